From an optimization exercise on the open Yosys and OpenROAD flow, aimed at small area; shortcuts taken in it are not production practice. RTL that was checked went through simulation tests only; none was proved equivalent to the original. Order is by start time. A run may have started before the one above it ended, and the first run may already hold edits. The series may have gaps, and a smaller design here may also do less where the tests do not look. For runs 3 to 6, 8 to 10 and 12 to 14, only the layout was checked, not whether the RTL still works. Power is estimated from default activity; no workload was simulated.

`design.v`:
```
module gen2_tx_core (
    input  wire        clk,
    input  wire        rst,
    input  wire        op_valid,
    output wire        op_ready,
    input  wire [2:0]  op,
    input  wire [31:0] sample_rate,
    input  wire [31:0] dac_rate,
    input  wire        select_enabled,
    input  wire [7:0]  q_param,
    input  wire [15:0] mask_count,
    input  wire [31:0] cap,
    input  wire [15:0] n_in,
    input  wire [15:0] in_bits,
    input  wire [5:0]  reg_num,
    input  wire [31:0] reg_wdata,
    input  wire        mc_valid,
    output wire        mc_ready,
    input  wire [7:0]  mc_char,
    output reg         rsp_valid,
    output reg  [3:0]  status,
    output reg  [31:0] written,
    output reg  [15:0] consumed,
    output reg  [31:0] rdata,
    output reg  [31:0] rpt_nq,
    output reg  [31:0] rpt_round,
    output reg  [31:0] rpt_slot,
    output wire        smp_valid,
    output wire        smp_data,
    input  wire        smp_ready
);
    localparam [15:0] PW_US        = 16'd12;
    localparam [15:0] DELIM_US     = 16'd12;
    localparam [15:0] TRCAL_US     = 16'd200;
    localparam [15:0] CW_US        = 16'd250;
    localparam [15:0] CW_QUERY_US  = 16'd1300;
    localparam [15:0] CW_ACK_US    = 16'd4600;
    localparam [15:0] CW_SELECT_US = 16'd300;
    localparam [15:0] SETTLE_US    = 16'd1500;
    localparam [15:0] P_DOWN_US    = 16'd2000;
    localparam [2:0] OP_CONSTRUCT = 3'd0, OP_STEP = 3'd1, OP_RD = 3'd2,
                     OP_WR = 3'd3, OP_REPORT = 3'd4, OP_SRESET = 3'd5;
    localparam [3:0] PH_START = 4'd0, PH_PDOWN = 4'd1, PH_SELECT = 4'd2,
                     PH_QUERY = 4'd3, PH_ACK = 4'd4, PH_CW = 4'd5,
                     PH_QREP = 4'd6, PH_QADJ = 4'd7, PH_NAKQ = 4'd8,
                     PH_NAKQR = 4'd9, PH_IDLE = 4'd10;
    localparam [3:0] ST_OK = 4'd0, ST_CAPACITY = 4'd1, ST_SEQ = 4'd2,
                     ST_PHASE = 4'd3, ST_CFG_RATE = 4'd4, ST_CFG_Q = 4'd5,
                     ST_CFG_MASK = 4'd6, ST_NOTREADY = 4'd9, ST_REG = 4'd10;
    localparam [3:0] SY_DATA0 = 4'd0, SY_DATA1 = 4'd1, SY_DELIM = 4'd2,
                     SY_RTCAL = 4'd3, SY_TRCAL = 4'd4, SY_CW = 4'd5,
                     SY_CWQ = 4'd6, SY_CWA = 4'd7, SY_CWS = 4'd8,
                     SY_SETTLE = 4'd9, SY_PDOWN = 4'd10;
    localparam [2:0] FS_QUERY = 3'd0, FS_QADJ = 3'd1, FS_SELECT = 3'd2,
                     FS_ACK = 3'd3, FS_QREP = 3'd4, FS_NAK = 3'd5;
    localparam [8:0]  QADJ_FRAME = 9'b1001_00_000;
    localparam [7:0]  NAK_BITS   = 8'b1100_0000;
    localparam [19:0] SEL_HDR    = 20'b1010_100_000_01_00100000;
    localparam [3:0] S_IDLE = 4'd0, S_MASK = 4'd1, S_MUL = 4'd2, S_DIV = 4'd3,
                     S_FIN = 4'd4, S_CRC5 = 4'd5, S_CRC16 = 4'd6,
                     S_CDONE = 4'd7, S_NEED = 4'd8, S_CHK = 4'd9,
                     S_EMIT = 4'd10;
    reg [3:0] state;
    reg        ready;
    reg [3:0]  cfg_status;
    reg [3:0]  phase;
    reg [1:0]  decode_target;
    reg [1:0]  gate_target;
    reg        expect_select;
    reg [31:0] nq;
    reg [31:0] cur_round;
    reg [31:0] cur_slot;
    reg [31:0] cfg_sample_rate;
    reg [31:0] cfg_dac_rate;
    reg        cfg_sel_en;
    reg [3:0]  cfg_q;
    reg [7:0]  mask_len;
    reg [254:0] mask;
    reg [31:0] len [0:10];
    reg [31:0] n_pw;
    reg [34:0] len_preamble;
    reg [34:0] len_fsync;
    reg [34:0] len_qrep;
    reg [34:0] len_nak;
    reg [21:0] query_fr;
    reg [15:0] sel_crc;
    reg [8:0]  sel_ones;
    reg        mask_bad;
    reg [7:0]  mc_idx;
    reg [3:0]  cidx;
    reg [47:0] dq;           
    reg [20:0] rem;
    reg [5:0]  dcnt;
    reg [4:0]  crc5;
    reg [15:0] crc16;
    reg [8:0]  bidx;
    reg [31:0] step_cap;
    reg [15:0] step_nin;
    reg [15:0] rn16;
    reg [43:0] need;
    reg        e_fs;         
    reg        e_tr;         
    reg [2:0]  e_src;        
    reg [8:0]  e_nbits;      
    reg [8:0]  e_ones;       
    reg        e_post;       
    reg [3:0]  e_post_sym;   
    reg [2:0]  seg;          
    reg [31:0] cnt;
    assign op_ready = (state == S_IDLE);
    assign mc_ready = (state == S_MASK) && (mc_idx != mask_len);
    function [15:0] count_dur;
        input [3:0] idx;
        begin
            case (idx)
                4'd0:  count_dur = 16'd2 * PW_US;
                4'd1:  count_dur = 16'd4 * PW_US;
                4'd2:  count_dur = DELIM_US;
                4'd3:  count_dur = PW_US;           
                4'd4:  count_dur = TRCAL_US;
                4'd5:  count_dur = CW_US;
                4'd6:  count_dur = CW_QUERY_US;
                4'd7:  count_dur = CW_ACK_US;
                4'd8:  count_dur = CW_SELECT_US;
                4'd9:  count_dur = SETTLE_US;
                default: count_dur = P_DOWN_US;
            endcase
        end
    endfunction
    function [31:0] sym_high;
        input [3:0] s;
        reg [33:0] t;
        begin
            case (s)
                SY_DATA0: sym_high = {1'b0, len[0][31:1]};
                SY_DATA1: begin
                    t = {2'b00, len[1]} * 34'd3;
                    sym_high = t[33:2];
                end
                SY_DELIM: sym_high = 32'd0;
                SY_RTCAL: sym_high = len[3] - ((n_pw < len[3]) ? n_pw : len[3]);
                SY_TRCAL: sym_high = len[4] - ((n_pw < len[4]) ? n_pw : len[4]);
                SY_PDOWN: sym_high = 32'd0;
                default:  sym_high = len[s];
            endcase
        end
    endfunction
    wire [16:0] query_prefix = {4'b1000, 1'b0, 2'b00, 1'b0,
                                cfg_sel_en ? 2'b11 : 2'b00, 2'b00, 1'b0, cfg_q};
    wire [27:0] sel_header = {SEL_HDR, mask_len};
    wire [9:0]  sel_mask_end = 10'd28 + {2'b00, mask_len};    
    function sel_bit;
        input [8:0] i;
        reg [9:0] k;
        begin
            if (i < 9'd28)
                sel_bit = sel_header[27 - i];
            else if ({1'b0, i} < sel_mask_end) begin
                k = {1'b0, i} - 10'd28;
                sel_bit = mask[k[7:0]];
            end else if ({1'b0, i} == sel_mask_end)
                sel_bit = 1'b0;
            else begin
                k = {1'b0, i} - sel_mask_end - 10'd1;
                sel_bit = sel_crc[15 - k[3:0]];
            end
        end
    endfunction
    function frame_bit;
        input [2:0] src;
        input [8:0] i;
        reg [17:0] ack;
        begin
            ack = {2'b01, rn16};
            case (src)
                FS_QUERY:  frame_bit = query_fr[21 - i];
                FS_QADJ:   frame_bit = QADJ_FRAME[8 - i];
                FS_SELECT: frame_bit = sel_bit(i);
                FS_ACK:    frame_bit = ack[17 - i];
                FS_NAK:    frame_bit = NAK_BITS[7 - i];
                default:   frame_bit = 1'b0;
            endcase
        end
    endfunction
    reg [3:0]  cur_sym;
    reg        cur_act;
    always @(*) begin
        cur_sym = SY_DELIM;
        cur_act = 1'b0;
        case (seg)
            3'd0: begin cur_sym = SY_DELIM; cur_act = e_fs; end
            3'd1: begin cur_sym = SY_DATA0; cur_act = e_fs; end
            3'd2: begin cur_sym = SY_RTCAL; cur_act = e_fs; end
            3'd3: begin cur_sym = SY_TRCAL; cur_act = e_tr; end
            3'd4: begin
                cur_sym = frame_bit(e_src, bidx) ? SY_DATA1 : SY_DATA0;
                cur_act = (bidx < e_nbits);
            end
            3'd5: begin cur_sym = e_post_sym; cur_act = e_post; end
            default: begin cur_sym = SY_DELIM; cur_act = 1'b0; end
        endcase
    end
    wire [31:0] cur_total = cur_act ? len[cur_sym] : 32'd0;
    wire [31:0] cur_high  = sym_high(cur_sym);
    wire        in_sym    = (state == S_EMIT) && (cnt < cur_total);
    assign smp_valid = in_sym;
    assign smp_data  = in_sym && (cnt < cur_high);
    wire [43:0] need_calc =
          (e_fs ? {9'd0, len_fsync} : 44'd0)
        + (e_tr ? {12'd0, len[4]} : 44'd0)
        + ({35'd0, e_ones} * {12'd0, len[1]})
        + ({35'd0, e_nbits - e_ones} * {12'd0, len[0]})
        + (e_post ? {12'd0, len[e_post_sym]} : 44'd0);
    wire [20:0] rem_sh  = {rem[19:0], dq[47]};
    wire        rem_ge  = (rem_sh >= 21'd1000000);
    function [31:0] sat32;
        input [34:0] v;
        begin
            sat32 = (v[34:32] != 3'd0) ? 32'hFFFFFFFF : v[31:0];
        end
    endfunction
    reg [31:0] rd_val;
    reg        rd_ok;
    always @(*) begin
        rd_ok  = 1'b1;
        rd_val = 32'd0;
        case (reg_num)
            6'h00: rd_val = {28'd0, phase};
            6'h01: rd_val = {30'd0, decode_target};
            6'h02: rd_val = {30'd0, gate_target};
            6'h03: rd_val = {31'd0, expect_select};
            6'h04: rd_val = nq;
            6'h05: rd_val = cur_round;
            6'h06: rd_val = cur_slot;
            6'h07: rd_val = {31'd0, ready};
            6'h08: rd_val = {28'd0, cfg_status};
            6'h10: rd_val = cfg_sample_rate;
            6'h11: rd_val = cfg_dac_rate;
            6'h12: rd_val = {31'd0, cfg_sel_en};
            6'h13: rd_val = {28'd0, cfg_q};
            6'h14: rd_val = {24'd0, mask_len};
            6'h15: rd_val = 32'd22;
            6'h16: rd_val = 32'd9;
            6'h17: rd_val = 32'd45 + {24'd0, mask_len};
            6'h20, 6'h21, 6'h22, 6'h23, 6'h24, 6'h25,
            6'h26, 6'h27, 6'h28, 6'h29, 6'h2A:
                   rd_val = len[reg_num[3:0]];
            6'h2B: rd_val = sat32(len_preamble);
            6'h2C: rd_val = sat32(len_fsync);
            6'h2D: rd_val = sat32(len_qrep);
            6'h2E: rd_val = sat32(len_nak);
            default: rd_ok = 1'b0;
        endcase
    end
    always @(posedge clk) begin
        rsp_valid <= 1'b0;
        if (rst) begin
            state      <= S_IDLE;
            ready      <= 1'b0;
            cfg_status <= ST_OK;
        end else begin
            case (state)
            S_IDLE: if (op_valid) begin
                written  <= 32'd0;
                consumed <= 16'd0;
                rdata    <= 32'd0;
                case (op)
                OP_CONSTRUCT: begin
                    ready           <= 1'b0;
                    cfg_sample_rate <= sample_rate;
                    cfg_dac_rate    <= dac_rate;
                    cfg_sel_en      <= select_enabled;
                    cfg_q           <= q_param[3:0];
                    mask_len        <= mask_count[7:0];
                    mask_bad        <= 1'b0;
                    mc_idx          <= 8'd0;
                    if (sample_rate == 32'd0 || dac_rate == 32'd0) begin
                        cfg_status <= ST_CFG_RATE;
                        status     <= ST_CFG_RATE;
                        rsp_valid  <= 1'b1;
                    end else if (q_param > 8'd15) begin
                        cfg_status <= ST_CFG_Q;
                        status     <= ST_CFG_Q;
                        rsp_valid  <= 1'b1;
                    end else if (mask_count > 16'd255) begin
                        cfg_status <= ST_CFG_MASK;
                        status     <= ST_CFG_MASK;
                        rsp_valid  <= 1'b1;
                    end else begin
                        state <= S_MASK;
                    end
                end
                OP_STEP: begin
                    step_cap <= cap;
                    step_nin <= n_in;
                    rn16     <= in_bits;
                    if (!ready) begin
                        status    <= ST_NOTREADY;
                        rsp_valid <= 1'b1;
                    end else if (phase > PH_IDLE) begin
                        status    <= ST_PHASE;
                        rsp_valid <= 1'b1;
                    end else if (phase == PH_ACK && n_in != 16'd16) begin
                        status    <= ST_SEQ;
                        consumed  <= n_in;
                        rsp_valid <= 1'b1;
                    end else begin
                        e_fs       <= 1'b0;
                        e_tr       <= 1'b0;
                        e_src      <= FS_QREP;
                        e_nbits    <= 9'd0;
                        e_ones     <= 9'd0;
                        e_post     <= 1'b0;
                        e_post_sym <= SY_CW;
                        case (phase)
                        PH_START: begin
                            e_post <= 1'b1; e_post_sym <= SY_SETTLE;
                        end
                        PH_PDOWN: begin
                            e_post <= 1'b1; e_post_sym <= SY_PDOWN;
                        end
                        PH_SELECT: begin
                            e_fs <= 1'b1;
                            e_src <= FS_SELECT;
                            e_nbits <= 9'd45 + {1'b0, mask_len};
                            e_ones <= sel_ones;
                            e_post <= 1'b1; e_post_sym <= SY_CWS;
                        end
                        PH_QUERY: begin
                            e_fs <= 1'b1; e_tr <= 1'b1;
                            e_src <= FS_QUERY;
                            e_nbits <= 9'd22;
                            e_ones <= $countones(query_fr);
                            e_post <= 1'b1; e_post_sym <= SY_CWQ;
                        end
                        PH_ACK: begin
                            e_fs <= 1'b1;
                            e_src <= FS_ACK;
                            e_nbits <= 9'd18;
                            e_ones <= 9'd1 + $countones(in_bits);
                        end
                        PH_CW: begin
                            e_post <= 1'b1; e_post_sym <= SY_CWA;
                        end
                        PH_QREP: begin
                            e_fs <= 1'b1;
                            e_src <= FS_QREP;
                            e_nbits <= 9'd4;
                            e_ones <= 9'd0;
                            e_post <= 1'b1; e_post_sym <= SY_CWQ;
                        end
                        PH_QADJ: begin
                            e_fs <= 1'b1;
                            e_src <= FS_QADJ;
                            e_nbits <= 9'd9;
                            e_ones <= 9'd2;
                            e_post <= 1'b1; e_post_sym <= SY_CWQ;
                        end
                        PH_NAKQ, PH_NAKQR: begin
                            e_fs <= 1'b1;
                            e_src <= FS_NAK;
                            e_nbits <= 9'd8;
                            e_ones <= 9'd2;
                            e_post <= 1'b1; e_post_sym <= SY_CW;
                        end
                        default: ;    
                        endcase
                        state <= S_NEED;
                    end
                end
                OP_RD: begin
                    if (reg_num == 6'h07 || reg_num == 6'h08) begin
                        status <= ST_OK;
                        rdata  <= rd_val;
                    end else if (!ready) begin
                        status <= ST_NOTREADY;
                    end else if (!rd_ok) begin
                        status <= ST_REG;
                    end else begin
                        status <= ST_OK;
                        rdata  <= rd_val;
                    end
                    rsp_valid <= 1'b1;
                end
                OP_WR: begin
                    if (!ready)
                        status <= ST_NOTREADY;
                    else if (reg_num == 6'h00) begin
                        phase  <= reg_wdata[3:0];
                        status <= ST_OK;
                    end else if (reg_num == 6'h01) begin
                        decode_target <= reg_wdata[1:0];
                        status <= ST_OK;
                    end else if (reg_num == 6'h02) begin
                        gate_target <= reg_wdata[1:0];
                        status <= ST_OK;
                    end else
                        status <= ST_REG;
                    rsp_valid <= 1'b1;
                end
                OP_REPORT: begin
                    if (!ready)
                        status <= ST_NOTREADY;
                    else begin
                        rpt_nq    <= nq;
                        rpt_round <= cur_round;
                        rpt_slot  <= cur_slot;
                        phase     <= PH_START;
                        status    <= ST_OK;
                    end
                    rsp_valid <= 1'b1;
                end
                default: begin    
                    if (!ready)
                        status <= ST_NOTREADY;
                    else begin
                        phase  <= PH_START;
                        status <= ST_OK;
                    end
                    rsp_valid <= 1'b1;
                end
                endcase
            end
            S_MASK: begin
                if (mc_idx == mask_len) begin
                    if (mask_bad) begin
                        cfg_status <= ST_CFG_MASK;
                        status     <= ST_CFG_MASK;
                        rsp_valid  <= 1'b1;
                        state      <= S_IDLE;
                    end else begin
                        cidx  <= 4'd0;
                        state <= S_MUL;
                    end
                end else if (mc_valid) begin
                    mask[mc_idx] <= (mc_char == 8'h31);
                    if (mc_char != 8'h30 && mc_char != 8'h31)
                        mask_bad <= 1'b1;
                    mc_idx <= mc_idx + 8'd1;
                end
            end
            S_MUL: begin
                dq    <= count_dur(cidx) * cfg_dac_rate;
                rem   <= 21'd0;
                dcnt  <= 6'd0;
                state <= S_DIV;
            end
            S_DIV: begin
                if (rem_ge)
                    rem <= rem_sh - 21'd1000000;
                else
                    rem <= rem_sh;
                dq   <= {dq[46:0], rem_ge};
                dcnt <= dcnt + 6'd1;
                if (dcnt == 6'd47) begin
                    if (cidx == 4'd3)
                        n_pw <= {dq[30:0], rem_ge};
                    else
                        len[cidx] <= {dq[30:0], rem_ge};
                    if (cidx == 4'd10)
                        state <= S_FIN;
                    else begin
                        cidx  <= cidx + 4'd1;
                        state <= S_MUL;
                    end
                end
            end
            S_FIN: begin
                len[3]       <= len[0] + len[1];
                len_fsync    <= {3'd0, len[2]} + {3'd0, len[0]} + {3'd0, len[0]} + {3'd0, len[1]};
                len_preamble <= {3'd0, len[2]} + {3'd0, len[0]} + {3'd0, len[0]} + {3'd0, len[1]}
                              + {3'd0, len[4]};
                len_qrep     <= {3'd0, len[2]} + {3'd0, len[0]} + {3'd0, len[0]} + {3'd0, len[1]}
                              + 35'd4 * {3'd0, len[0]};
                len_nak      <= {3'd0, len[2]} + {3'd0, len[0]} + {3'd0, len[0]} + {3'd0, len[1]}
                              + 35'd2 * {3'd0, len[1]} + 35'd6 * {3'd0, len[0]};
                crc5  <= 5'b01001;
                bidx  <= 9'd0;
                state <= S_CRC5;
            end
            S_CRC5: begin
                if (crc5[4] ^ query_prefix[16 - bidx])
                    crc5 <= {crc5[3:0], 1'b0} ^ 5'b01001;
                else
                    crc5 <= {crc5[3:0], 1'b0};
                if (bidx == 9'd16) begin
                    bidx     <= 9'd0;
                    crc16    <= 16'hFFFF;
                    sel_ones <= 9'd0;
                    state    <= S_CRC16;
                end else
                    bidx <= bidx + 9'd1;
            end
            S_CRC16: begin
                if (bidx == 9'd0)
                    query_fr <= {query_prefix, crc5};
                if (crc16[15] ^ sel_bit(bidx))
                    crc16 <= {crc16[14:0], 1'b0} ^ 16'h1021;
                else
                    crc16 <= {crc16[14:0], 1'b0};
                sel_ones <= sel_ones + {8'd0, sel_bit(bidx)};
                if ({1'b0, bidx} == sel_mask_end)
                    state <= S_CDONE;
                else
                    bidx <= bidx + 9'd1;
            end
            S_CDONE: begin
                sel_crc       <= ~crc16;
                sel_ones      <= sel_ones + $countones(~crc16);
                phase         <= PH_START;
                nq            <= 32'd0;
                cur_round     <= 32'd0;
                cur_slot      <= 32'd0;
                decode_target <= 2'd0;
                gate_target   <= 2'd0;
                expect_select <= 1'b0;
                cfg_status    <= ST_OK;
                ready         <= 1'b1;
                status        <= ST_OK;
                rsp_valid     <= 1'b1;
                state         <= S_IDLE;
            end
            S_NEED: begin
                need  <= need_calc;
                state <= S_CHK;
            end
            S_CHK: begin
                if (need > {12'd0, step_cap}) begin
                    status    <= ST_CAPACITY;
                    rsp_valid <= 1'b1;
                    state     <= S_IDLE;
                end else begin
                    seg   <= 3'd0;
                    bidx  <= 9'd0;
                    cnt   <= 32'd0;
                    state <= S_EMIT;
                end
            end
            S_EMIT: begin
                if (seg == 3'd6) begin
                    case (phase)
                    PH_START: begin
                        if (cfg_sel_en) begin
                            expect_select <= 1'b1;
                            phase <= PH_SELECT;
                        end else
                            phase <= PH_QUERY;
                    end
                    PH_PDOWN:  phase <= PH_START;
                    PH_SELECT: phase <= PH_QUERY;
                    PH_QUERY: begin
                        nq            <= nq + 32'd1;
                        decode_target <= 2'd1;
                        gate_target   <= 2'd1;
                        cur_round     <= cur_round + 32'd1;
                        cur_slot      <= 32'd0;
                        phase         <= PH_IDLE;
                    end
                    PH_ACK: begin
                        decode_target <= 2'd2;
                        gate_target   <= 2'd2;
                        phase         <= PH_CW;
                    end
                    PH_CW: phase <= PH_IDLE;
                    PH_QREP, PH_QADJ: begin
                        nq       <= nq + 32'd1;
                        cur_slot <= cur_slot + 32'd1;
                        phase    <= PH_IDLE;
                    end
                    PH_NAKQ:  phase <= PH_QUERY;
                    PH_NAKQR: phase <= PH_QREP;
                    default: ;
                    endcase
                    status    <= ST_OK;
                    written   <= need[31:0];
                    consumed  <= step_nin;
                    rsp_valid <= 1'b1;
                    state     <= S_IDLE;
                end else if (in_sym) begin
                    if (smp_ready)
                        cnt <= cnt + 32'd1;
                end else begin
                    cnt <= 32'd0;
                    if (seg == 3'd4 && cur_act && (bidx + 9'd1 < e_nbits))
                        bidx <= bidx + 9'd1;
                    else begin
                        bidx <= 9'd0;
                        seg  <= seg + 3'd1;
                    end
                end
            end
            default: state <= S_IDLE;
            endcase
        end
    end
endmodule
```
`run.sh`:
```
#!/bin/bash
# synth_recipe.tcl (not shown) runs the flow's synth.tcl, then flattens the netlist and writes it again
# the make line also repeats each setting of config.mk as NAME=value (left out here)
make -C /OpenROAD-flow-scripts/flow DESIGN_CONFIG=/design/flow/config.mk WORK_HOME=/design/flow/orfs CLKGATE_MAP_FILE= SYNTH_SCRIPT=/design/flow/synth_recipe.tcl finish
```
`config.mk`:
```
export PLATFORM = sky130hd
export DESIGN_NAME = gen2_tx_core
export DESIGN_NICKNAME = gen2_tx_core
export VERILOG_FILES = /design/flow/design.v
export SDC_FILE = /design/flow/constraint.sdc
export NUM_CORES = 4
export LEC_CHECK = 0
export CAP_MARGIN = 20
export CORE_MARGIN = 2
export CORE_UTILIZATION = 40
export SLEW_MARGIN = 20
```
`constraint.sdc`:
```
create_clock -name core_clock -period 15.0 [get_ports {clk}]
set_input_delay 3.0000 -clock core_clock [delete_from_list [all_inputs] [get_ports {clk}]]
set_output_delay 3.0000 -clock core_clock [all_outputs]
set_load 0.01 [all_outputs]
```
==> results.py, run 1 <==
metrics = {
    "clocking": {
        "clkSinkCount": 1643,
        "clock_latency_ns": 0.94,
        "cts_tree": "done",
        "ctsResizeCount": 0,
        "cts_root_buffer": "clkbuf_16",
        "post_cts_buffers": 0,
        "cts_max_level": 4,
        "cts_buffer_depth": 4,
        "hold_buffers": 0,
        "path_clk_slew_ns": 0.07,
        "cts_buffers": 195,
    },
    "place": {
        "portBuffers": 363,
        "gp_congestion": 0.997,
        "hpwl_um": 366000,
    },
    "timing": {
        "max-slew-margin-rel_pct": 12.0,
        "holdWs_ns": 0.452,
        "hold_violations": 0,
        "finalCritPeriodShare_pct": 94.1,
        "fin_skew_ns": 0.0833,
        "setup_tns_ns": 0,
        "fmax_ghz": 0.0709,
        "setup_viol": 0,
        "rsz0062_at_grt": "false",
        "final.min_clock_period_ns": 14.11,
        "worstMarginPinSlew_ns": 1.28,
        "drv_slew": 0,
    },
    "setup_path": {
        "cp_max_fo": 45,
        "critPathMaxStageDelay_ns": 0.99,
        "critPathRequiredTime_ns": 12.00,
        "crit_path_frequent_cell": "a21o_1",
        "cp.arrival_ns": 11.11,
        "cp_slowest_cell": "a211oi_2",
        "crit_type": "flip-flop to output pin",
        "startpoint_type": "flip-flop",
        "worstSetupEndpointType": "output pin",
    },
    "run_status": {
        "status": "no timing/DRC/antenna violations",
    },
    "global_route": {
        "grt_pass1_wl_um": 688000,
        "grt_max_degree": 175,
        "antenna_found_initial": 34,
        "overflow": 0,
        "grt_pass1_vias": 98800,
        "grt_use_total_pct": 27.9,
    },
    "yosys": {
        "ys.flop_type": "edfxtp_1",
        "synth-seq-cells": 1643,
        "avgSynthCellArea_um2": 10.8,
        "yosys_warnings": 1,
        "synthArstFlopShare_pct": 0,
        "synth-edff-count": 1620,
        "yosysSeqAreaShare_pct": 37.0,
        "ys_types": 99,
        "syn_inst": 12300,
        "syn_area_mm2": 0.133,
    },
    "detailed_routing": {
        "drt_pass1_iterations": 9,
        "drt-total-wl_um": 478000,
        "final_antenna_net_count": 0,
        "dr_total_vias": 101000,
        "dr.first_iter.drc_count": 11800,
        "via_per_inst": 5.92,
        "drc": 0,
        "wl_per_cell_um": 28.0,
    },
    "finish": {
        "final_cell_mix": "edfxtp_1 (1,620), nand2_1 (1,277), inv_1 (1,255), fa_1 (964), o21ai_0 (919)",
        "final_common_cell": "edfxtp_1",
        "fin_nets": 14500,
        "drive_gt1_share_pct": 8.76,
        "final_core_util_pct": 45.0,
        "area_delta_synth_final_pct": 11.9,
    },
    "die": {
        "rows": 211,
        "dieArea_mm2": 0.336,
        "die_h_um": 580,
        "num_io_pins": 392,
        "initial_core_util_pct": 40.2,
        "core-area_mm2": 0.330,
        "die_x_um": 580,
    },
    "power_and_ir_drop": {
        "fin_total_pwr_uw": 15700,
        "p_leak_uw": 0.0585,
        "irDropWorstVdd_v": 0.000209,
        "p_per_area_mw_per_mm2": 106,
    },
    "worst_hold_path": {
        "hold_class": "flip-flop to flip-flop",
    },
    "run": {
        "cap_viol_max_count": 0,
    },
}
logic make-up (layout without fill, tap and decap cells):
group / count (synthesis) / in the layout / share of synthesized area (%)
other cells: 0 / 31 / 0
buf+inv: 1879 / 2263 / 5.52
mux: 674 / 674 / 8.32
fa+ha+maj: 1788 / 1788 / 22.3
simple gates: 3341 / 3341 / 12.0
compound gates: 2426 / 2426 / 11.3
flops: 1643 / 1643 / 37.0
xor+xnor: 521 / 521 / 3.44
final cells by class:
cell class              count  area [µm²]
fillers                 31100      182000
multi-input cells        8750       76600
flip-flops and latches   1643       49100
repair buffers            649        5880
well taps                4366        5460
clock buffers             240        5140
inverters                1261        4740
clock inverters           113        1340
diodes                     31        77.6
layer usage:
layer | track usage, % | vias up | wire length, µm
met5 | 0 | - | 106
met4 | 13.3 | 16 | 26700
met3 | 6.95 | 897 | 53800
met2 | 41.7 | 5119 | 204000
met1 | 38.0 | 51000 | 193000
li1 | - | 44000 | -
power by group:
group,internal (µW),switching [µW]
logic,2170,3000
registers,5410,108
clock network,2890,2090
total,10500,5190
per-stage QoR:
stage | area (µm²) | setup WS, ns | cells
finish | 148000 | 0.892 | 17100
global route | 148000 | 0.706 | 17000
CTS | 148000 | 1.00 | 17000
detailed placement | 142000 | 2.04 | 16700
global placement | 142000 | 2.04 | 16700
floorplan | 133000 | 1.13 | 12300
final timing paths:
check        startpoint          end  slack [ns]  depth (start not counted)
max             bidx[2]     smp_data        0.89                         31
min             crc5[3]  query_fr[3]        0.45                          0
max reg2reg   e_ones[0]     need[42]        4.54                         37
min reg2reg     crc5[3]  query_fr[3]        0.45                          0
sequential cells by signal, indices dropped and copies added, names as in the netlist, 34 cells and up, named ones only:
| register | flops |
|---|---|
| len_nak | 35 |
| len_preamble | 35 |
| mask | 255 |
| need | 44 |
| len_qrep | 34 |
| len | 512 |
| dq | 48 |
synth_stat cells, drive strengths merged, types with 87 or more instances:
cell type	count	area (µm²)
edfxtp	1620	48600
nand2	1281	4810
inv	1261	4730
fa	964	19300
o21ai	933	4680
ha	824	10300
nor2	608	2290
clkbuf	518	1950
a21oi	477	2390
and2	462	2890
mux4	337	7590
mux2i	288	2880
xnor2	286	2500
xor2	235	2060
nand3	197	991
a21o	187	1400
nor3	131	656
and3	129	807
nand2b	117	732
nand4	112	701
buf	100	634
o211ai	87	653
worst max-delay path: cells and delay by family (launching register included):
kind,cells,cell delay (ns)
multiplexers,3,1.14
buffers and inverters,4,1.71
AND/OR/NAND/NOR,7,1.47
flip-flops,1,0.40
AO/OA/AOI/OAI,15,4.45
adder cells (fa/ha/maj),2,0.92
==> inputs of run 2 (changes only) <==
==> design.v (replaced) <==
module gen2_tx_core (
    input  wire        clk,
    input  wire        rst,
    input  wire        op_valid,
    output wire        op_ready,
    input  wire [2:0]  op,
    input  wire [31:0] sample_rate,
    input  wire [31:0] dac_rate,
    input  wire        select_enabled,
    input  wire [7:0]  q_param,
    input  wire [15:0] mask_count,
    input  wire [31:0] cap,
    input  wire [15:0] n_in,
    input  wire [15:0] in_bits,
    input  wire [5:0]  reg_num,
    input  wire [31:0] reg_wdata,
    input  wire        mc_valid,
    output wire        mc_ready,
    input  wire [7:0]  mc_char,
    output reg         rsp_valid,
    output reg  [3:0]  status,
    output wire [31:0] written,
    output wire [15:0] consumed,
    output wire [31:0] rdata,
    output wire [31:0] rpt_nq,
    output wire [31:0] rpt_round,
    output wire [31:0] rpt_slot,
    output wire        smp_valid,
    output wire        smp_data,
    input  wire        smp_ready
);
    localparam [2:0] OP_CONSTRUCT = 3'd0, OP_STEP = 3'd1, OP_RD = 3'd2,
                     OP_WR = 3'd3, OP_REPORT = 3'd4;
    localparam [2:0] FT_NONE = 3'd0, FT_QUERY = 3'd1, FT_QADJ = 3'd2,
                     FT_SEL = 3'd3, FT_ACK = 3'd4, FT_QREP = 3'd5,
                     FT_NAK = 3'd6, FT_B01 = 3'd7;
    localparam [3:0] ST_IDLE = 4'd0, ST_MASK = 4'd1, ST_CQ = 4'd2,
                     ST_RESP = 4'd3, ST_WCLR = 4'd4, ST_WALK = 4'd5,
                     ST_NEED = 4'd6, ST_CMP = 4'd7, ST_WCOPY = 4'd8,
                     ST_UPD = 4'd9, ST_RDS = 4'd10;
    localparam [2:0] EM_FETCH = 3'd0, EM_ADV = 3'd1, EM_LOAD = 3'd2,
                     EM_RUN = 3'd3, EM_XPREP = 3'd4, EM_XWAIT = 3'd5,
                     EM_XLD = 3'd6;
    localparam [3:0] V_ZERO = 4'd0, V_N = 4'd1, V_X0 = 4'd2, V_XQ = 4'd3,
                     V_FR = 4'd4, V_SR = 4'd5, V_NQ = 4'd6, V_RND = 4'd7,
                     V_SLT = 4'd8, V_SM = 4'd9, V_45 = 4'd10;
    localparam [1:0] W_NONE = 2'd0, W_CLR = 2'd1, W_COPY = 2'd2, W_CMP = 2'd3;
    localparam [19:0] D1M = 20'd1000000;
    reg  [7:0] pc;
    wire [5:0] t   = pc[5:0];
    wire       tlo = ~pc[5];
    wire       t63 = (t == 6'd63);
    wire       t31 = (pc[4:0] == 5'd31);
    always @(posedge clk)
        if (rst) pc <= 8'd0;
        else     pc <= pc + 8'd1;
    reg [3:0]  st;
    reg [2:0]  ns;
    reg        ready;
    reg [2:0]  cfgst;
    reg [3:0]  phase;
    reg [1:0]  dect, gatet;
    reg        expsel;
    reg        sel;
    reg [3:0]  qv;
    reg [7:0]  L;
    reg [17:0] q48;
    reg        cvalid;
    reg [15:0] C;
    reg [15:0] D;
    reg        isrd;
    reg        mbad;
    reg        fs, tr, post, pv, dry, xvalid;
    reg [2:0]  ft;
    reg [3:0]  psym;
    reg [2:0]  seg;
    reg [1:0]  sec;
    reg [7:0]  bi;
    reg        cb;
    reg [2:0]  ss;
    reg [2:0]  em;
    reg [8:0]  n1;
    reg [24:0] S;
    reg [15:0] crc;
    reg        nwa, nwk;
    reg [3:0]  nwv;
    reg [1:0]  wop;
    reg        cop, inc_nq, inc_rnd, inc_slt, clr_slt, clr_all;
    reg        qld;
    reg        xsub;
    reg        xact, xph, xmode, xfirst, xneg, xnn;
    reg [3:0]  xsym;
    reg [3:0]  hc;
    reg [4:0]  jc;
    reg [1:0]  xc;
    reg        xprev, qd;
    reg        cmpc;
    reg [31:0]  NQ, RND, SLT, SR, FR, W, NW;
    reg [63:0]  X;
    reg [255:0] M;
    reg         nqc, rndc, sltc, nwc;
    assign op_ready  = (st == ST_IDLE) && t31;
    assign written   = W;
    assign rdata     = W;
    assign rpt_nq    = NQ;
    assign rpt_round = RND;
    assign rpt_slot  = SLT;
    assign consumed  = cvalid ? C : 16'd0;
    wire accept = op_valid && op_ready;
    wire [7:0] dlt  = bi - pc;
    wire       algn = (dlt[3:0] == 4'd0);
    wire [3:0] mtap = dlt[7:4];
    wire       mrd  = M[{mtap, 4'b0000}];
    assign mc_ready = (st == ST_MASK) && (bi != L) && algn;
    wire mwe   = mc_ready && mc_valid;
    wire mwbit = (mc_char == 8'h31);
    integer k;
    always @(posedge clk) begin
        for (k = 0; k < 256; k = k + 1) begin
            if ((k % 16) == 15 && mwe && mtap == (((k + 1) / 16) % 16))
                M[k] <= mwbit;
            else
                M[k] <= M[(k + 1) % 256];
        end
    end
    reg  [5:0] qoff;
    always @(*) begin
        if (xsub)                   qoff = 6'd45;      
        else if (nwa && nwv == V_N) qoff = 6'd2;
        else                        qoff = 6'd1;
    end
    wire [5:0] qidx = t + qoff;
    wire       qbit = (qidx < 6'd18) ? q48[qidx[4:0]] : 1'b0;
    wire       len0b = qbit & (t != 6'd63);
    wire       len1b = (t == 6'd0) ? q48[0] : qd;
    wire       nshb  = qbit & (t >= 6'd21);
    wire [15:0] nval = q48[17:2];
    wire [1:0]  fq   = q48[1:0];
    function [12:0] dval;
        input [3:0] s;
        begin
            case (s)
                4'd0:  dval = 13'd24;
                4'd1:  dval = 13'd48;
                4'd2:  dval = 13'd12;
                4'd4:  dval = 13'd200;
                4'd5:  dval = 13'd250;
                4'd6:  dval = 13'd1300;
                4'd7:  dval = 13'd4600;
                4'd8:  dval = 13'd300;
                4'd9:  dval = 13'd1500;
                4'd10: dval = 13'd2000;
                default: dval = 13'd0;
            endcase
        end
    endfunction
    wire [12:0] dv    = dval(xsym);
    wire        dmulb = dv[hc];
    wire        n1b   = (hc < 4'd9) ? n1[hc] : 1'b0;
    wire        n0b   = ~S[hc];
    wire [5:0] kdiv = t - {1'b0, jc};
    wire       dbit = (kdiv < 6'd20) ? D1M[kdiv[4:0]] : 1'b0;
    wire       dsub = ~xneg;
    wire [5:0] t20j = 6'd20 + {1'b0, jc};
    reg       xa, xo1, xo2, xcin0, xin;
    reg [1:0] xcur;
    always @(*) begin
        xa = 1'b0; xo1 = 1'b0; xo2 = 1'b0; xcin0 = 1'b0;
        if (xact && !xph) begin
            xa = (xfirst || t == 6'd0) ? 1'b0 : xprev;
            if (!xmode) xo1 = dmulb & tlo & FR[0];
            else begin
                xo1 = n1b & len1b;
                xo2 = n0b & len0b;
            end
        end else if (xact) begin
            xa = X[0];
            xo1 = dbit ^ dsub;
            xcin0 = dsub;
        end else if (xsub) begin
            xa = X[0];
            xo1 = ~nshb;
            xcin0 = 1'b1;
        end
        xcur = (t == 6'd0) ? {1'b0, xcin0} : xc;
    end
    wire [2:0] xsum = {2'b00, xa} + {2'b00, xo1} + {2'b00, xo2} + {1'b0, xcur};
    always @(*) begin
        if (xact && !xph)
            xin = xsum[0];
        else if (xact) begin
            if (t <= t20j)             xin = xsum[0];
            else if (t == t20j + 6'd1) xin = ~xnn;
            else                       xin = X[0];
        end else if (xsub)
            xin = xsum[0];
        else
            xin = X[0];
    end
    always @(posedge clk) begin
        X     <= {xin, X[63:1]};
        xc    <= xsum[2:1];
        xprev <= X[0];
        qd    <= qbit;
        if (xact && xph && t == t20j)
            xnn <= xsum[0];
    end
    wire xdone = xact && t63 &&
                 ((!xph && hc == 4'd0 && xmode) || (xph && jc == 5'd0));
    reg [7:0] small8;
    always @(*) begin
        case (D[5:0])
            6'h00:   small8 = {4'd0, phase};
            6'h01:   small8 = {6'd0, dect};
            6'h02:   small8 = {6'd0, gatet};
            6'h03:   small8 = {7'd0, expsel};
            6'h07:   small8 = {7'd0, ready};
            6'h08:   small8 = {5'd0, cfgst};
            6'h12:   small8 = {7'd0, sel};
            6'h13:   small8 = {4'd0, qv};
            6'h15:   small8 = 8'd22;
            6'h16:   small8 = 8'd9;
            default: small8 = L;
        endcase
    end
    localparam [5:0] C45 = 6'd45;
    reg vb;
    always @(*) begin
        case (nwv)
            V_N:     vb = qbit;
            V_X0:    vb = X[0];
            V_XQ:    vb = X[21];
            V_FR:    vb = FR[0];
            V_SR:    vb = SR[0];
            V_NQ:    vb = NQ[0];
            V_RND:   vb = RND[0];
            V_SLT:   vb = SLT[0];
            V_SM:    vb = (t < 6'd8) ? small8[t[2:0]] : 1'b0;
            V_45:    vb = (t < 6'd6) ? C45[t[2:0]] : 1'b0;
            default: vb = 1'b0;
        endcase
    end
    wire nwon = nwa && tlo;
    wire nw_a = nwk ? NW[0] : 1'b0;
    wire nw_b = vb;
    wire nw_s = nw_a ^ nw_b ^ nwc;
    wire nw_co = (nw_a & nw_b) | (nw_a & nwc) | (nw_b & nwc);
    always @(posedge clk) begin
        NW  <= {nwon ? nw_s : NW[0], NW[31:1]};
        nwc <= nwon ? nw_co : 1'b0;
    end
    wire wld = accept && (op == OP_STEP);
    wire w_in = (wop == W_CLR && tlo)  ? 1'b0 :
                (wop == W_COPY && tlo) ? NW[0] : W[0];
    wire cmp_ci = (t == 6'd0) ? 1'b1 : cmpc;
    wire cmp_co = (W[0] & ~NW[0]) | (W[0] & cmp_ci) | (~NW[0] & cmp_ci);
    always @(posedge clk) begin
        if (wld) W <= cap;
        else     W <= {w_in, W[31:1]};
        if (wop == W_CMP && tlo) cmpc <= cmp_co;
    end
    wire ldcfg = accept && (op == OP_CONSTRUCT);
    always @(posedge clk) begin
        if (ldcfg) begin
            SR <= sample_rate;
            FR <= dac_rate;
        end else begin
            SR <= {SR[0], SR[31:1]};
            FR <= {FR[0], FR[31:1]};
        end
    end
    wire con   = cop && tlo;
    wire nq_ci = (t == 6'd0) ? inc_nq  : nqc;
    wire rn_ci = (t == 6'd0) ? inc_rnd : rndc;
    wire sl_ci = (t == 6'd0) ? inc_slt : sltc;
    always @(posedge clk) begin
        NQ  <= {con ? (~clr_all & (NQ[0] ^ nq_ci)) : NQ[0], NQ[31:1]};
        RND <= {con ? (~clr_all & (RND[0] ^ rn_ci)) : RND[0], RND[31:1]};
        SLT <= {con ? (~clr_all & ~clr_slt & (SLT[0] ^ sl_ci)) : SLT[0], SLT[31:1]};
        nqc  <= NQ[0] & nq_ci;
        rndc <= RND[0] & rn_ci;
        sltc <= SLT[0] & sl_ci;
    end
    function [4:0] crc5f;
        input [16:0] p;
        integer i;
        reg [4:0] c;
        begin
            c = 5'b01001;
            for (i = 16; i >= 0; i = i - 1) begin
                if (c[4] ^ p[i]) c = {c[3:0], 1'b0} ^ 5'b01001;
                else             c = {c[3:0], 1'b0};
            end
            crc5f = c;
        end
    endfunction
    wire [16:0] qpre = {4'b1000, 1'b0, 2'b00, 1'b0, sel, sel, 2'b00, 1'b0, qv};
    wire [21:0] qfr  = {qpre, crc5f(qpre)};
    wire [27:0] shdr = {20'b1010_100_000_01_00100000, L};
    wire [17:0] ackf = {2'b01, D};
    localparam [8:0] QADJ_FRAME = 9'b1001_00_000;
    localparam [7:0] NAK_BITS   = 8'b1100_0000;
    reg fbit;
    always @(*) begin
        case (ft)
            FT_QUERY: fbit = qfr[5'd21 - bi[4:0]];
            FT_QADJ:  fbit = QADJ_FRAME[4'd8 - bi[3:0]];
            FT_SEL: begin
                case (sec)
                    2'd0:    fbit = shdr[5'd27 - bi[4:0]];
                    2'd1:    fbit = mrd;
                    2'd2:    fbit = 1'b0;
                    default: fbit = ~crc[15];
                endcase
            end
            FT_ACK:   fbit = ackf[5'd17 - bi[4:0]];
            FT_NAK:   fbit = NAK_BITS[3'd7 - bi[2:0]];
            FT_B01:   fbit = bi[0];
            default:  fbit = 1'b0;
        endcase
    end
    reg lastbit;
    always @(*) begin
        case (ft)
            FT_QUERY: lastbit = (bi == 8'd21);
            FT_QADJ:  lastbit = (bi == 8'd8);
            FT_SEL: begin
                case (sec)
                    2'd0:    lastbit = (bi == 8'd27);
                    2'd1:    lastbit = (bi == L - 8'd1);
                    2'd2:    lastbit = 1'b1;
                    default: lastbit = (bi == 8'd15);
                endcase
            end
            FT_ACK:   lastbit = (bi == 8'd17);
            FT_QREP:  lastbit = (bi == 8'd3);
            FT_NAK:   lastbit = (bi == 8'd7);
            default:  lastbit = (bi == 8'd1);
        endcase
    end
    wire        crc_b  = (sec == 2'd3) ? crc[15] : cb;
    wire        crc_fb = crc[15] ^ crc_b;
    wire [15:0] crc_nx = {crc[14:0], 1'b0} ^ (crc_fb ? 16'h1021 : 16'h0000);
    reg present;
    always @(*) begin
        case (seg)
            3'd0, 3'd1, 3'd2: present = fs;
            3'd3:             present = tr;
            3'd4:             present = (ft != FT_NONE);
            3'd5:             present = post;
            default:          present = 1'b0;
        endcase
    end
    localparam [1:0] SRC_N = 2'd0, SRC_K = 2'd1, SRC_X = 2'd2;
    wire       e0  = fq[1];
    wire [2:0] h1  = (fq == 2'd3) ? 3'd2 : (fq == 2'd2) ? 3'd1 : 3'd0;
    wire [2:0] fnz = {2'b00, |fq};
    wire [2:0] e0f = {1'b0, fq} + {2'b00, e0};
    reg [2:0] sy;
    always @(*) begin
        case (seg)
            3'd0:    sy = 3'd0;               
            3'd1:    sy = 3'd1;               
            3'd2:    sy = 3'd3;               
            3'd3:    sy = 3'd4;               
            3'd4:    sy = cb ? 3'd2 : 3'd1;   
            default: sy = 3'd5;               
        endcase
    end
    reg       sval, slast;
    reg [1:0] ssrc;
    reg [2:0] skv;
    always @(*) begin
        sval = 1'b0; slast = 1'b0; ssrc = SRC_N; skv = 3'd0;
        case (sy)
            3'd0: begin slast = 1'b1; end
            3'd1: begin
                case (ss)
                    3'd0:    sval = 1'b1;
                    3'd1:    ;
                    default: begin ssrc = SRC_K; skv = {2'b00, e0}; slast = 1'b1; end
                endcase
            end
            3'd2: begin
                case (ss)
                    3'd0, 3'd1, 3'd2: sval = 1'b1;
                    3'd3:    begin sval = 1'b1; ssrc = SRC_K; skv = h1; end
                    3'd4:    ;
                    default: begin ssrc = SRC_K; skv = fnz; slast = 1'b1; end
                endcase
            end
            3'd3: begin
                case (ss)
                    3'd0, 3'd1, 3'd2, 3'd3, 3'd4: sval = 1'b1;
                    3'd5:    begin sval = 1'b1; ssrc = SRC_K; skv = e0f; end
                    default: slast = 1'b1;
                endcase
            end
            3'd4: begin
                if (ss == 3'd0) begin sval = 1'b1; ssrc = SRC_X; end
                else slast = 1'b1;
            end
            default: begin sval = pv; ssrc = SRC_X; slast = 1'b1; end
        endcase
    end
    wire semit = (st == ST_WALK) && !dry && (em == EM_RUN);
    wire snz   = (S != 25'd0);
    assign smp_valid = semit && snz;
    assign smp_data  = sval;
    wire [5:0] rn = reg_num;
    wire rd_ok = (rn <= 6'h08) || (rn >= 6'h10 && rn <= 6'h17) ||
                 (rn >= 6'h20 && rn <= 6'h2E);
    wire rd_walk = (rn >= 6'h20);
    reg [3:0] rdv;
    always @(*) begin
        case (D[5:0])
            6'h04:   rdv = V_NQ;
            6'h05:   rdv = V_RND;
            6'h06:   rdv = V_SLT;
            6'h10:   rdv = V_SR;
            6'h11:   rdv = V_FR;
            default: rdv = V_SM;
        endcase
    end
    always @(posedge clk) begin
        rsp_valid <= 1'b0;
        if (t63) begin
            nwa  <= 1'b0;
            wop  <= W_NONE;
            cop  <= 1'b0;
            qld  <= 1'b0;
            xsub <= 1'b0;
        end
        if (xact && t63) begin
            if (!xph) begin
                xfirst <= 1'b0;
                if (hc == 4'd0) begin
                    if (!xmode) begin
                        xph  <= 1'b1;
                        jc   <= 5'd24;
                        xneg <= 1'b0;
                    end else
                        xact <= 1'b0;
                end else
                    hc <= hc - 4'd1;
            end else begin
                xneg <= xnn;
                if (jc == 5'd0) xact <= 1'b0;
                else            jc <= jc - 5'd1;
            end
        end
        if (qld && t < 6'd18)
            q48 <= {X[21], q48[17:1]};
        if (rst) begin
            st     <= ST_IDLE;
            ready  <= 1'b0;
            cfgst  <= 3'd0;
            xact   <= 1'b0;
            nwa    <= 1'b0;
            wop    <= W_NONE;
            cop    <= 1'b0;
            qld    <= 1'b0;
            xsub   <= 1'b0;
        end else begin
            case (st)
            ST_IDLE: if (accept) begin
                ns     <= 3'd0;
                isrd   <= 1'b0;
                cvalid <= 1'b0;
                fs <= 1'b0; tr <= 1'b0; post <= 1'b0; pv <= 1'b1;
                ft <= FT_NONE; psym <= 4'd0;
                dry <= 1'b1;
                seg <= 3'd0; sec <= 2'd0; bi <= 8'd0; em <= EM_FETCH;
                S <= {25{1'b1}};
                n1 <= 9'd0;
                crc <= 16'hFFFF;
                case (op)
                OP_CONSTRUCT: begin
                    ready <= 1'b0;
                    sel   <= select_enabled;
                    qv    <= q_param[3:0];
                    L     <= mask_count[7:0];
                    mbad  <= 1'b0;
                    if (sample_rate == 32'd0 || dac_rate == 32'd0) begin
                        cfgst <= 3'd4; status <= 4'd4; st <= ST_RESP;
                    end else if (q_param > 8'd15) begin
                        cfgst <= 3'd5; status <= 4'd5; st <= ST_RESP;
                    end else if (mask_count > 16'd255) begin
                        cfgst <= 3'd6; status <= 4'd6; st <= ST_RESP;
                    end else
                        st <= ST_MASK;
                end
                OP_STEP: begin
                    C <= n_in;
                    D <= in_bits;
                    if (!ready) begin
                        status <= 4'd9; st <= ST_WCLR;
                    end else if (phase > 4'd10) begin
                        status <= 4'd3; st <= ST_WCLR;
                    end else if (phase == 4'd4 && n_in != 16'd16) begin
                        status <= 4'd2; cvalid <= 1'b1; st <= ST_WCLR;
                    end else begin
                        st <= ST_WALK;
                        case (phase)
                        4'd0: begin post <= 1'b1; psym <= 4'd9; end
                        4'd1: begin post <= 1'b1; psym <= 4'd10; pv <= 1'b0; end
                        4'd2: begin fs <= 1'b1; ft <= FT_SEL; post <= 1'b1; psym <= 4'd8; end
                        4'd3: begin fs <= 1'b1; tr <= 1'b1; ft <= FT_QUERY; post <= 1'b1; psym <= 4'd6; end
                        4'd4: begin fs <= 1'b1; ft <= FT_ACK; end
                        4'd5: begin post <= 1'b1; psym <= 4'd7; end
                        4'd6: begin fs <= 1'b1; ft <= FT_QREP; post <= 1'b1; psym <= 4'd6; end
                        4'd7: begin fs <= 1'b1; ft <= FT_QADJ; post <= 1'b1; psym <= 4'd6; end
                        4'd8, 4'd9: begin fs <= 1'b1; ft <= FT_NAK; post <= 1'b1; psym <= 4'd5; end
                        default: ;
                        endcase
                    end
                end
                OP_RD: begin
                    isrd <= 1'b1;
                    D    <= {10'd0, reg_num};
                    if (rn == 6'h07 || rn == 6'h08) begin
                        status <= 4'd0; st <= ST_RDS;
                    end else if (!ready) begin
                        status <= 4'd9; st <= ST_WCLR;
                    end else if (!rd_ok) begin
                        status <= 4'd10; st <= ST_WCLR;
                    end else begin
                        status <= 4'd0;
                        if (rd_walk) begin
                            st <= ST_WALK;
                            case (rn)
                            6'h23: ft <= FT_B01;
                            6'h2B: begin fs <= 1'b1; tr <= 1'b1; end
                            6'h2C: fs <= 1'b1;
                            6'h2D: begin fs <= 1'b1; ft <= FT_QREP; end
                            6'h2E: begin fs <= 1'b1; ft <= FT_NAK; end
                            default: begin post <= 1'b1; psym <= rn[3:0]; end
                            endcase
                        end else
                            st <= ST_RDS;
                    end
                end
                OP_WR: begin
                    st <= ST_RESP;
                    if (!ready)
                        status <= 4'd9;
                    else if (rn == 6'h00) begin
                        phase <= reg_wdata[3:0]; status <= 4'd0;
                    end else if (rn == 6'h01) begin
                        dect <= reg_wdata[1:0]; status <= 4'd0;
                    end else if (rn == 6'h02) begin
                        gatet <= reg_wdata[1:0]; status <= 4'd0;
                    end else
                        status <= 4'd10;
                end
                default: begin    
                    st <= ST_RESP;
                    if (!ready)
                        status <= 4'd9;
                    else begin
                        phase  <= 4'd0;
                        status <= 4'd0;
                    end
                end
                endcase
            end
            ST_MASK: begin
                if (bi == L) begin
                    if (mbad) begin
                        cfgst <= 3'd6; status <= 4'd6; st <= ST_RESP;
                    end else
                        st <= ST_CQ;
                end else if (mwe) begin
                    if (mc_char != 8'h30 && mc_char != 8'h31)
                        mbad <= 1'b1;
                    bi <= bi + 8'd1;
                end
            end
            ST_CQ: if (t63) begin
                case (ns)
                3'd0: begin
                    xact <= 1'b1; xph <= 1'b0; xmode <= 1'b0; xfirst <= 1'b1;
                    hc <= 4'd12; xsym <= 4'd1;
                    ns <= 3'd1;
                end
                3'd1: if (xdone) begin
                    qld <= 1'b1;
                    cop <= 1'b1; clr_all <= 1'b1;
                    inc_nq <= 1'b0; inc_rnd <= 1'b0; inc_slt <= 1'b0; clr_slt <= 1'b0;
                    ns <= 3'd2;
                end
                default: begin
                    phase  <= 4'd0;
                    dect   <= 2'd0;
                    gatet  <= 2'd0;
                    expsel <= 1'b0;
                    cfgst  <= 3'd0;
                    ready  <= 1'b1;
                    status <= 4'd0;
                    st     <= ST_RESP;
                end
                endcase
            end
            ST_WALK: begin
                case (em)
                EM_FETCH: begin
                    if (seg == 3'd6) begin
                        if (dry) begin
                            st <= ST_NEED; ns <= 3'd0;
                        end else
                            st <= ST_UPD;
                    end else if (!present) begin
                        seg <= seg + 3'd1; sec <= 2'd0; bi <= 8'd0;
                    end else if (!(seg == 3'd4 && ft == FT_SEL && sec == 2'd1 && !algn)) begin
                        cb <= fbit;
                        ss <= 3'd0;
                        em <= dry ? EM_ADV : EM_LOAD;
                    end
                end
                EM_ADV: begin
                    if (dry) begin
                        if (seg == 3'd1 || seg == 3'd2 || (seg == 3'd4 && !cb))
                            S <= S - 25'd1;
                        if (seg == 3'd2 || (seg == 3'd4 && cb))
                            n1 <= n1 + 9'd1;
                    end
                    if (seg == 3'd4) begin
                        crc <= crc_nx;
                        if (lastbit) begin
                            bi <= 8'd0;
                            if (ft == FT_SEL && sec == 2'd0)
                                sec <= (L == 8'd0) ? 2'd2 : 2'd1;
                            else if (ft == FT_SEL && sec != 2'd3)
                                sec <= sec + 2'd1;
                            else begin
                                seg <= 3'd5; sec <= 2'd0;
                            end
                        end else
                            bi <= bi + 8'd1;
                    end else begin
                        seg <= seg + 3'd1;
                    end
                    em <= EM_FETCH;
                end
                EM_LOAD: begin
                    case (ssrc)
                    SRC_N: begin S <= {9'd0, nval}; em <= EM_RUN; end
                    SRC_K: begin S <= {22'd0, skv}; em <= EM_RUN; end
                    default: em <= EM_XPREP;
                    endcase
                end
                EM_RUN: begin
                    if (!snz) begin
                        if (slast) em <= EM_ADV;
                        else begin
                            ss <= ss + 3'd1;
                            em <= EM_LOAD;
                        end
                    end else if (smp_ready)
                        S <= S - 25'd1;
                end
                EM_XPREP: if (t63) begin
                    if (sy == 3'd4) begin
                        xsub <= 1'b1;
                        em   <= EM_XWAIT;
                    end else if (!xvalid) begin
                        xact <= 1'b1; xph <= 1'b0; xmode <= 1'b0; xfirst <= 1'b1;
                        hc <= 4'd12; xsym <= psym;
                        em <= EM_XWAIT;
                    end else
                        em <= EM_XLD;
                end
                EM_XWAIT: if (t63 && (sy == 3'd4 || xdone)) em <= EM_XLD;
                default: begin    
                    if (t <= 6'd24) S <= {X[21], S[24:1]};
                    if (t == 6'd24) em <= EM_RUN;
                end
                endcase
            end
            ST_NEED: if (t63) begin
                case (ns)
                3'd0: begin
                    nwa <= 1'b1; nwk <= 1'b0; nwv <= fs ? V_N : V_ZERO;
                    ns <= 3'd1;
                end
                3'd1: begin
                    xact <= 1'b1; xph <= 1'b0; xmode <= 1'b1; xfirst <= 1'b1;
                    hc <= 4'd12;
                    ns <= 3'd2;
                end
                3'd2: if (xdone) begin
                    nwa <= 1'b1; nwk <= 1'b1; nwv <= V_X0;
                    ns <= 3'd3;
                end
                3'd3: begin
                    if (post) begin
                        xact <= 1'b1; xph <= 1'b0; xmode <= 1'b0; xfirst <= 1'b1;
                        hc <= 4'd12; xsym <= psym;
                        ns <= 3'd4;
                    end else
                        ns <= 3'd5;
                end
                3'd4: if (xdone) begin
                    nwa <= 1'b1; nwk <= 1'b1; nwv <= V_XQ;
                    ns <= 3'd5;
                end
                3'd5: begin
                    if (tr) begin
                        xact <= 1'b1; xph <= 1'b0; xmode <= 1'b0; xfirst <= 1'b1;
                        hc <= 4'd12; xsym <= 4'd4;
                        ns <= 3'd6;
                    end else
                        ns <= 3'd7;
                end
                3'd6: if (xdone) begin
                    nwa <= 1'b1; nwk <= 1'b1; nwv <= V_XQ;
                    ns <= 3'd7;
                end
                default: begin
                    ns <= 3'd0;
                    if (isrd) begin
                        wop <= W_COPY; st <= ST_RESP;
                    end else begin
                        wop <= W_CMP; st <= ST_CMP;
                    end
                end
                endcase
            end
            ST_CMP: if (t63) begin
                if (cmpc) begin
                    wop    <= W_COPY;
                    xvalid <= post && !tr;
                    dry    <= 1'b0;
                    seg <= 3'd0; sec <= 2'd0; bi <= 8'd0; em <= EM_FETCH;
                    crc <= 16'hFFFF;
                    st     <= ST_WALK;
                end else begin
                    wop    <= W_CLR;
                    status <= 4'd1;
                    st     <= ST_RESP;
                end
            end
            ST_UPD: if (t63) begin
                cop     <= 1'b1;
                clr_all <= 1'b0;
                inc_nq  <= (phase == 4'd3) || (phase == 4'd6) || (phase == 4'd7);
                inc_rnd <= (phase == 4'd3);
                inc_slt <= (phase == 4'd6) || (phase == 4'd7);
                clr_slt <= (phase == 4'd3);
                case (phase)
                4'd0: begin
                    if (sel) begin
                        expsel <= 1'b1;
                        phase  <= 4'd2;
                    end else
                        phase <= 4'd3;
                end
                4'd1: phase <= 4'd0;
                4'd2: phase <= 4'd3;
                4'd3: begin
                    dect <= 2'd1; gatet <= 2'd1; phase <= 4'd10;
                end
                4'd4: begin
                    dect <= 2'd2; gatet <= 2'd2; phase <= 4'd5;
                end
                4'd5, 4'd6, 4'd7: phase <= 4'd10;
                4'd8: phase <= 4'd3;
                4'd9: phase <= 4'd6;
                default: ;
                endcase
                status <= 4'd0;
                cvalid <= 1'b1;
                st     <= ST_RESP;
            end
            ST_RDS: if (t63) begin
                case (ns)
                3'd0: begin
                    nwa <= 1'b1; nwk <= 1'b0; nwv <= rdv;
                    ns <= 3'd1;
                end
                3'd1: begin
                    if (D[5:0] == 6'h17) begin
                        nwa <= 1'b1; nwk <= 1'b1; nwv <= V_45;
                        ns <= 3'd2;
                    end else begin
                        wop <= W_COPY; st <= ST_RESP;
                    end
                end
                default: begin
                    wop <= W_COPY; st <= ST_RESP;
                end
                endcase
            end
            ST_WCLR: if (t63) begin
                wop <= W_CLR;
                st  <= ST_RESP;
            end
            ST_WCOPY: if (t63) begin
                wop <= W_COPY;
                st  <= ST_RESP;
            end
            default: begin    
                if (t31) begin
                    rsp_valid <= 1'b1;
                    st        <= ST_IDLE;
                end
            end
            endcase
        end
    end
endmodule
==> results.py, run 2 <==
metrics = {
    "timing": {
        "fmax_ghz": 0.149,
        "holdWs_ns": 0.316,
        "drv_slew": 0,
        "rsz0062_at_grt": "false",
        "setup_viol": 0,
        "finalCritPeriodShare_pct": 44.8,
        "worstMarginPinSlew_ns": 1.03,
        "fin_skew_ns": 0.0528,
        "setup_tns_ns": 0,
        "max-slew-margin-rel_pct": 31.5,
        "fin_ws_ns": 8.28,
        "hold_violations": 0,
        "final.min_clock_period_ns": 6.72,
    },
    "clocking": {
        "cts_buffer_depth": 3,
        "hold_buffers": 0,
        "post_cts_buffers": 0,
        "cts_tree": "done",
        "clock_latency_ns": 0.65,
        "cts_root_buffer": "clkbuf_16",
        "cts_max_level": 3,
        "clkSinkCount": 779,
        "ctsResizeCount": 0,
        "cts_buffers": 83,
        "path_clk_slew_ns": 0.06,
    },
    "setup_path": {
        "cp.arrival_ns": 3.72,
        "worstSetupEndpointType": "output pin",
        "crit_type": "flip-flop to output pin",
        "rrSetupSlack_ns": 9.63,
        "startpoint_type": "flip-flop",
        "cp_max_fo": 7,
        "critPathRequiredTime_ns": 12.00,
    },
    "power_and_ir_drop": {
        "irDropWorstVdd_v": 0.000102,
        "p_leak_uw": 0.0134,
        "p_per_area_mw_per_mm2": 134,
    },
    "finish": {
        "fin_nets": 3149,
        "antenna_cells": 0,
        "final_cell_area_mm2": 0.0368,
        "reg.largest.list": "M (256), X (64)",
        "final_core_util_pct": 50.4,
        "final_common_cell": "dfxtp_1",
        "drive_gt1_share_pct": 12.8,
        "final_cell_mix": "dfxtp_1 (592), clkdlybuf4s50_1 (363), edfxtp_1 (187), nor2_1 (159), nand2_1 (140)",
        "max_flop_register": "M",
        "area_delta_synth_final_pct": 24.9,
        "largest_reg_flops": 256,
    },
    "yosys": {
        "avgSynthCellArea_um2": 11.6,
        "yosysTopAreaCell": "dfxtp_1",
        "synthArstFlopShare_pct": 0,
        "syn_inst": 2543,
        "synth-seq-cells": 779,
        "yosysSeqAreaShare_pct": 59.3,
        "ys_types": 92,
        "synthTopCellsByArea": "dfxtp_1 (40%), edfxtp_1 (19%), mux2_2 (5.2%)",
        "yosys_warnings": 1,
        "synth.most_common_cell": "dfxtp_1",
        "synth_top_area_share_pct": 40.2,
        "syn_area_mm2": 0.0295,
        "synth_commonest_cells": "dfxtp_1 (592), edfxtp_1 (187), nor2_1 (162), nand2_1 (140), mux2_2 (135)",
        "synth-edff-count": 187,
        "ys.flop_type": "dfxtp_1",
    },
    "place": {
        "hpwl_um": 54100,
        "gp_congestion": 0.895,
        "placed_area_mm2": 0.0338,
        "dp_slack_ns": 8.43,
        "portBuffers": 363,
    },
    "global_route": {
        "antenna_found_initial": 0,
        "overflow": 0,
        "grt_pass1_vias": 20000,
        "grt_use_total_pct": 19.2,
        "grt_max_degree": 68,
        "grt_pass1_wl_um": 115000,
    },
    "run_status": {
        "status": "no timing/DRC/antenna violations",
    },
    "die": {
        "rows": 99,
        "dieArea_mm2": 0.0759,
        "num_io_pins": 392,
        "initial_core_util_pct": 40.4,
        "core-area_mm2": 0.0730,
        "die_x_um": 275,
        "die_h_um": 275,
    },
    "detailed_routing": {
        "via_per_inst": 5.31,
        "drt_pass1_iterations": 7,
        "drt-total-wl_um": 75000,
        "dr_total_vias": 20700,
        "wl_per_cell_um": 19.3,
        "dr.first_iter.drc_count": 2066,
        "final_antenna_net_count": 0,
        "drc": 0,
    },
    "worst_hold_path": {
        "hold_class": "flip-flop to flip-flop",
    },
    "run": {
        "cap_viol_max_count": 0,
    },
}
==> run 2: report_power, final <==
group | internal, µW | switching, µW | leakage [µW]
Sequential | 2200 | 57.8 | 0.00638
Clock | 1300 | 860 | 0.00146
Combinational | 205 | 298 | 0.00554
Total | 3710 | 1220 | 0.0134
==> run 2: cell families (layout without fill, tap and decap cells) <==
logic type | count (synthesis) | after routing | synth area share [%]
AO/OA/AOI/OAI | 462 | 462 | 10.3
XOR/XNOR | 106 | 106 | 3.15
adder cells (fa/ha/maj) | 76 | 76 | 3.38
buffers and inverters | 230 | 622 | 3.61
flip-flops | 779 | 779 | 59.3
multiplexers | 188 | 188 | 7.91
AND/OR/NAND/NOR | 702 | 702 | 12.4
==> run 2: stage by stage <==
| step | std cells | total power (µW) |
|---|---|---|
| floorplan | 2543 | 2600 |
| global placement | 3739 | 2790 |
| detailed placement | 3739 | 2790 |
| CTS | 3893 | 4970 |
| global route | 3894 | 5110 |
| finish | 3894 | 4920 |
==> run 2: layout make-up <==
type / instances / area [µm²]
Fill cell: 6362 / 36200
Clock buffer: 113 / 2370
Inverter: 76 / 285
Clock inverter: 41 / 607
Tap cell: 959 / 1200
Multi-Input combinational cell: 1534 / 11000
Sequential cell: 779 / 17500
Timing Repair Buffer: 392 / 3870
==> run 2: path summary, 6_finish.rpt <==
path,cells after the start,start,end
max reg2reg,14,nwv[1],X[63]
min,0,M[84],M[83]
min reg2reg,0,M[84],M[83]
max,7,S[5],smp_valid
==> run 2: routing by layer <==
metal,routed length (µm),vias to the layer above,track usage (%)
met4,1660,0,5.97
met2,36000,675,31.5
met1,32900,10100,26.2
met5,0,-,0
li1,-,9785,-
met3,4460,122,2.98
==> run 2: worst max-delay path, cell delays in order, from the launching register on <==
cell and delay [ns]:
edfxtp_1 0.45, or4_4 0.58, or4_4 0.45, or4_4 0.51, nor3_4 0.28, or2_4 0.20
nor3_1 0.11, clkdlybuf4s50_1 0.52
==> inputs of run 3 (changes only) <==
--- a/design.v
+++ b/design.v
@@ -39,5 +39,5 @@
                      ST_NEED = 4'd6, ST_CMP = 4'd7, ST_WCOPY = 4'd8,
                      ST_UPD = 4'd9, ST_RDS = 4'd10;
-    localparam [2:0] EM_FETCH = 3'd0, EM_ADV = 3'd1, EM_LOAD = 3'd2,
+    localparam [2:0] EM_FETCH = 3'd0, EM_LOAD = 3'd2,
                      EM_RUN = 3'd3, EM_XPREP = 3'd4, EM_XWAIT = 3'd5,
                      EM_XLD = 3'd6;
@@ -115,13 +115,14 @@
     wire mwe   = mc_ready && mc_valid;
     wire mwbit = (mc_char == 8'h31);
+    reg [255:0] Mn;
     integer k;
-    always @(posedge clk) begin
-        for (k = 0; k < 256; k = k + 1) begin
-            if ((k % 16) == 15 && mwe && mtap == (((k + 1) / 16) % 16))
-                M[k] <= mwbit;
-            else
-                M[k] <= M[(k + 1) % 256];
-        end
+    always @(*) begin
+        Mn = {M[0], M[255:1]};
+        for (k = 0; k < 16; k = k + 1)
+            if (mwe && mtap == k[3:0])
+                Mn[(16 * k + 255) % 256] = mwbit;
     end
+    always @(posedge clk)
+        M <= Mn;
     reg  [5:0] qoff;
     always @(*) begin
@@ -339,7 +340,4 @@
         endcase
     end
-    wire        crc_b  = (sec == 2'd3) ? crc[15] : cb;
-    wire        crc_fb = crc[15] ^ crc_b;
-    wire [15:0] crc_nx = {crc[14:0], 1'b0} ^ (crc_fb ? 16'h1021 : 16'h0000);
     reg present;
     always @(*) begin
@@ -406,4 +404,12 @@
     wire semit = (st == ST_WALK) && !dry && (em == EM_RUN);
     wire snz   = (S != 25'd0);
+    wire fetch_ok = !(seg == 3'd4 && ft == FT_SEL && sec == 2'd1 && !algn);
+    wire adv = (st == ST_WALK) &&
+               ((em == EM_FETCH && dry && seg != 3'd6 && present && fetch_ok) ||
+                (em == EM_RUN && !snz && slast));
+    wire cbv = (em == EM_FETCH) ? fbit : cb;
+    wire        crc_b  = (sec == 2'd3) ? crc[15] : cbv;
+    wire        crc_fb = crc[15] ^ crc_b;
+    wire [15:0] crc_nx = {crc[14:0], 1'b0} ^ (crc_fb ? 16'h1021 : 16'h0000);
     assign smp_valid = semit && snz;
     assign smp_data  = sval;
@@ -603,24 +609,9 @@
             end
             ST_WALK: begin
-                case (em)
-                EM_FETCH: begin
-                    if (seg == 3'd6) begin
-                        if (dry) begin
-                            st <= ST_NEED; ns <= 3'd0;
-                        end else
-                            st <= ST_UPD;
-                    end else if (!present) begin
-                        seg <= seg + 3'd1; sec <= 2'd0; bi <= 8'd0;
-                    end else if (!(seg == 3'd4 && ft == FT_SEL && sec == 2'd1 && !algn)) begin
-                        cb <= fbit;
-                        ss <= 3'd0;
-                        em <= dry ? EM_ADV : EM_LOAD;
-                    end
-                end
-                EM_ADV: begin
+                if (adv) begin
                     if (dry) begin
-                        if (seg == 3'd1 || seg == 3'd2 || (seg == 3'd4 && !cb))
+                        if (seg == 3'd1 || seg == 3'd2 || (seg == 3'd4 && !cbv))
                             S <= S - 25'd1;
-                        if (seg == 3'd2 || (seg == 3'd4 && cb))
+                        if (seg == 3'd2 || (seg == 3'd4 && cbv))
                             n1 <= n1 + 9'd1;
                     end
@@ -638,9 +629,23 @@
                         end else
                             bi <= bi + 8'd1;
-                    end else begin
+                    end else
                         seg <= seg + 3'd1;
-                    end
                     em <= EM_FETCH;
                 end
+                case (em)
+                EM_FETCH: begin
+                    if (seg == 3'd6) begin
+                        if (dry) begin
+                            st <= ST_NEED; ns <= 3'd0;
+                        end else
+                            st <= ST_UPD;
+                    end else if (!present) begin
+                        seg <= seg + 3'd1; sec <= 2'd0; bi <= 8'd0;
+                    end else if (fetch_ok && !dry) begin
+                        cb <= fbit;
+                        ss <= 3'd0;
+                        em <= EM_LOAD;
+                    end
+                end
                 EM_LOAD: begin
                     case (ssrc)
@@ -652,6 +657,5 @@
                 EM_RUN: begin
                     if (!snz) begin
-                        if (slast) em <= EM_ADV;
-                        else begin
+                        if (!slast) begin
                             ss <= ss + 3'd1;
                             em <= EM_LOAD;
==> flow/run.sh (new file) <==
#!/bin/bash
set -euo pipefail
export BUFFER_PORTS_ARGS="-buffer_cell sky130_fd_sc_hd__buf_1"
export CTS_ARGS="-sink_clustering_enable -repair_clock_nets -dont_use_dummy_load -buf_list sky130_fd_sc_hd__clkbuf_8"
bash standard.sh > standard_flow.log 2>&1
==> standard.sh (new file) <==
#!/bin/bash
# synth_recipe.tcl (not shown) runs the flow's synth.tcl, then flattens the netlist and writes it again
# the make line also repeats each setting of config.mk as NAME=value (left out here)
make -C /OpenROAD-flow-scripts/flow DESIGN_CONFIG=/design/flow/config.mk WORK_HOME=/design/flow/orfs CLKGATE_MAP_FILE= SYNTH_SCRIPT=/design/flow/synth_recipe.tcl "${@:-finish}"
removed: run.sh
==> results.py, run 3 <==
metrics = {
    "run_status": {
        "status": "no timing/DRC/antenna violations",
    },
    "yosys": {
        "synthTopCellsByArea": "dfxtp_1 (39%), edfxtp_1 (18%), mux2_2 (4.8%)",
        "synth_commonest_cells": "dfxtp_1 (592), nor2_1 (216), nand2_1 (213), edfxtp_1 (187), a21oi_1 (136)",
        "yosysTopAreaCell": "dfxtp_1",
        "yosysSeqAreaShare_pct": 57.4,
        "synth-seq-cells": 779,
        "ys_types": 88,
        "synthSimpleGateAreaFrac_pct": 13.8,
        "syn_area_mm2": 0.0304,
        "synth.most_common_cell": "dfxtp_1",
        "synthAdderAreaFrac_pct": 3.37,
        "avgSynthCellArea_um2": 10.9,
        "synth_top_area_share_pct": 39.0,
        "synth-edff-count": 187,
        "synth_compound_gate_area_share_pct": 11.7,
        "ys.flop_type": "dfxtp_1",
        "synthXorXnorAreaFrac_pct": 2.85,
        "syn_inst": 2784,
        "yosys_warnings": 1,
        "muxShareOfSynthArea_pct": 7.20,
        "synth_comb_area_leader": "simple AND/OR/NAND/NOR gates",
        "synthArstFlopShare_pct": 0,
    },
    "setup_path": {
        "cp_max_fo": 17,
        "rrSetupSlack_ns": 8.93,
        "cp_num_buf_inv": 2,
        "r2r_start": "pc[5]",
        "r2r-end": "S[7]",
        "cp.arrival_ns": 4.20,
        "crit_chain": "inv_1 > ha_1 > and4b_1 > nor2_1 > a21oi_1 > a221oi_1 > nand2_1 > o211ai_1 > o31ai_1 > a22oi_1 > o21ai_0 > buf_1",
        "cp_slowest_cell": "edfxtp_1",
        "worstSetupEndpointType": "output pin",
        "critPathRequiredTime_ns": 12.00,
        "r2r_cells": 12,
        "critPathMaxStageDelay_ns": 0.61,
        "crit_type": "flip-flop to output pin",
        "cp_top_family": "compound AO/OA/AOI/OAI gates",
        "startpoint_type": "flip-flop",
    },
    "die": {
        "initial_core_util_pct": 40.3,
        "die_x_um": 280,
        "dieArea_mm2": 0.0783,
        "core-area_mm2": 0.0756,
        "num_io_pins": 392,
        "die_h_um": 280,
        "rows": 101,
    },
    "detailed_routing": {
        "dr.first_iter.drc_count": 1587,
        "wl_per_cell_um": 18.2,
        "final_antenna_net_count": 0,
        "via_per_inst": 5.31,
        "dr_total_vias": 21800,
        "drt_pass1_iterations": 5,
        "drc": 0,
        "drt-total-wl_um": 74500,
    },
    "clocking": {
        "clock_latency_ns": 0.73,
        "cts_root_buffer": "clkbuf_8",
        "path_clk_slew_ns": 0.06,
        "cts_buffers": 120,
        "clkSinkCount": 779,
        "post_cts_buffers": 0,
        "cts_tree": "done",
        "ctsResizeCount": 0,
        "hold_buffers": 0,
        "cts_max_level": 3,
        "cts_buffer_depth": 3,
    },
    "place": {
        "hpwl_um": 52700,
        "gp_congestion": 0.896,
        "portBuffers": 363,
    },
    "finish": {
        "largest_reg_flops": 256,
        "fin_nets": 3405,
        "drive_gt1_share_pct": 10.8,
        "final_common_cell": "dfxtp_1",
        "reg.largest.list": "M (256), X (64)",
        "area_delta_synth_final_pct": 12.1,
        "final_core_util_pct": 45.2,
        "final_cell_mix": "dfxtp_1 (592), buf_1 (362), nor2_1 (213), nand2_1 (212), edfxtp_1 (187)",
        "max_flop_register": "M",
    },
    "global_route": {
        "grt_max_degree": 66,
        "antenna_found_initial": 3,
        "grt_use_total_pct": 18.5,
        "grt_pass1_vias": 20300,
        "overflow": 0,
        "grt_pass1_wl_um": 114000,
    },
    "timing": {
        "setup_tns_ns": 0,
        "max-slew-margin-rel_pct": 34.6,
        "final.min_clock_period_ns": 7.20,
        "rsz0062_at_grt": "false",
        "holdWs_ns": 0.281,
        "finalCritPeriodShare_pct": 48.0,
        "worstMarginPinSlew_ns": 0.972,
        "setup_viol": 0,
        "fmax_ghz": 0.139,
        "drv_slew": 0,
        "hold_violations": 0,
        "fin_skew_ns": 0.0805,
    },
    "power_and_ir_drop": {
        "p_leak_uw": 0.0125,
        "fin_total_pwr_uw": 4350,
        "p_per_area_mw_per_mm2": 127,
        "irDropWorstVdd_v": 0.0000789,
    },
    "worst_hold_path": {
        "hp-start": "M[44]",
        "min_path_cells": 0,
        "hold_class": "flip-flop to flip-flop",
        "hold_end": "M[43]",
    },
    "run": {
        "cap_viol_max_count": 0,
    },
}
## run 3: cell types whose count changed after synthesis, sizes merged, moves of 9 or more
cell	delta
nand2	+74
nor2	+55
clkbuf	+34
o21ai	+34
or3	+25
nand3b	-13
a31oi	+12
a211oi	-10
a21oi	+9
buf	-9
mux2i	-9
o221ai	+9
or2	-9
## run 3: layout make-up
cell class,instances,area [µm²]
multi-input combinational,1740,11800
inverter,86,323
tap,978,1220
timing repair buffer,392,1600
antenna,2,5.00
clock buffer,120,1650
fill,7183,41400
sequential,779,17500
## run 3: where the power goes
group / switching (µW) / leakage, µW / internal, µW / total, µW
registers: 86.1 / 0.00645 / 2230 / 2320
clock network: 702 / 0.000863 / 699 / 1400
logic: 389 / 0.00516 / 243 / 632
total: 1180 / 0.0125 / 3170 / 4350
## run 3: logic make-up after synthesis
kind of cell	after synthesis
adder cells (fa/ha/maj)	79
XOR/XNOR	99
buffers and inverters	265
AO/OA/AOI/OAI	542
AND/OR/NAND/NOR	845
flip-flops	779
multiplexers	175
## run 3: worst max path at each step
stage | startpoint | cells after the start | end
floorplan | seg[2] | 13 | smp_data
global placement | seg[2] | 12 | smp_data
detailed placement | seg[2] | 12 | smp_data
CTS | seg[2] | 12 | smp_data
global route | seg[2] | 12 | smp_data
finish | seg[2] | 12 | smp_data
## run 3: through the flow
stage | setup slack [ns] | cells | cell area, µm²
after floorplan | 9.60 | 2784 | 30400
after global placement | 8.64 | 3974 | 32400
after detailed placement | 8.60 | 3974 | 32400
after CTS | 7.81 | 4094 | 34100
after global routing | 7.54 | 4097 | 34100
final | 7.80 | 4097 | 34100
## run 3: worst reg2reg max path, stage by stage (launching register included)
cell	delay, ns
dfxtp_1	0.78
inv_1	0.40
ha_1	0.50
nand3_1	0.09
o221ai_1	0.54
mux2_2	0.40
o21ai_0	0.22
o221ai_1	0.34
a211oi_2	0.77
or2_1	0.79
o21ai_0	0.55
a311o_1	0.48
o211ai_1	0.08
## run 3: per-layer routing
| layer | vias to the layer above | track usage, % | wire length (µm) |
|---|---|---|---|
| met5 | - | 0 | 0 |
| met4 | 0 | 7.17 | 2130 |
| met3 | 128 | 3.94 | 4700 |
| met2 | 687 | 28.5 | 33900 |
| met1 | 10400 | 25.5 | 33700 |
| li1 | 10600 | - | - |
==> inputs of run 4 (changes only) <==
==> flow/run.sh (replaced) <==
#!/bin/bash
set -euo pipefail
export BUFFER_PORTS_ARGS="-buffer_cell sky130_fd_sc_hd__buf_1"
export CTS_ARGS="-sink_clustering_enable -repair_clock_nets -dont_use_dummy_load -buf_list sky130_fd_sc_hd__clkbuf_4"
bash standard.sh > standard_flow.log 2>&1
==> results.py, run 4 <==
metrics = {
    "run_status": {
        "status": "no timing/DRC/antenna violations",
    },
    "detailed_routing": {
        "dr.first_iter.drc_count": 1573,
        "wl_per_cell_um": 17.9,
        "drc": 0,
        "drt-total-wl_um": 74800,
        "via_per_inst": 5.32,
        "dr_total_vias": 22200,
        "drt_pass1_iterations": 6,
        "final_antenna_net_count": 0,
    },
    "global_route": {
        "gr-usage-met2_pct": 28.9,
        "use_met1_pct": 25.1,
        "top_usage_layer": "met2",
        "grt_pass1_vias": 21000,
        "grt_max_degree": 66,
        "grt_pass1_wl_um": 115000,
        "antenna_found_initial": 3,
        "grt_use_met3_pct": 5.04,
        "overflow": 0,
        "grt_use_total_pct": 18.8,
    },
    "setup_path": {
        "startpoint_type": "flip-flop",
        "cp_max_fo": 17,
        "r2r_start": "pc[5]",
        "cp.arrival_ns": 4.41,
        "crit_start": "seg[2]",
        "critPathRequiredTime_ns": 12.00,
        "worstSetupEndpointType": "output pin",
        "rrSetupSlack_ns": 8.96,
        "crit_type": "flip-flop to output pin",
    },
    "worst_hold_path": {
        "hp-start": "M[44]",
        "hold_class": "flip-flop to flip-flop",
    },
    "timing": {
        "setup_viol": 0,
        "worstMarginPinSlew_ns": 0.990,
        "fin_skew_ns": 0.103,
        "hold_violations": 0,
        "max-slew-margin-rel_pct": 34.0,
        "finalCritPeriodShare_pct": 49.4,
        "rsz0062_at_grt": "false",
        "drv_slew": 0,
        "fmax_ghz": 0.135,
        "final.min_clock_period_ns": 7.41,
        "setup_tns_ns": 0,
    },
    "place": {
        "portBuffers": 363,
        "gp_congestion": 0.896,
        "hpwl_um": 52700,
        "placed_cells": 3974,
    },
    "die": {
        "num_io_pins": 392,
        "die_h_um": 280,
        "initial_core_util_pct": 40.3,
        "rows": 101,
        "die_x_um": 280,
        "core-area_mm2": 0.0756,
        "dieArea_mm2": 0.0783,
    },
    "clocking": {
        "path_clk_slew_ns": 0.06,
        "clkSinkCount": 779,
        "clock_latency_ns": 1.01,
        "ctsResizeCount": 0,
        "hold_buffers": 0,
        "cts_buffers": 195,
        "cts_root_buffer": "clkbuf_4",
        "post_cts_buffers": 0,
        "cts_tree": "done",
        "cts_max_level": 4,
        "cts_buffer_depth": 3,
    },
    "finish": {
        "area_delta_synth_final_pct": 11.5,
        "final_common_cell": "dfxtp_1",
        "max_flop_register": "M",
        "reg.largest.list": "M (256), X (64)",
        "drive_gt1_share_pct": 12.9,
        "largest_reg_flops": 256,
        "fin_nets": 3480,
        "stdcell_count": 4172,
        "final_cell_mix": "dfxtp_1 (592), buf_1 (362), nor2_1 (213), nand2_1 (212), clkbuf_4 (195)",
    },
    "power_and_ir_drop": {
        "irDropWorstVdd_v": 0.0000649,
        "p_per_area_mw_per_mm2": 125,
        "p_leak_uw": 0.0125,
    },
    "yosys": {
        "synth_commonest_cells": "dfxtp_1 (592), nor2_1 (216), nand2_1 (213), edfxtp_1 (187), a21oi_1 (136)",
        "synthTopCellsByArea": "dfxtp_1 (39%), edfxtp_1 (18%), mux2_2 (4.8%)",
        "synth_top_area_share_pct": 39.0,
        "synthArstFlopShare_pct": 0,
        "yosysSeqAreaShare_pct": 57.4,
        "synth_compound_gate_area_share_pct": 11.7,
        "synthAdderAreaFrac_pct": 3.37,
        "yosysTopAreaCell": "dfxtp_1",
        "synth-edff-count": 187,
        "synthXorXnorAreaFrac_pct": 2.85,
        "ys.flop_type": "dfxtp_1",
        "muxShareOfSynthArea_pct": 7.20,
        "synthSimpleGateAreaFrac_pct": 13.8,
        "ys_types": 88,
        "synth.most_common_cell": "dfxtp_1",
        "syn_inst": 2784,
        "syn_area_mm2": 0.0304,
        "avgSynthCellArea_um2": 10.9,
        "yosys_warnings": 1,
        "synth-seq-cells": 779,
        "synth_comb_area_leader": "simple AND/OR/NAND/NOR gates",
    },
    "run": {
        "cap_viol_max_count": 0,
    },
}
==> run 4: report_power, final <==
| part | internal (µW) | switching [µW] | leakage [µW] | total, µW |
|---|---|---|---|---|
| Clock | 585 | 704 | 0.000897 | 1290 |
| Combinational | 243 | 389 | 0.00516 | 632 |
| Sequential | 2230 | 86.1 | 0.00645 | 2320 |
| Total | 3060 | 1180 | 0.0125 | 4240 |
==> run 4: logic make-up (layout without fill, tap and decap cells) <==
| logic type | Yosys count | after routing |
|---|---|---|
| and+or+nand+nor | 845 | 845 |
| adders and majority gates | 79 | 79 |
| buffers and inverters | 265 | 673 |
| muxes | 175 | 175 |
| xor gates and xnor gates | 99 | 99 |
| other | 0 | 2 |
| AOI/OAI and AO/OA | 542 | 542 |
| DFF | 779 | 779 |
==> run 4: worst paths after layout <==
check,to,cells past startpoint
max,smp_data,12
min,M[43],0
max reg2reg,S[7],12
min reg2reg,M[43],0
==> run 4: final cells by class <==
type                            instances  area, µm²
Antenna cell                            2       5.00
Clock buffer                          195       1460
Fill cell                            7241      41600
Inverter                               86        323
Multi-Input combinational cell       1740      11800
Sequential cell                       779      17500
Tap cell                              978       1220
Timing Repair Buffer                  392       1600
==> run 4: worst max-delay path: stages (launching register included) <==
cell and delay, ns:
edfxtp_1 0.61, inv_1 0.26, ha_1 0.50, and4b_1 0.34, nor2_1 0.13, a21oi_1 0.07
a221oi_1 0.48, nand2_1 0.10, o211ai_1 0.11, o31ai_1 0.09, a22oi_1 0.20, o21ai_0 0.33
buf_1 0.24
==> run 4: per-stage QoR <==
step | utilization (%) | setup slack [ns] | hold slack, ns | total power, µW | instance area, µm²
floorplan | - | 9.60 | 0.310 | 2790 | 30400
global placement | 42.9 | 8.64 | 0.310 | 2980 | 32400
detailed placement | 42.9 | 8.60 | 0.312 | 2980 | 32400
CTS | 44.9 | 7.48 | 0.251 | 4300 | 33900
global route | 44.9 | 7.19 | 0.269 | 4480 | 33900
finish | 44.9 | 7.59 | 0.272 | 4240 | 33900
==> run 4: routing by layer <==
layer	wire (µm)	vias up
met4	1790	0
met5	0	-
li1	-	10800
met1	33300	10500
met3	5080	118
met2	34600	758
==> inputs of run 5 (changes only) <==
--- a/design.v
+++ b/design.v
@@ -37,5 +37,5 @@
     localparam [3:0] ST_IDLE = 4'd0, ST_MASK = 4'd1, ST_CQ = 4'd2,
                      ST_RESP = 4'd3, ST_WCLR = 4'd4, ST_WALK = 4'd5,
-                     ST_NEED = 4'd6, ST_CMP = 4'd7, ST_WCOPY = 4'd8,
+                     ST_NEED = 4'd6, ST_CHK = 4'd7, ST_FIN = 4'd8,
                      ST_UPD = 4'd9, ST_RDS = 4'd10;
     localparam [2:0] EM_FETCH = 3'd0, EM_LOAD = 3'd2,
@@ -45,5 +45,4 @@
                      V_FR = 4'd4, V_SR = 4'd5, V_NQ = 4'd6, V_RND = 4'd7,
                      V_SLT = 4'd8, V_SM = 4'd9, V_45 = 4'd10;
-    localparam [1:0] W_NONE = 2'd0, W_CLR = 2'd1, W_COPY = 2'd2, W_CMP = 2'd3;
     localparam [19:0] D1M = 20'd1000000;
     reg  [7:0] pc;
@@ -80,10 +79,8 @@
     reg [2:0]  ss;
     reg [2:0]  em;
-    reg [8:0]  n1;
     reg [24:0] S;
     reg [15:0] crc;
-    reg        nwa, nwk;
-    reg [3:0]  nwv;
-    reg [1:0]  wop;
+    reg        wa, wk, wsub, wneg, fin;
+    reg [3:0]  wv;
     reg        cop, inc_nq, inc_rnd, inc_slt, clr_slt, clr_all;
     reg        qld;
@@ -95,9 +92,8 @@
     reg [1:0]  xc;
     reg        xprev, qd;
-    reg        cmpc;
-    reg [31:0]  NQ, RND, SLT, SR, FR, W, NW;
+    reg [31:0]  NQ, RND, SLT, SR, FR, W;
     reg [63:0]  X;
     reg [255:0] M;
-    reg         nqc, rndc, sltc, nwc;
+    reg         nqc, rndc, sltc, wc;
     assign op_ready  = (st == ST_IDLE) && t31;
     assign written   = W;
@@ -128,5 +124,5 @@
     always @(*) begin
         if (xsub)                   qoff = 6'd45;      
-        else if (nwa && nwv == V_N) qoff = 6'd2;
+        else if (wa && wv == V_N)   qoff = 6'd2;
         else                        qoff = 6'd1;
     end
@@ -158,5 +154,6 @@
     wire [12:0] dv    = dval(xsym);
     wire        dmulb = dv[hc];
-    wire        n1b   = (hc < 4'd9) ? n1[hc] : 1'b0;
+    wire [4:0]  hc16  = {1'b1, hc};
+    wire        n1b   = (hc < 4'd9) ? ~S[hc16] : 1'b0;
     wire        n0b   = ~S[hc];
     wire [5:0] kdiv = t - {1'b0, jc};
@@ -228,5 +225,5 @@
     reg vb;
     always @(*) begin
-        case (nwv)
+        case (wv)
             V_N:     vb = qbit;
             V_X0:    vb = X[0];
@@ -242,22 +239,19 @@
         endcase
     end
-    wire nwon = nwa && tlo;
-    wire nw_a = nwk ? NW[0] : 1'b0;
-    wire nw_b = vb;
-    wire nw_s = nw_a ^ nw_b ^ nwc;
-    wire nw_co = (nw_a & nw_b) | (nw_a & nwc) | (nw_b & nwc);
-    always @(posedge clk) begin
-        NW  <= {nwon ? nw_s : NW[0], NW[31:1]};
-        nwc <= nwon ? nw_co : 1'b0;
-    end
-    wire wld = accept && (op == OP_STEP);
-    wire w_in = (wop == W_CLR && tlo)  ? 1'b0 :
-                (wop == W_COPY && tlo) ? NW[0] : W[0];
-    wire cmp_ci = (t == 6'd0) ? 1'b1 : cmpc;
-    wire cmp_co = (W[0] & ~NW[0]) | (W[0] & cmp_ci) | (~NW[0] & cmp_ci);
+    wire won  = wa && tlo;
+    wire w_a  = wk ? W[0] : 1'b0;
+    wire w_b  = vb ^ wsub;
+    wire w_ci = (t == 6'd0) ? wsub : wc;
+    wire w_s  = w_a ^ w_b ^ w_ci;
+    wire w_co = (w_a & w_b) | (w_a & w_ci) | (w_b & w_ci);
+    wire wld  = accept && (op == OP_STEP);
     always @(posedge clk) begin
         if (wld) W <= cap;
-        else     W <= {w_in, W[31:1]};
-        if (wop == W_CMP && tlo) cmpc <= cmp_co;
+        else     W <= {won ? w_s : W[0], W[31:1]};
+        wc <= w_co;
+        if (wld)
+            wneg <= 1'b0;
+        else if (won && wsub && t == 6'd31)
+            wneg <= wneg ^ ~w_co;
     end
     wire ldcfg = accept && (op == OP_CONSTRUCT);
@@ -403,4 +397,6 @@
     end
     wire semit = (st == ST_WALK) && !dry && (em == EM_RUN);
+    wire [15:0] slo_dec = S[15:0] - 16'd1;
+    wire [8:0]  shi_dec = S[24:16] - 9'd1;
     wire snz   = (S != 25'd0);
     wire fetch_ok = !(seg == 3'd4 && ft == FT_SEL && sec == 2'd1 && !algn);
@@ -432,6 +428,5 @@
         rsp_valid <= 1'b0;
         if (t63) begin
-            nwa  <= 1'b0;
-            wop  <= W_NONE;
+            wa   <= 1'b0;
             cop  <= 1'b0;
             qld  <= 1'b0;
@@ -463,6 +458,5 @@
             cfgst  <= 3'd0;
             xact   <= 1'b0;
-            nwa    <= 1'b0;
-            wop    <= W_NONE;
+            wa     <= 1'b0;
             cop    <= 1'b0;
             qld    <= 1'b0;
@@ -479,6 +473,6 @@
                 seg <= 3'd0; sec <= 2'd0; bi <= 8'd0; em <= EM_FETCH;
                 S <= {25{1'b1}};
-                n1 <= 9'd0;
                 crc <= 16'hFFFF;
+                fin <= 1'b0;
                 case (op)
                 OP_CONSTRUCT: begin
@@ -611,8 +605,8 @@
                 if (adv) begin
                     if (dry) begin
-                        if (seg == 3'd1 || seg == 3'd2 || (seg == 3'd4 && !cbv))
-                            S <= S - 25'd1;
+                        if (seg == 3'd0 || seg == 3'd1 || (seg == 3'd4 && !cbv))
+                            S <= {S[24:16], slo_dec};
                         if (seg == 3'd2 || (seg == 3'd4 && cbv))
-                            n1 <= n1 + 9'd1;
+                            S <= {shi_dec, S[15:0]};
                     end
                     if (seg == 3'd4) begin
@@ -636,8 +630,14 @@
                 EM_FETCH: begin
                     if (seg == 3'd6) begin
-                        if (dry) begin
-                            st <= ST_NEED; ns <= 3'd0;
-                        end else
-                            st <= ST_UPD;
+                        ns <= 3'd0;
+                        if (!dry) begin
+                            dry <= 1'b1; fin <= 1'b1;
+                            seg <= 3'd0; sec <= 2'd0; bi <= 8'd0;
+                            S <= {25{1'b1}};
+                            crc <= 16'hFFFF;
+                        end else if (fin)
+                            st <= ST_FIN;
+                        else
+                            st <= ST_NEED;
                     end else if (!present) begin
                         seg <= seg + 3'd1; sec <= 2'd0; bi <= 8'd0;
@@ -662,5 +662,5 @@
                         end
                     end else if (smp_ready)
-                        S <= S - 25'd1;
+                        S <= {(S[15:0] == 16'd0) ? shi_dec : S[24:16], slo_dec};
                 end
                 EM_XPREP: if (t63) begin
@@ -672,8 +672,13 @@
                         hc <= 4'd12; xsym <= psym;
                         em <= EM_XWAIT;
-                    end else
+                    end else begin
                         em <= EM_XLD;
+                        wa <= 1'b1; wk <= 1'b1; wsub <= 1'b0; wv <= V_XQ;
+                    end
+                end
+                EM_XWAIT: if (t63 && (sy == 3'd4 || xdone)) begin
+                    em <= EM_XLD;
+                    wa <= 1'b1; wk <= 1'b1; wsub <= 1'b0; wv <= V_XQ;
                 end
-                EM_XWAIT: if (t63 && (sy == 3'd4 || xdone)) em <= EM_XLD;
                 default: begin    
                     if (t <= 6'd24) S <= {X[21], S[24:1]};
@@ -685,5 +690,5 @@
                 case (ns)
                 3'd0: begin
-                    nwa <= 1'b1; nwk <= 1'b0; nwv <= fs ? V_N : V_ZERO;
+                    wa <= 1'b1; wk <= !isrd; wsub <= !isrd; wv <= fs ? V_N : V_ZERO;
                     ns <= 3'd1;
                 end
@@ -694,5 +699,5 @@
                 end
                 3'd2: if (xdone) begin
-                    nwa <= 1'b1; nwk <= 1'b1; nwv <= V_X0;
+                    wa <= 1'b1; wk <= 1'b1; wsub <= !isrd; wv <= V_X0;
                     ns <= 3'd3;
                 end
@@ -706,5 +711,5 @@
                 end
                 3'd4: if (xdone) begin
-                    nwa <= 1'b1; nwk <= 1'b1; nwv <= V_XQ;
+                    wa <= 1'b1; wk <= 1'b1; wsub <= !isrd; wv <= V_XQ;
                     ns <= 3'd5;
                 end
@@ -718,20 +723,16 @@
                 end
                 3'd6: if (xdone) begin
-                    nwa <= 1'b1; nwk <= 1'b1; nwv <= V_XQ;
+                    wa <= 1'b1; wk <= 1'b1; wsub <= !isrd; wv <= V_XQ;
                     ns <= 3'd7;
                 end
                 default: begin
                     ns <= 3'd0;
-                    if (isrd) begin
-                        wop <= W_COPY; st <= ST_RESP;
-                    end else begin
-                        wop <= W_CMP; st <= ST_CMP;
-                    end
+                    st <= isrd ? ST_RESP : ST_CHK;
                 end
                 endcase
             end
-            ST_CMP: if (t63) begin
-                if (cmpc) begin
-                    wop    <= W_COPY;
+            ST_CHK: if (t63) begin
+                wa <= 1'b1; wk <= 1'b0; wsub <= 1'b0; wv <= V_ZERO;
+                if (!wneg) begin
                     xvalid <= post && !tr;
                     dry    <= 1'b0;
@@ -740,9 +741,30 @@
                     st     <= ST_WALK;
                 end else begin
-                    wop    <= W_CLR;
                     status <= 4'd1;
                     st     <= ST_RESP;
                 end
             end
+            ST_FIN: if (t63) begin
+                case (ns)
+                3'd0: begin
+                    xact <= 1'b1; xph <= 1'b0; xmode <= 1'b1; xfirst <= 1'b1;
+                    hc <= 4'd12;
+                    ns <= 3'd1;
+                end
+                3'd1: if (xdone) begin
+                    wa <= 1'b1; wk <= 1'b1; wsub <= 1'b0; wv <= V_X0;
+                    ns <= 3'd2;
+                end
+                3'd2: begin
+                    wa <= 1'b1; wk <= 1'b1; wsub <= 1'b0; wv <= fs ? V_N : V_ZERO;
+                    ns <= 3'd3;
+                end
+                3'd3: begin
+                    wa <= 1'b1; wk <= 1'b1; wsub <= 1'b0; wv <= tr ? V_N : V_ZERO;
+                    ns <= 3'd4;
+                end
+                default: st <= ST_UPD;
+                endcase
+            end
             ST_UPD: if (t63) begin
                 cop     <= 1'b1;
@@ -780,27 +802,17 @@
                 case (ns)
                 3'd0: begin
-                    nwa <= 1'b1; nwk <= 1'b0; nwv <= rdv;
+                    wa <= 1'b1; wk <= 1'b0; wsub <= 1'b0; wv <= rdv;
                     ns <= 3'd1;
-                end
-                3'd1: begin
-                    if (D[5:0] == 6'h17) begin
-                        nwa <= 1'b1; nwk <= 1'b1; nwv <= V_45;
-                        ns <= 3'd2;
-                    end else begin
-                        wop <= W_COPY; st <= ST_RESP;
-                    end
+                    if (D[5:0] != 6'h17) st <= ST_RESP;
                 end
                 default: begin
-                    wop <= W_COPY; st <= ST_RESP;
+                    wa <= 1'b1; wk <= 1'b1; wsub <= 1'b0; wv <= V_45;
+                    st <= ST_RESP;
                 end
                 endcase
             end
             ST_WCLR: if (t63) begin
-                wop <= W_CLR;
-                st  <= ST_RESP;
-            end
-            ST_WCOPY: if (t63) begin
-                wop <= W_COPY;
-                st  <= ST_RESP;
+                wa <= 1'b1; wk <= 1'b0; wsub <= 1'b0; wv <= V_ZERO;
+                st <= ST_RESP;
             end
             default: begin    
==> flow/run.sh (replaced) <==
#!/bin/bash
# The standard layout (standard.sh) with these changes:
#  - ports are buffered with the smallest buffer (buf_1);
#  - buffers that ABC inserted during synthesis are removed at floorplan,
#    then the combinational logic is remapped for area (restructure);
#  - the clock tree is built from clkbuf_4 in larger clusters, without
#    dummy loads.
# The make/tool output goes to standard_flow.log; ORFS keeps each step's log
# under orfs/logs.
set -euo pipefail
export BUFFER_PORTS_ARGS="-buffer_cell sky130_fd_sc_hd__buf_1"
export REMOVE_ABC_BUFFERS=1
export POST_FLOORPLAN_TCL="$PWD/flow/post_floorplan.tcl"
export CTS_ARGS="-sink_clustering_enable -repair_clock_nets -dont_use_dummy_load -buf_list sky130_fd_sc_hd__clkbuf_4 -sink_clustering_size 30 -sink_clustering_max_diameter 80"
bash standard.sh > standard_flow.log 2>&1
==> flow/post_floorplan.tcl (new file) <==
# Remap the combinational logic for area; registers are left as they are.
restructure -target area -liberty_file $::env(PLATFORM_DIR)/lib/sky130_fd_sc_hd__tt_025C_1v80.lib \
  -tielo_port sky130_fd_sc_hd__conb_1/LO -tiehi_port sky130_fd_sc_hd__conb_1/HI \
  -work_dir $::env(OBJECTS_DIR)/rmp
==> results.py, run 5 <==
metrics = {
    "run_status": {
        "status": "did not finish",
        "stop_stage": "floorplan",
        "error_line": "[ERROR RMP-0003] Cannot open file /design/flow/orfs/objects/sky130hd/gen2_tx_core/base/rmp/gen2_tx_core0ord_abc_script.tcl for writing.",
    },
    "die": {
        "die_x_um": 275,
        "die_h_um": 275,
        "initial_core_util_pct": 40.4,
        "rows": 99,
    },
    "yosys": {
        "synth-edff-count": 179,
        "synth-seq-cells": 738,
        "synth_commonest_cells": "dfxtp_1 (559), nand2_1 (213), nor2_1 (204), edfxtp_1 (179), a21oi_1 (138)",
        "synthArstFlopShare_pct": 0,
        "synth_top_area_share_pct": 38.0,
        "yosysTopAreaCell": "dfxtp_1",
        "synthTopCellsByArea": "dfxtp_1 (38%), edfxtp_1 (18%), mux2_2 (5.0%)",
        "synth.most_common_cell": "dfxtp_1",
        "avgSynthCellArea_um2": 10.8,
        "yosys_warnings": 1,
        "yosysSeqAreaShare_pct": 56.2,
        "syn_area_mm2": 0.0295,
        "ys_types": 94,
        "ys.flop_type": "dfxtp_1",
        "syn_inst": 2728,
    },
}
run 5: logic make-up after synthesis:
kind of cell / count (synthesis) / share of synthesized area [%]
flip-flops: 738 / 56.2
XOR/XNOR: 79 / 2.44
adder cells (fa/ha/maj): 79 / 3.48
AO/OA/AOI/OAI: 534 / 11.8
multiplexers: 179 / 7.61
buffers and inverters: 262 / 3.93
AND/OR/NAND/NOR: 857 / 14.5
==> inputs of run 6 (changes only) <==
--- a/design.v
+++ b/design.v
@@ -50,5 +50,4 @@
     wire       tlo = ~pc[5];
     wire       t63 = (t == 6'd63);
-    wire       t31 = (pc[4:0] == 5'd31);
     always @(posedge clk)
         if (rst) pc <= 8'd0;
@@ -66,6 +65,6 @@
     reg [17:0] q48;
     reg        cvalid;
-    reg [15:0] C;
-    reg [15:0] D;
+    reg [5:0]  rnl;
+    reg        ackx;
     reg        isrd;
     reg        mbad;
@@ -96,5 +95,5 @@
     reg [255:0] M;
     reg         nqc, rndc, sltc, wc;
-    assign op_ready  = (st == ST_IDLE) && t31;
+    assign op_ready  = (st == ST_IDLE) && t63;
     assign written   = W;
     assign rdata     = W;
@@ -102,5 +101,5 @@
     assign rpt_round = RND;
     assign rpt_slot  = SLT;
-    assign consumed  = cvalid ? C : 16'd0;
+    assign consumed  = !cvalid ? 16'd0 : ackx ? 16'd16 : X[61:46];
     wire accept = op_valid && op_ready;
     wire [7:0] dlt  = bi - pc;
@@ -184,7 +183,14 @@
     end
     wire [2:0] xsum = {2'b00, xa} + {2'b00, xo1} + {2'b00, xo2} + {1'b0, xcur};
+    wire xlow = (t < 6'd46);
+    wire ackin = (phase == 4'd4) && (n_in == 16'd16);
+    reg [15:0] inrev;
+    integer r;
+    always @(*)
+        for (r = 0; r < 16; r = r + 1)
+            inrev[r] = in_bits[15 - r];
     always @(*) begin
         if (xact && !xph)
-            xin = xsum[0];
+            xin = xlow ? xsum[0] : X[0];
         else if (xact) begin
             if (t <= t20j)             xin = xsum[0];
@@ -192,10 +198,13 @@
             else                       xin = X[0];
         end else if (xsub)
-            xin = xsum[0];
+            xin = xlow ? xsum[0] : X[0];
         else
             xin = X[0];
     end
     always @(posedge clk) begin
-        X     <= {xin, X[63:1]};
+        if (accept && op == OP_STEP)
+            X <= {X[0], X[63], ackin ? inrev : n_in, X[46:1]};
+        else
+            X <= {xin, X[63:1]};
         xc    <= xsum[2:1];
         xprev <= X[0];
@@ -208,5 +217,5 @@
     reg [7:0] small8;
     always @(*) begin
-        case (D[5:0])
+        case (rnl)
             6'h00:   small8 = {4'd0, phase};
             6'h01:   small8 = {6'd0, dect};
@@ -228,5 +237,5 @@
             V_N:     vb = qbit;
             V_X0:    vb = X[0];
-            V_XQ:    vb = X[21];
+            V_XQ:    vb = X[21] & (t < 6'd25);
             V_FR:    vb = FR[0];
             V_SR:    vb = SR[0];
@@ -293,5 +302,4 @@
     wire [21:0] qfr  = {qpre, crc5f(qpre)};
     wire [27:0] shdr = {20'b1010_100_000_01_00100000, L};
-    wire [17:0] ackf = {2'b01, D};
     localparam [8:0] QADJ_FRAME = 9'b1001_00_000;
     localparam [7:0] NAK_BITS   = 8'b1100_0000;
@@ -309,5 +317,5 @@
                 endcase
             end
-            FT_ACK:   fbit = ackf[5'd17 - bi[4:0]];
+            FT_ACK:   fbit = (bi[4:1] == 4'd0) ? bi[0] : X[0];
             FT_NAK:   fbit = NAK_BITS[3'd7 - bi[2:0]];
             FT_B01:   fbit = bi[0];
@@ -400,5 +408,6 @@
     wire [8:0]  shi_dec = S[24:16] - 9'd1;
     wire snz   = (S != 25'd0);
-    wire fetch_ok = !(seg == 3'd4 && ft == FT_SEL && sec == 2'd1 && !algn);
+    wire fetch_ok = !(seg == 3'd4 && ((ft == FT_SEL && sec == 2'd1 && !algn) ||
+                                      (ft == FT_ACK && bi[4:1] != 4'd0 && t != bi[5:0] + 6'd44)));
     wire adv = (st == ST_WALK) &&
                ((em == EM_FETCH && dry && seg != 3'd6 && present && fetch_ok) ||
@@ -416,5 +425,5 @@
     reg [3:0] rdv;
     always @(*) begin
-        case (D[5:0])
+        case (rnl)
             6'h04:   rdv = V_NQ;
             6'h05:   rdv = V_RND;
@@ -492,6 +501,5 @@
                 end
                 OP_STEP: begin
-                    C <= n_in;
-                    D <= in_bits;
+                    ackx <= ackin;
                     if (!ready) begin
                         status <= 4'd9; st <= ST_WCLR;
@@ -518,5 +526,5 @@
                 OP_RD: begin
                     isrd <= 1'b1;
-                    D    <= {10'd0, reg_num};
+                    rnl  <= reg_num;
                     if (rn == 6'h07 || rn == 6'h08) begin
                         status <= 4'd0; st <= ST_RDS;
@@ -804,5 +812,5 @@
                     wa <= 1'b1; wk <= 1'b0; wsub <= 1'b0; wv <= rdv;
                     ns <= 3'd1;
-                    if (D[5:0] != 6'h17) st <= ST_RESP;
+                    if (rnl != 6'h17) st <= ST_RESP;
                 end
                 default: begin
@@ -817,5 +825,5 @@
             end
             default: begin    
-                if (t31) begin
+                if (t63) begin
                     rsp_valid <= 1'b1;
                     st        <= ST_IDLE;
==> flow/run.sh (replaced) <==
#!/bin/bash
# The standard layout (standard.sh, standard synthesis unchanged) with
# these changes:
#  - ports are buffered with the smallest buffer (buf_1);
#  - buffers that ABC inserted during synthesis are removed at floorplan,
#    then the combinational logic is remapped for area with OpenROAD's
#    restructure (registers are not touched), using the platform library
#    without the cells the platform marks don't-use;
#  - the clock tree is built from clkbuf_8 in larger clusters, without
#    dummy loads.
# Output: standard_flow.log (make and every tool it runs), lib_filter.log;
# ORFS also keeps each step's log under orfs/logs.
set -euo pipefail
mkdir -p rmp
python3 flow/lib_filter.py "$FLOW_HOME/platforms/sky130hd/lib/sky130_fd_sc_hd__tt_025C_1v80.lib" \
  "$FLOW_HOME/platforms/sky130hd/config.mk" rmp/filtered.lib > lib_filter.log 2>&1
export RMP_LIB="$PWD/rmp/filtered.lib"
export BUFFER_PORTS_ARGS="-buffer_cell sky130_fd_sc_hd__buf_1"
export REMOVE_ABC_BUFFERS=1
export POST_FLOORPLAN_TCL="$PWD/flow/post_floorplan.tcl"
export CTS_ARGS="-sink_clustering_enable -repair_clock_nets -dont_use_dummy_load -buf_list sky130_fd_sc_hd__clkbuf_8 -sink_clustering_size 20 -sink_clustering_max_diameter 60"
bash standard.sh > standard_flow.log 2>&1
==> flow/lib_filter.py (new file) <==
"""Copy a liberty file without the cells that the platform's config.mk lists in
DONT_USE_CELLS. usage: lib_filter.py LIB CONFIG_MK OUT"""
import re
import sys

lib, cfg, out = sys.argv[1:4]
text = open(cfg).read()
m = re.search(r"DONT_USE_CELLS\s*\+?=\s*((?:.*\\\n)*.*)", text)
dont = set(re.findall(r"sky130_fd_sc_hd__\w+", m.group(1)))
src = open(lib).read()
res = []
pos = 0
dropped = []
for cm in re.finditer(r"\n(\s*)cell\s*\(\s*\"?(\w+)\"?\s*\)\s*\{", src):
    if cm.start() < pos:
        continue
    name = cm.group(2)
    # find the end of this cell group by brace matching
    i = cm.end()
    depth = 1
    while depth:
        c = src[i]
        if c == "{":
            depth += 1
        elif c == "}":
            depth -= 1
        i += 1
    if name in dont:
        res.append(src[pos:cm.start()])
        pos = i
        dropped.append(name)
res.append(src[pos:])
open(out, "w").write("".join(res))
print("dropped", len(dropped), "cells:", " ".join(dropped))
==> flow/post_floorplan.tcl (replaced) <==
# Remap the combinational logic for area; registers are left as they are.
file mkdir $::env(OBJECTS_DIR)/rmp
restructure -target area -liberty_file $::env(RMP_LIB) \
  -tielo_port sky130_fd_sc_hd__conb_1/LO -tiehi_port sky130_fd_sc_hd__conb_1/HI \
  -work_dir $::env(OBJECTS_DIR)/rmp
==> results.py, run 6 <==
metrics = {
    "run_status": {
        "status": "no timing/DRC/antenna violations",
    },
    "clocking": {
        "post_cts_buffers": 0,
        "cts_max_level": 2,
        "cts_buffer_depth": 3,
        "cts_root_buffer": "clkbuf_8",
        "cts_tree": "done",
        "clock_latency_ns": 0.70,
        "cts_buffers": 55,
        "path_clk_slew_ns": 0.11,
        "clkSinkCount": 713,
        "hold_buffers": 0,
        "ctsResizeCount": 0,
    },
    "power_and_ir_drop": {
        "p_per_area_mw_per_mm2": 117,
        "p_leak_uw": 0.00956,
        "irDropWorstVdd_v": 0.0000916,
    },
    "timing": {
        "hold_violations": 0,
        "finalCritPeriodShare_pct": 52.3,
        "final.min_clock_period_ns": 7.84,
        "fin_skew_ns": 0.104,
        "setup_tns_ns": 0,
        "max-slew-margin-rel_pct": 27.4,
        "drv_slew": 0,
        "rsz0062_at_grt": "false",
        "fmax_ghz": 0.128,
        "setup_viol": 0,
        "worstMarginPinSlew_ns": 1.08,
    },
    "place": {
        "gp_congestion": 0.949,
        "hpwl_um": 59000,
        "placed_area_mm2": 0.0283,
        "placed_cells": 3740,
        "portBuffers": 363,
    },
    "worst_hold_path": {
        "hold_class": "flip-flop to flip-flop",
        "hold_end": "X[2]",
        "hp-start": "X[3]",
        "min_path_cells": 0,
    },
    "finish": {
        "fin_nets": 3054,
        "final_cell_area_mm2": 0.0290,
        "largest_reg_flops": 256,
        "final_cell_mix": "dfxtp_1 (559), buf_1 (363), clkinv_1 (288), nor2_1 (223), o21ai_0 (172)",
        "multi_input_area_mm2": 0.00863,
        "regArea_mm2": 0.0158,
        "final_common_cell": "dfxtp_1",
        "area_delta_synth_final_pct": 1.30,
        "max_flop_register": "M",
        "fillers": 6963,
        "reg.largest.list": "M (256), X (64)",
        "drive_gt1_share_pct": 2.99,
        "stdcell_count": 3796,
    },
    "yosys": {
        "synth_commonest_cells": "dfxtp_1 (559), nor2_1 (202), nand2_1 (196), a21oi_1 (159), edfxtp_1 (154)",
        "yosysTopAreaCell": "dfxtp_1",
        "ys_types": 92,
        "avgSynthCellArea_um2": 10.6,
        "yosysSeqAreaShare_pct": 55.2,
        "synth_top_area_share_pct": 39.1,
        "yosys_warnings": 1,
        "synthTopCellsByArea": "dfxtp_1 (39%), edfxtp_1 (16%), mux2_2 (4.3%)",
        "syn_inst": 2713,
        "synth-edff-count": 154,
        "synth-seq-cells": 713,
        "ys.flop_type": "dfxtp_1",
        "synthArstFlopShare_pct": 0,
        "synth.most_common_cell": "dfxtp_1",
        "syn_area_mm2": 0.0287,
    },
    "detailed_routing": {
        "drt_pass1_iterations": 7,
        "dr_total_vias": 21300,
        "final_antenna_net_count": 0,
        "drt-total-wl_um": 78700,
        "drc": 0,
        "wl_per_cell_um": 20.7,
        "via_per_inst": 5.62,
        "dr.first_iter.drc_count": 2499,
    },
    "setup_path": {
        "r2r_cells": 17,
        "r2r_start": "pc[3]",
        "cp.arrival_ns": 8.17,
        "crit_chain": "clkinv_1 > o221ai_1 > o221a_1 > nor2_1 > a21oi_1 > clkinv_1 > o22ai_1 > o221ai_1 > a222oi_1 > a31o_1 > a22oi_1 > o221ai_1 > clkinv_1 > nor2_1 > nor3_1 > a2111oi_0 > o31ai_1",
        "worstSetupEndpointType": "flip-flop",
        "cp_max_fo": 14,
        "r2r-end": "S[4]",
        "rrSetupSlack_ns": 7.16,
        "critPathMaxStageDelay_ns": 0.78,
        "critPathRequiredTime_ns": 15.33,
        "startpoint_type": "flip-flop",
        "cp_slowest_cell": "a21oi_1",
        "crit_type": "flip-flop to flip-flop",
    },
    "die": {
        "core-area_mm2": 0.0712,
        "num_io_pins": 392,
        "die_x_um": 272,
        "die_h_um": 272,
        "initial_core_util_pct": 40.2,
        "dieArea_mm2": 0.0738,
        "rows": 98,
    },
    "run": {
        "cap_viol_max_count": 0,
    },
    "global_route": {
        "overflow": 0,
        "grt_pass1_vias": 19900,
        "grt_pass1_wl_um": 119000,
        "grt_max_degree": 68,
        "antenna_found_initial": 2,
        "grt_use_total_pct": 20.4,
    },
}
## run 6: cell types whose count changed after synthesis, moves of 10 or more
cell,previous run,this run
nand4_1,21,32
a21oi_1,138,159
o21ai_0,120,147
edfxtp_1,179,154
clkbuf_1,110,126
o41ai_1,3,18
mux2_2,131,110
buf_2,16,1
o21ai_1,14,4
nand3_1,71,60
nand2_1,213,196
## run 6: per-layer routing
layer	GRT usage [%]	share of wire, %	wire length, µm	vias to the layer above
li1	-	-	-	9912
met1	28.9	45	35500	10400
met2	32.5	46	36000	924
met3	2.74	6.4	5060	143
met4	6.20	2.8	2170	0
met5	0	0	0	-
## run 6: logic make-up (layout without fill, tap and decap cells)
family,Yosys count,count (layout),share of synthesized area [%]
AOI/OAI and AO/OA,595,856,13.5
xor gates and xnor gates,92,8,2.91
adders and majority gates,79,0,3.61
buffers and inverters,259,732,3.93
DFF,713,713,55.2
muxes,155,0,6.55
other,0,1,0
and+or+nand+nor,820,536,14.3
## run 6: how the worst max path moves through the flow
stage               start        end  slack [ns]  cells past startpoint
global route        pc[3]       S[4]        6.72                     17
CTS                  S[0]  smp_valid        7.24                     14
global placement    pc[3]       S[4]        7.58                     17
finish              pc[3]       S[4]        7.16                     17
floorplan           op[1]   cfgst[0]        7.74                      7
detailed placement  pc[2]       S[4]        7.50                     17
## run 6: report_power, final
part	switching, µW	leakage, µW	internal (µW)
logic	316	0.00330	137
registers	39.6	0.00586	1990
clock network	572	0.000395	326
## run 6: area by class of cell
cell class	instances	area share, %
repair buffers	388	5.34
diodes	1	0.00862
clock buffers	55	2.61
inverters	289	3.74
flip-flops and latches	713	54.5
multi-input cells	1400	29.7
well taps	950	4.10
## run 6: stage by stage
| stage | power, µW | hold WS (ns) | util, % | worst slack [ns] |
|---|---|---|---|---|
| CTS | 3410 | 0.201 | 40.7 | 7.24 |
| detailed placement | 2510 | 0.312 | 39.7 | 7.50 |
| finish | 3380 | 0.240 | 40.7 | 7.16 |
| global route | 3540 | 0.205 | 40.7 | 6.72 |
| floorplan | 2630 | 0.310 | - | 7.74 |
| global placement | 2510 | 0.310 | 39.7 | 7.58 |
## run 6: critical path, delay by kind of cell, from the launching register on
| kind | cells | cell delay [ns] |
|---|---|---|
| and+or+nand+nor | 3 | 0.78 |
| AOI/OAI and AO/OA | 11 | 4.28 |
| buffers and inverters | 3 | 1.65 |
| DFF | 1 | 0.76 |
==> inputs of run 7 (changes only) <==
--- a/design.v
+++ b/design.v
@@ -69,7 +69,5 @@
     reg        isrd;
     reg        mbad;
-    reg        fs, tr, post, pv, dry, xvalid;
-    reg [2:0]  ft;
-    reg [3:0]  psym;
+    reg        dry, xvalid;
     reg [2:0]  seg;
     reg [1:0]  sec;
@@ -86,5 +84,4 @@
     reg        xsub;
     reg        xact, xph, xmode, xfirst, xneg, xnn;
-    reg [3:0]  xsym;
     reg [3:0]  hc;
     reg [4:0]  jc;
@@ -151,4 +148,35 @@
         end
     endfunction
+    reg        fs, tr, post, pv;
+    reg [2:0]  ft;
+    reg [3:0]  psym;
+    always @(*) begin
+        fs = 1'b0; tr = 1'b0; post = 1'b0; pv = 1'b1; ft = FT_NONE; psym = 4'd0;
+        if (isrd) begin
+            case (rnl)
+            6'h23: ft = FT_B01;
+            6'h2B: begin fs = 1'b1; tr = 1'b1; end
+            6'h2C: fs = 1'b1;
+            6'h2D: begin fs = 1'b1; ft = FT_QREP; end
+            6'h2E: begin fs = 1'b1; ft = FT_NAK; end
+            default: begin post = 1'b1; psym = rnl[3:0]; end
+            endcase
+        end else begin
+            case (phase)
+            4'd0: begin post = 1'b1; psym = 4'd9; end
+            4'd1: begin post = 1'b1; psym = 4'd10; pv = 1'b0; end
+            4'd2: begin fs = 1'b1; ft = FT_SEL; post = 1'b1; psym = 4'd8; end
+            4'd3: begin fs = 1'b1; tr = 1'b1; ft = FT_QUERY; post = 1'b1; psym = 4'd6; end
+            4'd4: begin fs = 1'b1; ft = FT_ACK; end
+            4'd5: begin post = 1'b1; psym = 4'd7; end
+            4'd6: begin fs = 1'b1; ft = FT_QREP; post = 1'b1; psym = 4'd6; end
+            4'd7: begin fs = 1'b1; ft = FT_QADJ; post = 1'b1; psym = 4'd6; end
+            4'd8, 4'd9: begin fs = 1'b1; ft = FT_NAK; post = 1'b1; psym = 4'd5; end
+            default: ;
+            endcase
+        end
+    end
+    wire [3:0]  xsym = (st == ST_CQ) ? 4'd1 :
+                       (st == ST_NEED && ns >= 3'd5) ? 4'd4 : psym;
     wire [12:0] dv    = dval(xsym);
     wire        dmulb = dv[hc];
@@ -477,6 +505,4 @@
                 isrd   <= 1'b0;
                 cvalid <= 1'b0;
-                fs <= 1'b0; tr <= 1'b0; post <= 1'b0; pv <= 1'b1;
-                ft <= FT_NONE; psym <= 4'd0;
                 dry <= 1'b1;
                 seg <= 3'd0; sec <= 2'd0; bi <= 8'd0; em <= EM_FETCH;
@@ -510,16 +536,4 @@
                     end else begin
                         st <= ST_WALK;
-                        case (phase)
-                        4'd0: begin post <= 1'b1; psym <= 4'd9; end
-                        4'd1: begin post <= 1'b1; psym <= 4'd10; pv <= 1'b0; end
-                        4'd2: begin fs <= 1'b1; ft <= FT_SEL; post <= 1'b1; psym <= 4'd8; end
-                        4'd3: begin fs <= 1'b1; tr <= 1'b1; ft <= FT_QUERY; post <= 1'b1; psym <= 4'd6; end
-                        4'd4: begin fs <= 1'b1; ft <= FT_ACK; end
-                        4'd5: begin post <= 1'b1; psym <= 4'd7; end
-                        4'd6: begin fs <= 1'b1; ft <= FT_QREP; post <= 1'b1; psym <= 4'd6; end
-                        4'd7: begin fs <= 1'b1; ft <= FT_QADJ; post <= 1'b1; psym <= 4'd6; end
-                        4'd8, 4'd9: begin fs <= 1'b1; ft <= FT_NAK; post <= 1'b1; psym <= 4'd5; end
-                        default: ;
-                        endcase
                     end
                 end
@@ -535,15 +549,7 @@
                     end else begin
                         status <= 4'd0;
-                        if (rd_walk) begin
+                        if (rd_walk)
                             st <= ST_WALK;
-                            case (rn)
-                            6'h23: ft <= FT_B01;
-                            6'h2B: begin fs <= 1'b1; tr <= 1'b1; end
-                            6'h2C: fs <= 1'b1;
-                            6'h2D: begin fs <= 1'b1; ft <= FT_QREP; end
-                            6'h2E: begin fs <= 1'b1; ft <= FT_NAK; end
-                            default: begin post <= 1'b1; psym <= rn[3:0]; end
-                            endcase
-                        end else
+                        else
                             st <= ST_RDS;
                     end
@@ -589,5 +595,5 @@
                 3'd0: begin
                     xact <= 1'b1; xph <= 1'b0; xmode <= 1'b0; xfirst <= 1'b1;
-                    hc <= 4'd12; xsym <= 4'd1;
+                    hc <= 4'd12;
                     ns <= 3'd1;
                 end
@@ -678,5 +684,5 @@
                     end else if (!xvalid) begin
                         xact <= 1'b1; xph <= 1'b0; xmode <= 1'b0; xfirst <= 1'b1;
-                        hc <= 4'd12; xsym <= psym;
+                        hc <= 4'd12;
                         em <= EM_XWAIT;
                     end else begin
@@ -713,5 +719,5 @@
                     if (post) begin
                         xact <= 1'b1; xph <= 1'b0; xmode <= 1'b0; xfirst <= 1'b1;
-                        hc <= 4'd12; xsym <= psym;
+                        hc <= 4'd12;
                         ns <= 3'd4;
                     end else
@@ -725,5 +731,5 @@
                     if (tr) begin
                         xact <= 1'b1; xph <= 1'b0; xmode <= 1'b0; xfirst <= 1'b1;
-                        hc <= 4'd12; xsym <= 4'd4;
+                        hc <= 4'd12;
                         ns <= 3'd6;
                     end else
--- a/flow/run.sh
+++ b/flow/run.sh
@@ -7,5 +7,5 @@
 #    restructure (registers are not touched), using the platform library
 #    without the cells the platform marks don't-use;
-#  - the clock tree is built from clkbuf_8 in larger clusters, without
+#  - the clock tree is built from clkbuf_8 in clusters of 16, without
 #    dummy loads.
 # Output: standard_flow.log (make and every tool it runs), lib_filter.log;
@@ -19,4 +19,4 @@
 export REMOVE_ABC_BUFFERS=1
 export POST_FLOORPLAN_TCL="$PWD/flow/post_floorplan.tcl"
-export CTS_ARGS="-sink_clustering_enable -repair_clock_nets -dont_use_dummy_load -buf_list sky130_fd_sc_hd__clkbuf_8 -sink_clustering_size 20 -sink_clustering_max_diameter 60"
+export CTS_ARGS="-sink_clustering_enable -repair_clock_nets -dont_use_dummy_load -buf_list sky130_fd_sc_hd__clkbuf_8 -sink_clustering_size 16 -sink_clustering_max_diameter 50"
 bash standard.sh > standard_flow.log 2>&1
==> results.py, run 7 <==
metrics = {
    "finish": {
        "final_cell_mix": "dfxtp_1 (560), buf_1 (363), clkinv_1 (299), nor2_1 (274), o21ai_0 (149)",
        "reg.largest.list": "M (256), X (64)",
        "drive_gt1_share_pct": 3.70,
        "multi_input_area_mm2": 0.00863,
        "fin_nets": 3098,
        "area_delta_synth_final_pct": 1.83,
        "fillers": 7010,
        "largest_reg_flops": 256,
        "max_flop_register": "M",
        "regArea_mm2": 0.0154,
        "final_common_cell": "dfxtp_1",
        "final_core_util_pct": 41.2,
    },
    "yosys": {
        "synth.most_common_cell": "dfxtp_1",
        "yosysTopAreaCell": "dfxtp_1",
        "ys_types": 99,
        "syn_area_mm2": 0.0284,
        "synth-seq-cells": 699,
        "yosys_warnings": 1,
        "avgSynthCellArea_um2": 10.1,
        "synthTopCellsByArea": "dfxtp_1 (39%), edfxtp_1 (15%), nand2_1 (4.6%)",
        "synth_commonest_cells": "dfxtp_1 (560), nand2_1 (351), nor2_1 (182), a21oi_1 (155), o21ai_0 (141)",
        "synth-edff-count": 139,
        "synthArstFlopShare_pct": 0,
        "synth_top_area_share_pct": 39.5,
        "syn_inst": 2805,
        "ys.flop_type": "dfxtp_1",
        "yosysSeqAreaShare_pct": 54.1,
    },
    "global_route": {
        "grt_pass1_wl_um": 122000,
        "antenna_found_initial": 5,
        "grt_use_total_pct": 21.2,
        "grt_max_degree": 66,
        "grt_pass1_vias": 20400,
        "overflow": 0,
    },
    "power_and_ir_drop": {
        "p_leak_uw": 0.00956,
        "p_per_area_mw_per_mm2": 144,
        "irDropWorstVdd_v": 0.000101,
    },
    "detailed_routing": {
        "drc": 0,
        "final_antenna_net_count": 0,
        "drt_pass1_iterations": 9,
        "dr.first_iter.drc_count": 1766,
        "dr_total_vias": 21400,
        "via_per_inst": 5.58,
        "wl_per_cell_um": 20.9,
        "drt-total-wl_um": 80000,
    },
    "timing": {
        "fmax_ghz": 0.143,
        "max-slew-margin-rel_pct": 33.4,
        "rsz0062_at_grt": "false",
        "hold_violations": 0,
        "worstMarginPinSlew_ns": 0.990,
        "setup_viol": 0,
        "fin_skew_ns": 0.0879,
        "finalCritPeriodShare_pct": 46.5,
        "final.min_clock_period_ns": 6.98,
        "drv_slew": 0,
        "setup_tns_ns": 0,
    },
    "clocking": {
        "post_cts_buffers": 0,
        "cts_buffer_depth": 3,
        "cts_max_level": 3,
        "cts_tree": "done",
        "clkSinkCount": 699,
        "clock_latency_ns": 0.68,
        "cts_root_buffer": "clkbuf_8",
        "path_clk_slew_ns": 0.09,
        "cts_buffers": 75,
        "ctsResizeCount": 0,
        "hold_buffers": 0,
    },
    "run_status": {
        "status": "no timing/DRC/antenna violations",
    },
    "setup_path": {
        "startpoint_type": "flip-flop",
        "cp_max_fo": 15,
        "crit_type": "flip-flop to flip-flop",
        "worstSetupEndpointType": "flip-flop",
        "crit_path_frequent_cell": "o22ai_1",
        "critPathRequiredTime_ns": 15.38,
        "critPathMaxStageDelay_ns": 0.69,
        "crit_chain": "clkinv_1 > a22oi_1 > o22a_1 > o22ai_1 > o22ai_1 > o22ai_1 > o22ai_1 > a2bb2oi_1 > clkinv_1 > nor2_1 > clkinv_1 > o32ai_1 > o41ai_2 > a22oi_1 > nor2_1 > o21bai_1 > clkinv_1 > nor2_1 > o22ai_1 > a221o_1",
        "cp.arrival_ns": 7.36,
        "cp_slowest_cell": "edfxtp_1",
    },
    "worst_hold_path": {
        "hold_class": "flip-flop to flip-flop",
    },
    "place": {
        "portBuffers": 363,
        "gp_congestion": 0.926,
        "hpwl_um": 59400,
    },
    "die": {
        "die_h_um": 271,
        "num_io_pins": 392,
        "core-area_mm2": 0.0701,
        "initial_core_util_pct": 40.5,
        "dieArea_mm2": 0.0732,
        "die_x_um": 271,
        "rows": 97,
    },
    "run": {
        "cap_viol_max_count": 0,
    },
}
-- run 7: cell types whose count changed in the layout (fill, tap and decap cells not counted), moves of 14 or more --
cell,change
edfxtp_1,-15
o22a_1,-18
o21ai_0,-23
or3_1,+14
a21oi_1,+16
nor2_1,+51
clkbuf_8,+20
a21o_1,-15
-- run 7: logic make-up (layout without fill, tap and decap cells) --
family | after synthesis | count (layout) | synth area share [%]
AOI/OAI and AO/OA | 603 | 825 | 13.8
and+or+nand+nor | 955 | 595 | 16.4
xor gates and xnor gates | 88 | 7 | 2.81
DFF | 699 | 699 | 54.1
buffers and inverters | 262 | 763 | 4.04
other | 0 | 3 | 0
adders and majority gates | 80 | 0 | 3.65
muxes | 118 | 0 | 5.16
-- run 7: cell type report --
class / instances / area share (%)
inverters: 299 / 3.88
multi-input cells: 1427 / 29.8
repair buffers: 389 / 5.47
well taps: 940 / 4.06
diodes: 3 / 0.0259
clock buffers: 75 / 3.57
flip-flops and latches: 699 / 53.2
-- run 7: path summary, 6_finish.rpt --
check,from,cells past startpoint,slack (ns),end
min,X[45],0,0.26,X[44]
max,bi[1],20,8.02,S[19]
min reg2reg,X[45],0,0.26,X[44]
max reg2reg,bi[1],20,8.02,S[19]
-- run 7: routing by layer --
metal	GRT usage (%)	wire length, µm
met5	0	27
met4	8.45	3120
met3	3.67	5360
met2	34.7	37700
met1	27.7	33900
-- run 7: critical path: cells and delay by family (launching register included) --
kind / cells / cell delay, ns
buf+inv: 4 / 1.37
compound gates: 13 / 4.00
flops: 1 / 0.69
simple gates: 3 / 0.68
-- run 7: where the power goes --
part / internal, µW / switching [µW] / total [µW]
Sequential: 2090 / 122 / 2210
Clock: 444 / 599 / 1040
Combinational: 325 / 591 / 916
Total: 2860 / 1310 / 4170
-- run 7: stage by stage --
step	hold slack, ns	setup WS, ns	instances	instance area [µm²]	total power, µW
floorplan	0.310	8.29	2625	27600	2850
global placement	0.312	8.42	3752	27900	3120
detailed placement	0.312	8.34	3753	27900	3140
CTS	0.263	8.31	3828	28900	4190
global route	0.253	7.48	3831	28900	4380
finish	0.263	8.02	3832	28900	4170
==> inputs of run 8 (changes only) <==
--- a/design.v
+++ b/design.v
@@ -80,6 +80,4 @@
     reg        wa, wk, wsub, wneg, fin;
     reg [3:0]  wv;
-    reg        cop, inc_nq, inc_rnd, inc_slt, clr_slt, clr_all;
-    reg        qld;
     reg        xsub;
     reg        xact, xph, xmode, xfirst, xneg, xnn;
@@ -302,4 +300,11 @@
         end
     end
+    wire cop     = (st == ST_CQ && ns == 3'd2) || (st == ST_UPD && ns == 3'd1);
+    wire clr_all = (st == ST_CQ);
+    wire inc_nq  = (phase == 4'd3) || (phase == 4'd6) || (phase == 4'd7);
+    wire inc_rnd = (phase == 4'd3);
+    wire inc_slt = (phase == 4'd6) || (phase == 4'd7);
+    wire clr_slt = (phase == 4'd3);
+    wire qld     = (st == ST_CQ && ns == 3'd2);
     wire con   = cop && tlo;
     wire nq_ci = (t == 6'd0) ? inc_nq  : nqc;
@@ -466,6 +471,4 @@
         if (t63) begin
             wa   <= 1'b0;
-            cop  <= 1'b0;
-            qld  <= 1'b0;
             xsub <= 1'b0;
         end
@@ -496,6 +499,4 @@
             xact   <= 1'b0;
             wa     <= 1'b0;
-            cop    <= 1'b0;
-            qld    <= 1'b0;
             xsub   <= 1'b0;
         end else begin
@@ -599,7 +600,4 @@
                 end
                 3'd1: if (xdone) begin
-                    qld <= 1'b1;
-                    cop <= 1'b1; clr_all <= 1'b1;
-                    inc_nq <= 1'b0; inc_rnd <= 1'b0; inc_slt <= 1'b0; clr_slt <= 1'b0;
                     ns <= 3'd2;
                 end
@@ -778,14 +776,13 @@
                     ns <= 3'd4;
                 end
-                default: st <= ST_UPD;
+                default: begin
+                    ns <= 3'd0;
+                    st <= ST_UPD;
+                end
                 endcase
             end
-            ST_UPD: if (t63) begin
-                cop     <= 1'b1;
-                clr_all <= 1'b0;
-                inc_nq  <= (phase == 4'd3) || (phase == 4'd6) || (phase == 4'd7);
-                inc_rnd <= (phase == 4'd3);
-                inc_slt <= (phase == 4'd6) || (phase == 4'd7);
-                clr_slt <= (phase == 4'd3);
+            ST_UPD: if (t63 && ns == 3'd0)
+                ns <= 3'd1;      
+            else if (t63) begin
                 case (phase)
                 4'd0: begin
==> results.py, run 8 <==
metrics = {
    "yosys": {
        "synth-seq-cells": 693,
        "synthTopCellsByArea": "dfxtp_1 (39%), edfxtp_1 (14%), nand2_1 (5.5%)",
        "synth-edff-count": 135,
        "ys_types": 98,
        "synthArstFlopShare_pct": 0,
        "syn_area_mm2": 0.0285,
        "syn_inst": 2885,
        "synth_top_area_share_pct": 39.2,
        "yosysTopAreaCell": "dfxtp_1",
        "synth_commonest_cells": "dfxtp_1 (558), nand2_1 (416), nor2_1 (177), a21oi_1 (152), edfxtp_1 (135)",
        "avgSynthCellArea_um2": 9.87,
        "synth.most_common_cell": "dfxtp_1",
        "yosysSeqAreaShare_pct": 53.5,
        "ys.flop_type": "dfxtp_1",
        "yosys_warnings": 1,
    },
    "timing": {
        "setup_tns_ns": 0,
        "max-slew-margin-rel_pct": 25.4,
        "worstMarginPinSlew_ns": 1.10,
        "fin_ws_ns": 6.44,
        "fin_skew_ns": 0.106,
        "rsz0062_at_grt": "false",
        "fmax_ghz": 0.117,
        "finalCritPeriodShare_pct": 57.1,
        "holdWs_ns": 0.277,
        "hold_violations": 0,
        "setup_viol": 0,
        "drv_slew": 0,
        "final.min_clock_period_ns": 8.56,
    },
    "run": {
        "cap_viol_max_count": 0,
    },
    "finish": {
        "regArea_mm2": 0.0152,
        "max_flop_register": "M",
        "multi_input_area_mm2": 0.00886,
        "largest_reg_flops": 256,
        "final_common_cell": "dfxtp_1",
        "drive_gt1_share_pct": 3.56,
        "final_core_util_pct": 41.1,
        "final_cell_mix": "dfxtp_1 (558), buf_1 (363), clkinv_1 (294), nor2_1 (272), edfxtp_1 (135)",
        "fillers": 6868,
        "reg.largest.list": "M (256), X (64)",
        "fin_nets": 3100,
        "area_delta_synth_final_pct": 1.43,
    },
    "place": {
        "portBuffers": 363,
        "gp_congestion": 0.979,
        "dp_slack_ns": 7.04,
        "hpwl_um": 61400,
    },
    "worst_hold_path": {
        "hold_class": "flip-flop to flip-flop",
        "hold_end": "M[94]",
        "min_path_cells": 0,
        "hp-start": "M[95]",
    },
    "setup_path": {
        "r2r_cells": 22,
        "worstSetupEndpointType": "output pin",
        "rrSetupSlack_ns": 7.29,
        "cp_slowest_cell": "or3_1",
        "critPathRequiredTime_ns": 12.00,
        "critPathMaxStageDelay_ns": 0.50,
        "startpoint_type": "flip-flop",
        "crit_type": "flip-flop to output pin",
        "r2r-end": "bi[2]",
        "cp_max_fo": 6,
        "cp.arrival_ns": 5.56,
        "crit_chain": "or3_1 > or3_1 > or2_0 > or3_1 > or3_1 > nor2_1 > clkinv_1 > nor2_1 > clkinv_1 > nor2_1 > nand3_1 > or3_1 > nor2_1 > nor2_1 > clkinv_1 > nor3_1 > buf_1",
        "r2r_start": "S[0]",
    },
    "die": {
        "num_io_pins": 392,
        "dieArea_mm2": 0.0733,
        "die_h_um": 271,
        "initial_core_util_pct": 40.5,
        "die_x_um": 271,
        "rows": 97,
        "core-area_mm2": 0.0703,
    },
    "clocking": {
        "cts_tree": "done",
        "clock_latency_ns": 0.70,
        "cts_buffers": 70,
        "post_cts_buffers": 0,
        "cts_root_buffer": "clkbuf_8",
        "cts_max_level": 3,
        "cts_buffer_depth": 3,
        "hold_buffers": 0,
        "path_clk_slew_ns": 0.09,
        "ctsResizeCount": 0,
        "clkSinkCount": 693,
    },
    "detailed_routing": {
        "via_per_inst": 5.72,
        "drt_pass1_iterations": 6,
        "dr.first_iter.drc_count": 2251,
        "drc": 0,
        "final_antenna_net_count": 0,
        "drt-total-wl_um": 82100,
        "wl_per_cell_um": 21.4,
        "dr_total_vias": 21900,
    },
    "power_and_ir_drop": {
        "fin_total_pwr_uw": 3740,
        "p_leak_uw": 0.00954,
        "irDropWorstVdd_v": 0.0000698,
        "p_per_area_mw_per_mm2": 130,
    },
    "global_route": {
        "grt_use_total_pct": 21.6,
        "grt_pass1_vias": 21100,
        "antenna_found_initial": 5,
        "grt_pass1_wl_um": 124000,
        "grt_max_degree": 67,
        "overflow": 0,
    },
    "run_status": {
        "status": "no timing/DRC/antenna violations",
    },
}
run 8: changes by cell type in the layout (fill, tap and decap cells not counted), sizes merged, moves of 8 or more:
cell,previous run,this run
o2bb2ai,12,20
a31oi,28,44
o21a,35,43
or4,6,30
o21ai,149,131
a22oi,32,23
a221o,1,12
nor4,40,25
o22a,26,16
nand3,31,39
run 8: cell type report:
type                       instances  area share, %
multi-input combinational       1446           30.7
inverter                         295           3.83
sequential                       693           52.7
antenna                            3         0.0260
tap                              940           4.07
timing repair buffer             387           5.34
clock buffer                      70           3.34
run 8: kinds of logic (layout without fill, tap and decap cells):
group / after synthesis / in the layout / synth area share (%)
AND/OR/NAND/NOR: 1070 / 601 / 18.1
flip-flops: 693 / 693 / 53.5
AO/OA/AOI/OAI: 582 / 836 / 13.4
buffers and inverters: 273 / 752 / 4.09
multiplexers: 102 / 1 / 4.63
XOR/XNOR: 85 / 8 / 2.66
adder cells (fa/ha/maj): 80 / 0 / 3.64
other: 0 / 3 / 0
run 8: power breakdown:
group / switching, µW / internal (µW)
clock network: 587 / 415
logic: 448 / 200
registers: 109 / 1990
run 8: per-layer routing:
layer / global-route usage [%] / vias up / part of all wire, %
met3: 4.17 / 192 / 8.3
met1: 27.1 / 10500 / 40
li1: - / 10100 / -
met5: 0 / - / 0.030
met2: 35.2 / 1168 / 46
met4: 11.7 / 4 / 5.1
run 8: worst max path at each step:
stage	to	from	cells past startpoint
finish	smp_valid	S[0]	17
detailed placement	bi[6]	S[0]	22
CTS	smp_valid	S[0]	17
global placement	bi[7]	S[0]	24
global route	smp_valid	S[0]	17
floorplan	L[0]	op[2]	3
run 8: per-stage QoR:
stage          cell area, µm²  instances
2_1_floorplan           27600       2699
3_3_place_gp            27900       3761
3_5_place_dp            27900       3761
4_1_cts                 28900       3831
5_1_grt                 28900       3834
6_report                28900       3834
run 8: critical path: cells and delay by family (launching register included):
family	cells	cell delay (ns)
and+or+nand+nor	13	3.93
DFF	1	0.47
buffers and inverters	4	0.55
==> inputs of run 9 (changes only) <==
--- a/flow/run.sh
+++ b/flow/run.sh
@@ -7,5 +7,5 @@
 #    restructure (registers are not touched), using the platform library
 #    without the cells the platform marks don't-use;
-#  - the clock tree is built from clkbuf_8 in clusters of 16, without
+#  - the clock tree is built from clkbuf_4 in clusters of 8, without
 #    dummy loads.
 # Output: standard_flow.log (make and every tool it runs), lib_filter.log;
@@ -19,4 +19,4 @@
 export REMOVE_ABC_BUFFERS=1
 export POST_FLOORPLAN_TCL="$PWD/flow/post_floorplan.tcl"
-export CTS_ARGS="-sink_clustering_enable -repair_clock_nets -dont_use_dummy_load -buf_list sky130_fd_sc_hd__clkbuf_8 -sink_clustering_size 16 -sink_clustering_max_diameter 50"
+export CTS_ARGS="-sink_clustering_enable -repair_clock_nets -dont_use_dummy_load -buf_list sky130_fd_sc_hd__clkbuf_4 -sink_clustering_size 8 -sink_clustering_max_diameter 40"
 bash standard.sh > standard_flow.log 2>&1
==> results.py, run 9 <==
metrics = {
    "run_status": {
        "status": "no timing/DRC/antenna violations",
    },
    "yosys": {
        "ys_types": 98,
        "yosys_warnings": 1,
        "yosysSeqAreaShare_pct": 53.5,
        "syn_area_mm2": 0.0285,
        "ys.flop_type": "dfxtp_1",
        "synth.most_common_cell": "dfxtp_1",
        "synth_top_area_share_pct": 39.2,
        "synth-seq-cells": 693,
        "synthTopCellsByArea": "dfxtp_1 (39%), edfxtp_1 (14%), nand2_1 (5.5%)",
        "avgSynthCellArea_um2": 9.87,
        "synthArstFlopShare_pct": 0,
        "synth_commonest_cells": "dfxtp_1 (558), nand2_1 (416), nor2_1 (177), a21oi_1 (152), edfxtp_1 (135)",
        "yosysTopAreaCell": "dfxtp_1",
        "syn_inst": 2885,
        "synth-edff-count": 135,
    },
    "place": {
        "placed_area_mm2": 0.0279,
        "portBuffers": 363,
        "hpwl_um": 61400,
        "gp_congestion": 0.979,
        "placed_cells": 3761,
    },
    "power_and_ir_drop": {
        "p_per_area_mw_per_mm2": 127,
        "irDropWorstVdd_v": 0.0000667,
        "p_leak_uw": 0.00954,
    },
    "setup_path": {
        "crit_chain": "or3_1 > or3_1 > or2_0 > or3_1 > or3_1 > nor2_1 > clkinv_1 > nor2_1 > clkinv_1 > nor2_1 > nand3_1 > or3_1 > nor2_1 > nor2_1 > clkinv_1 > nor3_1 > buf_1",
        "critPathMaxStageDelay_ns": 0.49,
        "cp_slowest_cell": "or3_1",
        "cp.arrival_ns": 5.77,
        "cp_max_fo": 6,
        "worstSetupEndpointType": "output pin",
        "startpoint_type": "flip-flop",
        "critPathRequiredTime_ns": 12.00,
        "crit_type": "flip-flop to output pin",
    },
    "die": {
        "die_h_um": 271,
        "num_io_pins": 392,
        "initial_core_util_pct": 40.5,
        "dieArea_mm2": 0.0733,
        "die_x_um": 271,
        "core-area_mm2": 0.0703,
        "rows": 97,
    },
    "global_route": {
        "grt_pass1_wl_um": 125000,
        "overflow": 0,
        "grt_max_degree": 67,
        "grt_pass1_vias": 21400,
        "antenna_found_initial": 6,
        "grt_use_total_pct": 21.7,
    },
    "finish": {
        "final_cell_mix": "dfxtp_1 (558), buf_1 (363), clkinv_1 (294), nor2_1 (272), edfxtp_1 (135)",
        "fin_nets": 3140,
        "drive_gt1_share_pct": 4.88,
        "area_delta_synth_final_pct": 0.945,
        "final_cell_area_mm2": 0.0287,
        "reg.largest.list": "M (256), X (64)",
        "final_core_util_pct": 40.9,
        "final_common_cell": "dfxtp_1",
        "stdcell_count": 3874,
        "largest_reg_flops": 256,
        "max_flop_register": "M",
    },
    "detailed_routing": {
        "drt-total-wl_um": 82200,
        "drc": 0,
        "dr.first_iter.drc_count": 2079,
        "final_antenna_net_count": 0,
        "drt_pass1_iterations": 6,
        "dr_total_vias": 22100,
        "wl_per_cell_um": 21.2,
        "via_per_inst": 5.71,
    },
    "clocking": {
        "cts_buffers": 110,
        "clock_latency_ns": 0.95,
        "ctsResizeCount": 0,
        "hold_buffers": 0,
        "cts_buffer_depth": 3,
        "cts_tree": "done",
        "post_cts_buffers": 0,
        "clkSinkCount": 693,
        "path_clk_slew_ns": 0.08,
        "cts_root_buffer": "clkbuf_4",
        "cts_max_level": 3,
    },
    "timing": {
        "setup_viol": 0,
        "hold_violations": 0,
        "finalCritPeriodShare_pct": 58.5,
        "max-slew-margin-rel_pct": 18.3,
        "final.min_clock_period_ns": 8.77,
        "setup_tns_ns": 0,
        "worstMarginPinSlew_ns": 1.21,
        "rsz0062_at_grt": "false",
        "drv_slew": 0,
        "fmax_ghz": 0.114,
        "fin_skew_ns": 0.198,
    },
    "worst_hold_path": {
        "hold_class": "flip-flop to flip-flop",
    },
    "run": {
        "cap_viol_max_count": 0,
    },
}
-- run 9: changes by cell type in the layout (fill, tap and decap cells not counted) --
| cell | change |
|---|---|
| clkbuf_8 | -70 |
| clkbuf_4 | +110 |
-- run 9: where the power goes --
group,internal (µW),total [µW],switching [µW]
sequential,1980,2090,108
combinational,200,645,445
clock,333,926,593
total,2520,3660,1150
-- run 9: metal layers --
metal	global-route usage [%]	part of all wire (%)	vias up
li1	-	-	10200
met1	27.0	40	10500
met2	35.2	46	1153
met3	4.57	8.3	217
met4	12.1	5.3	6
met5	0	0.049	-
-- run 9: path summary, 6_finish.rpt --
path         startpoint         to  slack (ns)  cells past startpoint
max                S[0]  smp_valid        6.23                     17
min               M[56]      M[55]        0.17                      0
max reg2reg       bi[1]      S[18]        7.31                     20
min reg2reg       M[56]      M[55]        0.17                      0
-- run 9: critical path: cells and delay by family, from the launching register on --
kind	cells	cell delay, ns
and+or+nand+nor	13	3.91
buffers and inverters	4	0.55
DFF	1	0.48
-- run 9: kinds of logic (layout without fill, tap and decap cells) --
logic type	after synthesis	in the layout	share of synthesized area (%)
buf+inv	273	792	4.09
compound gates	582	836	13.4
other cells	0	3	0
mux	102	1	4.63
simple gates	1070	601	18.1
fa+ha+maj	80	0	3.64
flops	693	693	53.5
xor+xnor	85	8	2.66
-- run 9: final cells by class --
cell class                 count  area (µm²)
tap                          940        1180
clock buffer                 110         826
fill                        6914       41500
timing repair buffer         387        1540
antenna                        3        7.51
inverter                     295        1110
multi-input combinational   1446        8860
sequential                   693       15200
-- run 9: through the flow --
stage	hold WS (ns)	total power, µW	worst slack (ns)
5_1_grt	0.169	3840	5.86
3_5_place_dp	0.312	2750	7.04
2_1_floorplan	0.310	2390	8.83
3_3_place_gp	0.310	2740	7.13
6_report	0.170	3660	6.23
4_1_cts	0.162	3680	6.22
==> inputs of run 10 (changes only) <==
--- a/flow/run.sh
+++ b/flow/run.sh
@@ -7,5 +7,5 @@
 #    restructure (registers are not touched), using the platform library
 #    without the cells the platform marks don't-use;
-#  - the clock tree is built from clkbuf_4 in clusters of 8, without
+#  - the clock tree is built from clkbuf_16 in clusters of 30, without
 #    dummy loads.
 # Output: standard_flow.log (make and every tool it runs), lib_filter.log;
@@ -19,4 +19,4 @@
 export REMOVE_ABC_BUFFERS=1
 export POST_FLOORPLAN_TCL="$PWD/flow/post_floorplan.tcl"
-export CTS_ARGS="-sink_clustering_enable -repair_clock_nets -dont_use_dummy_load -buf_list sky130_fd_sc_hd__clkbuf_4 -sink_clustering_size 8 -sink_clustering_max_diameter 40"
+export CTS_ARGS="-sink_clustering_enable -repair_clock_nets -dont_use_dummy_load -buf_list sky130_fd_sc_hd__clkbuf_16 -sink_clustering_size 30 -sink_clustering_max_diameter 80"
 bash standard.sh > standard_flow.log 2>&1
==> results.py, run 10 <==
metrics = {
    "timing": {
        "setup_viol": 0,
        "hold_violations": 0,
        "rsz0062_at_grt": "false",
        "drv_slew": 0,
        "fmax_ghz": 0.118,
        "worstMarginPinSlew_ns": 1.07,
        "final.min_clock_period_ns": 8.50,
        "fin_skew_ns": 0.110,
        "max-slew-margin-rel_pct": 27.6,
        "fin_ws_ns": 6.50,
        "finalCritPeriodShare_pct": 56.7,
        "holdWs_ns": 0.282,
        "setup_tns_ns": 0,
    },
    "die": {
        "die_x_um": 271,
        "num_io_pins": 392,
        "rows": 97,
        "initial_core_util_pct": 40.5,
        "dieArea_mm2": 0.0733,
        "die_h_um": 271,
        "core-area_mm2": 0.0703,
    },
    "setup_path": {
        "cp_max_fo": 6,
        "crit_type": "flip-flop to output pin",
        "cp.arrival_ns": 5.50,
        "r2r-end": "S[18]",
        "critPathRequiredTime_ns": 12.00,
        "worstSetupEndpointType": "output pin",
        "cp-endpoint": "smp_valid",
        "r2r_start": "bi[1]",
        "r2r_cells": 20,
        "crit_start": "S[0]",
        "rrSetupSlack_ns": 7.31,
        "startpoint_type": "flip-flop",
    },
    "run": {
        "cap_viol_max_count": 0,
    },
    "clocking": {
        "cts_tree": "done",
        "cts_buffers": 36,
        "cts_buffer_depth": 3,
        "path_clk_slew_ns": 0.11,
        "clock_latency_ns": 0.62,
        "cts_root_buffer": "clkbuf_16",
        "post_cts_buffers": 0,
        "clkSinkCount": 693,
        "cts_max_level": 2,
        "hold_buffers": 0,
        "ctsResizeCount": 0,
    },
    "yosys": {
        "ys_types": 98,
        "ys.flop_type": "dfxtp_1",
        "yosys_warnings": 1,
        "syn_inst": 2885,
        "synthTopCellsByArea": "dfxtp_1 (39%), edfxtp_1 (14%), nand2_1 (5.5%)",
        "synth_commonest_cells": "dfxtp_1 (558), nand2_1 (416), nor2_1 (177), a21oi_1 (152), edfxtp_1 (135)",
        "synth.most_common_cell": "dfxtp_1",
        "yosysSeqAreaShare_pct": 53.5,
        "yosysTopAreaCell": "dfxtp_1",
        "synthArstFlopShare_pct": 0,
        "synth_top_area_share_pct": 39.2,
        "synth-edff-count": 135,
        "avgSynthCellArea_um2": 9.87,
        "syn_area_mm2": 0.0285,
        "synth-seq-cells": 693,
    },
    "detailed_routing": {
        "dr_total_vias": 21600,
        "dr.first_iter.drc_count": 2215,
        "drc": 0,
        "via_per_inst": 5.69,
        "drt_pass1_iterations": 6,
        "drt-total-wl_um": 81400,
        "final_antenna_net_count": 0,
        "wl_per_cell_um": 21.4,
    },
    "power_and_ir_drop": {
        "p_leak_uw": 0.00948,
        "p_per_area_mw_per_mm2": 129,
        "irDropWorstVdd_v": 0.0000734,
        "fin_total_pwr_uw": 3730,
    },
    "global_route": {
        "grt_max_degree": 67,
        "grt_use_total_pct": 21.4,
        "antenna_found_initial": 5,
        "overflow": 0,
        "grt_pass1_vias": 20700,
        "grt_pass1_wl_um": 123000,
    },
    "worst_hold_path": {
        "hp-start": "X[39]",
        "hold_class": "flip-flop to flip-flop",
    },
    "finish": {
        "drive_gt1_share_pct": 2.42,
        "final_cell_mix": "dfxtp_1 (558), buf_1 (363), clkinv_1 (294), nor2_1 (272), edfxtp_1 (135)",
        "reg.largest.list": "M (256), X (64)",
        "largest_reg_flops": 256,
        "max_flop_register": "M",
        "area_delta_synth_final_pct": 1.20,
        "final_cell_area_mm2": 0.0288,
        "final_common_cell": "dfxtp_1",
        "fin_nets": 3066,
    },
    "place": {
        "dp_slack_ns": 7.04,
        "hpwl_um": 61400,
        "gp_congestion": 0.979,
        "placed_area_mm2": 0.0279,
        "portBuffers": 363,
    },
    "run_status": {
        "status": "no timing/DRC/antenna violations",
    },
}
## run 10: stage by stage
step,instances,utilization [%]
2_1_floorplan,2699,-
3_3_place_gp,3761,39.7
3_5_place_dp,3761,39.7
4_1_cts,3797,41.0
5_1_grt,3799,41.0
6_report,3799,41.0
## run 10: report_power, final
part	internal (µW)	switching, µW	total, µW
sequential	1980	108	2090
clock	430	561	991
combinational	200	446	646
## run 10: logic make-up after synthesis
group | synth area share (%)
and+or+nand+nor | 18.1
muxes | 4.63
DFF | 53.5
AOI/OAI and AO/OA | 13.4
adders and majority gates | 3.64
buffers and inverters | 4.09
xor gates and xnor gates | 2.66
## run 10: worst min path at each step
| stage | cells past startpoint | endpoint | slack, ns |
|---|---|---|---|
| 4_1_cts | 0 | X[38] | 0.27 |
| 2_1_floorplan | 0 | M[0] | 0.31 |
| 5_1_grt | 0 | X[38] | 0.29 |
| 6_report | 0 | X[38] | 0.28 |
| 3_5_place_dp | 0 | X[2] | 0.31 |
| 3_3_place_gp | 0 | X[22] | 0.31 |
## run 10: layer usage
| metal | share of wire, % | GRT usage (%) |
|---|---|---|
| met1 | 40 | 26.9 |
| met2 | 47 | 35.2 |
| met3 | 8.8 | 4.35 |
| met4 | 4.7 | 9.73 |
| met5 | 0.052 | 0 |
## run 10: worst max-delay path, stage by stage (launching register included)
cell and delay (ns):
edfxtp_1 0.48, or3_1 0.49, or3_1 0.43, or2_0 0.25
or3_1 0.38, or3_1 0.46, nor2_1 0.16, clkinv_1 0.13
nor2_1 0.15, clkinv_1 0.10, nor2_1 0.26, nand3_1 0.20
or3_1 0.42, nor2_1 0.39, nor2_1 0.20, clkinv_1 0.15
nor3_1 0.13, buf_1 0.17
## run 10: cell type report
type / count / area, µm²
inverters: 295 / 1110
flip-flops and latches: 693 / 15200
multi-input cells: 1446 / 8860
repair buffers: 387 / 1540
clock buffers: 36 / 901
fillers: 6842 / 41500
diodes: 2 / 5.00
well taps: 940 / 1180
==> inputs of run 11 (changes only) <==
--- a/design.v
+++ b/design.v
@@ -80,5 +80,5 @@
     reg        wa, wk, wsub, wneg, fin;
     reg [3:0]  wv;
-    reg        xsub;
+    reg        sbor;
     reg        xact, xph, xmode, xfirst, xneg, xnn;
     reg [3:0]  hc;
@@ -115,8 +115,9 @@
     always @(posedge clk)
         M <= Mn;
+    wire       trld;
+    wire       xq_n, xq_s, xq_bo;
     reg  [5:0] qoff;
     always @(*) begin
-        if (xsub)                   qoff = 6'd45;      
-        else if (wa && wv == V_N)   qoff = 6'd2;
+        if ((wa && wv == V_N) || trld) qoff = 6'd2;
         else                        qoff = 6'd1;
     end
@@ -125,5 +126,4 @@
     wire       len0b = qbit & (t != 6'd63);
     wire       len1b = (t == 6'd0) ? q48[0] : qd;
-    wire       nshb  = qbit & (t >= 6'd21);
     wire [15:0] nval = q48[17:2];
     wire [1:0]  fq   = q48[1:0];
@@ -178,4 +178,10 @@
                        (st == ST_NEED && ns >= 3'd5) ? 4'd4 : psym;
     wire [12:0] dv    = dval(xsym);
+    assign trld  = (st == ST_WALK) && (em == EM_XLD) && (sy == 3'd4);
+    assign xq_n  = trld & qbit;
+    wire   xq_bi = (t == 6'd0) ? 1'b0 : sbor;
+    assign xq_s  = X[21] ^ xq_n ^ xq_bi;
+    assign xq_bo = (~X[21] & xq_n) | (~X[21] & xq_bi) | (xq_n & xq_bi);
+    always @(posedge clk) sbor <= xq_bo;
     wire        dmulb = dv[hc];
     wire [4:0]  hc16  = {1'b1, hc};
@@ -201,8 +207,4 @@
             xo1 = dbit ^ dsub;
             xcin0 = dsub;
-        end else if (xsub) begin
-            xa = X[0];
-            xo1 = ~nshb;
-            xcin0 = 1'b1;
         end
         xcur = (t == 6'd0) ? {1'b0, xcin0} : xc;
@@ -223,7 +225,5 @@
             else if (t == t20j + 6'd1) xin = ~xnn;
             else                       xin = X[0];
-        end else if (xsub)
-            xin = xlow ? xsum[0] : X[0];
-        else
+        end else
             xin = X[0];
     end
@@ -471,5 +471,4 @@
         if (t63) begin
             wa   <= 1'b0;
-            xsub <= 1'b0;
         end
         if (xact && t63) begin
@@ -499,5 +498,4 @@
             xact   <= 1'b0;
             wa     <= 1'b0;
-            xsub   <= 1'b0;
         end else begin
             case (st)
@@ -677,8 +675,5 @@
                 end
                 EM_XPREP: if (t63) begin
-                    if (sy == 3'd4) begin
-                        xsub <= 1'b1;
-                        em   <= EM_XWAIT;
-                    end else if (!xvalid) begin
+                    if (sy != 3'd4 && !xvalid) begin
                         xact <= 1'b1; xph <= 1'b0; xmode <= 1'b0; xfirst <= 1'b1;
                         hc <= 4'd12;
@@ -689,10 +684,10 @@
                     end
                 end
-                EM_XWAIT: if (t63 && (sy == 3'd4 || xdone)) begin
+                EM_XWAIT: if (t63 && xdone) begin
                     em <= EM_XLD;
                     wa <= 1'b1; wk <= 1'b1; wsub <= 1'b0; wv <= V_XQ;
                 end
                 default: begin    
-                    if (t <= 6'd24) S <= {X[21], S[24:1]};
+                    if (t <= 6'd24) S <= {xq_s, S[24:1]};
                     if (t == 6'd24) em <= EM_RUN;
                 end
@@ -772,8 +767,4 @@
                     ns <= 3'd3;
                 end
-                3'd3: begin
-                    wa <= 1'b1; wk <= 1'b1; wsub <= 1'b0; wv <= tr ? V_N : V_ZERO;
-                    ns <= 3'd4;
-                end
                 default: begin
                     ns <= 3'd0;
--- a/flow/run.sh
+++ b/flow/run.sh
@@ -7,5 +7,5 @@
 #    restructure (registers are not touched), using the platform library
 #    without the cells the platform marks don't-use;
-#  - the clock tree is built from clkbuf_16 in clusters of 30, without
+#  - the clock tree is built from clkbuf_4 in clusters of 8, without
 #    dummy loads.
 # Output: standard_flow.log (make and every tool it runs), lib_filter.log;
@@ -19,4 +19,4 @@
 export REMOVE_ABC_BUFFERS=1
 export POST_FLOORPLAN_TCL="$PWD/flow/post_floorplan.tcl"
-export CTS_ARGS="-sink_clustering_enable -repair_clock_nets -dont_use_dummy_load -buf_list sky130_fd_sc_hd__clkbuf_16 -sink_clustering_size 30 -sink_clustering_max_diameter 80"
+export CTS_ARGS="-sink_clustering_enable -repair_clock_nets -dont_use_dummy_load -buf_list sky130_fd_sc_hd__clkbuf_4 -sink_clustering_size 8 -sink_clustering_max_diameter 40"
 bash standard.sh > standard_flow.log 2>&1
--- a/flow/post_floorplan.tcl
+++ b/flow/post_floorplan.tcl
@@ -4,2 +4,4 @@
   -tielo_port sky130_fd_sc_hd__conb_1/LO -tiehi_port sky130_fd_sc_hd__conb_1/HI \
   -work_dir $::env(OBJECTS_DIR)/rmp
+# restructure can leave buffers behind
+remove_buffers
==> results.py, run 11 <==
metrics = {
    "die": {
        "dieArea_mm2": 0.0730,
        "die_x_um": 270,
        "rows": 97,
        "die_h_um": 270,
        "initial_core_util_pct": 40.5,
        "num_io_pins": 392,
        "core-area_mm2": 0.0700,
    },
    "clocking": {
        "cts_max_level": 3,
        "cts_root_buffer": "clkbuf_4",
        "clock_latency_ns": 0.87,
        "cts_tree": "done",
        "cts_buffers": 116,
        "post_cts_buffers": 0,
        "path_clk_slew_ns": 0.09,
        "clkSinkCount": 693,
        "hold_buffers": 0,
        "cts_buffer_depth": 3,
        "ctsResizeCount": 0,
    },
    "worst_hold_path": {
        "min_path_cells": 0,
        "hold_end": "M[30]",
        "hp-start": "M[31]",
        "hold_class": "flip-flop to flip-flop",
    },
    "detailed_routing": {
        "wl_per_cell_um": 20.8,
        "dr.first_iter.drc_count": 1717,
        "drc": 0,
        "final_antenna_net_count": 0,
        "via_per_inst": 5.56,
        "drt-total-wl_um": 80200,
        "dr_total_vias": 21400,
        "drt_pass1_iterations": 6,
    },
    "power_and_ir_drop": {
        "p_leak_uw": 0.00952,
        "p_per_area_mw_per_mm2": 126,
        "p_clk_share_pct": 26.2,
        "intPower_uw": 2520,
        "irDropWorstVdd_v": 0.000105,
        "p_sw_share_pct": 30.2,
        "p_switching_uw": 1090,
        "combinationalPowerShare_pct": 16.6,
        "pwr-share-seq_pct": 57.3,
    },
    "setup_path": {
        "cp_slowest_cell": "edfxtp_1",
        "worstSetupEndpointType": "output pin",
        "cp.arrival_ns": 4.77,
        "r2r_cells": 24,
        "cp_max_fo": 7,
        "critPathRequiredTime_ns": 12.00,
        "crit_start": "S[0]",
        "crit_type": "flip-flop to output pin",
        "rrSetupSlack_ns": 7.57,
        "crit_chain": "nor3_1 > nand2_1 > or3_1 > or2_0 > nor2_1 > nand4_1 > nor2_1 > nand4_1 > or2_0 > nor2_1 > nor2_1 > clkinv_1 > nor3_1 > buf_1",
        "r2r_start": "bi[0]",
        "r2r-end": "S[23]",
        "crit_path_frequent_cell": "nor2_1",
        "critPathMaxStageDelay_ns": 0.48,
        "startpoint_type": "flip-flop",
    },
    "finish": {
        "reg.largest.list": "M (256), X (64)",
        "area_delta_synth_final_pct": 0.945,
        "final_core_util_pct": 40.8,
        "max_flop_register": "M",
        "fin_nets": 3117,
        "fillers": 6870,
        "final_cell_mix": "dfxtp_1 (558), buf_1 (363), clkinv_1 (314), nor2_1 (268), edfxtp_1 (135)",
        "largest_reg_flops": 256,
        "final_common_cell": "dfxtp_1",
        "drive_gt1_share_pct": 5.12,
    },
    "run": {
        "cap_viol_max_count": 0,
    },
    "yosys": {
        "synthArstFlopShare_pct": 0,
        "yosysTopAreaCell": "dfxtp_1",
        "ys_types": 105,
        "synthSimpleGateAreaFrac_pct": 15.5,
        "syn_area_mm2": 0.0283,
        "synthTopCellsByArea": "dfxtp_1 (39%), edfxtp_1 (14%), mux2_2 (4.7%)",
        "syn_inst": 2711,
        "muxShareOfSynthArea_pct": 7.66,
        "synth-seq-cells": 693,
        "synth_comb_area_leader": "simple AND/OR/NAND/NOR gates",
        "ys.flop_type": "dfxtp_1",
        "synthXorXnorAreaFrac_pct": 2.71,
        "synth_commonest_cells": "dfxtp_1 (558), nand2_1 (237), nor2_1 (196), a21oi_1 (136), edfxtp_1 (135)",
        "yosys_warnings": 1,
        "synth_top_area_share_pct": 39.4,
        "synth_compound_gate_area_share_pct": 12.8,
        "synth-edff-count": 135,
        "yosysSeqAreaShare_pct": 53.7,
        "synth.most_common_cell": "dfxtp_1",
        "avgSynthCellArea_um2": 10.5,
        "synthAdderAreaFrac_pct": 3.60,
    },
    "timing": {
        "setup_tns_ns": 0,
        "max-slew-margin-rel_pct": 24.0,
        "rsz0062_at_grt": "false",
        "fmax_ghz": 0.129,
        "worstMarginPinSlew_ns": 1.12,
        "finalCritPeriodShare_pct": 51.8,
        "setup_viol": 0,
        "drv_slew": 0,
        "hold_violations": 0,
        "final.min_clock_period_ns": 7.77,
        "fin_skew_ns": 0.106,
    },
    "global_route": {
        "grt_pass1_wl_um": 122000,
        "grt_max_degree": 67,
        "grt_pass1_vias": 21100,
        "antenna_found_initial": 6,
        "grt_use_total_pct": 21.2,
        "overflow": 0,
    },
    "place": {
        "gp_congestion": 0.949,
        "hpwl_um": 60300,
        "portBuffers": 363,
    },
    "run_status": {
        "status": "no timing/DRC/antenna violations",
    },
}
-- run 11: changes by cell type in the layout (fill, tap and decap cells not counted), sizes merged, moves of 8 or more --
cell	previous run	this run
a31oi	44	30
nor4	25	39
or3	31	8
clkinv	294	315
o32ai	17	25
clkbuf	36	116
o22a	16	29
or4	30	9
nand3	39	25
nand4	9	27
o21a	43	30
-- run 11: power by group through the flow --
stage                     clock (µW)  sequential, µW  combinational, µW
after detailed placement           0            2110                585
after global placement             0            2110                577
final                            945            2070                599
after global routing            1070            2080                654
after floorplan                    0            2150                448
after CTS                        991            2070                589
-- run 11: layer usage --
metal  part of all wire (%)  GRT usage (%)
met5                  0.090              0
met4                    4.4           9.88
met3                    7.0           4.93
met2                     49           36.4
met1                     40           25.1
-- run 11: cells by family after synthesis --
| kind of cell | after synthesis |
|---|---|
| buffers and inverters | 253 |
| adders and majority gates | 78 |
| AOI/OAI and AO/OA | 546 |
| and+or+nand+nor | 879 |
| DFF | 693 |
| xor gates and xnor gates | 86 |
| muxes | 176 |
-- run 11: layout make-up --
| class | instances | area (µm²) | share of cell area [%] |
|---|---|---|---|
| Multi-Input combinational cell | 1397 | 8590 | 30.0 |
| Timing Repair Buffer | 387 | 1540 | 5.39 |
| Antenna cell | 4 | 10.0 | 0.0350 |
| Inverter | 315 | 1180 | 4.14 |
| Clock buffer | 116 | 871 | 3.04 |
| Sequential cell | 693 | 15200 | 53.2 |
| Tap cell | 940 | 1180 | 4.11 |
-- run 11: worst max-delay path by stage --
stage                     depth (start not counted)  slack (ns)         to
after floorplan                                   3        9.16      FR[0]
after global placement                           24        7.93      S[23]
after detailed placement                         23        7.83      S[18]
after CTS                                        14        7.20  smp_valid
after global routing                             14        6.73  smp_valid
final                                            14        7.23  smp_valid
-- run 11: critical path: cells and delay by family, from the launching register on --
| family | cells | cell delay [ns] |
|---|---|---|
| and+or+nand+nor | 12 | 3.15 |
| DFF | 1 | 0.48 |
| buffers and inverters | 2 | 0.33 |
-- run 11: through the flow --
step | total power [µW] | cells | setup slack, ns | hold WS [ns] | instance area [µm²]
finish | 3610 | 3852 | 7.23 | 0.270 | 28600
global route | 3800 | 3850 | 6.73 | 0.260 | 28600
CTS | 3650 | 3848 | 7.20 | 0.266 | 28600
detailed placement | 2690 | 3732 | 7.83 | 0.312 | 27700
global placement | 2680 | 3732 | 7.93 | 0.310 | 27700
floorplan | 2590 | 2541 | 9.16 | 0.310 | 27500
==> inputs of run 12 (changes only) <==
--- a/design.v
+++ b/design.v
@@ -335,4 +335,13 @@
     wire [21:0] qfr  = {qpre, crc5f(qpre)};
     wire [27:0] shdr = {20'b1010_100_000_01_00100000, L};
+    reg  [21:0] qfrr;
+    reg  [27:0] shdrr;
+    integer fi;
+    always @(*) begin
+        for (fi = 0; fi < 22; fi = fi + 1) qfrr[fi] = qfr[21 - fi];
+        for (fi = 0; fi < 28; fi = fi + 1) shdrr[fi] = shdr[27 - fi];
+    end
+    localparam [8:0] QADJ_R = 9'b0000_01001;
+    localparam [7:0] NAK_R  = 8'b0000_0011;
     localparam [8:0] QADJ_FRAME = 9'b1001_00_000;
     localparam [7:0] NAK_BITS   = 8'b1100_0000;
@@ -340,9 +349,9 @@
     always @(*) begin
         case (ft)
-            FT_QUERY: fbit = qfr[5'd21 - bi[4:0]];
-            FT_QADJ:  fbit = QADJ_FRAME[4'd8 - bi[3:0]];
+            FT_QUERY: fbit = qfrr[bi[4:0]];
+            FT_QADJ:  fbit = QADJ_R[bi[3:0]];
             FT_SEL: begin
                 case (sec)
-                    2'd0:    fbit = shdr[5'd27 - bi[4:0]];
+                    2'd0:    fbit = shdrr[bi[4:0]];
                     2'd1:    fbit = mrd;
                     2'd2:    fbit = 1'b0;
@@ -351,5 +360,5 @@
             end
             FT_ACK:   fbit = (bi[4:1] == 4'd0) ? bi[0] : X[0];
-            FT_NAK:   fbit = NAK_BITS[3'd7 - bi[2:0]];
+            FT_NAK:   fbit = NAK_R[bi[2:0]];
             FT_B01:   fbit = bi[0];
             default:  fbit = 1'b0;
@@ -364,5 +373,5 @@
                 case (sec)
                     2'd0:    lastbit = (bi == 8'd27);
-                    2'd1:    lastbit = (bi == L - 8'd1);
+                    2'd1:    lastbit = (bi + 8'd1 == L);
                     2'd2:    lastbit = 1'b1;
                     default: lastbit = (bi == 8'd15);
==> results.py, run 12 <==
metrics = {
    "run_status": {
        "status": "no timing/DRC/antenna violations",
    },
    "clocking": {
        "cts_buffer_depth": 3,
        "cts_max_level": 3,
        "hold_buffers": 0,
        "cts_root_buffer": "clkbuf_4",
        "cts_buffers": 114,
        "clkSinkCount": 693,
        "cts_tree": "done",
        "ctsResizeCount": 0,
        "path_clk_slew_ns": 0.09,
        "clock_latency_ns": 0.90,
        "post_cts_buffers": 0,
    },
    "global_route": {
        "grt_use_total_pct": 19.9,
        "grt_pass1_vias": 20400,
        "antenna_found_initial": 4,
        "grt_max_degree": 66,
        "grt_pass1_wl_um": 117000,
        "overflow": 0,
    },
    "setup_path": {
        "startpoint_type": "flip-flop",
        "critPathRequiredTime_ns": 12.00,
        "cp.arrival_ns": 5.24,
        "r2r_cells": 21,
        "cp_max_fo": 9,
        "worstSetupEndpointType": "output pin",
        "crit_type": "flip-flop to output pin",
    },
    "detailed_routing": {
        "dr.first_iter.drc_count": 2020,
        "wl_per_cell_um": 19.9,
        "final_antenna_net_count": 0,
        "drt-total-wl_um": 76000,
        "drc": 0,
        "drt_pass1_iterations": 6,
        "via_per_inst": 5.63,
        "dr_total_vias": 21500,
    },
    "timing": {
        "setup_tns_ns": 0,
        "setup_viol": 0,
        "hold_violations": 0,
        "fmax_ghz": 0.121,
        "fin_skew_ns": 0.129,
        "worstMarginPinSlew_ns": 1.10,
        "fin_ws_ns": 6.76,
        "drv_slew": 0,
        "rsz0062_at_grt": "false",
        "final.min_clock_period_ns": 8.24,
        "max-slew-margin-rel_pct": 26.6,
        "finalCritPeriodShare_pct": 54.9,
    },
    "power_and_ir_drop": {
        "p_switching_uw": 1060,
        "irDropWorstVdd_v": 0.0000680,
        "p_leak_uw": 0.00945,
        "p_clk_share_pct": 26.2,
        "combinationalPowerShare_pct": 16.1,
        "intPower_uw": 2500,
        "pwr-share-seq_pct": 57.7,
        "p_per_area_mw_per_mm2": 125,
        "p_sw_share_pct": 29.7,
    },
    "yosys": {
        "synth.most_common_cell": "dfxtp_1",
        "yosysTopAreaCell": "dfxtp_1",
        "ys.flop_type": "dfxtp_1",
        "syn_area_mm2": 0.0286,
        "synthArstFlopShare_pct": 0,
        "syn_inst": 2778,
        "ys_types": 96,
        "synth-edff-count": 135,
        "synth_top_area_share_pct": 39.1,
        "yosysSeqAreaShare_pct": 53.3,
        "synth-seq-cells": 693,
        "synth_commonest_cells": "dfxtp_1 (558), nand2_1 (233), nor2_1 (198), a21oi_1 (167)",
        "avgSynthCellArea_um2": 10.3,
        "yosys_warnings": 1,
        "synthTopCellsByArea": "dfxtp_1 (39%), edfxtp_1 (14%), mux2_2 (4.9%)",
    },
    "finish": {
        "final_cell_mix": "dfxtp_1 (558), buf_1 (363), clkinv_1 (294), nor2_1 (254), edfxtp_1 (135)",
        "largest_reg_flops": 256,
        "fin_nets": 3088,
        "max_flop_register": "M",
        "area_delta_synth_final_pct": -0.202,
        "final_common_cell": "dfxtp_1",
        "drive_gt1_share_pct": 5.28,
        "stdcell_count": 3821,
        "reg.largest.list": "M (256), X (64)",
    },
    "worst_hold_path": {
        "min_path_cells": 0,
        "hold_class": "flip-flop to flip-flop",
    },
    "place": {
        "dp_slack_ns": 7.40,
        "hpwl_um": 55700,
        "placed_cells": 3705,
        "gp_congestion": 0.984,
        "portBuffers": 363,
    },
    "die": {
        "num_io_pins": 392,
        "rows": 97,
        "initial_core_util_pct": 40.6,
        "die_x_um": 271,
        "core-area_mm2": 0.0704,
        "dieArea_mm2": 0.0736,
        "die_h_um": 271,
    },
    "run": {
        "cap_viol_max_count": 0,
    },
}
run 12: cell types whose count changed after synthesis, moves of 12 or more:
| cell | previous run | this run |
|---|---|---|
| clkbuf_1 | 105 | 126 |
| a21oi_1 | 136 | 167 |
| a211oi_1 | 16 | 29 |
| inv_1 | 80 | 92 |
| xor2_1 | 40 | 18 |
| o21ai_0 | 123 | 135 |
run 12: routing by layer:
layer,global-route usage (%),vias up,wire (µm)
li1,-,10000,-
met1,27.6,10400,33800
met2,31.4,916,34600
met3,3.54,189,5620
met4,6.30,4,1980
met5,0,-,30
run 12: path summary, 6_finish.rpt:
| check | start | endpoint | slack, ns |
|---|---|---|---|
| worst max-delay path | S[0] | smp_valid | 6.76 |
| worst min-delay path | M[76] | M[75] | 0.29 |
| worst max register to register | pc[1] | S[8] | 7.15 |
| worst min register to register | M[76] | M[75] | 0.29 |
run 12: logic make-up (layout without fill, tap and decap cells):
group                    after synthesis  after routing  share of synthesized area [%]
other                                  0              2                              0
multiplexers                         169              0                           7.18
flip-flops                           693            693                           53.3
adder cells (fa/ha/maj)               71              0                           3.27
AO/OA/AOI/OAI                        630            814                           14.7
XOR/XNOR                              71              6                           2.25
buffers and inverters                273            800                           4.08
AND/OR/NAND/NOR                      871            566                           15.2
run 12: final cells by class:
type,count,area [µm²]
Tap cell,940,1180
Inverter,294,1100
Multi-Input combinational cell,1386,8560
Clock buffer,114,856
Fill cell,7107,41900
Antenna cell,2,5.00
Timing Repair Buffer,392,1580
Sequential cell,693,15200
run 12: per-stage QoR:
step	util [%]	area, µm²	hold WS [ns]	total power, µW
floorplan	-	27800	0.310	2600
global placement	39.3	27600	0.310	2640
detailed placement	39.3	27600	0.312	2650
CTS	40.5	28500	0.283	3590
global route	40.5	28500	0.295	3740
finish	40.5	28500	0.288	3550
run 12: critical path: stages, from the launching register on:
cell,delay [ns]
edfxtp_1,0.49
nor2_1,0.23
clkinv_1,0.15
or3_1,0.43
nor2_1,0.18
nand2_1,0.14
nor2_1,0.24
nand3_1,0.24
or2_0,0.28
nor2_1,0.27
nand3_1,0.18
nor2_1,0.16
nand2_1,0.11
nor2_1,0.20
nand3_1,0.41
nand2_1,0.39
nor3_1,0.16
buf_1,0.16
run 12: power by group through the flow:
stage                     registers (µW)  clock network, µW  logic (µW)
after floorplan                     2120                  0         480
after global placement              2090                  0         551
after detailed placement            2090                  0         558
after CTS                           2050                985         561
after global routing                2060               1060         622
final                               2050                932         572
==> inputs of run 13 (changes only) <==
--- a/flow/run.sh
+++ b/flow/run.sh
@@ -7,5 +7,5 @@
 #    restructure (registers are not touched), using the platform library
 #    without the cells the platform marks don't-use;
-#  - the clock tree is built from clkbuf_4 in clusters of 8, without
+#  - the clock tree is built from clkbuf_4 in clusters of 9, without
 #    dummy loads.
 # Output: standard_flow.log (make and every tool it runs), lib_filter.log;
@@ -19,4 +19,4 @@
 export REMOVE_ABC_BUFFERS=1
 export POST_FLOORPLAN_TCL="$PWD/flow/post_floorplan.tcl"
-export CTS_ARGS="-sink_clustering_enable -repair_clock_nets -dont_use_dummy_load -buf_list sky130_fd_sc_hd__clkbuf_4 -sink_clustering_size 8 -sink_clustering_max_diameter 40"
+export CTS_ARGS="-sink_clustering_enable -repair_clock_nets -dont_use_dummy_load -buf_list sky130_fd_sc_hd__clkbuf_4 -sink_clustering_size 9 -sink_clustering_max_diameter 45"
 bash standard.sh > standard_flow.log 2>&1
==> results.py, run 13 <==
metrics = {
    "detailed_routing": {
        "dr_total_vias": 21400,
        "final_antenna_net_count": 0,
        "dr.first_iter.drc_count": 2109,
        "drt_pass1_iterations": 8,
        "via_per_inst": 5.61,
        "drc": 0,
        "wl_per_cell_um": 19.9,
        "drt-total-wl_um": 76000,
    },
    "global_route": {
        "grt_max_degree": 66,
        "antenna_found_initial": 4,
        "overflow": 0,
        "grt_pass1_wl_um": 117000,
        "grt_pass1_vias": 20300,
        "grt_use_total_pct": 19.8,
    },
    "clocking": {
        "cts_max_level": 3,
        "clkSinkCount": 693,
        "cts_buffer_depth": 3,
        "hold_buffers": 0,
        "ctsResizeCount": 0,
        "cts_buffers": 103,
        "path_clk_slew_ns": 0.09,
        "clock_latency_ns": 0.89,
        "post_cts_buffers": 0,
        "cts_tree": "done",
        "cts_root_buffer": "clkbuf_4",
    },
    "setup_path": {
        "cp_max_fo": 9,
        "cp_num_buf_inv": 2,
        "worstSetupEndpointType": "output pin",
        "crit_type": "flip-flop to output pin",
        "cp_top_family": "simple AND/OR/NAND/NOR gates",
        "cp.depth": 17,
        "r2r_cells": 21,
        "crit_path_frequent_cell": "nor2_1",
        "cp.arrival_ns": 5.22,
        "startpoint_type": "flip-flop",
        "critPathMaxStageDelay_ns": 0.48,
        "crit_chain": "nor2_1 > clkinv_1 > or3_1 > nor2_1 > nand2_1 > nor2_1 > nand3_1 > or2_0 > nor2_1 > nand3_1 > nor2_1 > nand2_1 > nor2_1 > nand3_1 > nand2_1 > nor3_1 > buf_1",
        "critPathRequiredTime_ns": 12.00,
        "cp_slowest_cell": "edfxtp_1",
    },
    "power_and_ir_drop": {
        "irDropWorstVdd_v": 0.0000659,
        "p_per_area_mw_per_mm2": 124,
        "p_leak_uw": 0.00940,
        "fin_total_pwr_uw": 3520,
    },
    "worst_hold_path": {
        "hold_class": "flip-flop to flip-flop",
        "min_path_cells": 0,
    },
    "die": {
        "dieArea_mm2": 0.0736,
        "die_h_um": 271,
        "core-area_mm2": 0.0704,
        "die_x_um": 271,
        "rows": 97,
        "initial_core_util_pct": 40.6,
        "num_io_pins": 392,
    },
    "finish": {
        "max_flop_register": "M",
        "drive_gt1_share_pct": 4.91,
        "reg.largest.list": "M (256), X (64)",
        "fillers": 7110,
        "final_cell_mix": "dfxtp_1 (558), buf_1 (363), clkinv_1 (294), nor2_1 (254), edfxtp_1 (135)",
        "area_delta_synth_final_pct": -0.486,
        "final_common_cell": "dfxtp_1",
        "largest_reg_flops": 256,
        "fin_nets": 3078,
    },
    "place": {
        "portBuffers": 363,
        "hpwl_um": 55700,
        "gp_congestion": 0.984,
    },
    "timing": {
        "fin_skew_ns": 0.120,
        "setup_viol": 0,
        "hold_violations": 0,
        "final.min_clock_period_ns": 8.22,
        "fmax_ghz": 0.122,
        "drv_slew": 0,
        "finalCritPeriodShare_pct": 54.8,
        "rsz0062_at_grt": "false",
        "max-slew-margin-rel_pct": 30.9,
        "worstMarginPinSlew_ns": 1.03,
        "setup_tns_ns": 0,
    },
    "yosys": {
        "synth_commonest_cells": "dfxtp_1 (558), nand2_1 (233), nor2_1 (198), a21oi_1 (167)",
        "yosys_warnings": 1,
        "yosysSeqAreaShare_pct": 53.3,
        "synthArstFlopShare_pct": 0,
        "synth_top_area_share_pct": 39.1,
        "ys.flop_type": "dfxtp_1",
        "synth-seq-cells": 693,
        "synth.most_common_cell": "dfxtp_1",
        "ys_types": 96,
        "synth-edff-count": 135,
        "avgSynthCellArea_um2": 10.3,
        "synthTopCellsByArea": "dfxtp_1 (39%), edfxtp_1 (14%), mux2_2 (4.9%)",
        "syn_area_mm2": 0.0286,
        "syn_inst": 2778,
        "yosysTopAreaCell": "dfxtp_1",
    },
    "run_status": {
        "status": "no timing/DRC/antenna violations",
    },
    "run": {
        "cap_viol_max_count": 0,
    },
}
==> run 13: final timing paths <==
kind | from | endpoint | slack [ns]
hold reg to reg | M[188] | M[187] | 0.28
setup reg to reg | pc[1] | S[8] | 7.19
hold / removal | M[188] | M[187] | 0.28
setup / recovery | S[1] | smp_valid | 6.78
==> run 13: final cells by class <==
type,count,area [µm²],area share [%]
Antenna cell,3,7.51,0.0264
Timing Repair Buffer,393,1590,5.58
Multi-Input combinational cell,1386,8560,30.1
Tap cell,940,1180,4.14
Clock buffer,103,773,2.72
Sequential cell,693,15200,53.6
Inverter,294,1100,3.88
==> run 13: per-stage QoR <==
step / std cells / hold WS [ns] / area [µm²] / util (%) / setup slack, ns
3_3_place_gp: 3705 / 0.310 / 27600 / 39.3 / 7.47
4_1_cts: 3808 / 0.264 / 28400 / 40.4 / 6.82
3_5_place_dp: 3705 / 0.312 / 27600 / 39.3 / 7.40
5_1_grt: 3812 / 0.275 / 28400 / 40.4 / 6.35
6_report: 3812 / 0.282 / 28400 / 40.4 / 6.78
2_1_floorplan: 2601 / 0.310 / 27800 / - / 8.28
==> run 13: worst reg2reg max path: cells and delay by family, from the launching register on <==
family          cells  cell delay (ns)
buf+inv             3             1.21
compound gates     14             4.30
simple gates        4             1.31
flops               1             0.69
==> run 13: cells by family after synthesis <==
family / synth area share [%]
fa+ha+maj: 3.27
compound gates: 14.7
buf+inv: 4.08
xor+xnor: 2.25
simple gates: 15.2
flops: 53.3
mux: 7.18
==> run 13: where the power goes <==
part           internal (µW)  total, µW  switching, µW
clock                    312        896            583
sequential              1980       2050           71.7
combinational            176        573            397
==> run 13: layer usage <==
layer  GRT usage [%]  up-vias  part of all wire, %
li1                -     9995                    -
met1            27.5    10300                   45
met2            31.3      905                   46
met3            3.67      167                  7.3
met4            6.10        4                  2.4
met5               0        -                0.037
==> inputs of run 14 (changes only) <==
--- a/flow/run.sh
+++ b/flow/run.sh
@@ -7,5 +7,5 @@
 #    restructure (registers are not touched), using the platform library
 #    without the cells the platform marks don't-use;
-#  - the clock tree is built from clkbuf_4 in clusters of 9, without
+#  - the clock tree is built from clkbuf_4 in clusters of 10, without
 #    dummy loads.
 # Output: standard_flow.log (make and every tool it runs), lib_filter.log;
@@ -19,4 +19,4 @@
 export REMOVE_ABC_BUFFERS=1
 export POST_FLOORPLAN_TCL="$PWD/flow/post_floorplan.tcl"
-export CTS_ARGS="-sink_clustering_enable -repair_clock_nets -dont_use_dummy_load -buf_list sky130_fd_sc_hd__clkbuf_4 -sink_clustering_size 9 -sink_clustering_max_diameter 45"
+export CTS_ARGS="-sink_clustering_enable -repair_clock_nets -dont_use_dummy_load -buf_list sky130_fd_sc_hd__clkbuf_4 -sink_clustering_size 10 -sink_clustering_max_diameter 45"
 bash standard.sh > standard_flow.log 2>&1
==> results.py, run 14 <==
metrics = {
    "timing": {
        "drv_slew": 0,
        "setup_tns_ns": 0,
        "final.min_clock_period_ns": 8.20,
        "hold_violations": 0,
        "max-slew-margin-rel_pct": 30.7,
        "worstMarginPinSlew_ns": 1.04,
        "rsz0062_at_grt": "false",
        "fin_ws_ns": 6.80,
        "fin_skew_ns": 0.142,
        "fmax_ghz": 0.122,
        "setup_viol": 0,
        "finalCritPeriodShare_pct": 54.7,
    },
    "worst_hold_path": {
        "hold_class": "flip-flop to flip-flop",
        "min_path_cells": 0,
    },
    "global_route": {
        "grt_use_total_pct": 19.8,
        "grt_max_degree": 66,
        "overflow": 0,
        "grt_pass1_vias": 20300,
        "antenna_found_initial": 3,
        "grt_pass1_wl_um": 117000,
    },
    "yosys": {
        "yosys_warnings": 1,
        "syn_area_mm2": 0.0286,
        "avgSynthCellArea_um2": 10.3,
        "synthTopCellsByArea": "dfxtp_1 (39%), edfxtp_1 (14%), mux2_2 (4.9%)",
        "yosysSeqAreaShare_pct": 53.3,
        "ys_types": 96,
        "synth.most_common_cell": "dfxtp_1",
        "synth-seq-cells": 693,
        "synth_commonest_cells": "dfxtp_1 (558), nand2_1 (233), nor2_1 (198), a21oi_1 (167)",
        "synth-edff-count": 135,
        "yosysTopAreaCell": "dfxtp_1",
        "synth_top_area_share_pct": 39.1,
        "synthArstFlopShare_pct": 0,
        "ys.flop_type": "dfxtp_1",
        "syn_inst": 2778,
    },
    "place": {
        "gp_congestion": 0.984,
        "portBuffers": 363,
        "hpwl_um": 55700,
        "placed_cells": 3705,
        "dp_slack_ns": 7.40,
    },
    "clocking": {
        "cts_tree": "done",
        "clkSinkCount": 693,
        "path_clk_slew_ns": 0.10,
        "cts_buffer_depth": 3,
        "cts_max_level": 3,
        "hold_buffers": 0,
        "clock_latency_ns": 0.88,
        "post_cts_buffers": 0,
        "cts_buffers": 95,
        "cts_root_buffer": "clkbuf_4",
        "ctsResizeCount": 0,
    },
    "run": {
        "cap_viol_max_count": 0,
    },
    "die": {
        "rows": 97,
        "dieArea_mm2": 0.0736,
        "num_io_pins": 392,
        "core-area_mm2": 0.0704,
        "die_x_um": 271,
        "initial_core_util_pct": 40.6,
        "die_h_um": 271,
    },
    "detailed_routing": {
        "dr.first_iter.drc_count": 2052,
        "via_per_inst": 5.60,
        "wl_per_cell_um": 20.0,
        "final_antenna_net_count": 0,
        "drt-total-wl_um": 75900,
        "drc": 0,
        "drt_pass1_iterations": 8,
        "dr_total_vias": 21300,
    },
    "setup_path": {
        "worstSetupEndpointType": "output pin",
        "cp_max_fo": 9,
        "critPathRequiredTime_ns": 12.00,
        "r2r_cells": 21,
        "crit_type": "flip-flop to output pin",
        "cp.arrival_ns": 5.20,
        "startpoint_type": "flip-flop",
        "rrSetupSlack_ns": 7.13,
    },
    "finish": {
        "largest_reg_flops": 256,
        "final_common_cell": "dfxtp_1",
        "area_delta_synth_final_pct": -0.705,
        "stdcell_count": 3803,
        "max_flop_register": "M",
        "drive_gt1_share_pct": 4.65,
        "final_cell_mix": "dfxtp_1 (558), buf_1 (363), clkinv_1 (294), nor2_1 (254), edfxtp_1 (135)",
        "final_core_util_pct": 40.3,
        "reg.largest.list": "M (256), X (64)",
        "fin_nets": 3070,
    },
    "power_and_ir_drop": {
        "irDropWorstVdd_v": 0.0000772,
        "p_per_area_mw_per_mm2": 123,
        "p_leak_uw": 0.00936,
    },
    "run_status": {
        "status": "no timing/DRC/antenna violations",
    },
}
[run 14: cell counts after synthesis]
Identical to the previous run, type by type.
[run 14: cells by family (layout without fill, tap and decap cells)]
group	after synthesis	in the layout	synth area share, %
other	0	2	0
AND/OR/NAND/NOR	871	566	15.2
AO/OA/AOI/OAI	630	814	14.7
XOR/XNOR	71	6	2.25
adder cells (fa/ha/maj)	71	0	3.27
multiplexers	169	0	7.18
buffers and inverters	273	782	4.08
flip-flops	693	693	53.3
[run 14: through the flow]
| stage | instance area (µm²) | hold WS (ns) | total power, µW |
|---|---|---|---|
| 6_report | 28400 | 0.261 | 3480 |
| 2_1_floorplan | 27800 | 0.310 | 2600 |
| 5_1_grt | 28400 | 0.227 | 3670 |
| 3_5_place_dp | 27600 | 0.312 | 2650 |
| 3_3_place_gp | 27600 | 0.310 | 2640 |
| 4_1_cts | 28300 | 0.228 | 3520 |
[run 14: final timing paths]
check | end | start
setup / recovery | smp_valid | S[0]
hold / removal | M[104] | M[105]
setup reg to reg | S[8] | pc[1]
hold reg to reg | M[104] | M[105]
[run 14: where the power goes]
| part | switching (µW) | internal (µW) | total, µW |
|---|---|---|---|
| Combinational | 397 | 176 | 573 |
| Sequential | 71.5 | 1980 | 2050 |
| Clock | 573 | 289 | 862 |
| Total | 1040 | 2440 | 3480 |
[run 14: layout make-up]
type                       count  area [µm²]
antenna                        2        5.00
clock buffer                  95         713
fill                        7113       42000
inverter                     294        1100
multi-input combinational   1386        8560
sequential                   693       15200
tap                          940        1180
timing repair buffer         393        1590
[run 14: worst max-delay path, stage by stage, from the launching register on]
cell	delay, ns
edfxtp_1	0.50
nor2_1	0.23
clkinv_1	0.15
or3_1	0.42
nor2_1	0.18
nand2_1	0.14
nor2_1	0.24
nand3_1	0.24
or2_0	0.29
nor2_1	0.26
nand3_1	0.18
nor2_1	0.16
nand2_1	0.11
nor2_1	0.19
nand3_1	0.42
nand2_1	0.38
nor3_1	0.16
buf_1	0.17
[run 14: metal layers]
| layer | GRT usage, % | vias to the layer above | wire [µm] |
|---|---|---|---|
| met1 | 27.5 | 10300 | 33500 |
| li1 | - | 9955 | - |
| met2 | 31.1 | 888 | 34500 |
| met5 | 0 | - | 13 |
| met4 | 6.84 | 2 | 2280 |
| met3 | 3.59 | 179 | 5670 |
==> inputs of run 15 (changes only) <==
--- a/design.v
+++ b/design.v
@@ -31,5 +31,5 @@
 );
     localparam [2:0] OP_CONSTRUCT = 3'd0, OP_STEP = 3'd1, OP_RD = 3'd2,
-                     OP_WR = 3'd3, OP_REPORT = 3'd4;
+                     OP_WR = 3'd3;
     localparam [2:0] FT_NONE = 3'd0, FT_QUERY = 3'd1, FT_QADJ = 3'd2,
                      FT_SEL = 3'd3, FT_ACK = 3'd4, FT_QREP = 3'd5,
@@ -344,6 +344,4 @@
     localparam [8:0] QADJ_R = 9'b0000_01001;
     localparam [7:0] NAK_R  = 8'b0000_0011;
-    localparam [8:0] QADJ_FRAME = 9'b1001_00_000;
-    localparam [7:0] NAK_BITS   = 8'b1100_0000;
     reg fbit;
     always @(*) begin
==> results.py, run 15 <==
metrics = {
    "yosys": {
        "avgSynthCellArea_um2": 10.3,
        "synth-edff-count": 135,
        "ys.flop_type": "dfxtp_1",
        "ys_types": 96,
        "synthTopCellsByArea": "dfxtp_1 (39%), edfxtp_1 (14%), mux2_2 (4.9%)",
        "syn_area_mm2": 0.0286,
        "yosysTopAreaCell": "dfxtp_1",
        "synth.most_common_cell": "dfxtp_1",
        "synth-seq-cells": 693,
        "synth_commonest_cells": "dfxtp_1 (558), nand2_1 (233), nor2_1 (198), a21oi_1 (167)",
        "yosys_warnings": 1,
        "synthArstFlopShare_pct": 0,
        "synth_top_area_share_pct": 39.1,
        "syn_inst": 2778,
        "yosysSeqAreaShare_pct": 53.3,
    },
    "setup_path": {
        "crit_start": "S[0]",
        "critPathRequiredTime_ns": 12.00,
        "r2r-end": "S[8]",
        "cp_max_fo": 9,
        "r2r_cells": 21,
        "worstSetupEndpointType": "output pin",
        "rrSetupSlack_ns": 7.13,
        "startpoint_type": "flip-flop",
        "crit_type": "flip-flop to output pin",
        "cp-endpoint": "smp_valid",
        "cp.arrival_ns": 5.20,
        "r2r_start": "pc[1]",
    },
    "place": {
        "portBuffers": 363,
        "gp_congestion": 0.984,
        "hpwl_um": 55700,
        "placed_cells": 3705,
    },
    "timing": {
        "setup_tns_ns": 0,
        "setup_viol": 0,
        "drv_slew": 0,
        "finalCritPeriodShare_pct": 54.7,
        "worstMarginPinSlew_ns": 1.04,
        "hold_violations": 0,
        "fmax_ghz": 0.122,
        "rsz0062_at_grt": "false",
        "final.min_clock_period_ns": 8.20,
        "max-slew-margin-rel_pct": 30.7,
        "fin_skew_ns": 0.142,
    },
    "clocking": {
        "cts_tree": "done",
        "path_clk_slew_ns": 0.10,
        "hold_buffers": 0,
        "cts_buffer_depth": 3,
        "cts_buffers": 95,
        "cts_root_buffer": "clkbuf_4",
        "clock_latency_ns": 0.88,
        "ctsResizeCount": 0,
        "cts_max_level": 3,
        "post_cts_buffers": 0,
        "clkSinkCount": 693,
    },
    "power_and_ir_drop": {
        "fin_total_pwr_uw": 3480,
        "p_clk_share_pct": 24.7,
        "p_per_area_mw_per_mm2": 123,
        "intPower_uw": 2440,
        "p_switching_uw": 1040,
        "combinationalPowerShare_pct": 16.4,
        "p_sw_share_pct": 29.9,
        "p_leak_uw": 0.00936,
        "irDropWorstVdd_v": 0.0000772,
        "pwr-share-seq_pct": 58.8,
    },
    "run_status": {
        "status": "no timing/DRC/antenna violations",
    },
    "detailed_routing": {
        "drc": 0,
        "wl_per_cell_um": 20.0,
        "dr.first_iter.drc_count": 2052,
        "final_antenna_net_count": 0,
        "drt_pass1_iterations": 8,
        "drt-total-wl_um": 75900,
        "via_per_inst": 5.60,
        "dr_total_vias": 21300,
    },
    "global_route": {
        "grt_use_total_pct": 19.8,
        "grt_pass1_wl_um": 117000,
        "grt_pass1_vias": 20300,
        "overflow": 0,
        "grt_max_degree": 66,
        "antenna_found_initial": 3,
    },
    "finish": {
        "reg.largest.list": "M (256), X (64)",
        "largest_reg_flops": 256,
        "drive_gt1_share_pct": 4.65,
        "final_common_cell": "dfxtp_1",
        "final_cell_mix": "dfxtp_1 (558), buf_1 (363), clkinv_1 (294), nor2_1 (254), edfxtp_1 (135)",
        "max_flop_register": "M",
        "area_delta_synth_final_pct": -0.705,
        "stdcell_count": 3803,
        "fin_nets": 3070,
    },
    "die": {
        "initial_core_util_pct": 40.6,
        "core-area_mm2": 0.0704,
        "num_io_pins": 392,
        "rows": 97,
        "die_x_um": 271,
        "dieArea_mm2": 0.0736,
        "die_h_um": 271,
    },
    "worst_hold_path": {
        "hold_class": "flip-flop to flip-flop",
    },
    "run": {
        "cap_viol_max_count": 0,
    },
}
-- run 15: cell counts after synthesis --
No cell type changed its count.
-- run 15: worst min path at each step --
stage          startpoint  endpoint  cells past startpoint
5_1_grt            M[105]    M[104]                      0
3_3_place_gp        M[59]     M[58]                      0
2_1_floorplan        M[1]      M[0]                      0
3_5_place_dp       M[102]    M[101]                      0
4_1_cts            M[105]    M[104]                      0
6_report           M[105]    M[104]                      0
-- run 15: kinds of logic after synthesis --
family          count (synthesis)  synth area share, %
mux                           169                 7.18
simple gates                  871                 15.2
flops                         693                 53.3
xor+xnor                       71                 2.25
fa+ha+maj                      71                 3.27
buf+inv                       273                 4.08
compound gates                630                 14.7
-- run 15: power groups by stage --
stage	Combinational (µW)	Clock, µW	Sequential [µW]
after floorplan	480	0	2120
after global placement	551	0	2090
after detailed placement	558	0	2090
after CTS	561	911	2050
after global routing	622	988	2060
final	573	862	2050
-- run 15: area by class of cell --
class | count | area (µm²)
antenna | 2 | 5.00
clock buffer | 95 | 713
fill | 7113 | 42000
inverter | 294 | 1100
multi-input combinational | 1386 | 8560
sequential | 693 | 15200
tap | 940 | 1180
timing repair buffer | 393 | 1590
-- run 15: routing by layer --
metal,GRT usage [%],up-vias,wire (µm)
met5,0,-,13
met4,6.84,2,2280
met3,3.59,179,5670
met2,31.1,888,34500
met1,27.5,10300,33500
li1,-,9955,-
-- run 15: metrics by stage --
stage | area (µm²) | util (%) | hold slack, ns | worst slack (ns)
2_1_floorplan | 27800 | - | 0.310 | 8.28
3_3_place_gp | 27600 | 39.3 | 0.310 | 7.47
3_5_place_dp | 27600 | 39.3 | 0.312 | 7.40
4_1_cts | 28300 | 40.3 | 0.228 | 6.83
5_1_grt | 28400 | 40.3 | 0.227 | 6.38
6_report | 28400 | 40.3 | 0.261 | 6.80
-- run 15: worst max-delay path, stage by stage, from the launching register on --
cell and delay (ns):
edfxtp_1 0.50, nor2_1 0.23, clkinv_1 0.15, or3_1 0.42, nor2_1 0.18, nand2_1 0.14
nor2_1 0.24, nand3_1 0.24, or2_0 0.29, nor2_1 0.26, nand3_1 0.18, nor2_1 0.16
nand2_1 0.11, nor2_1 0.19, nand3_1 0.42, nand2_1 0.38, nor3_1 0.16, buf_1 0.17
==> inputs of run 16 (changes only) <==
--- a/config.mk
+++ b/config.mk
@@ -8,4 +8,4 @@
 export CAP_MARGIN = 20
 export CORE_MARGIN = 2
-export CORE_UTILIZATION = 40
+export CORE_UTILIZATION = 60
 export SLEW_MARGIN = 20
==> results.py, run 16 <==
metrics = {
    "run_status": {
        "status": "no timing/DRC/antenna violations",
    },
    "setup_path": {
        "crit_start": "S[0]",
        "cp_max_fo": 9,
        "crit_type": "flip-flop to output pin",
        "worstSetupEndpointType": "output pin",
        "r2r_cells": 21,
        "critPathRequiredTime_ns": 12.00,
        "r2r-end": "S[8]",
        "startpoint_type": "flip-flop",
        "rrSetupSlack_ns": 7.50,
        "r2r_start": "pc[1]",
        "cp.arrival_ns": 4.96,
    },
    "global_route": {
        "grt_pass1_vias": 20100,
        "overflow": 0,
        "antenna_found_initial": 1,
        "grt_use_total_pct": 28.7,
        "grt_max_degree": 66,
        "grt_pass1_wl_um": 112000,
    },
    "yosys": {
        "ys.flop_type": "dfxtp_1",
        "synth-seq-cells": 693,
        "yosysTopAreaCell": "dfxtp_1",
        "ys_types": 96,
        "yosys_warnings": 1,
        "syn_inst": 2778,
        "synth_top_area_share_pct": 39.1,
        "synth_commonest_cells": "dfxtp_1 (558), nand2_1 (233), nor2_1 (198), a21oi_1 (167)",
        "synthArstFlopShare_pct": 0,
        "synth.most_common_cell": "dfxtp_1",
        "synthTopCellsByArea": "dfxtp_1 (39%), edfxtp_1 (14%), mux2_2 (4.9%)",
        "syn_area_mm2": 0.0286,
        "yosysSeqAreaShare_pct": 53.3,
        "synth-edff-count": 135,
        "avgSynthCellArea_um2": 10.3,
    },
    "timing": {
        "drv_slew": 0,
        "final.min_clock_period_ns": 7.96,
        "max-slew-margin-rel_pct": 27.4,
        "hold_violations": 0,
        "worstMarginPinSlew_ns": 1.08,
        "rsz0062_at_grt": "false",
        "finalCritPeriodShare_pct": 53.1,
        "fin_ws_ns": 7.04,
        "fin_skew_ns": 0.101,
        "fmax_ghz": 0.126,
        "setup_viol": 0,
        "setup_tns_ns": 0,
    },
    "clocking": {
        "clkSinkCount": 693,
        "cts_tree": "done",
        "path_clk_slew_ns": 0.10,
        "ctsResizeCount": 0,
        "cts_max_level": 3,
        "clock_latency_ns": 0.88,
        "post_cts_buffers": 0,
        "hold_buffers": 0,
        "cts_buffers": 90,
        "cts_root_buffer": "clkbuf_4",
        "cts_buffer_depth": 3,
    },
    "finish": {
        "drive_gt1_share_pct": 4.52,
        "stdcell_count": 3467,
        "largest_reg_flops": 256,
        "final_common_cell": "dfxtp_1",
        "reg.largest.list": "M (256), X (64)",
        "area_delta_synth_final_pct": -2.25,
        "final_cell_area_mm2": 0.0279,
        "max_flop_register": "M",
        "fin_nets": 3066,
        "final_cell_mix": "dfxtp_1 (558), buf_1 (363), clkinv_1 (294), nor2_1 (254), edfxtp_1 (135)",
    },
    "die": {
        "dieArea_mm2": 0.0494,
        "die_h_um": 222,
        "initial_core_util_pct": 61.1,
        "num_io_pins": 392,
        "rows": 79,
        "die_x_um": 222,
        "core-area_mm2": 0.0468,
    },
    "place": {
        "placed_area_mm2": 0.0272,
        "dp_slack_ns": 7.71,
        "hpwl_um": 52900,
        "gp_congestion": 0.979,
        "placed_cells": 3374,
        "portBuffers": 363,
    },
    "power_and_ir_drop": {
        "p_switching_uw": 1020,
        "p_sw_share_pct": 29.5,
        "irDropWorstVdd_v": 0.0000993,
        "p_clk_share_pct": 24.2,
        "p_leak_uw": 0.00934,
        "pwr-share-seq_pct": 59.3,
        "intPower_uw": 2430,
        "combinationalPowerShare_pct": 16.5,
        "p_per_area_mw_per_mm2": 123,
    },
    "worst_hold_path": {
        "hold_class": "flip-flop to flip-flop",
        "hold_end": "M[210]",
        "min_path_cells": 0,
        "hp-start": "M[211]",
    },
    "detailed_routing": {
        "dr.first_iter.drc_count": 2170,
        "wl_per_cell_um": 20.9,
        "drc": 0,
        "dr_total_vias": 21300,
        "drt_pass1_iterations": 10,
        "final_antenna_net_count": 0,
        "via_per_inst": 6.15,
        "drt-total-wl_um": 72600,
    },
    "run": {
        "cap_viol_max_count": 0,
    },
}
[run 16: cell types whose count changed in the layout (fill, tap and decap cells not counted)]
cell / before / now
buf_4: 29 / 31
clkbuf_2: 1 / 0
clkbuf_4: 95 / 90
diode_2: 2 / 3
nor3_1: 78 / 79
nor3_2: 1 / 0
nor4_1: 40 / 39
nor4_2: 1 / 2
o21ai_0: 128 / 129
o21ai_1: 2 / 1
[run 16: cell type report]
class,count,area [µm²]
antenna,3,7.51
clock buffer,90,676
fill,4083,18800
inverter,294,1100
multi-input combinational,1386,8560
sequential,693,15200
tap,607,759
timing repair buffer,394,1600
[run 16: cell families (layout without fill, tap and decap cells)]
| group | Yosys count | after routing | synth area share (%) |
|---|---|---|---|
| DFF | 693 | 693 | 53.3 |
| and+or+nand+nor | 871 | 566 | 15.2 |
| muxes | 169 | 0 | 7.18 |
| buffers and inverters | 273 | 778 | 4.08 |
| AOI/OAI and AO/OA | 630 | 814 | 14.7 |
| adders and majority gates | 71 | 0 | 3.27 |
| other | 0 | 3 | 0 |
| xor gates and xnor gates | 71 | 6 | 2.25 |
[run 16: stage by stage]
stage                     hold WS, ns  total power [µW]  util [%]
final                           0.249              3450      59.7
after global routing            0.217              3610      59.7
after CTS                       0.226              3460      59.7
after global placement          0.310              2630      58.2
after detailed placement        0.312              2640      58.2
after floorplan                 0.310              2600         -
[run 16: layer usage]
metal  vias to the layer above  wire (µm)  GRT usage, %
met4                         0       2440          11.0
met2                      1085      33200          45.1
li1                       9907          -             -
met5                         -          0             0
met1                     10100      31300          39.2
met3                       188       5660          5.54
[run 16: worst max-delay path by stage]
stage	end	slack [ns]	depth (start not counted)
6_report	smp_valid	7.04	18
3_3_place_gp	S[8]	7.76	21
4_1_cts	smp_valid	7.08	18
2_1_floorplan	FR[0]	8.28	3
3_5_place_dp	S[8]	7.71	21
5_1_grt	smp_valid	6.56	18
[run 16: critical path: stages (launching register included)]
cell and delay (ns):
edfxtp_1 0.47, nor2_1 0.25, clkinv_1 0.15, or3_1 0.42
nor2_1 0.20, nand2_1 0.14, nor2_1 0.24, nand3_1 0.22
or2_0 0.28, nor2_1 0.26, nand3_1 0.18, nor2_1 0.17
nand2_1 0.10, nor2_1 0.28, nand3_1 0.12, buf_4 0.21
nand2_1 0.20, nor3_1 0.11, buf_1 0.16
[run 16: power groups by stage]
stage	Sequential, µW	Clock, µW	Combinational [µW]
floorplan	2120	0	480
global placement	2080	0	547
detailed placement	2090	0	552
CTS	2040	866	555
global route	2050	943	618
finish	2040	833	570
==> inputs of run 17 (changes only) <==
--- a/design.v
+++ b/design.v
@@ -65,5 +65,4 @@
     reg [17:0] q48;
     reg        cvalid;
-    reg [5:0]  rnl;
     reg        ackx;
     reg        isrd;
@@ -77,4 +76,5 @@
     reg [2:0]  em;
     reg [24:0] S;
+    wire [5:0] rnl = S[14:9];
     reg [15:0] crc;
     reg        wa, wk, wsub, wneg, fin;
@@ -187,5 +187,5 @@
     wire [4:0]  hc16  = {1'b1, hc};
     wire        n1b   = (hc < 4'd9) ? ~S[hc16] : 1'b0;
-    wire        n0b   = ~S[hc];
+    wire        n0b   = (hc < 4'd9) ? ~S[hc] : 1'b0;
     wire [5:0] kdiv = t - {1'b0, jc};
     wire       dbit = (kdiv < 6'd20) ? D1M[kdiv[4:0]] : 1'b0;
@@ -513,5 +513,5 @@
                 dry <= 1'b1;
                 seg <= 3'd0; sec <= 2'd0; bi <= 8'd0; em <= EM_FETCH;
-                S <= {25{1'b1}};
+                S <= {10'h3FF, reg_num, 9'h1FF};
                 crc <= 16'hFFFF;
                 fin <= 1'b0;
@@ -546,5 +546,4 @@
                 OP_RD: begin
                     isrd <= 1'b1;
-                    rnl  <= reg_num;
                     if (rn == 6'h07 || rn == 6'h08) begin
                         status <= 4'd0; st <= ST_RDS;
--- a/config.mk
+++ b/config.mk
@@ -8,4 +8,4 @@
 export CAP_MARGIN = 20
 export CORE_MARGIN = 2
-export CORE_UTILIZATION = 60
+export CORE_UTILIZATION = 40
 export SLEW_MARGIN = 20
==> results.py, run 17 <==
metrics = {
    "finish": {
        "largest_reg_flops": 256,
        "fin_nets": 3041,
        "drive_gt1_share_pct": 4.77,
        "max_flop_register": "M",
        "regArea_mm2": 0.0150,
        "reg.largest.list": "M (256), X (64)",
        "final_cell_area_mm2": 0.0281,
        "final_cell_mix": "dfxtp_1 (558), buf_1 (363), clkinv_1 (266), nor2_1 (244), edfxtp_1 (129)",
        "area_delta_synth_final_pct": 2.40,
        "fillers": 6682,
        "final_common_cell": "dfxtp_1",
        "multi_input_area_mm2": 0.00868,
    },
    "clocking": {
        "path_clk_slew_ns": 0.09,
        "cts_max_level": 3,
        "cts_root_buffer": "clkbuf_4",
        "hold_buffers": 0,
        "ctsResizeCount": 0,
        "cts_buffer_depth": 3,
        "post_cts_buffers": 0,
        "clock_latency_ns": 0.89,
        "clkSinkCount": 687,
        "cts_buffers": 93,
        "cts_tree": "done",
    },
    "setup_path": {
        "cp.arrival_ns": 4.94,
        "cp_max_fo": 6,
        "worstSetupEndpointType": "output pin",
        "crit_type": "flip-flop to output pin",
        "rrSetupSlack_ns": 7.70,
        "r2r_start": "bi[1]",
        "r2r_cells": 23,
        "startpoint_type": "flip-flop",
        "r2r-end": "S[17]",
        "critPathRequiredTime_ns": 12.00,
        "crit_start": "S[0]",
        "cp-endpoint": "smp_valid",
    },
    "detailed_routing": {
        "final_antenna_net_count": 0,
        "dr.first_iter.drc_count": 2082,
        "drc": 0,
        "dr_total_vias": 21000,
        "drt-total-wl_um": 76900,
        "wl_per_cell_um": 20.7,
        "drt_pass1_iterations": 7,
        "via_per_inst": 5.66,
    },
    "die": {
        "dieArea_mm2": 0.0708,
        "die_h_um": 266,
        "rows": 96,
        "num_io_pins": 392,
        "initial_core_util_pct": 40.2,
        "core-area_mm2": 0.0683,
        "die_x_um": 266,
    },
    "power_and_ir_drop": {
        "p_leak_uw": 0.00940,
        "p_per_area_mw_per_mm2": 131,
        "fin_total_pwr_uw": 3690,
        "irDropWorstVdd_v": 0.0000464,
    },
    "worst_hold_path": {
        "min_path_cells": 0,
        "hold_class": "flip-flop to flip-flop",
    },
    "timing": {
        "hold_violations": 0,
        "worstMarginPinSlew_ns": 1.22,
        "holdWs_ns": 0.261,
        "drv_slew": 0,
        "fin_ws_ns": 7.06,
        "rsz0062_at_grt": "false",
        "fmax_ghz": 0.126,
        "max-slew-margin-rel_pct": 17.9,
        "final.min_clock_period_ns": 7.94,
        "setup_viol": 0,
        "setup_tns_ns": 0,
        "finalCritPeriodShare_pct": 52.9,
        "fin_skew_ns": 0.130,
    },
    "place": {
        "portBuffers": 363,
        "hpwl_um": 56900,
        "dp_slack_ns": 7.98,
        "placed_area_mm2": 0.0274,
        "gp_congestion": 0.977,
    },
    "run": {
        "cap_viol_max_count": 0,
    },
    "yosys": {
        "ys_types": 97,
        "ys.flop_type": "dfxtp_1",
        "synthArstFlopShare_pct": 0,
        "synth-edff-count": 129,
        "synth_top_area_share_pct": 40.6,
        "synth_commonest_cells": "dfxtp_1 (558), nand2_1 (218), nor2_1 (193), a21oi_1 (157), edfxtp_1 (129)",
        "yosys_warnings": 1,
        "synth-seq-cells": 687,
        "syn_area_mm2": 0.0275,
        "yosysSeqAreaShare_pct": 54.7,
        "yosysTopAreaCell": "dfxtp_1",
        "syn_inst": 2630,
        "synth.most_common_cell": "dfxtp_1",
        "avgSynthCellArea_um2": 10.5,
        "synthTopCellsByArea": "dfxtp_1 (41%), edfxtp_1 (14%), mux2_2 (5.2%)",
    },
    "global_route": {
        "overflow": 0,
        "grt_use_met3_pct": 3.87,
        "top_usage_layer": "met2",
        "grt_use_total_pct": 21.1,
        "grt_pass1_wl_um": 117000,
        "use_met1_pct": 29.5,
        "gr-usage-met2_pct": 32.3,
        "grt_max_degree": 67,
        "grt_pass1_vias": 20100,
        "antenna_found_initial": 1,
    },
    "run_status": {
        "status": "no timing/DRC/antenna violations",
    },
}
## run 17: cell count changes after synthesis, moves of 10 or more
cell	previous run	this run
nor4_1	57	46
buf_1	5	16
mux2i_1	29	18
a21oi_1	167	157
nor3_1	75	65
a211oi_1	29	15
clkbuf_1	126	113
nand2_1	233	218
inv_1	92	78
o21ai_0	135	118
## run 17: cell families after synthesis
kind of cell               share of synthesized area (%)
and+or+nand+nor                                     14.8
DFF                                                 54.7
AOI/OAI and AO/OA                                   13.7
buffers and inverters                               3.97
muxes                                               6.97
xor gates and xnor gates                            2.41
adders and majority gates                           3.43
## run 17: layout make-up
type / count / area share, %
Tap cell: 882 / 3.92
Clock buffer: 93 / 2.48
Inverter: 267 / 3.56
Timing Repair Buffer: 396 / 5.72
Sequential cell: 687 / 53.5
Multi-Input combinational cell: 1389 / 30.8
Antenna cell: 2 / 0.0178
## run 17: worst min-delay path by stage
stage	startpoint	end	slack, ns
floorplan	M[1]	M[0]	0.31
global placement	M[127]	M[126]	0.31
detailed placement	M[209]	M[208]	0.31
CTS	M[139]	M[138]	0.26
global route	M[139]	M[138]	0.26
finish	M[139]	M[138]	0.26
## run 17: through the flow
step	cells	utilization, %
after global routing	3715	41.2
after global placement	3621	40.1
after floorplan	2461	-
after detailed placement	3621	40.1
after CTS	3714	41.2
final	3716	41.2
## run 17: per-layer routing
metal / up-vias / routed length [µm]
met5: - / 0
met4: 0 / 2570
met3: 163 / 6100
met2: 990 / 34100
met1: 10100 / 34200
li1: 9832 / -
## run 17: power by group
group          internal (µW)  switching [µW]  leakage, µW  total, µW
Sequential              2010            97.3      0.00561       2110
Clock                    284             565     0.000428        848
Combinational            234             502      0.00336        737
## run 17: critical path, stage by stage, from the launching register on
cell      delay (ns)
edfxtp_1        0.47
nor2_1          0.18
clkinv_1        0.12
nor2_1          0.20
nand4_1         0.15
or3_1           0.38
or3_1           0.44
or3_1           0.43
or2_0           0.27
nor2_1          0.15
nand2_1         0.15
nor3_1          0.48
nor2_1          0.26
clkinv_1        0.14
nor3_1          0.09
buf_1           0.16
==> inputs of run 18 (changes only) <==
--- a/config.mk
+++ b/config.mk
@@ -8,4 +8,4 @@
 export CAP_MARGIN = 20
 export CORE_MARGIN = 2
-export CORE_UTILIZATION = 40
+export CORE_UTILIZATION = 60
 export SLEW_MARGIN = 20
==> results.py, run 18 <==
metrics = {
    "run_status": {
        "status": "no timing/DRC/antenna violations",
    },
    "setup_path": {
        "crit_path_frequent_cell": "nor2_1",
        "critPathMaxStageDelay_ns": 0.54,
        "worstSetupEndpointType": "output pin",
        "critPathRequiredTime_ns": 12.00,
        "crit_type": "flip-flop to output pin",
        "cp.arrival_ns": 4.93,
        "cp_max_fo": 6,
        "crit_start": "S[0]",
        "cp_slowest_cell": "nor3_1",
        "startpoint_type": "flip-flop",
        "rrSetupSlack_ns": 7.75,
        "crit_chain": "nor2_1 > clkinv_1 > nor2_1 > nand4_1 > or3_1 > or3_1 > or3_1 > or2_0 > nor2_1 > nand2_1 > nor3_1 > nor2_1 > clkinv_1 > nor3_1 > buf_1",
        "r2r_start": "bi[1]",
    },
    "finish": {
        "area_delta_synth_final_pct": 0.810,
        "final_cell_mix": "dfxtp_1 (558), buf_1 (363), clkinv_1 (266), nor2_1 (245), edfxtp_1 (129)",
        "max_flop_register": "M",
        "final_common_cell": "dfxtp_1",
        "stdcell_count": 3424,
        "reg.largest.list": "M (256), X (64)",
        "fin_nets": 3030,
        "largest_reg_flops": 256,
        "drive_gt1_share_pct": 4.29,
    },
    "timing": {
        "fin_skew_ns": 0.0890,
        "drv_slew": 0,
        "setup_tns_ns": 0,
        "rsz0062_at_grt": "false",
        "holdWs_ns": 0.287,
        "max-slew-margin-rel_pct": 24.3,
        "finalCritPeriodShare_pct": 52.9,
        "hold_violations": 0,
        "setup_viol": 0,
        "fin_ws_ns": 7.07,
        "final.min_clock_period_ns": 7.93,
        "fmax_ghz": 0.126,
        "worstMarginPinSlew_ns": 1.13,
    },
    "power_and_ir_drop": {
        "p_switching_uw": 1140,
        "pwr-share-seq_pct": 57.9,
        "irDropWorstVdd_v": 0.000104,
        "combinationalPowerShare_pct": 19.6,
        "intPower_uw": 2510,
        "p_clk_share_pct": 22.5,
        "p_per_area_mw_per_mm2": 132,
        "p_leak_uw": 0.00935,
        "p_sw_share_pct": 31.2,
        "fin_total_pwr_uw": 3650,
    },
    "clocking": {
        "hold_buffers": 0,
        "clkSinkCount": 687,
        "ctsResizeCount": 0,
        "clock_latency_ns": 0.83,
        "path_clk_slew_ns": 0.10,
        "cts_buffer_depth": 3,
        "cts_tree": "done",
        "cts_buffers": 88,
        "cts_root_buffer": "clkbuf_4",
        "cts_max_level": 3,
        "post_cts_buffers": 0,
    },
    "place": {
        "gp_congestion": 0.976,
        "hpwl_um": 54900,
        "placed_cells": 3332,
        "portBuffers": 363,
        "dp_slack_ns": 8.01,
    },
    "detailed_routing": {
        "drt_pass1_iterations": 8,
        "drc": 0,
        "via_per_inst": 6.18,
        "dr_total_vias": 21200,
        "final_antenna_net_count": 0,
        "dr.first_iter.drc_count": 2275,
        "wl_per_cell_um": 21.5,
        "drt-total-wl_um": 73700,
    },
    "yosys": {
        "yosys_warnings": 1,
        "avgSynthCellArea_um2": 10.5,
        "synthArstFlopShare_pct": 0,
        "syn_area_mm2": 0.0275,
        "synth-edff-count": 129,
        "synth_commonest_cells": "dfxtp_1 (558), nand2_1 (218), nor2_1 (193), a21oi_1 (157), edfxtp_1 (129)",
        "yosysTopAreaCell": "dfxtp_1",
        "synthTopCellsByArea": "dfxtp_1 (41%), edfxtp_1 (14%), mux2_2 (5.2%)",
        "synth_top_area_share_pct": 40.6,
        "syn_inst": 2630,
        "yosysSeqAreaShare_pct": 54.7,
        "synth-seq-cells": 687,
        "ys.flop_type": "dfxtp_1",
        "ys_types": 97,
        "synth.most_common_cell": "dfxtp_1",
    },
    "die": {
        "rows": 78,
        "num_io_pins": 392,
        "die_x_um": 218,
        "dieArea_mm2": 0.0475,
        "core-area_mm2": 0.0453,
        "initial_core_util_pct": 60.7,
        "die_h_um": 218,
    },
    "global_route": {
        "antenna_found_initial": 4,
        "grt_use_total_pct": 30.6,
        "overflow": 0,
        "grt_pass1_vias": 19900,
        "grt_max_degree": 66,
        "grt_pass1_wl_um": 112000,
    },
    "worst_hold_path": {
        "hold_class": "flip-flop to flip-flop",
        "hp-start": "X[37]",
    },
    "run": {
        "cap_viol_max_count": 0,
    },
}
run 18: cells by family after synthesis:
family / count (synthesis) / share of synthesized area (%)
simple gates: 819 / 14.8
xor+xnor: 74 / 2.41
flops: 687 / 54.7
buf+inv: 251 / 3.97
fa+ha+maj: 72 / 3.43
mux: 158 / 6.97
compound gates: 569 / 13.7
run 18: stage by stage:
step | util [%] | area [µm²]
2_1_floorplan | - | 26700
3_5_place_dp | 59.7 | 27000
5_1_grt | 61.2 | 27700
3_3_place_gp | 59.7 | 27000
6_report | 61.2 | 27700
4_1_cts | 61.1 | 27700
run 18: critical path, delay by kind of cell (launching register included):
| family | cells | cell delay (ns) |
|---|---|---|
| buf+inv | 3 | 0.41 |
| simple gates | 12 | 3.25 |
| flops | 1 | 0.47 |
run 18: worst paths after layout:
check | endpoint | depth (start not counted)
max | smp_valid | 15
min | X[36] | 0
max reg2reg | S[6] | 25
min reg2reg | X[36] | 0
run 18: cell type report:
type	instances	area, µm²
Timing Repair Buffer	390	1580
Inverter	267	1000
Antenna cell	3	7.51
Clock buffer	88	661
Multi-Input combinational cell	1389	8660
Tap cell	600	751
Sequential cell	687	15000
Fill cell	3930	17600
run 18: metal layers:
metal	wire, µm	share of wire (%)	vias up	global-route usage [%]
li1	-	-	9827	-
met1	30600	42	9985	40.8
met2	33000	45	1165	47.5
met3	6810	9.2	194	7.07
met4	3260	4.4	0	13.8
met5	0	0	-	0
run 18: power by group through the flow:
stage,logic [µW],registers (µW),clock network (µW)
2_1_floorplan,424,2090,0
3_3_place_gp,681,2150,0
3_5_place_dp,691,2150,0
4_1_cts,694,2110,855
5_1_grt,774,2130,921
6_report,714,2110,822
==> inputs of run 19 (changes only) <==
--- a/config.mk
+++ b/config.mk
@@ -8,4 +8,4 @@
 export CAP_MARGIN = 20
 export CORE_MARGIN = 2
-export CORE_UTILIZATION = 60
+export CORE_UTILIZATION = 70
 export SLEW_MARGIN = 20
==> results.py, run 19 <==
metrics = {
    "run_status": {
        "status": "no timing/DRC/antenna violations",
    },
    "finish": {
        "largest_reg_flops": 256,
        "fin_nets": 3028,
        "final_common_cell": "dfxtp_1",
        "area_delta_synth_final_pct": 0.351,
        "drive_gt1_share_pct": 4.29,
        "max_flop_register": "M",
        "fillers": 2903,
        "final_cell_mix": "dfxtp_1 (558), buf_1 (363), clkinv_1 (266), nor2_1 (244), edfxtp_1 (129)",
        "reg.largest.list": "M (256), X (64)",
        "stdcell_count": 3338,
        "final_core_util_pct": 71.2,
    },
    "setup_path": {
        "cp_top_family": "simple AND/OR/NAND/NOR gates",
        "cp_num_buf_inv": 4,
        "worstSetupEndpointType": "output pin",
        "crit_path_frequent_cell": "nor2_1",
        "r2r_start": "bi[1]",
        "cp_slowest_cell": "edfxtp_1",
        "cp.arrival_ns": 4.77,
        "critPathMaxStageDelay_ns": 0.49,
        "critPathRequiredTime_ns": 12.00,
        "crit_chain": "nor2_1 > clkinv_1 > nor2_1 > nand4_1 > or3_1 > or3_1 > or3_1 > or2_0 > nor2_1 > nand2_1 > nor3_1 > buf_4 > nor2_1 > clkinv_1 > nor3_1 > buf_1",
        "startpoint_type": "flip-flop",
        "crit_start": "S[0]",
        "crit_type": "flip-flop to output pin",
        "cp_max_fo": 6,
    },
    "yosys": {
        "syn_area_mm2": 0.0275,
        "yosys_warnings": 1,
        "synth_commonest_cells": "dfxtp_1 (558), nand2_1 (218), nor2_1 (193), a21oi_1 (157), edfxtp_1 (129)",
        "avgSynthCellArea_um2": 10.5,
        "ys_types": 97,
        "yosysSeqAreaShare_pct": 54.7,
        "synth.most_common_cell": "dfxtp_1",
        "synth_top_area_share_pct": 40.6,
        "synth-seq-cells": 687,
        "yosysTopAreaCell": "dfxtp_1",
        "synthArstFlopShare_pct": 0,
        "synth-edff-count": 129,
        "ys.flop_type": "dfxtp_1",
        "synthTopCellsByArea": "dfxtp_1 (41%), edfxtp_1 (14%), mux2_2 (5.2%)",
        "syn_inst": 2630,
    },
    "power_and_ir_drop": {
        "p_leak_uw": 0.00933,
        "irDropWorstVdd_v": 0.0000723,
        "p_per_area_mw_per_mm2": 132,
        "fin_total_pwr_uw": 3630,
        "p_clk_share_pct": 22.2,
        "pwr-share-seq_pct": 58.2,
        "p_sw_share_pct": 31.2,
        "intPower_uw": 2500,
        "combinationalPowerShare_pct": 19.6,
        "p_switching_uw": 1130,
    },
    "clocking": {
        "cts_max_level": 3,
        "ctsResizeCount": 0,
        "cts_buffer_depth": 3,
        "clkSinkCount": 687,
        "hold_buffers": 0,
        "clock_latency_ns": 0.87,
        "cts_root_buffer": "clkbuf_4",
        "post_cts_buffers": 0,
        "path_clk_slew_ns": 0.10,
        "cts_tree": "done",
        "cts_buffers": 84,
    },
    "detailed_routing": {
        "drt-total-wl_um": 77600,
        "via_per_inst": 6.60,
        "dr.first_iter.drc_count": 3161,
        "drc": 0,
        "dr_total_vias": 22000,
        "final_antenna_net_count": 0,
        "drt_pass1_iterations": 10,
        "wl_per_cell_um": 23.2,
    },
    "die": {
        "initial_core_util_pct": 70.9,
        "rows": 72,
        "die_x_um": 202,
        "core-area_mm2": 0.0387,
        "die_h_um": 202,
        "dieArea_mm2": 0.0409,
        "num_io_pins": 392,
    },
    "timing": {
        "setup_tns_ns": 0,
        "fmax_ghz": 0.129,
        "worstMarginPinSlew_ns": 1.08,
        "holdWs_ns": 0.258,
        "setup_viol": 0,
        "hold_violations": 0,
        "final.min_clock_period_ns": 7.77,
        "fin_skew_ns": 0.121,
        "rsz0062_at_grt": "false",
        "drv_slew": 0,
        "finalCritPeriodShare_pct": 51.8,
        "max-slew-margin-rel_pct": 27.8,
    },
    "global_route": {
        "grt_pass1_vias": 21100,
        "antenna_found_initial": 1,
        "overflow": 0,
        "grt_pass1_wl_um": 117000,
        "grt_max_degree": 67,
        "grt_use_total_pct": 37.3,
    },
    "place": {
        "placed_cells": 3253,
        "hpwl_um": 58200,
        "gp_congestion": 1.00,
        "portBuffers": 363,
    },
    "run": {
        "cap_viol_max_count": 0,
    },
    "worst_hold_path": {
        "hold_class": "flip-flop to flip-flop",
        "hp-start": "M[34]",
    },
}
run 19: cell counts after synthesis:
Identical to the previous run, type by type.
run 19: power groups by stage:
stage	Combinational, µW	Clock, µW	Sequential (µW)
after floorplan	424	0	2090
after global routing	762	897	2130
after detailed placement	681	0	2150
after CTS	685	826	2110
after global placement	667	0	2150
final	714	806	2110
run 19: through the flow:
step	worst slack, ns	instance area [µm²]
after global placement	8.23	26900
after detailed placement	8.04	26900
after floorplan	7.22	26700
after CTS	7.29	27600
after global routing	7.00	27600
final	7.23	27600
run 19: final timing paths:
path	endpoint	depth (start not counted)	slack (ns)
setup / recovery	smp_valid	16	7.23
hold / removal	M[33]	0	0.26
hold reg to reg	M[33]	0	0.26
setup reg to reg	S[17]	23	7.60
run 19: layout make-up:
class	instances	area (µm²)	share of cell area (%)
flip-flops and latches	687	15000	54.5
inverters	267	1000	3.63
clock buffers	84	631	2.29
well taps	518	648	2.35
repair buffers	392	1580	5.73
multi-input cells	1389	8670	31.4
diodes	1	2.50	0.00907
run 19: worst reg2reg max path, delay by kind of cell (launching register included):
family | cells | cell delay, ns
flops | 1 | 0.79
compound gates | 12 | 3.66
buf+inv | 5 | 1.44
simple gates | 6 | 1.30
run 19: cells by family (layout without fill, tap and decap cells):
kind of cell,after synthesis,count (layout),share of synthesized area (%)
other,0,1,0
adders and majority gates,72,0,3.43
AOI/OAI and AO/OA,569,792,13.7
xor gates and xnor gates,74,9,2.41
DFF,687,687,54.7
muxes,158,1,6.97
buffers and inverters,251,743,3.97
and+or+nand+nor,819,587,14.8
run 19: layer usage:
metal	up-vias	global-route usage [%]	wire [µm]
met5	-	0	0
met4	0	22.2	4840
met3	316	8.26	8870
met2	1651	59.6	35300
met1	10300	46.5	28600
li1	9814	-	-

[port drivers added, routing unchanged]
The results above use ideal ports. As a check the final layouts listed here were re-extracted and re-timed, cells and wires unchanged.
Step 1: set_driving_cell puts a clkbuf_16 on clk and a buf_2 on each other input, an assumption about the parent block.
Step 2 times the ports against the registers' clock, not the clock port: input delays grow and output delays shrink by t, the midpoint of the rising clock arrivals with the driver on.
a / b / c = ideal ports / drivers / drivers and shift; a / b = the first two.
| run | t, ns | slack for setup (ns) | worst data-port slew with drivers (ns) |
|---|---|---|---|
| run 1 | 0.994 | 0.892 / 0.792 / 1.786 | 0.10 |
| run 2 | 0.685 | 8.278 / 8.213 / 8.367 | 0.06 |
| run 3 | 0.744 | 7.801 / 7.742 / 8.487 | 0.09 |
| run 4 | 1.016 | 7.595 / 7.537 / 8.553 | 0.08 |
| run 6 | 0.700 | 7.160 / 7.160 / 7.160 | 0.08 |
| run 7 | 0.700 | 8.019 / 8.019 / 8.019 | 0.09 |
| run 8 | 0.706 | 6.440 / 6.382 / 7.087 | 0.11 |
| run 9 | 0.906 | 6.231 / 6.174 / 7.080 | 0.11 |
| run 10 | 0.627 | 6.501 / 6.437 / 7.064 | 0.11 |
| run 11 | 0.881 | 7.234 / 7.166 / 7.573 | 0.07 |
| run 12 | 0.892 | 6.764 / 6.707 / 7.150 | 0.07 |
| run 13 | 0.888 | 6.777 / 6.718 / 7.187 | 0.08 |
| run 14 | 0.878 | 6.799 / 6.732 / 7.129 | 0.07 |
| run 15 | 0.878 | 6.799 / 6.732 / 7.129 | 0.07 |
| run 16 | 0.867 | 7.038 / 6.995 / 7.501 | 0.07 |
| run 17 | 0.880 | 7.062 / 7.004 / 7.703 | 0.07 |
| run 18 | 0.834 | 7.072 / 7.024 / 7.746 | 0.12 |
| run 19 | 0.851 | 7.230 / 7.179 / 7.602 | 0.10 |
After both steps every run listed still meets setup and hold.
